What follows belongs to an exercise in optimizing a design on an open flow for small area, a short achievable clock period and few clock cycles; a production flow would make more cautious choices.
In this exercise RTL edits were held to simulation tests only and were not proved equivalent to the original.
The runs stand in the order in which they began. Some may have run side by side, so a run need not build on the results above it, and the first need not be the original design.
Not every run is shown, and edits may drop behaviour that the tests do not exercise.
Power and IR drop assume default switching activity.

--- run.sh ---
#!/bin/bash
# synth_recipe.tcl (not shown) runs the flow's synth.tcl, then flattens the netlist and writes it again
# the make line also repeats each setting of config.mk as NAME=value (left out here)
make -C /OpenROAD-flow-scripts/flow DESIGN_CONFIG=/design/flow/config.mk WORK_HOME=/design/flow/orfs CLKGATE_MAP_FILE= SYNTH_SCRIPT=/design/flow/synth_recipe.tcl finish
--- config.mk ---
export PLATFORM = sky130hd
export DESIGN_NAME = fex_core
export DESIGN_NICKNAME = fex_core
export VERILOG_FILES = /design/flow/design.v
export SDC_FILE = /design/flow/constraint.sdc
export NUM_CORES = 4
export LEC_CHECK = 0
export CAP_MARGIN = 20
export CORE_MARGIN = 2
export CORE_UTILIZATION = 40
export SLEW_MARGIN = 20
--- constraint.sdc ---
create_clock -name core_clock -period 8.0 [get_ports {clk}]
set_input_delay 1.6000 -clock core_clock [delete_from_list [all_inputs] [get_ports {clk}]]
set_output_delay 1.6000 -clock core_clock [all_outputs]
set_load 0.01 [all_outputs]
--- design.v ---
`default_nettype none
module fex_core (
    input  wire        clk,
    input  wire        rst,
    output wire        mem_valid,
    output wire        mem_we,
    output wire [15:0] mem_addr,
    output wire [3:0]  mem_bank,
    output wire [7:0]  mem_wdata,
    input  wire        mem_ready,
    input  wire [7:0]  mem_rdata,
    output wire        in_ready,
    input  wire        in_valid,
    input  wire [7:0]  in_data,
    input  wire        in_end,
    output reg         out_valid,
    output reg  [7:0]  out_data,
    output wire        halted,
    output reg  [1:0]  fault,
    input  wire [2:0]  dbg_sel,
    output reg  [15:0] dbg_data
);
    localparam [5:0] OP_NOP = 6'd0,  OP_IMM = 6'd1,  OP_MOV = 6'd2,
                     OP_LDA = 6'd3,  OP_LDB = 6'd4,  OP_STA = 6'd5,
                     OP_STB = 6'd6,  OP_PUSH = 6'd7, OP_POP = 6'd8,
                     OP_ADD = 6'd9,  OP_SUB = 6'd10, OP_MUL = 6'd11,
                     OP_DIV = 6'd12, OP_AND = 6'd13, OP_OR = 6'd14,
                     OP_XOR = 6'd15, OP_NOT = 6'd16, OP_CMP = 6'd17,
                     OP_JA0 = 6'd18,
                     OP_JR0 = 6'd24,
                     OP_WRA = 6'd30, OP_WRR = 6'd31, OP_RDA = 6'd32;
    localparam [4:0] S_F0     = 5'd0,    
                     S_F1     = 5'd1,    
                     S_F2     = 5'd2,
                     S_F3     = 5'd3,
                     S_EXEC   = 5'd4,    
                     S_RD_LO  = 5'd5,    
                     S_RD_HI  = 5'd6,    
                     S_RD_DONE= 5'd7,    
                     S_WR_LO  = 5'd8,    
                     S_WR_HI  = 5'd9,    
                     S_ALU    = 5'd10,   
                     S_DIV    = 5'd11,   
                     S_OUT    = 5'd12,   
                     S_IN     = 5'd13,   
                     S_IN_WR  = 5'd14,   
                     S_ADV    = 5'd15,   
                     S_HALT   = 5'd16;
    localparam [1:0] F_INVALID_REG = 2'd1, F_BANK = 2'd2;
    reg [15:0] ra, rb, rx, ry;
    reg [14:0] sp;
    reg [15:0] ip;
    reg [7:0]  banknum;
    reg [7:0]  flags;
    reg [4:0]  state;
    reg [5:0]  opi;           
    reg [2:0]  len;           
    reg [7:0]  op1, op2, op3;
    reg [15:0] addr_lo, addr_hi;
    reg [7:0]  rlo, rhi;
    reg [15:0] wdata;
    reg [15:0] opa, opb;
    reg        phase;
    reg [15:0] taddr;         
    reg        in_last;
    reg [7:0]  in_byte;
    reg [15:0] quo;
    reg [15:0] rem;
    reg [4:0]  cnt;
    function [2:0] op_len(input [5:0] i);
        begin
            case (i)
                OP_IMM: op_len = 3'd4;
                OP_MOV, OP_LDA, OP_LDB, OP_STA, OP_STB, OP_PUSH, OP_POP,
                6'd24, 6'd25, 6'd26, 6'd27, 6'd28, 6'd29, OP_WRR: op_len = 3'd2;
                6'd18, 6'd19, 6'd20, 6'd21, 6'd22, 6'd23, OP_WRA, OP_RDA: op_len = 3'd3;
                default: op_len = 3'd1;
            endcase
        end
    endfunction
    function has_reg(input [5:0] i);
        begin
            case (i)
                OP_IMM, OP_LDA, OP_LDB, OP_STA, OP_STB, OP_PUSH, OP_POP,
                6'd24, 6'd25, 6'd26, 6'd27, 6'd28, 6'd29, OP_WRR: has_reg = 1'b1;
                default: has_reg = 1'b0;
            endcase
        end
    endfunction
    function [2:0] jpat(input [2:0] k);
        begin
            case (k)
                3'd0: jpat = 3'b001;
                3'd1: jpat = 3'b000;
                3'd2: jpat = 3'b010;
                3'd3: jpat = 3'b100;
                3'd4: jpat = 3'b011;
                default: jpat = 3'b101;
            endcase
        end
    endfunction
    function [15:0] reg_rd(input [2:0] i);
        begin
            case (i)
                3'd0: reg_rd = ra;
                3'd1: reg_rd = rb;
                3'd2: reg_rd = rx;
                3'd3: reg_rd = ry;
                3'd4: reg_rd = {1'b0, sp};
                3'd5: reg_rd = ip;
                3'd6: reg_rd = {8'd0, banknum};
                default: reg_rd = {8'd0, flags};
            endcase
        end
    endfunction
    wire [7:0]  fetch_mod = mem_rdata % 8'd33;
    wire [5:0]  fetch_idx = fetch_mod[5:0];
    wire [15:0] imm16     = {op2, op1};            
    wire [15:0] imm_val   = {op3, op2};            
    wire [2:0]  r_idx     = op1[2:0];
    wire        r_bad     = (op1 > 8'd7);
    wire [15:0] r_val     = reg_rd(r_idx);
    wire [2:0]  mov_src   = op1[5:3];
    wire [2:0]  mov_dst   = op1[2:0];
    wire [15:0] mov_val   = reg_rd(mov_src);
    wire [15:0] rword     = {rhi, rlo};
    wire [5:0]  jr_kind   = opi - OP_JR0;
    wire [5:0]  ja_kind   = opi - OP_JA0;
    wire [14:0] sp_m1 = sp - 15'd1;
    wire [14:0] sp_m2 = sp - 15'd2;
    wire [14:0] sp_m3 = sp - 15'd3;
    wire [14:0] sp_m4 = sp - 15'd4;
    wire [14:0] sp_p1 = sp + 15'd1;
    wire [15:0] ip_adv = ip[15] ? (ip + {13'd0, len}) : {1'b0, ip[14:0] + {12'd0, len}};
    reg        bus_valid, bus_we;
    reg [15:0] bus_addr;
    reg [7:0]  bus_wdata;
    always @(*) begin
        bus_valid = 1'b0;
        bus_we    = 1'b0;
        bus_addr  = ip;
        bus_wdata = 8'd0;
        case (state)
            S_F0:    begin bus_valid = 1'b1; bus_addr = ip; end
            S_F1:    begin bus_valid = 1'b1; bus_addr = ip + 16'd1; end
            S_F2:    begin bus_valid = 1'b1; bus_addr = ip + 16'd2; end
            S_F3:    begin bus_valid = 1'b1; bus_addr = ip + 16'd3; end
            S_RD_LO: begin bus_valid = 1'b1; bus_addr = addr_lo; end
            S_RD_HI: begin bus_valid = 1'b1; bus_addr = addr_hi; end
            S_WR_LO: begin
                bus_valid = ~addr_lo[15]; bus_we = 1'b1;
                bus_addr  = addr_lo;      bus_wdata = wdata[7:0];
            end
            S_WR_HI: begin
                bus_valid = ~addr_hi[15]; bus_we = 1'b1;
                bus_addr  = addr_hi;      bus_wdata = wdata[15:8];
            end
            S_OUT:   begin bus_valid = 1'b1; bus_addr = taddr; end
            S_IN_WR: begin
                bus_valid = ~taddr[15]; bus_we = 1'b1;
                bus_addr  = taddr;      bus_wdata = in_byte;
            end
            default: ;
        endcase
    end
    assign mem_valid = bus_valid;
    assign mem_we    = bus_we;
    assign mem_addr  = bus_addr;
    assign mem_wdata = bus_wdata;
    assign mem_bank  = banknum[3:0];
    assign in_ready  = (state == S_IN);
    assign halted    = (state == S_HALT);
    wire bus_done = bus_valid & mem_ready;
    always @(*) dbg_data = reg_rd(dbg_sel);
    reg [15:0] alu_res;
    always @(*) begin
        case (opi)
            OP_ADD:  alu_res = opa + opb;
            OP_SUB:  alu_res = opa - opb;
            OP_MUL:  alu_res = opa * opb;
            OP_AND:  alu_res = opa & opb;
            OP_OR:   alu_res = opa | opb;
            OP_XOR:  alu_res = opa ^ opb;
            default: alu_res = quo;
        endcase
    end
    wire [16:0] rem_sh  = {rem, quo[15]};
    wire [16:0] rem_sub = rem_sh - {1'b0, opb};
    wire        div_ge  = ~rem_sub[16];
    task automatic reg_wr(input [2:0] i, input [15:0] v);
        begin
            case (i)
                3'd0: ra <= v;
                3'd1: rb <= v;
                3'd2: rx <= v;
                3'd3: ry <= v;
                3'd4: sp <= v[14:0];
                3'd5: ip <= v;
                3'd6: banknum <= v[7:0];
                default: flags <= v[7:0];
            endcase
        end
    endtask
    always @(posedge clk) begin
        out_valid <= 1'b0;
        if (rst) begin
            ra <= 16'd0; rb <= 16'd0; rx <= 16'd0; ry <= 16'd0;
            sp <= 15'd0; ip <= 16'h8000; banknum <= 8'd0; flags <= 8'd0;
            state <= S_F0;
            fault <= 2'd0;
            out_data <= 8'd0;
            opi <= 6'd0; len <= 3'd1;
            op1 <= 8'd0; op2 <= 8'd0; op3 <= 8'd0;
            addr_lo <= 16'd0; addr_hi <= 16'd0;
            rlo <= 8'd0; rhi <= 8'd0; wdata <= 16'd0;
            opa <= 16'd0; opb <= 16'd0; phase <= 1'b0;
            taddr <= 16'd0; in_last <= 1'b0; in_byte <= 8'd0;
            quo <= 16'd0; rem <= 16'd0; cnt <= 5'd0;
        end else begin
            case (state)
                S_F0: if (bus_done) begin
                    opi <= fetch_idx;
                    len <= op_len(fetch_idx);
                    state <= (op_len(fetch_idx) == 3'd1) ? S_EXEC : S_F1;
                end
                S_F1: if (bus_done) begin
                    op1 <= mem_rdata;
                    state <= (len == 3'd2) ? S_EXEC : S_F2;
                end
                S_F2: if (bus_done) begin
                    op2 <= mem_rdata;
                    state <= (len == 3'd3) ? S_EXEC : S_F3;
                end
                S_F3: if (bus_done) begin
                    op3 <= mem_rdata;
                    state <= S_EXEC;
                end
                S_EXEC: begin
                    phase <= 1'b0;
                    if (has_reg(opi) && r_bad) begin
                        fault <= F_INVALID_REG;
                        state <= S_HALT;
                    end else begin
                        case (opi)
                            OP_NOP: state <= S_ADV;
                            OP_IMM: begin
                                if (r_idx == 3'd6 && imm_val[7:0] > 8'd15) begin
                                    fault <= F_BANK;
                                    state <= S_HALT;
                                end else begin
                                    reg_wr(r_idx, imm_val);
                                    state <= S_ADV;
                                end
                            end
                            OP_MOV: begin
                                if (mov_dst == 3'd6 && mov_val[7:0] > 8'd15) begin
                                    fault <= F_BANK;
                                    state <= S_HALT;
                                end else begin
                                    reg_wr(mov_dst, mov_val);
                                    state <= S_ADV;
                                end
                            end
                            OP_LDA, OP_LDB: begin
                                addr_lo <= r_val;
                                addr_hi <= r_val + 16'd1;
                                state <= S_RD_LO;
                            end
                            OP_STA, OP_STB: begin
                                addr_lo <= r_val;
                                addr_hi <= r_val + 16'd1;
                                wdata <= (opi == OP_STA) ? ra : rb;
                                state <= S_WR_LO;
                            end
                            OP_PUSH: begin
                                addr_lo <= {1'b0, sp};
                                addr_hi <= {1'b0, sp_p1};
                                wdata <= r_val;
                                state <= S_WR_LO;
                            end
                            OP_POP: begin
                                addr_lo <= {1'b0, sp};
                                addr_hi <= {1'b0, sp_p1};
                                state <= S_RD_LO;
                            end
                            OP_ADD, OP_SUB, OP_MUL, OP_DIV, OP_AND, OP_OR,
                            OP_XOR, OP_NOT, OP_CMP: begin
                                addr_lo <= {1'b0, sp_m2};
                                addr_hi <= {1'b0, sp_m1};
                                state <= S_RD_LO;
                            end
                            OP_WRA: begin
                                taddr <= imm16;
                                state <= S_OUT;
                            end
                            OP_WRR: begin
                                taddr <= r_val;
                                state <= S_OUT;
                            end
                            OP_RDA: begin
                                taddr <= imm16;
                                state <= S_IN;
                            end
                            default: begin
                                if (opi >= OP_JR0) begin
                                    if (flags[2:0] == jpat(jr_kind[2:0])) begin
                                        ip <= r_val;
                                        state <= S_F0;
                                    end else
                                        state <= S_ADV;
                                end else begin
                                    if (flags[2:0] == jpat(ja_kind[2:0])) begin
                                        ip <= imm16;
                                        state <= S_F0;
                                    end else
                                        state <= S_ADV;
                                end
                            end
                        endcase
                    end
                end
                S_RD_LO: if (bus_done) begin
                    rlo <= mem_rdata;
                    state <= S_RD_HI;
                end
                S_RD_HI: if (bus_done) begin
                    rhi <= mem_rdata;
                    state <= S_RD_DONE;
                end
                S_RD_DONE: begin
                    case (opi)
                        OP_LDA: begin ra <= rword; state <= S_ADV; end
                        OP_LDB: begin rb <= rword; state <= S_ADV; end
                        OP_POP: begin
                            if (r_idx == 3'd6 && rword[7:0] > 8'd15) begin
                                fault <= F_BANK;
                                state <= S_HALT;
                            end else begin
                                reg_wr(r_idx, rword);
                                state <= S_ADV;
                            end
                        end
                        OP_NOT: begin
                            wdata <= ~rword;
                            state <= S_WR_LO;
                        end
                        default: begin
                            if (!phase) begin
                                opb <= rword;
                                phase <= 1'b1;
                                addr_lo <= {1'b0, sp_m4};
                                addr_hi <= {1'b0, sp_m3};
                                state <= S_RD_LO;
                            end else begin
                                opa <= rword;
                                if (opi == OP_DIV) begin
                                    quo <= rword;
                                    rem <= 16'd0;
                                    cnt <= 5'd16;
                                    state <= S_DIV;
                                end else
                                    state <= S_ALU;
                            end
                        end
                    endcase
                end
                S_DIV: begin
                    if (cnt == 5'd0)
                        state <= S_ALU;
                    else begin
                        if (div_ge) begin
                            rem <= rem_sub[15:0];
                            quo <= {quo[14:0], 1'b1};
                        end else begin
                            rem <= rem_sh[15:0];
                            quo <= {quo[14:0], 1'b0};
                        end
                        cnt <= cnt - 5'd1;
                    end
                end
                S_ALU: begin
                    if (opi == OP_CMP) begin
                        if (opa == opb)      flags <= {flags[7:3], 3'b001};
                        else if (opa > opb)  flags <= {flags[7:3], 3'b010};
                        else                 flags <= {flags[7:3], 3'b100};
                        sp <= sp_m4;
                        state <= S_ADV;
                    end else begin
                        wdata <= alu_res;
                        addr_lo <= {1'b0, sp_m4};
                        addr_hi <= {1'b0, sp_m3};
                        sp <= sp_m2;
                        state <= S_WR_LO;
                    end
                end
                S_WR_LO: if (bus_done || addr_lo[15]) state <= S_WR_HI;
                S_WR_HI: if (bus_done || addr_hi[15]) state <= S_ADV;
                S_OUT: if (bus_done) begin
                    out_valid <= 1'b1;
                    out_data <= mem_rdata;
                    taddr <= taddr + 16'd1;
                    if (mem_rdata == 8'd0) state <= S_ADV;
                end
                S_IN: if (in_valid) begin
                    in_last <= in_end;
                    in_byte <= in_end ? 8'd0 : in_data;
                    state <= S_IN_WR;
                end
                S_IN_WR: if (bus_done || taddr[15]) begin
                    taddr <= taddr + 16'd1;
                    state <= in_last ? S_ADV : S_IN;
                end
                S_ADV: begin
                    ip <= ip_adv;
                    state <= S_F0;
                end
                default: state <= S_HALT;    
            endcase
        end
    end
endmodule
`default_nettype wire
==> qor.csv, run 1 <==
stage,metric,value,unit
synth,Netlist cell types,100,
detailed_routing,DRC viols,0,
sta,Setup Total Neg Slack,0,ns
placed_design,HPWL after detailed placement,89.8,mm
grt,number of global-route vias before repair,27433,
sta,Final min period,6.62,ns
detailed_routing,total number of vias,29793,
sta,Final WS setup,1.38,ns
pwr,Net Sw Power,2.46,mW
critical_path,critical path type,register to register,
floorplan,CORE AREA,71500,um2
grt,largest net degree at the start of global routing,190,
critical_path,CP top delay family,adder cells,
placed_design,Post-Place Setup Slack,1.21,ns
status,status,"complete, no violations",
sta,fmax,151,MHz
clocking,CTS tree,done,
detailed_routing,Avg WL per Cell,25.4,um
critical_path,Critical Path Sink Type,register,
job,max-cap violations,0,
critical_path,Slowest cell on crit path,dfxtp_1,
sta,Slew HR,0.185,
critical_path,Crit path buffers/inverters,3,
placed_design,placed cell areas,30600,um2
critical_path,Worst EP arrival,7.07,ns
clocking,CTS HTree Levels,2,
pwr,Comb pwr share,0.365,
synth,Synth Instances,3900,
clocking,CTS resizes,0,
sta,Slew @ Worst Pin,1.22,ns
clocking,worst-skew pair later-pin latency,0.59,ns
pwr,worst vdd ir,0.151,mV
detailed_routing,router iterations before antenna repair,8,
detailed_routing,antenna-violating nets left,0,
pwr,Pint,3.52,mW
detailed_routing,via/cell ratio,6.20,
floorplan,row cnt,98,
floorplan,Die Footprint,74400,um2
pwr,power density over cell area,187,nW/um2
grt,gr ovfl total,0,
clocking,clock root cell,clkbuf_16,
floorplan,Initial Util,0.404,
clocking,CTS Sinks,320,
synth,post-synthesis cell area,28900,um2
clocking,CTS Buffer Depth,3,
critical_path,"Largest stage delay, worst path",0.60,ns
layout,Area Growth Syn to Fin,10.4,%
grt,first-pass GRT wire length,181,mm
placed_design,I/O Buffers,82,
critical_path,crit start category,register,
sta,final count of hold timing violations,0,
layout,most frequent cells in the layout,"nor2_1 (534), nand2_1 (460), a21oi_1 (324), dfxtp_1 (315), inv_1 (213)",
layout,design area,31900,um2
synth,Syn Area/Cell,7.41,um2
clocking,Num CTS Buffers,41,
pwr,Leakage,12.3,nW
floorplan,Die Wd,273,um
detailed_routing,WL final,122,mm
placed_design,routability cong.,1.02,
synth,sequential share of the synthesized area,0.222,
layout,fin nets,4075,
clocking,post-CTS repair timing setup buffer count,0,
layout,share of layout cells above drive strength 1,0.0662,
critical_path,R2R Setup Slk,1.38,ns
sta,Worst Clk Skew,0.0226,ns
sta,# setup viols final,0,
sta,setup repair after global routing missed its margin,false,
synth,Most used DFF post-synth,dfxtp_1,
pwr,clock share of power,0.318,
synth,Synth Warn #,1,
sta,final worst path period share,0.828,
clocking,CTS Hold Bufs,0,
synth,#FFs+latches synth,320,
grt,initial antenna violation count,3,
layout,"commonest non-fill, non-tap cell in the layout",nor2_1,
synth,syn nets,4153,
critical_path,"Critical Path, Cell by Cell","clkinv_1, nor2_1, fa_1, fa_1, ha_1, inv_1, fa_1, fa_1, inv_1, fa_1, ha_1, or2_2, a21oi_1, a21oi_1, a311oi_1, o21bai_1, a21oi_1, xnor2_1, a2111oi_0, a211oi_1",
layout,Fillers,7337,
floorplan,Die Span Y,273,um
clocking,clock-pin slew on the worst setup and hold paths,0.06,ns
pwr,sequential cell fraction of total power,0.317,
critical_path,CP Max Fanout,12,
detailed_routing,DR iter-0 viols,3998,
synth,Post-synth EDFFs,0,
floorplan,I/O pins,83,
synth,"FFs w/ async S/R, synth",0,
grt,GRT Resource Usage Total,0.319,
worst_hold_path,min-delay worst type,register to register,
critical_path,worst path required time,8.45,ns
pwr,sw frac,0.411,
critical_path,CP dominant cell by count,fa_1,
sta,"Slew Viols, Final",0,
## power by group through the flow
stage	combinational [mW]	clock [mW]	sequential, mW
after floorplan	1.47	0	1.79
after global placement	2.11	0	1.92
after detailed placement	2.11	0	1.92
after CTS	2.11	1.93	1.88
after global routing	2.32	1.99	1.90
final	2.18	1.91	1.90
## worst min-delay path, stage by stage, from the launching register on
cell and delay, ns:
dfxtp_1 0.31, nand2_1 0.05, a21oi_1 0.05
## cell type report
type	count	area (um2)	share of cell area
clock buffer	58	1210	0.0379
clock inverter	15	143	0.00447
tap	950	1190	0.0372
multi-input combinational	3072	20700	0.648
timing repair buffer	164	1440	0.0452
inverter	223	837	0.0262
antenna	1	2.50	0.0000784
sequential	320	6410	0.201
## kinds of logic (layout without fill, tap and decap cells)
| kind of cell | after synthesis | count (layout) | synth area share |
|---|---|---|---|
| simple gates | 1365 | 1365 | 0.206 |
| compound gates | 1079 | 1079 | 0.244 |
| buf+inv | 508 | 460 | 0.0675 |
| flops | 320 | 320 | 0.222 |
| mux | 256 | 256 | 0.0958 |
| fa+ha+maj | 229 | 229 | 0.121 |
| xor+xnor | 143 | 143 | 0.0436 |
| other cells | 0 | 1 | 0 |
## flip-flops by register name, summed over array words and instances (netlist names), 15 cells and up, named ones only
name / cells
sp: 15
ra: 16
rb: 16
opb: 16
addr_hi: 16
wdata: 16
ry: 16
rx: 16
quo: 16
opa: 16
rem: 16
ip: 16
addr_lo: 16
taddr: 16
## cell usage after synthesis, types with 53 or more instances
cell type  instances  area, um2
mux2i_1          208       2080
o211ai_1          53        398
fa_1              86       1720
ha_1             143       1790
nand3_1           80        400
dfxtp_1          320       6410
o21ai_0          209       1050
nor3_1            78        390
clkbuf_1         237        890
inv_1            213        800
a21oi_1          326       1630
a22oi_1           72        541
nand2_1          460       1730
xnor2_1          100        876
a211oi_1          53        398
nor2_1           536       2010
## metal layers
metal,GRT usage,vias to the layer above,routed length [um]
met5,0,-,27
met3,0.0733,309,13200
met1,0.445,14157,51800
met2,0.463,1676,50200
li1,-,13647,-
met4,0.147,4,6590
## metrics by stage
stage / hold slack [ns] / util / instances / power, mW
5_1_grt: 0.476 / 0.446 / 4802 / 6.21
3_5_place_dp: 0.450 / 0.427 / 4729 / 4.02
6_report: 0.455 / 0.446 / 4803 / 5.98
4_1_cts: 0.457 / 0.446 / 4802 / 5.93
3_3_place_gp: 0.443 / 0.427 / 4728 / 4.02
2_1_floorplan: 0.432 / - / 3900 / 3.26
## path summary, 6_finish.rpt
kind | start | cells past startpoint | end
setup / recovery | opb[1] | 20 | wdata[15]
hold / removal | addr_lo[4] | 2 | addr_lo[4]
setup reg to reg | opb[1] | 20 | wdata[15]
hold reg to reg | addr_lo[4] | 2 | addr_lo[4]
Testbench counts, summed over its fixed seeds: cycles 221,540.
==> run 2, diff against run 1 <==
==> design.v (replaced) <==
`default_nettype none
module fex_core (
    input  wire        clk,
    input  wire        rst,
    output reg         mem_valid,
    output reg         mem_we,
    output wire [15:0] mem_addr,
    output wire [3:0]  mem_bank,
    output reg  [7:0]  mem_wdata,
    input  wire        mem_ready,
    input  wire [7:0]  mem_rdata,
    output wire        in_ready,
    input  wire        in_valid,
    input  wire [7:0]  in_data,
    input  wire        in_end,
    output wire        out_valid,
    output wire [7:0]  out_data,
    output wire        halted,
    output reg  [1:0]  fault,
    input  wire [2:0]  dbg_sel,
    output wire [15:0] dbg_data
);
    localparam [4:0] S_F0   = 5'd0,    
                     S_F1   = 5'd1,    
                     S_F2   = 5'd2,    
                     S_F3   = 5'd3,    
                     S_L1   = 5'd4,    
                     S_L2   = 5'd5,    
                     S_W1   = 5'd6,    
                     S_W2   = 5'd7,    
                     S_S1   = 5'd8,    
                     S_S2   = 5'd9,    
                     S_S3   = 5'd10,   
                     S_S4   = 5'd11,   
                     S_S5   = 5'd12,   
                     S_S6   = 5'd13,   
                     S_MD   = 5'd14,   
                     S_OUT  = 5'd15,   
                     S_IN   = 5'd16,   
                     S_NEXT = 5'd17,   
                     S_HALT = 5'd18;
    localparam [1:0] F_INVALID_REG = 2'd1, F_BANK = 2'd2;
    reg [15:0] ra, rb, rx, ry;
    reg [14:0] sp;
    reg [15:0] ip;            
    reg [3:0]  bank;          
    reg [7:0]  flags;
    reg [4:0]  state;
    reg [5:0]  opi;           
    reg [2:0]  rr;            
    reg [15:0] ad;            
    reg [15:0] bw;            
    reg [15:0] quo;           
    reg [15:0] rem;           
    reg [3:0]  cnt;
    wire [7:0] rd = mem_rdata;
    wire [5:0] mdiff  = {1'b0, rd[4:0]} - {3'd0, rd[7:5]};
    wire [5:0] rd_mod = mdiff[5] ? mdiff + 6'd33 : mdiff;
    wire o_imm  = (opi == 6'd1);
    wire o_mov  = (opi == 6'd2);
    wire o_lda  = (opi == 6'd3);
    wire o_ldb  = (opi == 6'd4);
    wire o_sta  = (opi == 6'd5);
    wire o_stb  = (opi == 6'd6);
    wire o_push = (opi == 6'd7);
    wire o_pop  = (opi == 6'd8);
    wire o_sub  = (opi == 6'd10);
    wire o_mul  = (opi == 6'd11);
    wire o_div  = (opi == 6'd12);
    wire o_and  = (opi == 6'd13);
    wire o_or   = (opi == 6'd14);
    wire o_xor  = (opi == 6'd15);
    wire o_not  = (opi == 6'd16);
    wire o_cmp  = (opi == 6'd17);
    wire o_ja   = (opi >= 6'd18) && (opi <= 6'd23);
    wire o_jr   = (opi >= 6'd24) && (opi <= 6'd29);
    wire o_wra  = (opi == 6'd30);
    wire o_wrr  = (opi == 6'd31);
    wire o_rda  = (opi == 6'd32);
    reg [2:0] len;
    always @(*) begin
        if (state == S_F0 || opi == 6'd0 || (opi >= 6'd9 && opi <= 6'd17))
            len = 3'd1;
        else if (o_imm)
            len = 3'd4;
        else if (o_ja || o_wra || o_rda)
            len = 3'd3;
        else
            len = 3'd2;
    end
    wire has_reg = o_imm | o_lda | o_ldb | o_sta | o_stb | o_push | o_pop | o_jr | o_wrr;
    wire [2:0] jk = o_jr ? (opi[2:0] - 3'd0) : (opi[2:0] - 3'd2);   
    reg  [2:0] jpat;
    always @(*) begin
        case (jk)
            3'd0: jpat = 3'b001;
            3'd1: jpat = 3'b000;
            3'd2: jpat = 3'b010;
            3'd3: jpat = 3'b100;
            3'd4: jpat = 3'b011;
            default: jpat = 3'b101;
        endcase
    end
    wire jtaken = (flags[2:0] == jpat);
    wire st_f1 = (state == S_F1);
    wire [2:0] rsel = (state == S_HALT) ? dbg_sel :
                      st_f1 ? (o_mov ? rd[5:3] : rd[2:0]) : rr;
    reg [15:0] rf;
    always @(*) begin
        case (rsel)
            3'd0: rf = ra;
            3'd1: rf = rb;
            3'd2: rf = rx;
            3'd3: rf = ry;
            3'd4: rf = {1'b0, sp};
            3'd5: rf = ip;
            3'd6: rf = {12'd0, bank};
            default: rf = {8'd0, flags};
        endcase
    end
    assign dbg_data = rf;
    wire [15:0] nsum  = ip + {13'd0, len};
    wire [15:0] nip   = {ip[15] & nsum[15], nsum[14:0]};
    wire        stkad = (state == S_S1) || (state == S_S3) || (state == S_S5) ||
                        (((state == S_L1) || (state == S_W1)) && (o_push || o_pop));
    wire [15:0] isum  = ad + 16'd1;
    wire [15:0] adinc = {isum[15] & ~stkad, isum[14:0]};
    wire [14:0] sp_m2 = sp - 15'd2;
    wire [15:0] tgt   = {rd, bw[7:0]};
    wire st_md = (state == S_MD);
    wire st_s4 = (state == S_S4);
    wire [15:0] ax = st_md ? {rem[14:0], o_div & quo[15]} :
                     st_s4 ? {rd, quo[7:0]} : quo;
    wire        asub = st_md ? o_div : (st_s4 | o_sub);
    wire [15:0] ay = st_md ? (o_div ? ~bw : (quo[15] ? bw : 16'd0)) :
                     (asub ? ~bw : bw);
    wire [16:0] asum = {1'b0, ax} + {1'b0, ay} + {16'd0, asub};
    wire        div_ge = rem[15] | asum[16];
    reg [15:0] res;
    always @(*) begin
        if (o_mul)      res = rem;
        else if (o_div) res = quo;
        else if (o_and) res = quo & bw;
        else if (o_or)  res = quo | bw;
        else if (o_xor) res = quo ^ bw;
        else if (o_not) res = ~bw;
        else            res = asum[15:0];
    end
    always @(*) begin
        mem_valid = 1'b0;
        mem_we    = 1'b0;
        mem_wdata = rf[7:0];
        case (state)
            S_F0, S_F1, S_F2, S_F3, S_L1, S_L2, S_S1, S_S2, S_S3, S_S4, S_OUT:
                mem_valid = 1'b1;
            S_W1: begin mem_valid = ~ad[15]; mem_we = 1'b1; mem_wdata = rf[7:0]; end
            S_W2: begin mem_valid = ~ad[15]; mem_we = 1'b1; mem_wdata = rf[15:8]; end
            S_S5: begin mem_valid = 1'b1; mem_we = 1'b1; mem_wdata = res[7:0]; end
            S_S6: begin mem_valid = 1'b1; mem_we = 1'b1; mem_wdata = res[15:8]; end
            S_IN: begin
                mem_valid = in_valid & ~ad[15]; mem_we = 1'b1;
                mem_wdata = in_end ? 8'd0 : in_data;
            end
            default: ;
        endcase
    end
    assign mem_addr  = ad;
    assign mem_bank  = bank;
    assign in_ready  = (state == S_IN) & (ad[15] | mem_ready);
    assign out_valid = (state == S_OUT) & mem_ready;
    assign out_data  = rd;
    assign halted    = (state == S_HALT);
    wire st_f3   = (state == S_F3);
    wire st_l1   = (state == S_L1);
    wire st_l2   = (state == S_L2);
    wire st_mov  = st_f1 & o_mov;
    wire [2:0]  wsel  = st_mov ? rd[2:0] : rr;
    wire [15:0] wv    = st_mov ? rf : {rd, st_f3 ? bw[7:0] : rd};
    wire        bad_bank = (wsel == 3'd6) && (wv[7:4] != 4'd0);
    wire        wgo   = mem_ready & ~bad_bank;
    wire        we_lo = wgo & (st_f3 | st_mov | st_l1);
    wire        we_hi = wgo & (st_f3 | st_mov | st_l2);
    wire [7:0]  wlo   = {8{we_lo}} & {(wsel == 3'd7), (wsel == 3'd6), (wsel == 3'd5), (wsel == 3'd4),
                                      (wsel == 3'd3), (wsel == 3'd2), (wsel == 3'd1), (wsel == 3'd0)};
    wire [5:0]  whi   = {6{we_hi}} & {(wsel == 3'd5), (wsel == 3'd4),
                                      (wsel == 3'd3), (wsel == 3'd2), (wsel == 3'd1), (wsel == 3'd0)};
    always @(posedge clk) begin
        if (rst) begin
            ra <= 16'd0; rb <= 16'd0; rx <= 16'd0; ry <= 16'd0;
            bank <= 4'd0;
        end else begin
            if (wlo[0]) ra[7:0]  <= wv[7:0];
            if (whi[0]) ra[15:8] <= wv[15:8];
            if (wlo[1]) rb[7:0]  <= wv[7:0];
            if (whi[1]) rb[15:8] <= wv[15:8];
            if (wlo[2]) rx[7:0]  <= wv[7:0];
            if (whi[2]) rx[15:8] <= wv[15:8];
            if (wlo[3]) ry[7:0]  <= wv[7:0];
            if (whi[3]) ry[15:8] <= wv[15:8];
            if (wlo[6]) bank <= wv[3:0];
        end
    end
    wire bad_reg = has_reg & (rd[7:3] != 5'd0);
    reg [4:0]  nstate;
    reg [2:0]  ad_src;        
    reg        ip_nip, ip_rf, ip_tgt;
    reg        sp_dec;
    reg [1:0]  nfault;
    always @(*) begin
        nstate = state;
        ad_src = 3'd0;
        ip_nip = 1'b0; ip_rf = 1'b0; ip_tgt = 1'b0;
        sp_dec = 1'b0;
        nfault = 2'd0;
        case (state)
            S_F0: if (mem_ready) begin
                if (rd_mod == 6'd0) begin
                    ad_src = 3'd2; ip_nip = 1'b1;
                end else if (rd_mod >= 6'd9 && rd_mod <= 6'd17) begin
                    ad_src = 3'd4; sp_dec = (rd_mod != 6'd16); nstate = S_S1;
                end else begin
                    ad_src = 3'd1; nstate = S_F1;
                end
            end
            S_F1: if (mem_ready) begin
                if (bad_reg) begin
                    nfault = F_INVALID_REG; nstate = S_HALT;
                end else if (o_mov) begin
                    if (bad_bank) begin nfault = F_BANK; nstate = S_HALT; end
                    else if (wsel == 3'd5) nstate = S_NEXT;
                    else begin ad_src = 3'd2; ip_nip = 1'b1; nstate = S_F0; end
                end else if (o_lda | o_ldb) begin
                    ad_src = 3'd5; nstate = S_L1;
                end else if (o_pop) begin
                    ad_src = 3'd3; nstate = S_L1;
                end else if (o_sta | o_stb) begin
                    ad_src = 3'd5; nstate = S_W1;
                end else if (o_push) begin
                    ad_src = 3'd3; nstate = S_W1;
                end else if (o_wrr) begin
                    ad_src = 3'd5; nstate = S_OUT;
                end else if (o_jr) begin
                    if (jtaken) begin ad_src = 3'd5; ip_rf = 1'b1; end
                    else begin ad_src = 3'd2; ip_nip = 1'b1; end
                    nstate = S_F0;
                end else begin
                    ad_src = 3'd1; nstate = S_F2;
                end
            end
            S_F2: if (mem_ready) begin
                if (o_imm) begin
                    ad_src = 3'd1; nstate = S_F3;
                end else if (o_wra) begin
                    ad_src = 3'd6; nstate = S_OUT;
                end else if (o_rda) begin
                    ad_src = 3'd6; nstate = S_IN;
                end else begin
                    if (jtaken) begin ad_src = 3'd6; ip_tgt = 1'b1; end
                    else begin ad_src = 3'd2; ip_nip = 1'b1; end
                    nstate = S_F0;
                end
            end
            S_F3: if (mem_ready) begin
                if (bad_bank) begin nfault = F_BANK; nstate = S_HALT; end
                else if (wsel == 3'd5) nstate = S_NEXT;
                else begin ad_src = 3'd2; ip_nip = 1'b1; nstate = S_F0; end
            end
            S_L1: if (mem_ready) begin
                if (bad_bank) begin nfault = F_BANK; nstate = S_HALT; end
                else if (rr[2:1] == 2'b11) begin
                    ad_src = 3'd2; ip_nip = 1'b1; nstate = S_F0;
                end else begin
                    ad_src = 3'd1; nstate = S_L2;
                end
            end
            S_L2: if (mem_ready) begin
                if (rr == 3'd5) nstate = S_NEXT;
                else begin ad_src = 3'd2; ip_nip = 1'b1; nstate = S_F0; end
            end
            S_W1: if (mem_ready || ad[15]) begin
                ad_src = 3'd1; nstate = S_W2;
            end
            S_W2: if (mem_ready || ad[15]) begin
                ad_src = 3'd2; ip_nip = 1'b1; nstate = S_F0;
            end
            S_S1: if (mem_ready) begin
                ad_src = 3'd1; nstate = S_S2;
            end
            S_S2: if (mem_ready) begin
                ad_src = 3'd4; sp_dec = o_cmp;
                nstate = o_not ? S_S5 : S_S3;
            end
            S_S3: if (mem_ready) begin
                ad_src = 3'd1; nstate = S_S4;
            end
            S_S4: if (mem_ready) begin
                if (o_cmp) begin
                    ad_src = 3'd2; ip_nip = 1'b1; nstate = S_F0;
                end else begin
                    ad_src = 3'd4;
                    nstate = (o_mul | o_div) ? S_MD : S_S5;
                end
            end
            S_MD: if (cnt == 4'd15) nstate = S_S5;
            S_S5: if (mem_ready) begin
                ad_src = 3'd1; nstate = S_S6;
            end
            S_S6: if (mem_ready) begin
                ad_src = 3'd2; ip_nip = 1'b1; nstate = S_F0;
            end
            S_OUT: if (mem_ready) begin
                if (rd == 8'd0) begin ad_src = 3'd2; ip_nip = 1'b1; nstate = S_F0; end
                else ad_src = 3'd1;
            end
            S_IN: if (in_valid && (mem_ready || ad[15])) begin
                if (in_end) begin ad_src = 3'd2; ip_nip = 1'b1; nstate = S_F0; end
                else ad_src = 3'd1;
            end
            S_NEXT: begin
                ad_src = 3'd2; ip_nip = 1'b1; nstate = S_F0;
            end
            default: nstate = S_HALT;
        endcase
    end
    reg [15:0] ad_n;
    always @(*) begin
        case (ad_src)
            3'd1: ad_n = adinc;
            3'd2: ad_n = nip;
            3'd3: ad_n = {1'b0, sp};
            3'd4: ad_n = {1'b0, sp_m2};
            3'd5: ad_n = rf;
            3'd6: ad_n = tgt;
            default: ad_n = ad;
        endcase
    end
    always @(posedge clk) begin
        if (rst) begin
            state <= S_F0;
            ad    <= 16'h8000;
            ip    <= 16'h8000;
            sp    <= 15'd0;
            flags <= 8'd0;
            fault <= 2'd0;
        end else begin
            state <= nstate;
            ad    <= ad_n;
            if (nfault != 2'd0) fault <= nfault;
            if (ip_nip)      ip <= nip;
            else if (ip_rf)  ip <= rf;
            else if (ip_tgt) ip <= tgt;
            else begin
                if (wlo[5]) ip[7:0]  <= wv[7:0];
                if (whi[5]) ip[15:8] <= wv[15:8];
            end
            if (sp_dec) sp <= sp_m2;
            else begin
                if (wlo[4]) sp[7:0]  <= wv[7:0];
                if (whi[4]) sp[14:8] <= wv[14:8];
            end
            if (state == S_S4 && mem_ready && o_cmp) begin
                if (asum[15:0] == 16'd0) flags[2:0] <= 3'b001;
                else if (asum[16])       flags[2:0] <= 3'b010;
                else                     flags[2:0] <= 3'b100;
            end else if (wlo[7])
                flags <= wv[7:0];
        end
    end
    always @(posedge clk) begin
        if (state == S_F0 && mem_ready) opi <= rd_mod;
        if (st_f1 && mem_ready) begin
            rr <= (o_lda | o_sta) ? 3'd0 : (o_ldb | o_stb) ? 3'd1 : rd[2:0];
        end
        if (mem_ready && (st_f1 || (state == S_F2) || (state == S_S1)))
            bw[7:0] <= rd;
        if (mem_ready && (state == S_S2))
            bw[15:8] <= rd;
        if (st_md) begin
            rem <= (o_mul | div_ge) ? asum[15:0] : ax;
            quo <= {quo[14:0], o_div & div_ge};
            cnt <= cnt + 4'd1;
        end else begin
            if (mem_ready && (state == S_S3)) quo[7:0] <= rd;
            if (mem_ready && st_s4) quo[15:8] <= rd;
            if (st_s4) begin
                rem <= 16'd0;
                cnt <= 4'd0;
            end
        end
    end
endmodule
`default_nettype wire
==> run 2 against run 1 <==
Via count shrank 45%. Synthesized cell count shrank 48%. Power shrank 29%. Largest cell class unchanged. Highest routed layer is now met4.
==> qor.csv, run 2 <==
stage,metric,value,unit,change
critical_path,Critical Path Sink Type,output pin,,
layout,n_diodes,0,,-1
synth,"FFs w/ async S/R, synth",0,,unchanged
floorplan,row cnt,71,,-28%
floorplan,Die Wd,200,um,-27%
critical_path,worst path required time,6.40,ns,-2.05 ns
detailed_routing,Avg WL per Cell,26.3,um,+3.5%
pwr,worst vdd ir,0.176,mV,+17%
detailed_routing,DR iter-0 viols,2157,,-46%
sta,Worst Clk Skew,0.0140,ns,-0.00860 ns
detailed_routing,via/cell ratio,6.33,,+2.0%
synth,Synth Instances,2035,,-48%
clocking,CTS Buffer Depth,2,,-1
detailed_routing,router iterations before antenna repair,6,,-2
clocking,Num CTS Buffers,17,,-59%
sta,fmax,131,MHz,-13%
synth,sequential share of the synthesized area,0.289,,+0.0678
sta,Setup Total Neg Slack,0,ns,unchanged
pwr,Leakage,6.72,nW,-46%
pwr,overall power,4.24,mW,-29%
grt,GRT Resource Usage Total,0.344,,+0.0247
placed_design,placed cell count,2572,,-46%
critical_path,CP Max Fanout,8,,-4
synth,#FFs+latches synth,191,,-40%
floorplan,Initial Util,0.407,,+0.00239
placed_design,HPWL after detailed placement,51.1,mm,-43%
grt,number of global-route vias before repair,15015,,-45%
floorplan,Die Footprint,39900,um2,-46%
clocking,clock root cell,clkbuf_16,,
detailed_routing,total number of vias,16479,,-45%
sta,Slew HR,0.222,,+0.0368
sta,setup repair after global routing missed its margin,false,,
placed_design,routability cong.,1.01,,-0.99%
synth,Most used DFF post-synth,dfxtp_1,,
grt,largest net degree at the start of global routing,101,,-47%
synth,Netlist cell types,106,,+6.0%
clocking,CTS resizes,0,,unchanged
synth,"top cells by count, synth","nand2_1 (271), nor2_1 (266), o21ai_0 (167), a21oi_1 (160), dfxtp_1 (130)",,
critical_path,critical path type,register to output pin,,
layout,Non-Filler Instances,2604,,-46%
sta,final count of hold timing violations,0,,unchanged
sta,# setup viols final,0,,unchanged
job,max-cap violations,0,,unchanged
grt,first-pass GRT wire length,99.9,mm,-45%
detailed_routing,WL final,68.4,mm,-44%
layout,most frequent cells in the layout,"nand2_1 (271), nor2_1 (262), o21ai_0 (165), a21oi_1 (160), dfxtp_1 (130)",,
synth,Syn Area/Cell,7.53,um2,+1.6%
floorplan,CORE AREA,37700,um2,-47%
clocking,CTS Sinks,191,,-40%
sta,Final min period,7.63,ns,+1.01 ns
layout,fin nets,2166,,-47%
sta,Slew @ Worst Pin,1.16,ns,-0.0558 ns
detailed_routing,antenna-violating nets left,0,,unchanged
worst_hold_path,min-delay worst type,register to register,,
floorplan,I/O pins,83,,unchanged
status,status,"complete, no violations",,
clocking,CTS HTree Levels,4,,+2
grt,gr ovfl total,0,,unchanged
sta,final worst path period share,0.954,,+0.126
synth,syn nets,2121,,-49%
layout,Area Growth Syn to Fin,13.8,%,
synth,"count leader, synth",nand2_1,,
layout,"commonest non-fill, non-tap cell in the layout",nand2_1,,
grt,initial antenna violation count,4,,+1
floorplan,Die Span Y,200,um,-27%
synth,Synth area leaders,"dfxtp_1 (17%), edfxtp_1 (12%), nand2_1 (6.6%)",,
critical_path,Worst EP arrival,6.03,ns,-1.04 ns
synth,top-area cell type share of the netlist area,0.170,,-0.0517
synth,post-synthesis cell area,15300,um2,-47%
placed_design,I/O Buffers,82,,unchanged
synth,Post-synth EDFFs,61,,+61
pwr,power density over cell area,243,nW/um2,+30%
clocking,post-CTS repair timing setup buffer count,0,,unchanged
sta,"Slew Viols, Final",0,,unchanged
clocking,CTS tree,done,,
clocking,clock-pin slew on the worst setup and hold paths,0.09,ns,+0.03 ns
synth,Synth area leader,dfxtp_1,,
layout,share of layout cells above drive strength 1,0.0841,,+0.0179
synth,Synth Warn #,1,,unchanged
critical_path,crit start category,register,,
layout,fin util,0.463,,+0.0167
detailed_routing,DRC viols,0,,unchanged
clocking,CTS Hold Bufs,0,,unchanged
clocking,worst-skew pair later-pin latency,0.47,ns,-0.12 ns
[run 2: changes by cell type in the layout (fill, tap and decap cells not counted), moves of 76 or more]
cell and change:
dfxtp_1 -185, mux2i_1 -119, nor2_1 -272, nand2_1 -189, inv_1 -133, xnor2_1 -76, fa_1 -82, a21oi_1 -164
ha_1 -85
[run 2: worst paths after layout]
check                           startpoint  slack [ns]      endpoint  cells past startpoint
worst min-delay path              flags[3]        0.46      flags[3]                      2
worst max-delay path                opi[5]        0.37  mem_wdata[2]                     23
worst min register to register    flags[3]        0.46      flags[3]                      2
worst max register to register    state[3]        2.09         ad[9]                     13
[run 2: final cells by class]
cell class              instances  area [um2]
clock buffers                  18         429
clock inverters                14         184
fillers                      3890       20200
inverters                      81         304
multi-input cells            1631       10100
flip-flops and latches        191        4430
well taps                     511         639
repair buffers                158        1400
[run 2: stage by stage]
step / worst slack, ns / instance area, um2 / hold WS (ns)
final: 0.368 / 17400 / 0.463
after global routing: 0.0420 / 17400 / 0.490
after CTS: 0.0358 / 17400 / 0.462
after detailed placement: 0.565 / 16800 / 0.451
after global placement: 0.648 / 16800 / 0.443
after floorplan: 1.28 / 15300 / 0.437
[run 2: cell families (layout without fill, tap and decap cells)]
| kind of cell | count (synthesis) | count (layout) | synth area share |
|---|---|---|---|
| xor+xnor | 36 | 36 | 0.0206 |
| buf+inv | 213 | 271 | 0.0568 |
| fa+ha+maj | 62 | 62 | 0.0526 |
| simple gates | 817 | 817 | 0.250 |
| mux | 99 | 99 | 0.0672 |
| compound gates | 617 | 617 | 0.264 |
| flops | 191 | 191 | 0.289 |
[run 2: routing by layer]
layer	track usage	wire [um]	vias up
li1	-	-	7504
met4	0.179	3570	0
met2	0.482	28000	972
met1	0.490	29700	7858
met5	0	0	-
met3	0.0744	7060	145
[run 2: where the power goes]
part | leakage (nW) | internal (mW) | total [mW] | switching [mW]
combinational | 4.80 | 0.736 | 2.09 | 1.35
clock | 0.299 | 0.455 | 0.932 | 0.477
sequential | 1.61 | 1.08 | 1.22 | 0.139
[run 2: critical path, cell delays in order, from the launching register on]
cell and delay, ns:
edfxtp_1 0.38, or2_2 0.38, o311ai_1 0.35, o21ai_1 0.21
inv_1 0.12, a21oi_1 0.07, a21oi_1 0.25, fa_1 0.23
inv_1 0.06, fa_1 0.41, a21o_1 0.17, a21oi_1 0.26
o21a_1 0.21, nor2_1 0.09, a31o_2 0.28, a21oi_1 0.17
xor2_1 0.09, buf_4 0.15, mux2_2 0.26, o211ai_1 0.15
a21oi_1 0.10, a2111oi_2 0.42, o22a_1 0.21, clkdlybuf4s50_1 0.55
Testbench counts for the RTL of run 2, summed over its fixed seeds: cycles 151,979.
==> run 3, diff against run 2 <==
--- a/design.v
+++ b/design.v
@@ -53,9 +53,45 @@
     reg [15:0] quo;           
     reg [15:0] rem;           
     reg [3:0]  cnt;
+    reg [7:0]  wd;            
+    reg        c_sub, c_mul, c_div;   
     wire [7:0] rd = mem_rdata;
     wire [5:0] mdiff  = {1'b0, rd[4:0]} - {3'd0, rd[7:5]};
     wire [5:0] rd_mod = mdiff[5] ? mdiff + 6'd33 : mdiff;
+    reg f0_nop, f0_stk, f0_not, f0_sub, f0_mul, f0_div;
+    always @(*) begin
+        case (rd)
+            8'd0, 8'd33, 8'd66, 8'd99, 8'd132, 8'd165, 8'd198, 8'd231: f0_nop = 1'b1;
+            default: f0_nop = 1'b0;
+        endcase
+        case (rd)
+            8'd10, 8'd12, 8'd17, 8'd43, 8'd45, 8'd50, 8'd76, 8'd78, 8'd83, 8'd109, 8'd111, 8'd116, 8'd142, 8'd144, 8'd149, 8'd175, 8'd177, 8'd182, 8'd208, 8'd210, 8'd215, 8'd241, 8'd243, 8'd248: f0_sub = 1'b1;
+            default: f0_sub = 1'b0;
+        endcase
+        case (rd)
+            8'd11, 8'd44, 8'd77, 8'd110, 8'd143, 8'd176, 8'd209, 8'd242: f0_mul = 1'b1;
+            default: f0_mul = 1'b0;
+        endcase
+        case (rd)
+            8'd12, 8'd45, 8'd78, 8'd111, 8'd144, 8'd177, 8'd210, 8'd243: f0_div = 1'b1;
+            default: f0_div = 1'b0;
+        endcase
+        case (rd)
+            8'd16, 8'd49, 8'd82, 8'd115, 8'd148, 8'd181, 8'd214, 8'd247: f0_not = 1'b1;
+            default: f0_not = 1'b0;
+        endcase
+        case (rd)
+            8'd9, 8'd10, 8'd11, 8'd12, 8'd13, 8'd14, 8'd15, 8'd16, 8'd17,
+            8'd42, 8'd43, 8'd44, 8'd45, 8'd46, 8'd47, 8'd48, 8'd49, 8'd50,
+            8'd75, 8'd76, 8'd77, 8'd78, 8'd79, 8'd80, 8'd81, 8'd82, 8'd83,
+            8'd108, 8'd109, 8'd110, 8'd111, 8'd112, 8'd113, 8'd114, 8'd115, 8'd116,
+            8'd141, 8'd142, 8'd143, 8'd144, 8'd145, 8'd146, 8'd147, 8'd148, 8'd149,
+            8'd174, 8'd175, 8'd176, 8'd177, 8'd178, 8'd179, 8'd180, 8'd181, 8'd182,
+            8'd207, 8'd208, 8'd209, 8'd210, 8'd211, 8'd212, 8'd213, 8'd214, 8'd215,
+            8'd240, 8'd241, 8'd242, 8'd243, 8'd244, 8'd245, 8'd246, 8'd247, 8'd248: f0_stk = 1'b1;
+            default: f0_stk = 1'b0;
+        endcase
+    end
     wire o_imm  = (opi == 6'd1);
     wire o_mov  = (opi == 6'd2);
     wire o_lda  = (opi == 6'd3);
@@ -103,8 +139,7 @@
     end
     wire jtaken = (flags[2:0] == jpat);
     wire st_f1 = (state == S_F1);
-    wire [2:0] rsel = (state == S_HALT) ? dbg_sel :
-                      st_f1 ? (o_mov ? rd[5:3] : rd[2:0]) : rr;
+    wire [2:0] rsel = st_f1 ? (o_mov ? rd[5:3] : rd[2:0]) : rr;
     reg [15:0] rf;
     always @(*) begin
         case (rsel)
@@ -118,7 +153,20 @@
             default: rf = {8'd0, flags};
         endcase
     end
-    assign dbg_data = rf;
+    reg [15:0] dbg_r;
+    always @(*) begin
+        case (dbg_sel)
+            3'd0: dbg_r = ra;
+            3'd1: dbg_r = rb;
+            3'd2: dbg_r = rx;
+            3'd3: dbg_r = ry;
+            3'd4: dbg_r = {1'b0, sp};
+            3'd5: dbg_r = ip;
+            3'd6: dbg_r = {12'd0, bank};
+            default: dbg_r = {8'd0, flags};
+        endcase
+    end
+    assign dbg_data = dbg_r;
     wire [15:0] nsum  = ip + {13'd0, len};
     wire [15:0] nip   = {ip[15] & nsum[15], nsum[14:0]};
     wire        stkad = (state == S_S1) || (state == S_S3) || (state == S_S5) ||
@@ -129,13 +177,15 @@
     wire [15:0] tgt   = {rd, bw[7:0]};
     wire st_md = (state == S_MD);
     wire st_s4 = (state == S_S4);
-    wire [15:0] ax = st_md ? {rem[14:0], o_div & quo[15]} :
-                     st_s4 ? {rd, quo[7:0]} : quo;
-    wire        asub = st_md ? o_div : (st_s4 | o_sub);
-    wire [15:0] ay = st_md ? (o_div ? ~bw : (quo[15] ? bw : 16'd0)) :
-                     (asub ? ~bw : bw);
+    wire [15:0] ax = st_md ? {rem[14:0], c_div & quo[15]} : quo;
+    wire        asub = c_sub;
+    wire [15:0] ay = (c_mul & st_md) ? (quo[15] ? bw : 16'd0) : (c_sub ? ~bw : bw);
     wire [16:0] asum = {1'b0, ax} + {1'b0, ay} + {16'd0, asub};
     wire        div_ge = rem[15] | asum[16];
+    wire lo_eq  = (quo[7:0] == bw[7:0]);
+    wire lo_gt  = (quo[7:0] > bw[7:0]);
+    wire cmp_eq = (rd == bw[15:8]) & lo_eq;
+    wire cmp_gt = (rd > bw[15:8]) | ((rd == bw[15:8]) & lo_gt);
     reg [15:0] res;
     always @(*) begin
         if (o_mul)      res = rem;
@@ -149,14 +199,12 @@
     always @(*) begin
         mem_valid = 1'b0;
         mem_we    = 1'b0;
-        mem_wdata = rf[7:0];
+        mem_wdata = wd;
         case (state)
             S_F0, S_F1, S_F2, S_F3, S_L1, S_L2, S_S1, S_S2, S_S3, S_S4, S_OUT:
                 mem_valid = 1'b1;
-            S_W1: begin mem_valid = ~ad[15]; mem_we = 1'b1; mem_wdata = rf[7:0]; end
-            S_W2: begin mem_valid = ~ad[15]; mem_we = 1'b1; mem_wdata = rf[15:8]; end
-            S_S5: begin mem_valid = 1'b1; mem_we = 1'b1; mem_wdata = res[7:0]; end
-            S_S6: begin mem_valid = 1'b1; mem_we = 1'b1; mem_wdata = res[15:8]; end
+            S_W1, S_W2: begin mem_valid = ~ad[15]; mem_we = 1'b1; end
+            S_S5, S_S6: begin mem_valid = 1'b1; mem_we = 1'b1; end
             S_IN: begin
                 mem_valid = in_valid & ~ad[15]; mem_we = 1'b1;
                 mem_wdata = in_end ? 8'd0 : in_data;
@@ -176,11 +224,13 @@
     wire st_mov  = st_f1 & o_mov;
     wire [2:0]  wsel  = st_mov ? rd[2:0] : rr;
     wire [15:0] wv    = st_mov ? rf : {rd, st_f3 ? bw[7:0] : rd};
-    wire        bad_bank = (wsel == 3'd6) && (wv[7:4] != 4'd0);
-    wire        wgo   = mem_ready & ~bad_bank;
-    wire        we_lo = wgo & (st_f3 | st_mov | st_l1);
-    wire        we_hi = wgo & (st_f3 | st_mov | st_l2);
-    wire [7:0]  wlo   = {8{we_lo}} & {(wsel == 3'd7), (wsel == 3'd6), (wsel == 3'd5), (wsel == 3'd4),
+    wire [7:0]  nz = {(flags[7:4] != 4'd0), 1'b0, (ip[7:4] != 4'd0), (sp[7:4] != 4'd0),
+                      (ry[7:4] != 4'd0), (rx[7:4] != 4'd0), (rb[7:4] != 4'd0), (ra[7:4] != 4'd0)};
+    wire        hi_nib = st_mov ? nz[rd[5:3]] : ((st_f3 ? bw[7:4] : rd[7:4]) != 4'd0);
+    wire        bad_bank = (wsel == 3'd6) && hi_nib;
+    wire        we_lo = mem_ready & (st_f3 | st_mov | st_l1);
+    wire        we_hi = mem_ready & (st_f3 | st_mov | st_l2);
+    wire [7:0]  wlo   = {8{we_lo}} & {(wsel == 3'd7), (wsel == 3'd6) & ~hi_nib, (wsel == 3'd5), (wsel == 3'd4),
                                       (wsel == 3'd3), (wsel == 3'd2), (wsel == 3'd1), (wsel == 3'd0)};
     wire [5:0]  whi   = {6{we_hi}} & {(wsel == 3'd5), (wsel == 3'd4),
                                       (wsel == 3'd3), (wsel == 3'd2), (wsel == 3'd1), (wsel == 3'd0)};
@@ -214,10 +264,10 @@
         nfault = 2'd0;
         case (state)
             S_F0: if (mem_ready) begin
-                if (rd_mod == 6'd0) begin
+                if (f0_nop) begin
                     ad_src = 3'd2; ip_nip = 1'b1;
-                end else if (rd_mod >= 6'd9 && rd_mod <= 6'd17) begin
-                    ad_src = 3'd4; sp_dec = (rd_mod != 6'd16); nstate = S_S1;
+                end else if (f0_stk) begin
+                    ad_src = 3'd4; sp_dec = ~f0_not; nstate = S_S1;
                 end else begin
                     ad_src = 3'd1; nstate = S_F1;
                 end
@@ -359,15 +409,32 @@
                 if (whi[4]) sp[14:8] <= wv[14:8];
             end
             if (state == S_S4 && mem_ready && o_cmp) begin
-                if (asum[15:0] == 16'd0) flags[2:0] <= 3'b001;
-                else if (asum[16])       flags[2:0] <= 3'b010;
-                else                     flags[2:0] <= 3'b100;
+                if (cmp_eq)      flags[2:0] <= 3'b001;
+                else if (cmp_gt) flags[2:0] <= 3'b010;
+                else             flags[2:0] <= 3'b100;
             end else if (wlo[7])
                 flags <= wv[7:0];
         end
     end
     always @(posedge clk) begin
-        if (state == S_F0 && mem_ready) opi <= rd_mod;
+        if (st_f1)
+            wd <= o_sta ? ra[7:0] : o_stb ? rb[7:0] : rf[7:0];
+        else if (state == S_W1 && (mem_ready || ad[15]))
+            wd <= rf[15:8];
+        else if (state == S_S2)
+            wd <= ~bw[7:0];                        
+        else if (st_s4)
+            wd <= res[7:0];
+        else if (state == S_S5 && mem_ready)
+            wd <= res[15:8];
+        else if (st_md)
+            wd <= c_div ? {quo[6:0], div_ge} : asum[7:0];
+        if (state == S_F0 && mem_ready) begin
+            opi   <= rd_mod;
+            c_sub <= f0_sub;
+            c_mul <= f0_mul;
+            c_div <= f0_div;
+        end
         if (st_f1 && mem_ready) begin
             rr <= (o_lda | o_sta) ? 3'd0 : (o_ldb | o_stb) ? 3'd1 : rd[2:0];
         end
@@ -376,8 +443,8 @@
         if (mem_ready && (state == S_S2))
             bw[15:8] <= rd;
         if (st_md) begin
-            rem <= (o_mul | div_ge) ? asum[15:0] : ax;
-            quo <= {quo[14:0], o_div & div_ge};
+            rem <= (c_mul | div_ge) ? asum[15:0] : ax;
+            quo <= {quo[14:0], c_div & div_ge};
             cnt <= cnt + 4'd1;
         end else begin
             if (mem_ready && (state == S_S3)) quo[7:0] <= rd;
==> run 3 against run 2 <==
Critical endpoint is now dbg_data[7]. Final cell count rose by 13%. Still clean on timing, DRC and antenna. Register-to-register slack improved by 0.09 ns. Sequential cell count increased by 11.
==> qor.csv, run 3 <==
stage,metric,value,unit,change
detailed_routing,antenna-violating nets left,0,,unchanged
synth,Synth Instances,2352,,+16%
floorplan,row cnt,76,,+7.0%
pwr,overall power,4.38,mW,+3.3%
sta,fmax,156,MHz,+19%
pwr,power density over cell area,221,nW/um2,-9.1%
detailed_routing,router iterations before antenna repair,7,,+1
floorplan,I/O pins,83,,unchanged
clocking,CTS HTree Levels,1,,-3
synth,sequential share of the synthesized area,0.272,,-0.0175
synth,syn nets,2454,,+16%
critical_path,"Critical Path, Cell by Cell","clkdlybuf4s50_1, clkinv_1, nor2_1, nand2_1, o21ai_0, o21ai_0, a21oi_1, clkdlybuf4s50_1",,
synth,"FFs w/ async S/R, synth",0,,unchanged
sta,Final WS setup,1.58,ns,+1.22 ns
critical_path,"Largest stage delay, worst path",0.98,ns,+0.43 ns
synth,Compound-Gate Fraction of Synth Area,0.264,,+0.000512
placed_design,Post-Place Setup Slack,1.69,ns,+1.12 ns
synth,largest family of logic cells by synthesized area,compound AO/OA/AOI/OAI gates,,
synth,Post-synth EDFFs,72,,+18%
synth,Synth area leaders,"dfxtp_1 (15%), edfxtp_1 (12%), nor2_1 (6.6%)",,
clocking,CTS Hold Bufs,0,,unchanged
clocking,clock root cell,clkbuf_16,,
layout,most frequent cells in the layout,"nor2_1 (308), nand2_1 (258), o21ai_0 (197), a21oi_1 (184), dfxtp_1 (130)",,
synth,Synth area leader,dfxtp_1,,
clocking,CTS tree,done,,
detailed_routing,Avg WL per Cell,26.2,um,about the same
floorplan,Die Span Y,213,um,+6.8%
pwr,Leakage,7.42,nW,+10%
layout,share of layout cells above drive strength 1,0.0734,,-0.0106
sta,Final min period,6.42,ns,-1.22 ns
grt,GRT Resource Usage Total,0.334,,-0.00928
layout,Area Growth Syn to Fin,13.1,%,
critical_path,Slowest cell on crit path,clkdlybuf4s50_1,,
grt,first-pass GRT wire length,114,mm,+14%
grt,initial antenna violation count,1,,-3
detailed_routing,DRC viols,0,,unchanged
synth,"count leader, synth",nor2_1,,
synth,post-synthesis xor/xnor area fraction,0.0285,,+0.00791
placed_design,I/O Buffers,82,,unchanged
floorplan,Die Wd,213,um,+6.8%
layout,n_diodes,0,,unchanged
synth,Synth Warn #,1,,unchanged
grt,number of global-route vias before repair,17322,,+15%
layout,Fillers,4432,,+14%
grt,largest net degree at the start of global routing,101,,unchanged
synth,"top cells by count, synth","nor2_1 (309), nand2_1 (258), o21ai_0 (201), a21oi_1 (185), clkbuf_1 (138)",,
clocking,clock-pin slew on the worst setup and hold paths,0.06,ns,-0.03 ns
job,max-cap violations,0,,unchanged
clocking,worst-skew pair later-pin latency,0.59,ns,+0.12 ns
sta,Worst Clk Skew,0.0141,ns,+0.000165 ns
synth,Simple-Gate Fraction of Synth Area,0.239,,-0.0105
layout,FF+latch area,4760,um2,+7.4%
sta,final count of hold timing violations,0,,unchanged
sta,Setup Total Neg Slack,0,ns,unchanged
detailed_routing,WL final,77.5,mm,+13%
placed_design,routability cong.,1.04,,+3.3%
clocking,CTS Buffer Depth,3,,+1
sta,final worst path period share,0.802,,-0.152
critical_path,Critical Path Sink Type,output pin,,
floorplan,CORE AREA,43200,um2,+15%
layout,fin nets,2450,,+13%
grt,gr ovfl total,0,,unchanged
synth,Syn Area/Cell,7.45,um2,-1.1%
sta,setup repair after global routing missed its margin,false,,
sta,worst hold slack,0.459,ns,-0.00392 ns
clocking,CTS Sinks,202,,+5.8%
floorplan,Die Footprint,45500,um2,+14%
synth,synthesized-area fraction occupied by adder cells,0.0580,,+0.00539
layout,Non-Filler Instances,2954,,+13%
clocking,CTS resizes,0,,unchanged
layout,Multi-input gate area,11800,um2,+18%
sta,Slew HR,0.143,,-0.0787
worst_hold_path,min-delay worst type,register to register,,
sta,"Slew Viols, Final",0,,unchanged
clocking,post-CTS repair timing setup buffer count,0,,unchanged
sta,# setup viols final,0,,unchanged
synth,#FFs+latches synth,202,,+5.8%
detailed_routing,via/cell ratio,6.52,,+3.1%
pwr,worst vdd ir,0.175,mV,-0.30%
placed_design,placed cell count,2902,,+13%
critical_path,crit start category,input pin,,
placed_design,HPWL after detailed placement,58.2,mm,+14%
critical_path,critical path type,input pin to output pin,,
synth,top-area cell type share of the netlist area,0.149,,-0.0213
critical_path,worst path required time,6.40,ns,about the same
floorplan,Initial Util,0.406,,-0.000924
synth,Netlist cell types,87,,-18%
detailed_routing,total number of vias,19271,,+17%
synth,Most used DFF post-synth,dfxtp_1,,
status,status,"complete, no violations",,
synth,mux contribution to synthesized area,0.0813,,+0.0141
layout,"commonest non-fill, non-tap cell in the layout",nor2_1,,
synth,post-synthesis cell area,17500,um2,+14%
detailed_routing,DR iter-0 viols,2881,,+34%
critical_path,Worst EP arrival,4.82,ns,-1.21 ns
sta,Slew @ Worst Pin,1.25,ns,+0.0866 ns
clocking,Num CTS Buffers,27,,+10
critical_path,CP Max Fanout,23,,+15
==> run 3: per-stage QoR <==
stage	cell area, um2	utilization
floorplan	17500	-
global placement	18800	0.437
detailed placement	18900	0.437
CTS	19800	0.458
global route	19800	0.459
finish	19800	0.459
==> run 3: final cells by class <==
type / count / share of cell area
inverter: 73 / 0.0138
sequential: 202 / 0.240
timing repair buffer: 145 / 0.0659
clock buffer: 41 / 0.0417
tap: 585 / 0.0369
clock inverter: 9 / 0.00511
multi-input combinational: 1899 / 0.596
==> run 3: where the power goes <==
| part | internal, mW | leakage, nW | total [mW] | switching (mW) |
|---|---|---|---|---|
| combinational | 0.628 | 5.29 | 1.78 | 1.16 |
| clock | 0.749 | 0.454 | 1.26 | 0.513 |
| sequential | 1.16 | 1.67 | 1.34 | 0.180 |
| total | 2.53 | 7.42 | 4.38 | 1.85 |
==> run 3: kinds of logic (layout without fill, tap and decap cells) <==
family,Yosys count,in the layout
AND/OR/NAND/NOR,905,905
flip-flops,202,202
adder cells (fa/ha/maj),79,79
XOR/XNOR,57,57
AO/OA/AOI/OAI,726,726
buffers and inverters,251,268
multiplexers,132,132
==> run 3: final timing paths <==
check	cells after the start	endpoint	slack [ns]	start
worst max-delay path	8	dbg_data[7]	1.58	dbg_sel[2]
worst min-delay path	2	fault[1]	0.46	fault[1]
worst max register to register	20	rem[15]	2.18	state[2]
worst min register to register	2	fault[1]	0.46	fault[1]
==> run 3: routing by layer <==
layer  track usage  routed length (um)  up-vias
li1              -                   -     8632
met1         0.496               33600     9103
met2         0.470               31300     1319
met3        0.0737                9370      217
met4         0.119                3250        0
met5             0                   0        -
==> run 3: critical path, delay by kind of cell <==
family	cells	cell delay (ns)
AOI/OAI and AO/OA	3	0.64
buffers and inverters	3	2.08
and+or+nand+nor	2	0.49
Testbench counts for the RTL of run 3, summed over its fixed seeds: cycles 151,979.
==> run 4, diff against run 3 <==
--- a/config.mk
+++ b/config.mk
@@ -5,6 +5,7 @@
 export SDC_FILE = /design/flow/constraint.sdc
 export NUM_CORES = 4
 export LEC_CHECK = 0
+export ABC_AREA = 1
 export CAP_MARGIN = 20
 export CORE_MARGIN = 2
 export CORE_UTILIZATION = 40
==> run 4 against run 3 <==
Design area down 0.27%. Clock power about the same. Worst setup slack got worse by 0.091 ns. Via count is 4.2% higher. Power increased by 23%. Synthesized area is 0.74% higher. Critical path depth is the same. Critical endpoint is now dbg_data[15].
==> qor.csv, run 4 <==
stage,metric,value,unit,change
status,status,"complete, no violations",,
pwr,sw frac,0.484,,+0.0626
layout,Area Growth Syn to Fin,12.0,%,
pwr,Leakage,8.75,nW,+18%
sta,fmax,154,MHz,-1.4%
clocking,CTS Hold Bufs,0,,unchanged
grt,first-pass GRT wire length,119,mm,+3.8%
worst_hold_path,HP Start,fault[0],,
detailed_routing,WL final,80.5,mm,+3.8%
synth,"FFs w/ async S/R, synth",0,,unchanged
layout,Fillers,4729,,+6.7%
synth,post-synthesis cell area,17700,um2,+0.74%
worst_hold_path,min-delay worst type,register to register,,
grt,largest net degree at the start of global routing,75,,-26%
layout,most frequent cells in the layout,"nand2_1 (665), inv_1 (387), nor2_1 (286), o21ai_0 (267), a21oi_1 (217)",,
clocking,worst-skew pair later-pin latency,0.60,ns,about the same
grt,gr ovfl total,0,,unchanged
layout,Non-Filler Instances,3422,,+16%
detailed_routing,Avg WL per Cell,23.5,um,-10%
floorplan,I/O pins,83,,unchanged
critical_path,critical path endpoint,dbg_data[15],,
floorplan,Die Wd,214,um,+0.36%
sta,setup repair after global routing missed its margin,false,,
critical_path,FF-to-FF path depth,24,,+20%
placed_design,I/O Buffers,82,,unchanged
detailed_routing,total number of vias,20072,,+4.2%
pwr,Comb pwr share,0.495,,+0.088
synth,Post-synth EDFFs,72,,unchanged
critical_path,Worst EP arrival,4.91,ns,+0.09 ns
job,max-cap violations,0,,unchanged
clocking,CTS Buffer Depth,3,,unchanged
grt,GRT Resource Usage Total,0.337,,+0.00254
pwr,sequential cell fraction of total power,0.270,,-0.035
critical_path,Critical Path Sink Type,output pin,,
synth,"top cells by count, synth","nand2_1 (665), inv_1 (387), nor2_1 (286), o21ai_0 (269), a21oi_1 (217)",,
sta,# setup viols final,0,,unchanged
layout,fin nets,2918,,+19%
critical_path,CP Max Fanout,9,,-61%
pwr,Net Sw Power,2.60,mW,+41%
clocking,Num CTS Buffers,26,,-3.7%
clocking,clock-pin slew on the worst setup and hold paths,0.06,ns,about the same
floorplan,Die Span Y,214,um,+0.36%
pwr,power density over cell area,272,nW/um2,+23%
critical_path,worst path required time,6.40,ns,about the same
placed_design,placed cell count,3372,,+16%
pwr,Pint,2.77,mW,+9.3%
synth,Synth area leaders,"dfxtp_1 (15%), nand2_1 (14%), edfxtp_1 (12%)",,
synth,#FFs+latches synth,202,,unchanged
synth,Most used DFF post-synth,dfxtp_1,,
sta,Final min period,6.51,ns,+0.0908 ns
synth,"count leader, synth",nand2_1,,
floorplan,Die Footprint,45800,um2,+0.73%
pwr,clock share of power,0.235,,-0.053
clocking,CTS tree,done,,
synth,syn nets,2891,,+18%
clocking,CTS Sinks,202,,unchanged
synth,Synth Instances,2789,,+19%
synth,Synth area leader,dfxtp_1,,
synth,Synth Warn #,1,,unchanged
critical_path,Critical R2R Launch,state[0],,
synth,top-area cell type share of the netlist area,0.147,,-0.00109
placed_design,routability cong.,1.02,,-2.0%
sta,Setup Total Neg Slack,0,ns,unchanged
sta,"Slew Viols, Final",0,,unchanged
layout,Multi-input gate area,10800,um2,-8.5%
critical_path,Worst R2R End,rem[13],,
clocking,CTS HTree Levels,1,,unchanged
sta,Slew @ Worst Pin,1.24,ns,-0.0141 ns
grt,initial antenna violation count,3,,+2
sta,Slew HR,0.170,,+0.0269
clocking,CTS resizes,0,,unchanged
layout,share of layout cells above drive strength 1,0.0585,,-0.0149
synth,Netlist cell types,70,,-20%
placed_design,HPWL after detailed placement,62.6,mm,+7.7%
sta,Worst Clk Skew,0.0281,ns,+0.0139 ns
clocking,post-CTS repair timing setup buffer count,0,,unchanged
detailed_routing,DR iter-0 viols,2380,,-17%
pwr,worst vdd ir,0.160,mV,-8.8%
critical_path,crit start category,input pin,,
critical_path,R2R Setup Slk,2.27,ns,+0.09 ns
floorplan,CORE AREA,43400,um2,+0.44%
detailed_routing,via/cell ratio,5.87,,-10%
synth,Syn Area/Cell,6.33,um2,-15%
sta,final worst path period share,0.813,,+0.0113
sta,final count of hold timing violations,0,,unchanged
detailed_routing,antenna-violating nets left,0,,unchanged
detailed_routing,router iterations before antenna repair,6,,-1
layout,"commonest non-fill, non-tap cell in the layout",nand2_1,,
synth,sequential share of the synthesized area,0.270,,-0.00200
floorplan,row cnt,76,,unchanged
critical_path,critical path type,input pin to output pin,,
floorplan,Initial Util,0.407,,+0.00122
detailed_routing,DRC viols,0,,unchanged
critical_path,CP startpoint,dbg_sel[0],,
pwr,overall power,5.37,mW,+23%
clocking,clock root cell,clkbuf_16,,
layout,FF+latch area,4760,um2,unchanged
grt,number of global-route vias before repair,18083,,+4.4%
run 4: changes by cell type in the layout (fill, tap and decap cells not counted), moves of 23 or more:
cell / change
nand2_1: +407
inv_1: +317
mux2i_1: -98
o21ai_0: +70
nand3_1: +64
buf_4: -41
nand2b_1: -39
a21oi_1: +33
a211oi_1: -30
xnor2_1: -25
nor2b_1: -23
run 4: stage by stage:
stage	hold WS [ns]	cell area (um2)	worst slack (ns)	util
6_report	0.471	19800	1.49	0.456
3_3_place_gp	0.458	18800	1.76	0.435
2_1_floorplan	0.469	17700	3.34	-
5_1_grt	0.499	19800	1.54	0.456
4_1_cts	0.479	19800	1.67	0.456
3_5_place_dp	0.469	18800	1.68	0.435
run 4: cell type report:
type	instances	share of cell area
Inverter	415	0.0791
Tap cell	585	0.0370
Sequential cell	202	0.241
Multi-Input combinational cell	2067	0.547
Clock buffer	32	0.0361
Timing Repair Buffer	104	0.0496
Antenna cell	1	0.000127
Clock inverter	16	0.00975
run 4: critical path, cell delays in order:
cell and delay, ns:
clkdlybuf4s50_1 0.52, inv_1 0.10, nor3_1 0.95, clkinv_1 0.62, o22ai_1 0.31, a21oi_1 0.07, o221ai_1 0.12, clkdlybuf4s50_1 0.60
run 4: how the worst min path moves through the flow:
stage	to	depth (start not counted)	slack, ns
after floorplan	ip[3]	2	0.47
after global placement	fault[0]	2	0.46
after detailed placement	fault[0]	2	0.47
after CTS	fault[0]	2	0.48
after global routing	fault[0]	2	0.50
final	fault[0]	2	0.47
run 4: layer usage:
metal | vias to the layer above | track usage | wire length (um)
li1 | 9309 | - | -
met1 | 9440 | 0.484 | 35000
met2 | 1146 | 0.502 | 33900
met3 | 173 | 0.0624 | 8340
met4 | 4 | 0.121 | 3160
met5 | - | 0 | 23
run 4: power by group through the flow:
stage / logic, mW / registers (mW) / clock network [mW]
floorplan: 1.72 / 1.35 / 0
global placement: 2.56 / 1.46 / 0
detailed placement: 2.56 / 1.45 / 0
CTS: 2.58 / 1.43 / 1.27
global route: 2.88 / 1.46 / 1.31
finish: 2.66 / 1.45 / 1.26
run 4: cell families after synthesis:
| kind of cell | synth area share |
|---|---|
| DFF | 0.270 |
| adders and majority gates | 0.0570 |
| AOI/OAI and AO/OA | 0.233 |
| xor gates and xnor gates | 0.0228 |
| muxes | 0.00347 |
| buffers and inverters | 0.118 |
| and+or+nand+nor | 0.297 |
==> run 5, diff against run 4 <==
--- a/config.mk
+++ b/config.mk
@@ -5,8 +5,8 @@
 export SDC_FILE = /design/flow/constraint.sdc
 export NUM_CORES = 4
 export LEC_CHECK = 0
-export ABC_AREA = 1
 export CAP_MARGIN = 20
 export CORE_MARGIN = 2
 export CORE_UTILIZATION = 40
+export SETUP_SLACK_MARGIN = 3.5
 export SLEW_MARGIN = 20
==> run 5 against run 4 <==
Synthesized area fell by 0.74%. Clock-buffer cell count rose by 8. Via count fell by 0.67%. Die area fell by 0.72%.
==> qor.csv, run 5 <==
stage,metric,value,unit,change
detailed_routing,DR iter-0 viols,3000,,+26%
detailed_routing,router iterations before antenna repair,7,,+1
synth,Synth Instances,2352,,-16%
clocking,worst-skew pair later-pin latency,0.60,ns,about the same
job,max-cap violations,0,,unchanged
sta,"Slew Viols, Final",0,,unchanged
layout,share of layout cells above drive strength 1,0.128,,+0.0697
pwr,overall power,4.61,mW,-14%
placed_design,HPWL after detailed placement,60.8,mm,-2.9%
clocking,CTS tree,done,,
grt,gr ovfl total,0,,unchanged
detailed_routing,total number of vias,19938,,-0.67%
pwr,Leakage,8.03,nW,-8.2%
synth,sequential share of the synthesized area,0.272,,+0.00200
floorplan,row cnt,76,,unchanged
sta,final count of hold timing violations,0,,unchanged
synth,largest family of logic cells by synthesized area,compound AO/OA/AOI/OAI gates,,
critical_path,worst path required time,6.40,ns,about the same
placed_design,placed cell count,2896,,-14%
sta,Slew HR,0.196,,+0.0257
layout,most frequent cells in the layout,"nor2_1 (301), nand2_1 (257), o21ai_0 (188), a21oi_1 (179), dfxtp_1 (125)",,
floorplan,Die Footprint,45500,um2,-0.72%
sta,Slew @ Worst Pin,1.19,ns,-0.0416 ns
clocking,Num CTS Buffers,27,,+3.8%
clocking,CTS Hold Bufs,0,,unchanged
clocking,CTS Buffer Depth,3,,unchanged
synth,"FFs w/ async S/R, synth",0,,unchanged
placed_design,routability cong.,1.02,,+0.68%
synth,"count leader, synth",nor2_1,,
floorplan,CORE AREA,43200,um2,-0.44%
sta,Final min period,4.53,ns,-1.98 ns
synth,synthesized-area fraction occupied by adder cells,0.0580,,+0.000994
synth,post-synthesis xor/xnor area fraction,0.0285,,+0.00567
worst_hold_path,min-delay worst type,register to register,,
layout,FF+latch area,4770,um2,+0.18%
layout,Area Growth Syn to Fin,20.2,%,
pwr,power density over cell area,219,nW/um2,-20%
clocking,CTS HTree Levels,1,,unchanged
floorplan,I/O pins,83,,unchanged
synth,Netlist cell types,87,,+24%
floorplan,Initial Util,0.406,,-0.00122
clocking,clock-pin slew on the worst setup and hold paths,0.06,ns,about the same
sta,fmax,221,MHz,+44%
layout,Non-Filler Instances,3002,,-12%
sta,final worst path period share,0.566,,-0.248
detailed_routing,Avg WL per Cell,28.0,um,+19%
synth,top-area cell type share of the netlist area,0.149,,+0.00109
synth,Post-synth EDFFs,72,,unchanged
grt,initial antenna violation count,0,,-3
grt,GRT Resource Usage Total,0.360,,+0.0232
grt,first-pass GRT wire length,122,mm,+3.0%
synth,Synth area leaders,"dfxtp_1 (15%), edfxtp_1 (12%), nor2_1 (6.6%)",,
synth,Syn Area/Cell,7.45,um2,+18%
synth,mux contribution to synthesized area,0.0813,,+0.0779
sta,Setup Total Neg Slack,0,ns,unchanged
layout,Multi-input gate area,12400,um2,+14%
floorplan,Die Span Y,213,um,-0.36%
detailed_routing,DRC viols,0,,unchanged
clocking,CTS Sinks,202,,unchanged
layout,n_diodes,0,,-1
synth,syn nets,2454,,-15%
layout,"commonest non-fill, non-tap cell in the layout",nor2_1,,
sta,setup repair after global routing missed its margin,true,,
synth,post-synthesis cell area,17500,um2,-0.74%
critical_path,CP Max Fanout,9,,unchanged
synth,Compound-Gate Fraction of Synth Area,0.264,,+0.0318
synth,Synth Warn #,1,,unchanged
synth,Simple-Gate Fraction of Synth Area,0.239,,-0.0576
sta,Worst Clk Skew,0.0345,ns,+0.00644 ns
synth,#FFs+latches synth,202,,unchanged
detailed_routing,antenna-violating nets left,0,,unchanged
synth,Synth area leader,dfxtp_1,,
critical_path,critical path type,input pin to output pin,,
floorplan,Die Wd,213,um,-0.36%
critical_path,crit start category,input pin,,
synth,Most used DFF post-synth,dfxtp_1,,
grt,largest net degree at the start of global routing,69,,-8.0%
layout,fin nets,2498,,-14%
pwr,worst vdd ir,0.161,mV,+0.74%
critical_path,Critical Path Sink Type,output pin,,
critical_path,Worst EP arrival,2.93,ns,-1.98 ns
synth,"top cells by count, synth","nor2_1 (309), nand2_1 (258), o21ai_0 (201), a21oi_1 (185), clkbuf_1 (138)",,
layout,fin util,0.488,,+0.0321
detailed_routing,WL final,83.9,mm,+4.3%
placed_design,I/O Buffers,82,,unchanged
grt,number of global-route vias before repair,18129,,+0.25%
detailed_routing,via/cell ratio,6.64,,+13%
layout,Fillers,4303,,-9.0%
status,status,"complete, no violations",,
clocking,clock root cell,clkbuf_16,,
sta,# setup viols final,0,,unchanged
run 5: power breakdown:
group          internal (mW)  leakage (nW)  switching (mW)
combinational          0.726          5.92            1.29
sequential              1.16          1.67           0.175
clock                  0.727         0.441           0.534
total                   2.61          8.03            2.00
run 5: routing by layer:
layer,up-vias,part of all wire,global-route usage
met3,208,0.13,0.0928
met5,-,0.00080,0
met1,9559,0.42,0.529
li1,8734,-,-
met4,2,0.042,0.124
met2,1435,0.40,0.503
run 5: area by class of cell:
cell class,count,share of cell area
inverter,73,0.0140
multi-input combinational,1901,0.587
tap,585,0.0347
clock inverter,10,0.00439
clock buffer,40,0.0380
sequential,202,0.227
timing repair buffer,191,0.0957
run 5: critical path, cell delays in order:
cell and delay, ns:
clkbuf_4 0.16, buf_12 0.15, clkinv_8 0.08, nor2_4 0.14
nand2_1 0.09, o21ai_2 0.24, o21ai_0 0.12, a21oi_1 0.18
buf_2 0.17
run 5: timing repair:
action | in CTS | in global routing
gates cloned | 8 | 5
resized for setup | 190 | 51
pin swaps | 15 | 11
endpoints found under the setup margin | 171 | 78
setup buffers | 20 | 22
run 5: worst paths after layout:
path              slack, ns  depth (start not counted)           to        from
setup / recovery       3.47                          9  dbg_data[7]  dbg_sel[2]
hold / removal         0.46                          2     fault[1]    fault[1]
setup reg to reg       3.54                         11       ad[13]      opi[1]
hold reg to reg        0.46                          2     fault[1]    fault[1]
run 5: per-stage QoR:
stage                     hold WS (ns)  cell area, um2  setup slack, ns
final                            0.457           21100             3.47
after global routing             0.491           21100             3.41
after CTS                        0.462           20600             3.48
after detailed placement         0.454           18800             1.81
after global placement           0.441           18800             1.95
after floorplan                  0.450           17500             3.52
run 5: kinds of logic after synthesis:
family,Yosys count
and+or+nand+nor,905
AOI/OAI and AO/OA,726
buffers and inverters,251
DFF,202
muxes,132
adders and majority gates,79
xor gates and xnor gates,57
==> run 6, diff against run 5 <==
--- a/config.mk
+++ b/config.mk
@@ -8,5 +8,5 @@
 export CAP_MARGIN = 20
 export CORE_MARGIN = 2
 export CORE_UTILIZATION = 40
-export SETUP_SLACK_MARGIN = 3.5
+export SETUP_SLACK_MARGIN = 4.2
 export SLEW_MARGIN = 20
==> run 6 against run 5 <==
Still clean. Register-to-register slack improved by 0.17 ns. Sequential share of layout area decreased by 3.1 points. Global-route usage increased by 2.0 points. Largest cell class unchanged. Largest power group unchanged. Highest routed layer unchanged.
==> qor.csv, run 6 <==
stage,metric,value,unit,change
critical_path,Crit path buffers/inverters,2,,-2
synth,top-area cell type share of the netlist area,0.149,,unchanged
critical_path,Critical Path Sink Type,output pin,,
critical_path,Slowest cell on crit path,mux2_4,,
sta,"Slew Viols, Final",0,,unchanged
detailed_routing,DR iter-0 viols,2883,,-3.9%
synth,syn nets,2454,,unchanged
synth,"count leader, synth",nor2_1,,
layout,Non-Filler Instances,3175,,+5.8%
floorplan,I/O pins,83,,unchanged
detailed_routing,antenna-violating nets left,0,,unchanged
floorplan,Die Span Y,213,um,unchanged
synth,"FFs w/ async S/R, synth",0,,unchanged
synth,Post-synth EDFFs,72,,unchanged
clocking,worst-skew pair later-pin latency,0.57,ns,-0.03 ns
synth,Netlist cell types,87,,unchanged
layout,"commonest non-fill, non-tap cell in the layout",nor2_1,,
synth,#FFs+latches synth,202,,unchanged
synth,Synth Instances,2352,,unchanged
floorplan,Die Wd,213,um,unchanged
synth,"top cells by count, synth","nor2_1 (309), nand2_1 (258), o21ai_0 (201), a21oi_1 (185), clkbuf_1 (138)",,
layout,most frequent cells in the layout,"nor2_1 (278), nand2_1 (228), buf_4 (182), o21ai_0 (150), a21oi_1 (135)",,
floorplan,Initial Util,0.406,,unchanged
sta,final worst path period share,0.545,,-0.0205
sta,final count of hold timing violations,0,,unchanged
critical_path,FF-to-FF path depth,22,,+11
clocking,CTS tree,done,,
grt,number of global-route vias before repair,19390,,+7.0%
synth,post-synthesis cell area,17500,um2,unchanged
detailed_routing,WL final,90.6,mm,+8.0%
detailed_routing,total number of vias,21165,,+6.2%
critical_path,critical path endpoint,dbg_data[3],,
detailed_routing,router iterations before antenna repair,6,,-1
detailed_routing,Avg WL per Cell,28.5,um,+2.1%
critical_path,Worst EP arrival,2.76,ns,-0.17 ns
grt,initial antenna violation count,3,,+3
sta,setup repair after global routing missed its margin,true,,
critical_path,crit start category,input pin,,
sta,Setup Total Neg Slack,0,ns,unchanged
sta,Slew @ Worst Pin,1.24,ns,+0.0423 ns
grt,GRT Resource Usage Total,0.380,,+0.0204
grt,first-pass GRT wire length,129,mm,+5.3%
clocking,clock-pin slew on the worst setup and hold paths,0.05,ns,about the same
critical_path,CP Max Fanout,6,,-3
critical_path,CP top delay family,compound AO/OA/AOI/OAI gates,,
layout,Multi-input gate area,14000,um2,+13%
layout,Area Growth Syn to Fin,39.9,%,
floorplan,Die Footprint,45500,um2,unchanged
critical_path,critical path type,input pin to output pin,,
critical_path,worst path required time,6.40,ns,about the same
layout,fin nets,2672,,+7.0%
detailed_routing,DRC viols,0,,unchanged
critical_path,CP startpoint,dbg_sel[0],,
layout,Fillers,3937,,-8.5%
placed_design,HPWL after detailed placement,62.4,mm,+2.7%
sta,# setup viols final,0,,unchanged
critical_path,"Critical Path, Cell by Cell","buf_16, mux2_4, a221oi_2, a31oi_1, a221oi_1, a21oi_1, buf_2",,
status,status,"complete, no violations",,
worst_hold_path,hold path cells,2,,unchanged
critical_path,Critical R2R Launch,state[0],,
clocking,clock root cell,clkbuf_16,,
pwr,power density over cell area,215,nW/um2,-1.6%
synth,Syn Area/Cell,7.45,um2,unchanged
critical_path,WP depth,7,,-2
layout,share of layout cells above drive strength 1,0.286,,+0.157
job,max-cap violations,0,,unchanged
synth,Most used DFF post-synth,dfxtp_1,,
sta,fmax,229,MHz,+3.8%
placed_design,routability cong.,1.03,,+1.0%
floorplan,row cnt,76,,unchanged
synth,Synth area leader,dfxtp_1,,
clocking,CTS Sinks,202,,unchanged
clocking,CTS Hold Bufs,0,,unchanged
floorplan,CORE AREA,43200,um2,unchanged
synth,Synth Warn #,1,,unchanged
worst_hold_path,min-delay worst type,register to register,,
sta,Slew HR,0.173,,-0.0228
synth,sequential share of the synthesized area,0.272,,unchanged
sta,Final min period,4.36,ns,-0.164 ns
clocking,CTS Buffer Depth,3,,unchanged
clocking,CTS HTree Levels,1,,unchanged
critical_path,"Largest stage delay, worst path",0.31,ns,+0.07 ns
synth,Synth area leaders,"dfxtp_1 (15%), edfxtp_1 (12%), nor2_1 (6.6%)",,
placed_design,I/O Buffers,82,,unchanged
grt,largest net degree at the start of global routing,66,,-4.3%
placed_design,placed cell count,2897,,+0.035%
sta,Worst Clk Skew,0.0145,ns,-0.0200 ns
critical_path,Worst R2R End,rem[15],,
detailed_routing,via/cell ratio,6.67,,+0.37%
pwr,Leakage,9.38,nW,+17%
layout,n_diodes,0,,unchanged
critical_path,R2R Setup Slk,3.71,ns,+0.17 ns
grt,gr ovfl total,0,,unchanged
pwr,worst vdd ir,0.169,mV,+4.9%
layout,FF+latch area,4780,um2,+0.21%
clocking,Num CTS Buffers,27,,unchanged
## run 6: report_power, final
part | switching (mW) | leakage (nW) | internal [mW]
Clock | 0.515 | 0.472 | 0.791
Combinational | 1.55 | 7.23 | 1.10
Sequential | 0.167 | 1.67 | 1.16
Total | 2.23 | 9.38 | 3.05
## run 6: metal layers
metal	vias to the layer above	GRT usage	part of all wire
met2	1522	0.569	0.42
li1	9121	-	-
met1	10166	0.512	0.39
met4	4	0.184	0.063
met3	352	0.0894	0.12
met5	-	0.0122	0.00095
## run 6: worst min-delay path by stage
| stage | from | slack, ns | endpoint |
|---|---|---|---|
| 2_1_floorplan | ry[2] | 0.45 | ry[2] |
| 3_3_place_gp | fault[1] | 0.45 | fault[1] |
| 3_5_place_dp | fault[1] | 0.45 | fault[1] |
| 4_1_cts | fault[1] | 0.46 | fault[1] |
| 5_1_grt | fault[1] | 0.48 | fault[1] |
| 6_report | fault[1] | 0.46 | fault[1] |
## run 6: cell families (layout without fill, tap and decap cells)
family	count (synthesis)	in the layout	share of synthesized area
fa+ha+maj	79	79	0.0580
compound gates	726	730	0.264
simple gates	905	906	0.239
xor+xnor	57	57	0.0285
mux	132	132	0.0813
flops	202	202	0.272
buf+inv	251	484	0.0568
## run 6: through the flow
stage / cell area [um2] / util / power [mW] / setup slack, ns / hold WS [ns]
finish: 24500 / 0.568 / 5.27 / 3.64 / 0.459
global route: 24500 / 0.568 / 5.43 / 3.58 / 0.480
CTS: 23000 / 0.533 / 4.87 / 3.64 / 0.461
detailed placement: 19300 / 0.448 / 3.15 / 1.90 / 0.453
global placement: 19300 / 0.448 / 3.14 / 1.97 / 0.452
floorplan: 18400 / - / 2.51 / 3.90 / 0.450
## run 6: worst min-delay path: cells and delay by family, from the launching register on
kind | cells | cell delay, ns
DFF | 1 | 0.31
and+or+nand+nor | 1 | 0.05
AOI/OAI and AO/OA | 1 | 0.05
## run 6: repair_timing
action,in CTS,in global routing
endpoints found under the setup margin,197,151
cloned,15,5
setup buffers,144,65
resized for setup,521,196
hold endpoints to repair,0,0
pin swaps,100,98
## run 6: layout make-up
type	count	share of cell area
multi-input cells	1904	0.570
flip-flops and latches	202	0.195
repair buffers	362	0.154
clock buffers	37	0.0324
well taps	585	0.0299
inverters	73	0.0127
clock inverters	12	0.00613
==> run 7, diff against run 6 <==
--- a/design.v
+++ b/design.v
@@ -182,6 +182,8 @@
     wire [15:0] ay = (c_mul & st_md) ? (quo[15] ? bw : 16'd0) : (c_sub ? ~bw : bw);
     wire [16:0] asum = {1'b0, ax} + {1'b0, ay} + {16'd0, asub};
     wire        div_ge = rem[15] | asum[16];
+    wire b_zero  = (bw == 16'd0);
+    wire md_skip = b_zero | ((rd == 8'd0) & (quo[7:0] == 8'd0));
     wire lo_eq  = (quo[7:0] == bw[7:0]);
     wire lo_gt  = (quo[7:0] > bw[7:0]);
     wire cmp_eq = (rd == bw[15:8]) & lo_eq;
@@ -348,7 +350,7 @@
                     ad_src = 3'd2; ip_nip = 1'b1; nstate = S_F0;
                 end else begin
                     ad_src = 3'd4;
-                    nstate = (o_mul | o_div) ? S_MD : S_S5;
+                    nstate = ((o_mul | o_div) & ~md_skip) ? S_MD : S_S5;
                 end
             end
             S_MD: if (cnt == 4'd15) nstate = S_S5;
@@ -424,7 +426,7 @@
         else if (state == S_S2)
             wd <= ~bw[7:0];                        
         else if (st_s4)
-            wd <= res[7:0];
+            wd <= (c_mul | c_div) ? {8{c_div & b_zero}} : res[7:0];
         else if (state == S_S5 && mem_ready)
             wd <= res[15:8];
         else if (st_md)
@@ -448,7 +450,10 @@
             cnt <= cnt + 4'd1;
         end else begin
             if (mem_ready && (state == S_S3)) quo[7:0] <= rd;
-            if (mem_ready && st_s4) quo[15:8] <= rd;
+            if (mem_ready && st_s4) begin
+                if (c_div & b_zero) quo <= 16'hFFFF;
+                else quo[15:8] <= rd;
+            end
             if (st_s4) begin
                 rem <= 16'd0;
                 cnt <= 4'd0;
--- a/config.mk
+++ b/config.mk
@@ -8,5 +8,5 @@
 export CAP_MARGIN = 20
 export CORE_MARGIN = 2
 export CORE_UTILIZATION = 40
-export SETUP_SLACK_MARGIN = 4.2
+export SETUP_SLACK_MARGIN = 3.5
 export SLEW_MARGIN = 20
==> run 7 against run 6 <==
First-iteration DRC count up 1.0%. Non-clock buffer count down 152. Synthesized cell count up 0.26%. Design area down 14%. Sequential power about the same.
==> qor.csv, run 7 <==
stage,metric,value,unit,change
status,status,"complete, no violations",,
floorplan,CORE AREA,44000,um2,+2.0%
sta,Setup Total Neg Slack,0,ns,unchanged
clocking,CTS tree,done,,
layout,Area Growth Syn to Fin,18.8,%,
clocking,CTS HTree Levels,1,,unchanged
detailed_routing,router iterations before antenna repair,8,,+2
sta,fmax,218,MHz,-5.1%
placed_design,routability cong.,1.06,,+2.0%
placed_design,I/O Buffers,82,,unchanged
sta,setup repair after global routing missed its margin,true,,
pwr,Comb pwr share,0.470,,-0.031
layout,most frequent cells in the layout,"nor2_1 (302), nand2_1 (275), a21oi_1 (162), o21ai_0 (161), dfxtp_1 (137)",,
floorplan,Die Span Y,215,um,+0.59%
detailed_routing,antenna-violating nets left,0,,unchanged
sta,final worst path period share,0.574,,+0.0292
placed_design,HPWL after detailed placement,60.7,mm,-2.8%
worst_hold_path,min-delay worst type,register to register,,
layout,fin nets,2524,,-5.5%
placed_design,Post-Place Setup Slack,1.55,ns,-0.345 ns
sta,Final WS setup,3.40,ns,-0.234 ns
floorplan,I/O pins,83,,unchanged
synth,top-area cell type share of the netlist area,0.156,,+0.00725
pwr,worst vdd ir,0.151,mV,-10%
detailed_routing,total number of vias,19983,,-5.6%
grt,largest net degree at the start of global routing,90,,+36%
floorplan,Die Wd,215,um,+0.59%
grt,initial antenna violation count,1,,-2
synth,Synth Instances,2358,,+0.26%
critical_path,Slowest cell on crit path,mux4_2,,
critical_path,"Largest stage delay, worst path",0.50,ns,+0.19 ns
critical_path,crit start category,input pin,,
sta,Slew HR,0.163,,-0.0103
synth,Synth area leaders,"dfxtp_1 (16%), edfxtp_1 (11%), nor2_1 (6.5%)",,
pwr,power density over cell area,225,nW/um2,+4.4%
clocking,clock root cell,clkbuf_16,,
pwr,Leakage,8.16,nW,-13%
sta,"Slew Viols, Final",0,,unchanged
job,max-cap violations,0,,unchanged
synth,Most used DFF post-synth,dfxtp_1,,
pwr,Pint,2.65,mW,-13%
floorplan,Initial Util,0.403,,-0.00307
synth,syn nets,2460,,+0.24%
synth,#FFs+latches synth,202,,unchanged
synth,"count leader, synth",nor2_1,,
layout,share of layout cells above drive strength 1,0.142,,-0.144
synth,"top cells by count, synth","nor2_1 (306), nand2_1 (279), o21ai_0 (175), a21oi_1 (173), dfxtp_1 (138)",,
floorplan,row cnt,77,,+1.3%
synth,Synth Warn #,1,,unchanged
synth,Netlist cell types,97,,+11%
detailed_routing,DRC viols,0,,unchanged
sta,Slew @ Worst Pin,1.25,ns,+0.0116 ns
critical_path,CP Max Fanout,15,,+9
clocking,Num CTS Buffers,25,,-7.4%
detailed_routing,via/cell ratio,6.59,,-1.1%
synth,Post-synth EDFFs,64,,-11%
critical_path,Critical Path Sink Type,output pin,,
critical_path,Crit path buffers/inverters,2,,unchanged
sta,Worst Clk Skew,0.0230,ns,+0.00851 ns
placed_design,placed cell count,2910,,+0.45%
pwr,sw frac,0.441,,+0.0180
pwr,clock share of power,0.245,,-0.003
clocking,clock-pin slew on the worst setup and hold paths,0.06,ns,about the same
clocking,worst-skew pair later-pin latency,0.58,ns,about the same
grt,gr ovfl total,0,,unchanged
grt,number of global-route vias before repair,18242,,-5.9%
pwr,Net Sw Power,2.08,mW,-6.5%
sta,# setup viols final,0,,unchanged
detailed_routing,WL final,82.5,mm,-8.9%
synth,sequential share of the synthesized area,0.264,,-0.00778
critical_path,worst path required time,6.40,ns,about the same
critical_path,critical path type,input pin to output pin,,
grt,first-pass GRT wire length,122,mm,-5.5%
synth,post-synthesis cell area,17700,um2,+1.2%
synth,"FFs w/ async S/R, synth",0,,unchanged
layout,"commonest non-fill, non-tap cell in the layout",nor2_1,,
sta,final count of hold timing violations,0,,unchanged
pwr,sequential cell fraction of total power,0.285,,+0.034
critical_path,CP top delay family,multiplexers,,
critical_path,"Critical Path, Cell by Cell","buf_12, mux4_2, mux2_2, a21oi_2, o21ai_2, clkdlybuf4s15_2",,
detailed_routing,Avg WL per Cell,27.2,um,-4.6%
synth,Syn Area/Cell,7.52,um2,+0.96%
synth,Synth area leader,dfxtp_1,,
critical_path,Worst EP arrival,3.00,ns,+0.24 ns
grt,GRT Resource Usage Total,0.343,,-0.0374
detailed_routing,DR iter-0 viols,2912,,+1.0%
sta,Final min period,4.60,ns,+0.234 ns
clocking,CTS Sinks,202,,unchanged
floorplan,Die Footprint,46000,um2,+1.2%
layout,Non-Filler Instances,3032,,-4.5%
clocking,CTS Buffer Depth,3,,unchanged
[run 7: cells by family (layout without fill, tap and decap cells)]
group,after synthesis,in the layout,share of synthesized area
AOI/OAI and AO/OA,720,720,0.266
DFF,202,202,0.264
and+or+nand+nor,908,911,0.238
muxes,144,144,0.0900
adders and majority gates,79,79,0.0573
xor gates and xnor gates,51,51,0.0252
other,0,1,0
buffers and inverters,254,332,0.0598
[run 7: final timing paths]
kind / start / endpoint / slack [ns] / depth (start not counted)
setup / recovery: dbg_sel[1] / dbg_data[2] / 3.40 / 6
setup reg to reg: opi[3] / wd[2] / 3.54 / 8
hold reg to reg: fault[1] / fault[1] / 0.46 / 2
hold / removal: fault[1] / fault[1] / 0.46 / 2
[run 7: final cells by class]
cell class	instances	area [um2]
clock inverter	4	36.3
inverter	78	309
clock buffer	40	776
tap	592	741
multi-input combinational	1905	12600
fill	4455	23000
antenna	1	2.50
sequential	202	4690
timing repair buffer	210	1890
[run 7: worst min-delay path: stages, from the launching register on]
cell and delay [ns]:
dfxtp_1 0.31, nand2_1 0.05, a21oi_1 0.05
[run 7: per-stage QoR]
stage | instance area (um2) | total power [mW] | hold WS [ns] | util
floorplan | 17700 | 2.56 | 0.461 | -
global placement | 19000 | 3.28 | 0.445 | 0.431
detailed placement | 19000 | 3.28 | 0.452 | 0.431
CTS | 20500 | 4.56 | 0.464 | 0.465
global route | 21100 | 4.91 | 0.501 | 0.478
finish | 21100 | 4.73 | 0.458 | 0.478
[run 7: what timing repair did]
item                       4_1_cts  5_1_grt
resized for setup              165       88
setup endpoints to repair      188      114
setup buffers                   36       36
pin swaps                       15       11
hold buffers                     0        0
gates cloned                     3        2
[run 7: power groups by stage]
stage / clock network, mW / logic [mW] / registers (mW)
after floorplan: 0 / 1.29 / 1.26
after global placement: 0 / 1.90 / 1.37
after detailed placement: 0 / 1.91 / 1.37
after CTS: 1.17 / 2.04 / 1.35
after global routing: 1.21 / 2.35 / 1.35
final: 1.16 / 2.22 / 1.35
[run 7: routing by layer]
layer  global-route usage  routed length (um)
met5                    0                   0
met4                0.138                3600
met3               0.0709                9860
met2                0.493               33900
met1                0.497               35200
Testbench counts for the RTL of run 7, summed over its fixed seeds: cycles 145,563.
==> run 8, diff against run 7 <==
--- a/config.mk
+++ b/config.mk
@@ -8,5 +8,6 @@
 export CAP_MARGIN = 20
 export CORE_MARGIN = 2
 export CORE_UTILIZATION = 40
+export CTS_BUF_LIST = sky130_fd_sc_hd__clkbuf_4 sky130_fd_sc_hd__clkbuf_8
 export SETUP_SLACK_MARGIN = 3.5
 export SLEW_MARGIN = 20
==> run 8 against run 7 <==
Hold slack worse by 0.00068 ns. Synthesized area did not move. Critical path depth up 2. Design area increased by 0.41%. Maximum frequency is 2.2% higher. Global-route usage rose by 0.24 points. Power fell by 0.27%. Sequential cell count stayed put. Routed wire length rose by 0.54%. Register-to-register slack better by 0.02 ns. Worst setup slack better by 0.099 ns. Combinational power about the same.
==> qor.csv, run 8 <==
stage,metric,value,unit,change
status,status,"complete, no violations",,
critical_path,Critical R2R Launch,opi[1],,
floorplan,I/O pins,83,,unchanged
sta,Slew @ Worst Pin,1.19,ns,-0.0589 ns
synth,Synth area leaders,"dfxtp_1 (16%), edfxtp_1 (11%), nor2_1 (6.5%)",,
floorplan,Die Footprint,46000,um2,unchanged
clocking,CTS tree,done,,
placed_design,routability cong.,1.06,,unchanged
critical_path,critical path type,input pin to output pin,,
synth,Synth area leader,dfxtp_1,,
detailed_routing,Avg WL per Cell,27.0,um,-0.67%
pwr,worst vdd ir,0.123,mV,-19%
synth,"count leader, synth",nor2_1,,
layout,share of layout cells above drive strength 1,0.156,,+0.0140
clocking,CTS Hold Bufs,0,,unchanged
sta,Setup Total Neg Slack,0,ns,unchanged
sta,Final min period,4.50,ns,-0.0987 ns
synth,post-synthesis cell area,17700,um2,unchanged
placed_design,placed cell areas,19000,um2,unchanged
placed_design,I/O Buffers,82,,unchanged
grt,initial antenna violation count,1,,unchanged
floorplan,CORE AREA,44000,um2,unchanged
clocking,worst-skew pair later-pin latency,0.61,ns,+0.03 ns
critical_path,Worst R2R End,ip[6],,
sta,final worst path period share,0.562,,-0.0123
detailed_routing,DR iter-0 viols,2904,,-0.27%
pwr,Leakage,8.24,nW,+1.0%
pwr,Net Sw Power,2.09,mW,+0.28%
layout,fin nets,2550,,+1.0%
pwr,Comb pwr share,0.476,,+0.006
critical_path,R2R Setup Slk,3.56,ns,+0.02 ns
detailed_routing,via/cell ratio,6.62,,+0.46%
detailed_routing,total number of vias,20320,,+1.7%
clocking,clock root cell,clkbuf_8,,
detailed_routing,DRC viols,0,,unchanged
pwr,power density over cell area,223,nW/um2,-0.67%
clocking,CTS Sinks,202,,unchanged
critical_path,critical path endpoint,dbg_data[13],,
critical_path,FF-to-FF path depth,12,,+4
synth,syn nets,2460,,unchanged
job,max-cap violations,0,,unchanged
sta,"Slew Viols, Final",0,,unchanged
clocking,Num CTS Buffers,39,,+56%
grt,first-pass GRT wire length,122,mm,+0.41%
critical_path,"Largest stage delay, worst path",0.31,ns,-0.19 ns
synth,Syn Area/Cell,7.52,um2,unchanged
critical_path,Worst EP arrival,2.90,ns,-0.10 ns
grt,gr ovfl total,0,,unchanged
floorplan,Die Wd,215,um,unchanged
synth,#FFs+latches synth,202,,unchanged
critical_path,worst path required time,6.40,ns,about the same
grt,largest net degree at the start of global routing,90,,unchanged
floorplan,row cnt,77,,unchanged
clocking,CTS Buffer Depth,3,,unchanged
synth,Synth Warn #,1,,unchanged
critical_path,crit start category,input pin,,
synth,sequential share of the synthesized area,0.264,,unchanged
grt,number of global-route vias before repair,18357,,+0.63%
grt,GRT Resource Usage Total,0.345,,+0.00244
critical_path,"Critical Path, Cell by Cell","buf_16, buf_4, clkinv_4, nand2_1, o22ai_1, nor2_1, a21oi_1, dlygate4sd2_1",,
floorplan,Initial Util,0.403,,unchanged
synth,"FFs w/ async S/R, synth",0,,unchanged
critical_path,CP Max Fanout,11,,-4
detailed_routing,WL final,83.0,mm,+0.54%
synth,"top cells by count, synth","nor2_1 (306), nand2_1 (279), o21ai_0 (175), a21oi_1 (173), dfxtp_1 (138)",,
critical_path,Critical Path Sink Type,output pin,,
pwr,sequential cell fraction of total power,0.284,,about the same
pwr,sw frac,0.443,,+0.00242
sta,final count of hold timing violations,0,,unchanged
placed_design,HPWL after detailed placement,60.7,mm,unchanged
synth,Post-synth EDFFs,64,,unchanged
worst_hold_path,HP Start,fault[1],,
synth,Netlist cell types,97,,unchanged
critical_path,CP startpoint,dbg_sel[1],,
layout,"commonest non-fill, non-tap cell in the layout",nor2_1,,
detailed_routing,antenna-violating nets left,0,,unchanged
pwr,clock share of power,0.240,,-0.005
sta,Slew HR,0.202,,+0.0396
sta,Worst Clk Skew,0.0308,ns,+0.00777 ns
sta,# setup viols final,0,,unchanged
layout,Fillers,4460,,+0.11%
layout,most frequent cells in the layout,"nor2_1 (301), nand2_1 (275), a21oi_1 (164), o21ai_0 (160), dfxtp_1 (137)",,
clocking,CTS HTree Levels,2,,+1
worst_hold_path,min-delay worst type,register to register,,
layout,Area Growth Syn to Fin,19.2,%,
pwr,Pint,2.63,mW,-0.70%
clocking,clock-pin slew on the worst setup and hold paths,0.06,ns,about the same
synth,top-area cell type share of the netlist area,0.156,,unchanged
floorplan,Die Span Y,215,um,unchanged
layout,design area,21100,um2,+0.41%
detailed_routing,router iterations before antenna repair,7,,-1
synth,Synth Instances,2358,,unchanged
sta,setup repair after global routing missed its margin,true,,
layout,Multi-input gate area,12600,um2,about the same
critical_path,Slowest cell on crit path,dlygate4sd2_1,,
sta,fmax,222,MHz,+2.2%
layout,FF+latch area,4690,um2,unchanged
synth,Most used DFF post-synth,dfxtp_1,,
[run 8: changes by cell type in the layout (fill, tap and decap cells not counted), sizes merged]
cell | before | now
buf | 137 | 150
dlymetal6s2s | 3 | 2
clkinvlp | 3 | 4
bufinv | 0 | 1
inv | 75 | 74
clkdlybuf4s15 | 2 | 1
clkbuf | 45 | 64
clkdlybuf4s50 | 51 | 52
or4b | 3 | 4
clkinv | 4 | 8
[run 8: worst min path at each step]
stage,end,slack (ns),depth (start not counted)
4_1_cts,fault[1],0.46,2
2_1_floorplan,ip[15],0.46,2
3_3_place_gp,fault[0],0.44,2
5_1_grt,fault[0],0.50,2
6_report,fault[1],0.46,2
3_5_place_dp,fault[1],0.45,2
[run 8: cell type report]
type	instances	share of cell area
timing repair buffer	221	0.0920
antenna	1	0.000118
clock inverter	9	0.00343
multi-input combinational	1906	0.597
sequential	202	0.222
clock buffer	60	0.0361
tap	592	0.0350
inverter	78	0.0146
[run 8: power by group through the flow]
| stage | Sequential [mW] | Combinational, mW | Clock (mW) |
|---|---|---|---|
| finish | 1.34 | 2.24 | 1.13 |
| global route | 1.34 | 2.37 | 1.20 |
| CTS | 1.35 | 2.03 | 1.15 |
| global placement | 1.37 | 1.90 | 0 |
| floorplan | 1.26 | 1.29 | 0 |
| detailed placement | 1.37 | 1.91 | 0 |
[run 8: metrics by stage]
stage          power [mW]  utilization  setup WS [ns]  hold slack, ns  cells
2_1_floorplan        2.56            -           3.53           0.461   2358
3_3_place_gp         3.28        0.431           1.49           0.445   2908
3_5_place_dp         3.28        0.431           1.55           0.452   2910
4_1_cts              4.53        0.465           3.35           0.464   3015
5_1_grt              4.91        0.480           3.33           0.502   3068
6_report             4.72        0.480           3.50           0.457   3069
[run 8: worst max-delay path: cells and delay by family]
| kind | cells | cell delay [ns] |
|---|---|---|
| and+or+nand+nor | 2 | 0.20 |
| buffers and inverters | 4 | 0.68 |
| AOI/OAI and AO/OA | 2 | 0.42 |
[run 8: timing repair]
item	4_1_cts	5_1_grt
gates cloned	3	3
pin swaps	14	12
setup buffers	33	50
gates resized for setup	164	86
setup endpoints to repair	187	113
[run 8: logic make-up (layout without fill, tap and decap cells)]
group / after synthesis / count (layout) / synth area share
xor+xnor: 51 / 51 / 0.0252
simple gates: 908 / 912 / 0.238
other cells: 0 / 1 / 0
mux: 144 / 144 / 0.0900
compound gates: 720 / 720 / 0.266
buf+inv: 254 / 368 / 0.0598
fa+ha+maj: 79 / 79 / 0.0573
flops: 202 / 202 / 0.264
[run 8: metal layers]
metal,global-route usage,vias up,part of all wire
li1,-,8893,-
met1,0.502,9744,0.43
met2,0.499,1460,0.41
met3,0.0704,221,0.12
met4,0.130,2,0.041
met5,0,-,0.00016
==> run 9, diff against run 8 <==
--- a/config.mk
+++ b/config.mk
@@ -7,7 +7,7 @@
 export LEC_CHECK = 0
 export CAP_MARGIN = 20
 export CORE_MARGIN = 2
-export CORE_UTILIZATION = 40
-export CTS_BUF_LIST = sky130_fd_sc_hd__clkbuf_4 sky130_fd_sc_hd__clkbuf_8
+export CORE_UTILIZATION = 60
+export PLACE_DENSITY = 0.75
 export SETUP_SLACK_MARGIN = 3.5
 export SLEW_MARGIN = 20
==> run 9 against run 8 <==
Still clean. Sequential cell count is the same. Global-route usage increased by 15 points. Critical path depth up 10. Combinational power hardly changed. Register-to-register slack got worse by 0.18 ns. Hold slack improved by 0.011 ns. Sequential share of layout area up 0.12 points. Sequential power about the same. Critical path type is now register to register. Highest routed layer is now met4.
==> qor.csv, run 9 <==
stage,metric,value,unit,change
layout,"commonest non-fill, non-tap cell in the layout",nor2_1,,
floorplan,I/O pins,83,,unchanged
layout,share of layout cells above drive strength 1,0.146,,-0.0101
critical_path,Slowest cell on crit path,fa_1,,
sta,Slew HR,0.190,,-0.0124
clocking,CTS Buffer Depth,3,,unchanged
floorplan,row cnt,62,,-19%
clocking,worst-skew pair later-pin latency,0.55,ns,-0.06 ns
clocking,CTS Sinks,202,,unchanged
detailed_routing,total number of vias,21232,,+4.5%
layout,design area,21100,um2,-0.30%
synth,Most used DFF post-synth,dfxtp_1,,
pwr,sequential cell fraction of total power,0.284,,about the same
critical_path,critical path type,register to register,,
detailed_routing,antenna-violating nets left,0,,unchanged
layout,Non-Filler Instances,2833,,-7.7%
synth,Synth Instances,2358,,unchanged
clocking,Num CTS Buffers,24,,-38%
critical_path,crit start category,register,,
floorplan,CORE AREA,28900,um2,-34%
synth,Synth Warn #,1,,unchanged
pwr,clock share of power,0.244,,+0.004
synth,Synth area leaders,"dfxtp_1 (16%), edfxtp_1 (11%), nor2_1 (6.5%)",,
synth,sequential share of the synthesized area,0.264,,unchanged
pwr,Comb pwr share,0.472,,-0.004
grt,number of global-route vias before repair,18851,,+2.7%
placed_design,HPWL after detailed placement,56.1,mm,-7.6%
grt,GRT Resource Usage Total,0.498,,+0.152
worst_hold_path,min-delay worst type,register to register,,
pwr,overall power,4.80,mW,+1.7%
synth,post-synthesis cell area,17700,um2,unchanged
floorplan,Die Wd,176,um,-18%
sta,Worst Clk Skew,0.0150,ns,-0.0157 ns
layout,fin nets,2532,,-0.71%
sta,Final WS setup,3.38,ns,-0.126 ns
placed_design,Post-Place Setup Slack,1.88,ns,+0.324 ns
pwr,sw frac,0.439,,-0.00360
synth,"FFs w/ async S/R, synth",0,,unchanged
clocking,CTS Hold Bufs,0,,unchanged
layout,Fillers,2236,,-50%
critical_path,worst path required time,8.26,ns,+1.86 ns
synth,"top cells by count, synth","nor2_1 (306), nand2_1 (279), o21ai_0 (175), a21oi_1 (173), dfxtp_1 (138)",,
sta,Setup Total Neg Slack,0,ns,unchanged
sta,Slew @ Worst Pin,1.22,ns,+0.0266 ns
sta,fmax,216,MHz,-2.7%
synth,Synth area leader,dfxtp_1,,
grt,initial antenna violation count,1,,unchanged
layout,fin util,0.729,,+0.248
critical_path,Critical Path Sink Type,register,,
sta,final count of hold timing violations,0,,unchanged
floorplan,Die Footprint,30900,um2,-33%
clocking,CTS tree,done,,
pwr,Leakage,8.37,nW,+1.6%
grt,largest net degree at the start of global routing,95,,+5.6%
clocking,clock-pin slew on the worst setup and hold paths,0.07,ns,about the same
synth,Post-synth EDFFs,64,,unchanged
critical_path,Worst EP arrival,4.89,ns,+1.99 ns
critical_path,"Critical Path, Cell by Cell","buf_4, nor2b_4, nand3_1, buf_6, nor3_2, a21oi_1, fa_1, fa_1, nor2b_1, o21ai_2, a21boi_1, o221a_2, o21ai_0, a31oi_1, a21oi_1, o21ai_1, a31oi_4, a2bb2oi_2",,
detailed_routing,router iterations before antenna repair,14,,+7
pwr,Pint,2.69,mW,+2.3%
placed_design,I/O Buffers,82,,unchanged
sta,worst hold slack,0.468,ns,+0.0107 ns
critical_path,CP top delay family,compound AO/OA/AOI/OAI gates,,
status,status,"complete, no violations",,
pwr,Net Sw Power,2.11,mW,+0.84%
grt,gr ovfl total,0,,unchanged
floorplan,Die Span Y,176,um,-18%
sta,# setup viols final,0,,unchanged
sta,"Slew Viols, Final",0,,unchanged
pwr,power density over cell area,228,nW/um2,+2.0%
synth,syn nets,2460,,unchanged
layout,most frequent cells in the layout,"nor2_1 (300), nand2_1 (276), a21oi_1 (165), o21ai_0 (161), dfxtp_1 (134)",,
floorplan,Initial Util,0.613,,+0.210
pwr,worst vdd ir,0.208,mV,+69%
synth,"count leader, synth",nor2_1,,
detailed_routing,WL final,80.7,mm,-2.7%
placed_design,placed cell count,2705,,-7.0%
critical_path,Crit path buffers/inverters,2,,-2
layout,Area Growth Syn to Fin,18.9,%,
placed_design,routability cong.,1.11,,+4.8%
sta,setup repair after global routing missed its margin,true,,
clocking,clock root cell,clkbuf_16,,
detailed_routing,via/cell ratio,7.49,,+13%
synth,top-area cell type share of the netlist area,0.156,,unchanged
placed_design,placed cell areas,18700,um2,-1.3%
detailed_routing,Avg WL per Cell,28.5,um,+5.4%
sta,final worst path period share,0.578,,+0.0158
grt,first-pass GRT wire length,117,mm,-3.8%
synth,Netlist cell types,97,,unchanged
critical_path,CP Max Fanout,38,,+27
sta,Final min period,4.62,ns,+0.126 ns
synth,Syn Area/Cell,7.52,um2,unchanged
clocking,CTS HTree Levels,1,,-1
job,max-cap violations,0,,unchanged
detailed_routing,DR iter-0 viols,4440,,+53%
detailed_routing,DRC viols,0,,unchanged
critical_path,"Largest stage delay, worst path",0.45,ns,+0.14 ns
synth,#FFs+latches synth,202,,unchanged
run 9: kinds of logic after synthesis:
kind of cell	share of synthesized area
flip-flops	0.264
buffers and inverters	0.0598
XOR/XNOR	0.0252
adder cells (fa/ha/maj)	0.0573
AO/OA/AOI/OAI	0.266
multiplexers	0.0900
AND/OR/NAND/NOR	0.238
run 9: worst reg2reg max path: cells and delay by family (launching register included):
| kind | cells | cell delay (ns) |
|---|---|---|
| AOI/OAI and AO/OA | 10 | 1.97 |
| DFF | 1 | 0.44 |
| adders and majority gates | 2 | 0.89 |
| buffers and inverters | 2 | 0.36 |
| and+or+nand+nor | 4 | 0.67 |
run 9: path summary, 6_finish.rpt:
path / endpoint / from / slack [ns] / cells past startpoint
worst max-delay path: wd[0] / state[2] / 3.38 / 18
worst min-delay path: fault[0] / fault[0] / 0.47 / 2
worst max register to register: wd[0] / state[2] / 3.38 / 18
worst min register to register: fault[0] / fault[0] / 0.47 / 2
run 9: routing by layer:
metal,vias up,GRT usage,part of all wire
met1,9765,0.685,0.37
met4,0,0.221,0.063
li1,8845,-,-
met5,-,0,0
met2,2147,0.679,0.39
met3,475,0.202,0.19
run 9: repair_timing:
action | CTS | global route
cloned | 6 | 2
setup buffers | 35 | 40
pin swaps | 15 | 12
hold endpoints to repair | 0 | 0
setup endpoints to repair | 185 | 110
resized for setup | 160 | 88
run 9: cell type report:
type                       count  area, um2  area share
antenna                        1       2.50    0.000119
clock buffer                  31        689      0.0327
clock inverter                13        136     0.00647
inverter                      78        302      0.0143
multi-input combinational   1904      12700       0.600
sequential                   202       4700       0.223
tap                          384        480      0.0228
timing repair buffer         220       2120       0.101
run 9: power by group through the flow:
stage	combinational [mW]	sequential (mW)	clock (mW)
3_5_place_dp	1.84	1.38	0
6_report	2.27	1.36	1.17
4_1_cts	2.00	1.34	1.16
3_3_place_gp	1.81	1.37	0
2_1_floorplan	1.29	1.26	0
5_1_grt	2.36	1.36	1.20
==> run 10, diff against run 9 <==
--- a/design.v
+++ b/design.v
@@ -51,7 +51,6 @@
     reg [15:0] ad;            
     reg [15:0] bw;            
     reg [15:0] quo;           
-    reg [15:0] rem;           
     reg [3:0]  cnt;
     reg [7:0]  wd;            
     reg        c_sub, c_mul, c_div;   
@@ -177,26 +176,29 @@
     wire [15:0] tgt   = {rd, bw[7:0]};
     wire st_md = (state == S_MD);
     wire st_s4 = (state == S_S4);
-    wire [15:0] ax = st_md ? {rem[14:0], c_div & quo[15]} : quo;
+    wire [15:0] ax = st_md ? {ad[14:0], c_div & quo[15]} : quo;
     wire        asub = c_sub;
     wire [15:0] ay = (c_mul & st_md) ? (quo[15] ? bw : 16'd0) : (c_sub ? ~bw : bw);
     wire [16:0] asum = {1'b0, ax} + {1'b0, ay} + {16'd0, asub};
-    wire        div_ge = rem[15] | asum[16];
+    wire        div_ge = ad[15] | asum[16];
     wire b_zero  = (bw == 16'd0);
     wire md_skip = b_zero | ((rd == 8'd0) & (quo[7:0] == 8'd0));
     wire lo_eq  = (quo[7:0] == bw[7:0]);
     wire lo_gt  = (quo[7:0] > bw[7:0]);
     wire cmp_eq = (rd == bw[15:8]) & lo_eq;
     wire cmp_gt = (rd > bw[15:8]) | ((rd == bw[15:8]) & lo_gt);
-    reg [15:0] res;
+    wire       hsel = (state == S_S5);
+    wire [7:0] qa   = hsel ? quo[15:8]  : quo[7:0];
+    wire [7:0] qb   = hsel ? bw[15:8]   : bw[7:0];
+    wire [7:0] sb   = hsel ? asum[15:8] : asum[7:0];
+    reg  [7:0] res;
     always @(*) begin
-        if (o_mul)      res = rem;
-        else if (o_div) res = quo;
-        else if (o_and) res = quo & bw;
-        else if (o_or)  res = quo | bw;
-        else if (o_xor) res = quo ^ bw;
-        else if (o_not) res = ~bw;
-        else            res = asum[15:0];
+        if (o_mul | o_div) res = qa;
+        else if (o_and) res = qa & qb;
+        else if (o_or)  res = qa | qb;
+        else if (o_xor) res = qa ^ qb;
+        else if (o_not) res = ~qb;
+        else            res = sb;
     end
     always @(*) begin
         mem_valid = 1'b0;
@@ -349,11 +351,17 @@
                 if (o_cmp) begin
                     ad_src = 3'd2; ip_nip = 1'b1; nstate = S_F0;
                 end else begin
-                    ad_src = 3'd4;
-                    nstate = ((o_mul | o_div) & ~md_skip) ? S_MD : S_S5;
+                    if ((o_mul | o_div) & ~md_skip) begin
+                        ad_src = 3'd7; nstate = S_MD;      
+                    end else begin
+                        ad_src = 3'd4; nstate = S_S5;
+                    end
                 end
             end
-            S_MD: if (cnt == 4'd15) nstate = S_S5;
+            S_MD: begin
+                if (cnt == 4'd15) begin ad_src = 3'd4; nstate = S_S5; end
+                else ad_src = 3'd7;
+            end
             S_S5: if (mem_ready) begin
                 ad_src = 3'd1; nstate = S_S6;
             end
@@ -383,6 +391,7 @@
             3'd4: ad_n = {1'b0, sp_m2};
             3'd5: ad_n = rf;
             3'd6: ad_n = tgt;
+            3'd7: ad_n = st_md ? ((c_mul | div_ge) ? asum[15:0] : ax) : 16'd0;
             default: ad_n = ad;
         endcase
     end
@@ -426,9 +435,9 @@
         else if (state == S_S2)
             wd <= ~bw[7:0];                        
         else if (st_s4)
-            wd <= (c_mul | c_div) ? {8{c_div & b_zero}} : res[7:0];
+            wd <= (c_mul | c_div) ? {8{c_div & b_zero}} : res;
         else if (state == S_S5 && mem_ready)
-            wd <= res[15:8];
+            wd <= res;
         else if (st_md)
             wd <= c_div ? {quo[6:0], div_ge} : asum[7:0];
         if (state == S_F0 && mem_ready) begin
@@ -445,19 +454,16 @@
         if (mem_ready && (state == S_S2))
             bw[15:8] <= rd;
         if (st_md) begin
-            rem <= (c_mul | div_ge) ? asum[15:0] : ax;
-            quo <= {quo[14:0], c_div & div_ge};
+            if (c_mul && cnt == 4'd15) quo <= asum[15:0];
+            else quo <= {quo[14:0], c_div & div_ge};
             cnt <= cnt + 4'd1;
         end else begin
             if (mem_ready && (state == S_S3)) quo[7:0] <= rd;
             if (mem_ready && st_s4) begin
-                if (c_div & b_zero) quo <= 16'hFFFF;
+                if ((c_mul | c_div) & b_zero) quo <= {16{c_div}};
                 else quo[15:8] <= rd;
             end
-            if (st_s4) begin
-                rem <= 16'd0;
-                cnt <= 4'd0;
-            end
+            if (st_s4) cnt <= 4'd0;
         end
     end
 endmodule
--- a/config.mk
+++ b/config.mk
@@ -7,7 +7,6 @@
 export LEC_CHECK = 0
 export CAP_MARGIN = 20
 export CORE_MARGIN = 2
-export CORE_UTILIZATION = 60
-export PLACE_DENSITY = 0.75
+export CORE_UTILIZATION = 40
 export SETUP_SLACK_MARGIN = 3.5
 export SLEW_MARGIN = 20
==> run 10 against run 9 <==
Maximum frequency up 3.6%. Die area up 45%. Clock-buffer cell count down 10. Clock power down 23%. Sequential share of layout area down 1.7 points. Routed wire length down 0.71%. Design area down 2.9%. Clock skew up 0.0051 ns. Critical path type is now input pin to output pin.
==> qor.csv, run 10 <==
stage,metric,value,unit,change
grt,largest net degree at the start of global routing,71,,-25%
synth,Post-synth EDFFs,48,,-25%
clocking,clock-pin slew on the worst setup and hold paths,0.08,ns,about the same
critical_path,Worst EP arrival,2.86,ns,-2.03 ns
worst_hold_path,HP Start,fault[1],,
job,max-cap violations,0,,unchanged
floorplan,CORE AREA,42900,um2,+48%
clocking,CTS Buffer Depth,2,,-1
critical_path,R2R Setup Slk,3.56,ns,+0.18 ns
critical_path,Critical Path Sink Type,output pin,,
critical_path,Critical R2R Launch,state[1],,
critical_path,crit start category,input pin,,
floorplan,Die Span Y,212,um,+20%
layout,share of layout cells above drive strength 1,0.148,,+0.00177
layout,Multi-input gate area,12600,um2,-0.77%
layout,"commonest non-fill, non-tap cell in the layout",nor2_1,,
detailed_routing,Avg WL per Cell,27.0,um,-5.1%
synth,Most used DFF post-synth,dfxtp_1,,
detailed_routing,DR WL met2,34.6,mm,+11%
sta,setup repair after global routing missed its margin,true,,
placed_design,routability cong.,1.01,,-8.6%
pwr,sequential cell fraction of total power,0.298,,+0.014
sta,Final WS setup,3.54,ns,+0.163 ns
grt,first-pass GRT wire length,117,mm,about the same
floorplan,Initial Util,0.403,,-0.210
synth,#FFs+latches synth,186,,-7.9%
synth,top-area cell type share of the netlist area,0.160,,+0.00392
detailed_routing,WL final,80.1,mm,-0.71%
clocking,CTS tree,done,,
synth,"count leader, synth",nor2_1,,
sta,Slew HR,0.273,,+0.0836
critical_path,critical path type,input pin to output pin,,
sta,Final min period,4.46,ns,-0.163 ns
clocking,Num CTS Buffers,17,,-29%
pwr,worst vdd ir,0.190,mV,-8.6%
detailed_routing,router iterations before antenna repair,7,,-7
floorplan,row cnt,76,,+23%
floorplan,Die Wd,212,um,+20%
clocking,CTS HTree Levels,4,,+3
floorplan,I/O pins,83,,unchanged
sta,"Slew Viols, Final",0,,unchanged
critical_path,Slowest cell on crit path,mux2_2,,
pwr,clock share of power,0.220,,-0.024
synth,Synth area leader,dfxtp_1,,
pwr,Leakage,8.17,nW,-2.4%
critical_path,FF-to-FF path depth,22,,+4
sta,Slew @ Worst Pin,1.09,ns,-0.129 ns
detailed_routing,total number of vias,19466,,-8.3%
synth,"top cells by count, synth","nor2_1 (285), nand2_1 (277), a21oi_1 (182), o21ai_0 (154), dfxtp_1 (138)",,
pwr,sw frac,0.452,,+0.0126
grt,GRT Resource Usage Total,0.348,,-0.150
detailed_routing,top sig layer,met5,,
pwr,power density over cell area,199,nW/um2,-12%
placed_design,Post-Place Setup Slack,1.80,ns,-0.0760 ns
grt,gr ovfl total,0,,unchanged
placed_design,HPWL after detailed placement,57.0,mm,+1.6%
detailed_routing,DR iter-0 viols,2683,,-40%
layout,FF+latch area,4220,um2,-10%
synth,syn nets,2413,,-1.9%
clocking,worst-skew pair later-pin latency,0.48,ns,-0.07 ns
layout,Area Growth Syn to Fin,18.4,%,
critical_path,Worst R2R End,ad[11],,
detailed_routing,M1 WL,32.5,mm,+10%
synth,post-synthesis cell area,17300,um2,-2.5%
clocking,CTS Hold Bufs,0,,unchanged
detailed_routing,routed length on met3,8.24,mm,-45%
synth,Synth Instances,2327,,-1.3%
layout,most frequent cells in the layout,"nor2_1 (276), nand2_1 (274), a21oi_1 (172), o21ai_0 (142), dfxtp_1 (133)",,
sta,final count of hold timing violations,0,,unchanged
grt,number of global-route vias before repair,17992,,-4.6%
critical_path,"Critical Path, Cell by Cell","buf_12, mux2_2, a22o_1, mux2_2, dlygate4sd2_1",,
sta,Worst Clk Skew,0.0201,ns,+0.00514 ns
synth,Synth area leaders,"dfxtp_1 (16%), edfxtp_1 (8.3%), mux2i_1 (7.5%)",,
clocking,clock root cell,clkbuf_16,,
critical_path,CP dominant cell by count,mux2_2,,
status,status,"complete, no violations",,
placed_design,placed cell count,2858,,+5.7%
critical_path,"Largest stage delay, worst path",0.35,ns,-0.10 ns
layout,fin nets,2451,,-3.2%
critical_path,critical path endpoint,dbg_data[7],,
grt,initial antenna violation count,2,,+1
placed_design,I/O Buffers,82,,unchanged
floorplan,Die Footprint,44900,um2,+45%
synth,Synth Warn #,1,,unchanged
synth,"FFs w/ async S/R, synth",0,,unchanged
critical_path,worst path required time,6.40,ns,-1.86 ns
detailed_routing,antenna-violating nets left,0,,unchanged
pwr,Pint,2.24,mW,-17%
critical_path,CP startpoint,dbg_sel[1],,
clocking,CTS Sinks,186,,-7.9%
pwr,Net Sw Power,1.85,mW,-12%
pwr,Comb pwr share,0.483,,+0.011
layout,n_diodes,0,,-1
sta,# setup viols final,0,,unchanged
detailed_routing,via/cell ratio,6.57,,-12%
critical_path,CP Max Fanout,22,,-42%
sta,fmax,224,MHz,+3.6%
layout,Fillers,4264,,+91%
synth,Syn Area/Cell,7.43,um2,-1.2%
sta,final worst path period share,0.558,,-0.0203
sta,Setup Total Neg Slack,0,ns,unchanged
synth,Netlist cell types,104,,+7.2%
worst_hold_path,min-delay worst type,register to register,,
detailed_routing,DRC viols,0,,unchanged
synth,sequential share of the synthesized area,0.243,,-0.0211
layout,Non-Filler Instances,2963,,+4.6%
## run 10: cell count changes after synthesis, sizes merged, moves of 16 or more
| cell | change |
|---|---|
| nor3 | +16 |
| o21ai | -26 |
| ha | -16 |
| edfxtp | -16 |
| nor2 | -18 |
| mux2i | +19 |
## run 10: repair_timing
| action | in CTS | in global routing |
|---|---|---|
| pin swaps | 24 | 18 |
| endpoints found under the setup margin | 183 | 58 |
| cloned | 8 | 4 |
| resized for setup | 191 | 60 |
| setup buffers | 31 | 30 |
## run 10: how the worst min path moves through the flow
stage,end,slack (ns),depth (start not counted)
6_report,fault[1],0.47,2
5_1_grt,fault[1],0.49,2
4_1_cts,fault[1],0.47,2
3_5_place_dp,fault[1],0.46,2
3_3_place_gp,fault[0],0.45,2
2_1_floorplan,rx[6],0.46,2
## run 10: logic make-up (layout without fill, tap and decap cells)
logic type,count (synthesis),count (layout),share of synthesized area
XOR/XNOR,49,49,0.0248
AND/OR/NAND/NOR,924,925,0.256
adder cells (fa/ha/maj),64,64,0.0477
multiplexers,175,175,0.111
flip-flops,186,186,0.243
AO/OA/AOI/OAI,670,670,0.255
buffers and inverters,259,309,0.0623
## run 10: cell type report
cell class / instances / share of cell area
multi-input combinational: 1883 / 0.613
sequential: 186 / 0.206
timing repair buffer: 202 / 0.103
tap: 585 / 0.0357
clock buffer: 21 / 0.0235
inverter: 75 / 0.0139
clock inverter: 11 / 0.00464
## run 10: critical path, delay by kind of cell
kind	cells	cell delay [ns]
buffers and inverters	2	0.45
AOI/OAI and AO/OA	1	0.18
muxes	2	0.62
## run 10: per-layer routing
metal  up-vias  GRT usage
li1       8640          -
met1      9254      0.463
met2      1297      0.527
met3       273     0.0736
met4         2      0.181
met5         -          0
## run 10: stage by stage
stage                util  cell area (um2)  hold WS [ns]  total power [mW]
finish              0.477            20500         0.466              4.08
floorplan               -            17300         0.460              2.30
global route        0.477            20500         0.487              4.23
CTS                 0.466            20000         0.473              3.94
detailed placement  0.430            18400         0.461              2.94
global placement    0.430            18400         0.454              2.93
## run 10: power by group through the flow
stage / clock, mW / combinational (mW) / sequential, mW
2_1_floorplan: 0 / 1.17 / 1.13
3_3_place_gp: 0 / 1.70 / 1.24
3_5_place_dp: 0 / 1.70 / 1.24
4_1_cts: 0.900 / 1.82 / 1.21
5_1_grt: 0.931 / 2.09 / 1.22
6_report: 0.897 / 1.97 / 1.21
Testbench counts for the RTL of run 10, summed over its fixed seeds: cycles 145,563.
==> run 11, diff against run 10 <==
--- a/config.mk
+++ b/config.mk
@@ -8,5 +8,5 @@
 export CAP_MARGIN = 20
 export CORE_MARGIN = 2
 export CORE_UTILIZATION = 40
-export SETUP_SLACK_MARGIN = 3.5
+export SETUP_SLACK_MARGIN = 3.7
 export SLEW_MARGIN = 20
==> run 11 against run 10 <==
Largest cell class unchanged. Register-to-register slack improved by 0.19 ns. Combinational power rose by 9%. Core utilization rose by 1.9 points. Clock power rose by 6.1%.
==> qor.csv, run 11 <==
stage,metric,value,unit,change
grt,GRT Resource Usage Total,0.356,,+0.00885
sta,Worst Clk Skew,0.0178,ns,-0.00235 ns
layout,n_diodes,0,,unchanged
clocking,clock root cell,clkbuf_16,,
floorplan,Initial Util,0.403,,unchanged
status,status,"complete, no violations",,
critical_path,worst path required time,6.40,ns,about the same
pwr,sw frac,0.453,,+0.00119
critical_path,Slowest cell on crit path,mux4_2,,
critical_path,CP top delay family,multiplexers,,
critical_path,"Critical Path, Cell by Cell","buf_16, mux4_2, mux2_4, a21oi_2, o21ai_2, buf_2",,
layout,fin nets,2488,,+1.5%
sta,Final WS setup,3.59,ns,+0.0471 ns
sta,Slew HR,0.295,,+0.0214
critical_path,Crit path buffers/inverters,2,,unchanged
synth,Compound-Gate Fraction of Synth Area,0.255,,unchanged
synth,Most used DFF post-synth,dfxtp_1,,
layout,Area Growth Syn to Fin,23.1,%,
pwr,power density over cell area,202,nW/um2,+1.3%
worst_hold_path,hold path cells,2,,unchanged
grt,gr ovfl total,0,,unchanged
sta,# setup viols final,0,,unchanged
detailed_routing,Avg WL per Cell,27.5,um,+1.7%
sta,Slew @ Worst Pin,1.05,ns,-0.0320 ns
layout,share of layout cells above drive strength 1,0.183,,+0.0354
clocking,clock-pin slew on the worst setup and hold paths,0.08,ns,about the same
clocking,CTS Sinks,186,,unchanged
pwr,worst vdd ir,0.155,mV,-19%
synth,syn nets,2413,,unchanged
synth,mux contribution to synthesized area,0.111,,unchanged
pwr,Leakage,8.49,nW,+3.9%
sta,Setup Total Neg Slack,0,ns,unchanged
synth,top-area cell type share of the netlist area,0.160,,unchanged
detailed_routing,DR iter-0 viols,2529,,-5.7%
job,max-cap violations,0,,unchanged
critical_path,crit start category,input pin,,
grt,number of global-route vias before repair,18386,,+2.2%
placed_design,HPWL after detailed placement,56.2,mm,-1.4%
pwr,sequential cell fraction of total power,0.281,,-0.017
synth,"top cells by count, synth","nor2_1 (285), nand2_1 (277), a21oi_1 (182), o21ai_0 (154), dfxtp_1 (138)",,
synth,synthesized-area fraction occupied by adder cells,0.0477,,unchanged
detailed_routing,via/cell ratio,6.65,,+1.3%
detailed_routing,antenna-violating nets left,0,,unchanged
floorplan,row cnt,76,,unchanged
critical_path,FF-to-FF path depth,21,,-4.5%
critical_path,Critical Path Sink Type,output pin,,
synth,Syn Area/Cell,7.43,um2,unchanged
critical_path,Worst EP arrival,2.81,ns,-0.05 ns
synth,post-synthesis cell area,17300,um2,unchanged
detailed_routing,WL final,82.5,mm,+3.0%
clocking,Num CTS Buffers,17,,unchanged
detailed_routing,total number of vias,19963,,+2.6%
synth,sequential share of the synthesized area,0.243,,unchanged
synth,Post-synth EDFFs,48,,unchanged
clocking,CTS Hold Bufs,0,,unchanged
placed_design,I/O Buffers,82,,unchanged
sta,final worst path period share,0.552,,-0.00589
floorplan,CORE AREA,42900,um2,unchanged
layout,fin util,0.496,,+0.0191
pwr,clock share of power,0.221,,about the same
grt,largest net degree at the start of global routing,80,,+13%
synth,#FFs+latches synth,186,,unchanged
pwr,Comb pwr share,0.498,,+0.015
pwr,Net Sw Power,1.95,mW,+5.7%
floorplan,Die Footprint,44900,um2,unchanged
placed_design,routability cong.,1.03,,+2.2%
detailed_routing,router iterations before antenna repair,9,,+2
synth,Synth Warn #,1,,unchanged
worst_hold_path,min-delay worst type,register to register,,
placed_design,placed cell count,2854,,-0.14%
synth,Synth area leader,dfxtp_1,,
pwr,Pint,2.35,mW,+5.2%
critical_path,"Largest stage delay, worst path",0.49,ns,+0.14 ns
sta,setup repair after global routing missed its margin,true,,
clocking,CTS HTree Levels,4,,unchanged
synth,Synth area leaders,"dfxtp_1 (16%), edfxtp_1 (8.3%), mux2i_1 (7.5%)",,
grt,initial antenna violation count,1,,-1
synth,"FFs w/ async S/R, synth",0,,unchanged
floorplan,I/O pins,83,,unchanged
sta,fmax,227,MHz,+1.1%
synth,"count leader, synth",nor2_1,,
sta,Final min period,4.41,ns,-0.0471 ns
clocking,CTS tree,done,,
synth,largest family of logic cells by synthesized area,simple AND/OR/NAND/NOR gates,,
critical_path,CP Max Fanout,5,,-77%
synth,Simple-Gate Fraction of Synth Area,0.256,,unchanged
critical_path,critical path type,input pin to output pin,,
synth,post-synthesis xor/xnor area fraction,0.0248,,unchanged
floorplan,Die Wd,212,um,unchanged
sta,worst hold slack,0.462,ns,-0.00452 ns
layout,most frequent cells in the layout,"nor2_1 (274), nand2_1 (270), a21oi_1 (163), dfxtp_1 (133), o21ai_0 (129)",,
placed_design,Post-Place Setup Slack,1.79,ns,-0.0160 ns
synth,Synth Instances,2327,,unchanged
sta,"Slew Viols, Final",0,,unchanged
critical_path,WP depth,6,,+1
detailed_routing,DRC viols,0,,unchanged
floorplan,Die Span Y,212,um,unchanged
layout,Non-Filler Instances,3000,,+1.2%
sta,final count of hold timing violations,0,,unchanged
grt,first-pass GRT wire length,120,mm,+2.2%
layout,"commonest non-fill, non-tap cell in the layout",nor2_1,,
clocking,CTS Buffer Depth,2,,unchanged
synth,Netlist cell types,104,,unchanged
clocking,worst-skew pair later-pin latency,0.48,ns,about the same
-- run 11: cell types whose count changed in the layout (fill, tap and decap cells not counted), sizes merged, moves of 2 or more --
cell	change
clkbuf	+11
clkinvlp	+4
inv	-2
clkdlybuf4s50	-9
buf	+35
-- run 11: layer usage --
metal / global-route usage / part of all wire / vias up
li1: - / - / 8710
met1: 0.463 / 0.39 / 9494
met2: 0.545 / 0.43 / 1464
met3: 0.0911 / 0.12 / 295
met4: 0.182 / 0.060 / 0
met5: 0 / 0 / -
-- run 11: worst min-delay path, delay by kind of cell, from the launching register on --
kind            cells  cell delay (ns)
flops               1             0.32
simple gates        1             0.05
compound gates      1             0.05
-- run 11: cell families after synthesis --
family | Yosys count
and+or+nand+nor | 924
AOI/OAI and AO/OA | 670
buffers and inverters | 259
DFF | 186
muxes | 175
adders and majority gates | 64
xor gates and xnor gates | 49
-- run 11: cell type report --
| cell class | count | area [um2] |
|---|---|---|
| Clock buffer | 19 | 464 |
| Clock inverter | 13 | 168 |
| Fill cell | 4173 | 21600 |
| Inverter | 75 | 293 |
| Multi-Input combinational cell | 1884 | 12900 |
| Sequential cell | 186 | 4220 |
| Tap cell | 585 | 732 |
| Timing Repair Buffer | 238 | 2520 |
-- run 11: power by group through the flow --
stage | Combinational, mW | Sequential (mW) | Clock, mW
finish | 2.14 | 1.21 | 0.952
global route | 2.25 | 1.21 | 0.984
CTS | 1.90 | 1.20 | 0.957
detailed placement | 1.70 | 1.23 | 0
global placement | 1.69 | 1.23 | 0
floorplan | 1.17 | 1.13 | 0
-- run 11: worst paths after layout --
check / start / to / slack (ns)
max: dbg_sel[0] / dbg_data[3] / 3.59
max reg2reg: state[4] / wd[4] / 3.75
min: fault[0] / fault[0] / 0.46
min reg2reg: fault[0] / fault[0] / 0.46
-- run 11: per-stage QoR --
step	power (mW)	area, um2
after CTS	4.06	20300
after floorplan	2.30	17400
after global routing	4.45	21300
final	4.30	21300
after detailed placement	2.94	18400
after global placement	2.93	18400
-- run 11: what timing repair did --
action                                 4_1_cts  5_1_grt
resized for setup                          262      129
setup buffers                               54       42
cloned                                      10        8
endpoints found under the hold margin        0        0
pin swaps                                   31       53
setup endpoints to repair                  184      104
==> run 12, diff against run 11 <==
--- a/config.mk
+++ b/config.mk
@@ -8,5 +8,5 @@
 export CAP_MARGIN = 20
 export CORE_MARGIN = 2
 export CORE_UTILIZATION = 40
-export SETUP_SLACK_MARGIN = 3.7
+export SETUP_SLACK_MARGIN = 3.3
 export SLEW_MARGIN = 20
==> run 12 against run 11 <==
Still clean on timing, DRC and antenna. Sequential cell count unchanged. First-iteration DRC count up 8.0%. Power down 5.3%. Synthesized cell count unchanged. Hold slack better by 0.0025 ns. Clock power down 2%. Worst setup slack worse by 0.31 ns. Design area down 6.1%. Critical path type is now input pin to register. Critical endpoint is now wd[4].
==> qor.csv, run 12 <==
stage,metric,value,unit,change
detailed_routing,DR iter-0 viols,2732,,+8.0%
placed_design,routability cong.,1.00,,-3.3%
synth,syn nets,2413,,unchanged
grt,initial antenna violation count,3,,+2
grt,layer with the highest usage,met2,,
worst_hold_path,min-delay worst type,register to register,,
detailed_routing,DRC viols,0,,unchanged
sta,final count of hold timing violations,0,,unchanged
critical_path,CP Max Fanout,28,,+23
detailed_routing,WL final,78.9,mm,-4.3%
sta,Slew HR,0.249,,-0.0460
synth,top-area cell type share of the netlist area,0.160,,unchanged
grt,GR Util met2,0.522,,-0.0232
clocking,CTS Sinks,186,,unchanged
layout,Multi-input gate area,12400,um2,-3.8%
placed_design,I/O Buffers,82,,unchanged
pwr,Leakage,7.95,nW,-6.4%
synth,Syn Area/Cell,7.43,um2,unchanged
sta,Slew @ Worst Pin,1.12,ns,+0.0688 ns
synth,Synth area leader,dfxtp_1,,
sta,Final min period,4.72,ns,+0.307 ns
critical_path,critical path type,input pin to register,,
pwr,clock share of power,0.230,,+0.009
layout,Non-Filler Instances,2941,,-2.0%
synth,sequential share of the synthesized area,0.243,,unchanged
synth,Synth Instances,2327,,unchanged
synth,Synth Warn #,1,,unchanged
sta,final worst path period share,0.590,,+0.0384
sta,Setup Total Neg Slack,0,ns,unchanged
clocking,CTS Buffer Depth,2,,unchanged
synth,Post-synth EDFFs,48,,unchanged
sta,Worst Clk Skew,0.0129,ns,-0.00495 ns
floorplan,row cnt,76,,unchanged
floorplan,CORE AREA,42900,um2,unchanged
critical_path,worst path required time,8.23,ns,+1.83 ns
layout,"commonest non-fill, non-tap cell in the layout",nor2_1,,
grt,M1 GR Usage,0.470,,+0.00729
clocking,clock root cell,clkbuf_16,,
sta,setup repair after global routing missed its margin,true,,
pwr,sw frac,0.455,,+0.00230
detailed_routing,antenna-violating nets left,0,,unchanged
sta,# setup viols final,0,,unchanged
clocking,CTS HTree Levels,4,,unchanged
layout,FF+latch area,4220,um2,about the same
clocking,CTS tree,done,,
critical_path,crit start category,input pin,,
critical_path,Critical Path Sink Type,register,,
layout,Fillers,4348,,+4.2%
floorplan,Die Footprint,44900,um2,unchanged
placed_design,placed cell count,2860,,+0.21%
synth,Synth area leaders,"dfxtp_1 (16%), edfxtp_1 (8.3%), mux2i_1 (7.5%)",,
sta,"Slew Viols, Final",0,,unchanged
clocking,Num CTS Buffers,17,,unchanged
grt,gr ovfl total,0,,unchanged
job,max-cap violations,0,,unchanged
synth,#FFs+latches synth,186,,unchanged
grt,largest net degree at the start of global routing,76,,-5.0%
layout,Area Growth Syn to Fin,15.6,%,
pwr,power density over cell area,204,nW/um2,+0.84%
pwr,worst vdd ir,0.166,mV,+7.2%
detailed_routing,via/cell ratio,6.55,,-1.6%
sta,fmax,212,MHz,-6.5%
synth,Most used DFF post-synth,dfxtp_1,,
grt,number of global-route vias before repair,17759,,-3.4%
synth,"top cells by count, synth","nor2_1 (285), nand2_1 (277), a21oi_1 (182), o21ai_0 (154), dfxtp_1 (138)",,
synth,"FFs w/ async S/R, synth",0,,unchanged
synth,Netlist cell types,104,,unchanged
floorplan,Initial Util,0.403,,unchanged
layout,fin nets,2429,,-2.4%
floorplan,Die Wd,212,um,unchanged
grt,GRT Resource Usage Total,0.348,,-0.00889
status,status,"complete, no violations",,
floorplan,Die Span Y,212,um,unchanged
synth,post-synthesis cell area,17300,um2,unchanged
clocking,CTS Hold Bufs,0,,unchanged
floorplan,I/O pins,83,,unchanged
critical_path,Worst EP arrival,4.95,ns,+2.14 ns
detailed_routing,total number of vias,19260,,-3.5%
pwr,sequential cell fraction of total power,0.299,,+0.018
detailed_routing,Avg WL per Cell,26.8,um,-2.4%
grt,first-pass GRT wire length,116,mm,-3.3%
placed_design,HPWL after detailed placement,57.5,mm,+2.3%
clocking,clock-pin slew on the worst setup and hold paths,0.08,ns,about the same
grt,GR Util met3,0.0731,,-0.0179
pwr,Pint,2.22,mW,-5.7%
layout,share of layout cells above drive strength 1,0.121,,-0.0616
layout,n_diodes,0,,unchanged
synth,"count leader, synth",nor2_1,,
layout,most frequent cells in the layout,"nor2_1 (282), nand2_1 (276), a21oi_1 (177), o21ai_0 (144), dfxtp_1 (134)",,
pwr,Net Sw Power,1.86,mW,-4.8%
clocking,worst-skew pair later-pin latency,0.52,ns,+0.04 ns
detailed_routing,router iterations before antenna repair,7,,-2
pwr,Comb pwr share,0.472,,-0.026
run 12: cell counts after synthesis:
Identical to the previous run, type by type.
run 12: timing repair:
item	CTS	global route
gates cloned	3	1
gates resized for setup	106	53
endpoints found under the setup margin	160	68
pin swaps	11	11
setup buffers	27	18
run 12: path summary, 6_finish.rpt:
| kind | from | endpoint | slack [ns] | cells after the start |
|---|---|---|---|---|
| min | fault[1] | fault[1] | 0.46 | 2 |
| max reg2reg | c_mul | wd[4] | 3.36 | 17 |
| max | mem_rdata[1] | wd[4] | 3.28 | 13 |
| min reg2reg | fault[1] | fault[1] | 0.46 | 2 |
run 12: stage by stage:
stage          setup WS (ns)  hold slack [ns]  total power [mW]   util  cell area, um2
2_1_floorplan           3.36            0.460              2.30      -           17300
3_3_place_gp            1.66            0.457              2.93  0.430           18400
3_5_place_dp            1.81            0.457              2.95  0.430           18500
4_1_cts                 3.30            0.469              3.95  0.458           19600
5_1_grt                 3.13            0.490              4.24  0.466           20000
6_report                3.28            0.464              4.07  0.466           20000
run 12: kinds of logic after synthesis:
family,Yosys count,synth area share
and+or+nand+nor,924,0.256
xor gates and xnor gates,49,0.0248
adders and majority gates,64,0.0477
muxes,175,0.111
buffers and inverters,259,0.0623
AOI/OAI and AO/OA,670,0.255
DFF,186,0.243
run 12: power groups by stage:
| stage | Sequential (mW) | Combinational [mW] | Clock, mW |
|---|---|---|---|
| global placement | 1.23 | 1.70 | 0 |
| CTS | 1.21 | 1.80 | 0.942 |
| global route | 1.22 | 2.04 | 0.978 |
| detailed placement | 1.23 | 1.71 | 0 |
| finish | 1.22 | 1.92 | 0.936 |
| floorplan | 1.13 | 1.17 | 0 |
run 12: worst max-delay path, stage by stage:
cell	delay, ns
clkdlybuf4s50_1	0.51
buf_6	0.30
o21ai_0	0.29
a2bb2oi_4	0.35
buf_4	0.19
buf_4	0.11
mux2_2	0.32
o22ai_1	0.12
a21oi_1	0.09
o21ai_1	0.34
o21ai_0	0.18
o21ai_0	0.32
o22ai_1	0.22
run 12: layer usage:
metal  vias up  wire length (um)
li1       8581                 -
met2      1192             33800
met5         -                27
met4         4              4430
met1      9236             32600
met3       247              8070
run 12: cell type report:
| class | instances | area share |
|---|---|---|
| Clock buffer | 19 | 0.0222 |
| Multi-Input combinational cell | 1883 | 0.620 |
| Sequential cell | 186 | 0.211 |
| Inverter | 75 | 0.0143 |
| Clock inverter | 13 | 0.00839 |
| Tap cell | 585 | 0.0366 |
| Timing Repair Buffer | 180 | 0.0871 |
==> run 13, diff against run 12 <==
--- a/config.mk
+++ b/config.mk
@@ -8,5 +8,6 @@
 export CAP_MARGIN = 20
 export CORE_MARGIN = 2
 export CORE_UTILIZATION = 40
-export SETUP_SLACK_MARGIN = 3.3
+export PLACE_DENSITY = 0.5
+export SETUP_SLACK_MARGIN = 3.5
 export SLEW_MARGIN = 20
==> run 13 against run 12 <==
Synthesized cell count is the same. Via count shrank 0.62%. Final cell count grew 0.92%. Power grew 0.50%. Worst setup slack gained 0.13 ns. First-iteration DRC count shrank 20%. Die area is the same. Non-clock buffer count grew 28. Routed wire length grew 5.3%. Largest cell class unchanged. Register-to-register slack gained 0.20 ns.
==> qor.csv, run 13 <==
stage,metric,value,unit,change
floorplan,Initial Util,0.403,,unchanged
critical_path,"Largest stage delay, worst path",0.42,ns,-0.09 ns
detailed_routing,antenna-violating nets left,0,,unchanged
synth,Synth area leaders,"dfxtp_1 (16%), edfxtp_1 (8.3%), mux2i_1 (7.5%)",,
clocking,CTS tree,done,,
layout,"commonest non-fill, non-tap cell in the layout",nor2_1,,
synth,sequential share of the synthesized area,0.243,,unchanged
synth,Synth Instances,2327,,unchanged
clocking,CTS Buffer Depth,2,,unchanged
critical_path,Worst R2R End,ad[2],,
critical_path,worst path required time,8.43,ns,+0.20 ns
clocking,worst-skew pair later-pin latency,0.51,ns,about the same
worst_hold_path,HP Start,fault[1],,
detailed_routing,DRC viols,0,,unchanged
clocking,clock-pin slew on the worst setup and hold paths,0.08,ns,about the same
clocking,Num CTS Buffers,17,,unchanged
sta,final count of hold timing violations,0,,unchanged
synth,"top cells by count, synth","nor2_1 (285), nand2_1 (277), a21oi_1 (182), o21ai_0 (154), dfxtp_1 (138)",,
critical_path,Worst EP arrival,5.02,ns,+0.07 ns
pwr,worst vdd ir,0.156,mV,-6.5%
critical_path,Critical Path Sink Type,register,,
detailed_routing,WL final,83.1,mm,+5.3%
critical_path,CP dominant cell by count,maj3_1,,
synth,Post-synth EDFFs,48,,unchanged
floorplan,CORE AREA,42900,um2,unchanged
synth,Synth Warn #,1,,unchanged
clocking,CTS HTree Levels,4,,unchanged
synth,Syn Area/Cell,7.43,um2,unchanged
placed_design,HPWL after detailed placement,60.1,mm,+4.5%
critical_path,crit start category,input pin,,
sta,"Slew Viols, Final",0,,unchanged
placed_design,routability cong.,0.969,,-3.2%
synth,"FFs w/ async S/R, synth",0,,unchanged
grt,first-pass GRT wire length,122,mm,+5.0%
critical_path,CP startpoint,mem_rdata[6],,
floorplan,Die Footprint,44900,um2,unchanged
synth,top-area cell type share of the netlist area,0.160,,unchanged
critical_path,R2R Setup Slk,3.56,ns,+0.20 ns
sta,Slew @ Worst Pin,1.12,ns,+0.000469 ns
sta,Slew HR,0.243,,-0.00546
sta,Worst Clk Skew,0.0110,ns,-0.00182 ns
grt,number of global-route vias before repair,17785,,+0.15%
clocking,CTS Sinks,186,,unchanged
pwr,Leakage,8.17,nW,+2.8%
grt,largest net degree at the start of global routing,81,,+6.6%
critical_path,Crit path buffers/inverters,3,,-1
detailed_routing,Avg WL per Cell,28.0,um,+4.3%
clocking,clock root cell,clkbuf_16,,
critical_path,FF-to-FF path depth,23,,+6
critical_path,"Critical Path, Cell by Cell","dlygate4sd2_1, buf_6, maj3_1, maj3_1, o211ai_2, nor3b_4, nand4bb_2, nand4_1, buf_2, or4_1, a41oi_1",,
sta,setup repair after global routing missed its margin,true,,
critical_path,Critical R2R Launch,state[4],,
detailed_routing,top sig layer,met4,,
critical_path,WP depth,11,,-2
layout,Non-Filler Instances,2968,,+0.92%
job,max-cap violations,0,,unchanged
floorplan,Die Wd,212,um,unchanged
critical_path,Slowest cell on crit path,or4_1,,
floorplan,I/O pins,83,,unchanged
floorplan,Die Span Y,212,um,unchanged
synth,syn nets,2413,,unchanged
detailed_routing,routed length on met3,7.45,mm,-7.8%
critical_path,CP Max Fanout,17,,-39%
grt,gr ovfl total,0,,unchanged
synth,post-synthesis cell area,17300,um2,unchanged
detailed_routing,router iterations before antenna repair,5,,-2
layout,most frequent cells in the layout,"nor2_1 (280), nand2_1 (273), a21oi_1 (175), o21ai_0 (138), dfxtp_1 (133)",,
sta,# setup viols final,0,,unchanged
floorplan,row cnt,76,,unchanged
pwr,power density over cell area,201,nW/um2,-1.4%
sta,final worst path period share,0.574,,-0.0158
grt,GRT Resource Usage Total,0.369,,+0.0215
sta,fmax,218,MHz,+2.7%
sta,Final min period,4.59,ns,-0.126 ns
status,status,"complete, no violations",,
layout,share of layout cells above drive strength 1,0.143,,+0.0217
sta,Setup Total Neg Slack,0,ns,unchanged
synth,Synth area leader,dfxtp_1,,
placed_design,I/O Buffers,82,,unchanged
layout,design area,20400,um2,+1.9%
synth,"count leader, synth",nor2_1,,
clocking,CTS Hold Bufs,0,,unchanged
worst_hold_path,min-delay worst type,register to register,,
grt,initial antenna violation count,0,,-3
critical_path,CP top delay family,simple AND/OR/NAND/NOR gates,,
placed_design,placed cell areas,18400,um2,about the same
layout,Area Growth Syn to Fin,17.8,%,
layout,n_diodes,0,,unchanged
layout,fin nets,2457,,+1.2%
synth,#FFs+latches synth,186,,unchanged
layout,Fillers,4433,,+2.0%
synth,Netlist cell types,104,,unchanged
critical_path,critical path endpoint,ad[5],,
layout,FF+latch area,4220,um2,about the same
detailed_routing,M1 WL,34.9,mm,+7.3%
synth,Most used DFF post-synth,dfxtp_1,,
placed_design,placed cell count,2860,,unchanged
detailed_routing,DR iter-0 viols,2186,,-20%
detailed_routing,DR WL met2,37.3,mm,+10%
detailed_routing,total number of vias,19141,,-0.62%
layout,Multi-input gate area,12500,um2,+0.75%
critical_path,critical path type,input pin to register,,
detailed_routing,via/cell ratio,6.45,,-1.5%
run 13: cell counts after synthesis:
No cell type changed its count.
run 13: final cells by class:
class                           instances  share of cell area
Clock buffer                           17              0.0209
Clock inverter                         14             0.00688
Inverter                               75              0.0141
Multi-Input combinational cell       1883               0.613
Sequential cell                       186               0.207
Tap cell                              585              0.0359
Timing Repair Buffer                  208               0.102
run 13: logic make-up after synthesis:
group | after synthesis | share of synthesized area
adder cells (fa/ha/maj) | 64 | 0.0477
buffers and inverters | 259 | 0.0623
XOR/XNOR | 49 | 0.0248
AND/OR/NAND/NOR | 924 | 0.256
multiplexers | 175 | 0.111
flip-flops | 186 | 0.243
AO/OA/AOI/OAI | 670 | 0.255
run 13: routing by layer:
| metal | GRT usage | vias up |
|---|---|---|
| met5 | 0 | - |
| met4 | 0.144 | 0 |
| met3 | 0.0666 | 176 |
| met2 | 0.578 | 1048 |
| met1 | 0.502 | 9262 |
| li1 | - | 8655 |
run 13: repair_timing:
| action | CTS | global route |
|---|---|---|
| setup buffers | 32 | 34 |
| gates cloned | 10 | 1 |
| endpoints found under the setup margin | 175 | 81 |
| pin swaps | 23 | 22 |
| gates resized for setup | 158 | 64 |
run 13: stage by stage:
stage / utilization / hold WS, ns / power [mW] / setup slack [ns]
after floorplan: - / 0.460 / 2.30 / 3.51
after global placement: 0.430 / 0.446 / 2.97 / 2.01
after detailed placement: 0.430 / 0.450 / 2.97 / 2.00
after CTS: 0.465 / 0.464 / 3.98 / 3.36
after global routing: 0.475 / 0.492 / 4.27 / 3.34
final: 0.475 / 0.462 / 4.09 / 3.41
run 13: power breakdown:
group / leakage, nW / internal (mW) / total (mW) / switching [mW]
clock: 0.280 / 0.409 / 0.868 / 0.459
combinational: 6.34 / 0.755 / 2.00 / 1.25
sequential: 1.55 / 1.05 / 1.22 / 0.174
total: 8.17 / 2.21 / 4.09 / 1.88
run 13: tightest hold or removal path, stage by stage (launching register included):
cell     delay [ns]
dfxtp_1        0.31
nand2_1        0.05
a21oi_1        0.05
run 13: worst min-delay path by stage:
stage	endpoint	cells past startpoint
CTS	fault[1]	2
detailed placement	fault[1]	2
floorplan	rx[6]	2
finish	fault[1]	2
global route	fault[1]	2
global placement	fault[0]	2

-- static timing again, ports no longer ideal --
In the flow no input, the clock included, has a driving cell. The finished layouts below were timed again as built, in two steps.
Step 1 assumes that a clkbuf_16 drives the clock port and a buf_2 every other input.
Step 2, shift: input delay + t, output delay - t, t = (earliest + latest rising clock arrival at the registers) / 2. This alone moves slack from input paths to output paths.
a / b / c = no drivers / after step 1 / after step 2; a / b = the first two.
run | t (ns) | slack for setup (ns) | worst hold slack (ns) | worst data-port slew with drivers (ns) | cell pins on the clock port's net
run 1 | 0.643 | 1.379 / 1.379 / 1.151 | 0.455 / 0.455 / 0.455 | 0.05 | 1
run 2 | 0.524 | 0.368 / 0.312 / 0.495 | 0.463 / 0.463 / 0.463 | 0.06 | 1
run 3 | 0.647 | 1.584 / 1.559 / 1.559 | 0.459 / 0.459 / 0.459 | 0.04 | 1
run 4 | 0.647 | 1.493 / 1.465 / 1.465 | 0.471 / 0.471 / 0.471 | 0.08 | 1
run 5 | 0.649 | 3.474 / 3.445 / 2.994 | 0.457 / 0.457 / 0.457 | 0.11 | 1
run 6 | 0.623 | 3.638 / 3.456 / 3.368 | 0.459 / 0.459 / 0.459 | 0.20 | 1
run 7 | 0.635 | 3.404 / 3.342 / 2.980 | 0.458 / 0.458 / 0.458 | 0.15 | 1
run 8 | 0.653 | 3.503 / 3.391 / 2.931 | 0.457 / 0.457 / 0.457 | 0.15 | 1
run 9 | 0.596 | 3.377 / 3.288 / 2.928 | 0.468 / 0.468 / 0.468 | 0.14 | 1
run 10 | 0.529 | 3.540 / 3.391 / 3.060 | 0.466 / 0.466 / 0.466 | 0.17 | 1
run 11 | 0.533 | 3.587 / 3.399 / 3.262 | 0.462 / 0.462 / 0.462 | 0.19 | 1
run 12 | 0.571 | 3.280 / 3.259 / 2.743 | 0.464 / 0.464 / 0.464 | 0.09 | 1
run 13 | 0.565 | 3.406 / 3.322 / 2.884 | 0.462 / 0.462 / 0.462 | 0.22 | 1
After both steps every run listed still meets setup and hold. For run 8, which loses most, drivers alone change the setup slack by -0.112 ns; drivers and shift together by -0.572 ns.
